This design comes from an exercise in tuning for small area on the open sky130 flow, not from production work.
Where RTL was checked, it was by simulation tests only, not by an equivalence proof against the original.
Order is by start time. A run may have started before the one above it ended, and the first run may already hold edits.
The series may have gaps, and a smaller design here may also do less where the tests do not look.
For runs 1, 15, 16 and 18, only the layout was checked, not whether the RTL still works.

$ cat flow/run.sh
#!/bin/bash
# synth_recipe.tcl (not shown) runs the flow's synth.tcl, then flattens the netlist and writes it again
# the make line also repeats each setting of config.mk as NAME=value (left out here)
make -C /OpenROAD-flow-scripts/flow DESIGN_CONFIG=/design/flow/config.mk WORK_HOME=/design/flow/orfs CLKGATE_MAP_FILE= SYNTH_SCRIPT=/design/flow/synth_recipe.tcl finish
$ cat flow/config.mk
export PLATFORM = sky130hd
export DESIGN_NAME = xfr1_boot
export DESIGN_NICKNAME = xfr1_boot
export VERILOG_FILES = /design/flow/design.v
export SDC_FILE = /design/flow/constraint.sdc
export NUM_CORES = 4
export LEC_CHECK = 0
export CAP_MARGIN = 20
export CORE_MARGIN = 2
export CORE_UTILIZATION = 40
export PLACE_DENSITY = 0.6
export SLEW_MARGIN = 20
$ cat flow/constraint.sdc
create_clock -name core_clock -period 10.0 [get_ports {clk}]
set_input_delay 2.0000 -clock core_clock [delete_from_list [all_inputs] [get_ports {clk}]]
set_output_delay 2.0000 -clock core_clock [all_outputs]
set_load 0.01 [all_outputs]
$ cat flow/design.v
module xfr1_rx #(
    parameter integer S  = 10,
    parameter integer PH = 5
) (
    input  wire        clk,
    input  wire        rst,
    input  wire        start,      
    input  wire [8:0]  polls,      
    input  wire        line,       
    output reg         done,       
    output reg  [1:0]  status,     
    output reg  [7:0]  data
);
    localparam [1:0] IDLE = 2'd0, SEARCH = 2'd1, DATA = 2'd2, STOPCHK = 2'd3;
    reg [1:0] state;
    reg [8:0] rx_polls;
    reg [4:0] rx_wait;
    reg [3:0] rx_k;
    reg [7:0] rx_sr;
    always @(*) begin
        done   = 1'b0;
        status = 2'd0;
        data   = rx_sr;
        case (state)
            SEARCH:  if (!line && rx_polls == 9'd1) begin
                         done   = 1'b1;
                         status = 2'd1;
                     end
            STOPCHK: if (rx_wait == 5'd0) begin
                         done   = 1'b1;
                         status = line ? 2'd2 : 2'd0;
                     end
            default: ;
        endcase
    end
    always @(posedge clk) begin
        if (rst) begin
            state <= IDLE;
        end else if (start) begin
            state    <= SEARCH;
            rx_polls <= polls;
        end else begin
            case (state)
                SEARCH: begin
                    if (line) begin
                        state   <= DATA;
                        rx_wait <= S + PH - 1;
                        rx_k    <= 4'd0;
                        rx_sr   <= 8'd0;
                    end else begin
                        rx_polls <= rx_polls - 9'd1;
                        if (rx_polls == 9'd1)
                            state <= IDLE;
                    end
                end
                DATA: begin
                    if (rx_wait != 5'd0) begin
                        rx_wait <= rx_wait - 5'd1;
                    end else begin
                        rx_sr   <= {rx_sr[6:0], line};
                        rx_k    <= rx_k + 4'd1;
                        rx_wait <= S - 1;
                        if (rx_k == 4'd7)
                            state <= STOPCHK;
                    end
                end
                STOPCHK: begin
                    if (rx_wait != 5'd0)
                        rx_wait <= rx_wait - 5'd1;
                    else
                        state <= IDLE;
                end
                default: ;
            endcase
        end
    end
endmodule
module xfr1_tx #(
    parameter integer S = 10
) (
    input  wire       clk,
    input  wire       rst,
    input  wire       start,
    input  wire [7:0] value,
    output wire       line_out,
    output wire       active,
    output wire       last
);
    reg       tx_active;
    reg [7:0] tx_sr;
    reg [3:0] tx_slot;
    reg [3:0] tx_sub;
    reg level;
    always @(*) begin
        case (tx_slot)
            4'd0:    level = 1'b1;
            4'd1:    level = tx_sr[7];
            4'd2:    level = tx_sr[6];
            4'd3:    level = tx_sr[5];
            4'd4:    level = tx_sr[4];
            4'd5:    level = tx_sr[3];
            4'd6:    level = tx_sr[2];
            4'd7:    level = tx_sr[1];
            4'd8:    level = tx_sr[0];
            default: level = 1'b0;
        endcase
    end
    assign line_out = tx_active & level;
    assign active   = tx_active;
    assign last     = tx_active && tx_slot == 4'd9 && tx_sub == S - 1;
    always @(posedge clk) begin
        if (rst) begin
            tx_active <= 1'b0;
        end else if (start) begin
            tx_active <= 1'b1;
            tx_sr     <= value;
            tx_slot   <= 4'd0;
            tx_sub    <= 4'd0;
        end else if (tx_active) begin
            if (tx_sub == S - 1) begin
                tx_sub <= 4'd0;
                if (tx_slot == 4'd9)
                    tx_active <= 1'b0;
                else
                    tx_slot <= tx_slot + 4'd1;
            end else begin
                tx_sub <= tx_sub + 4'd1;
            end
        end
    end
endmodule
module xfr1_boot (
    input  wire        clk,
    input  wire        rst,          
    input  wire        line_in,      
    output wire        line_out,     
    output reg         boot_user,    
    output reg         fl_req,
    output reg  [1:0]  fl_cmd,       
    output reg  [15:0] fl_addr,
    output reg  [15:0] fl_wdata,
    input  wire        fl_ack,
    input  wire [7:0]  fl_rdata,
    output reg         adc_req,
    input  wire        adc_ack,
    input  wire [7:0]  adc_data
);
    localparam integer S           = 10;
    localparam integer PH          = 5;
    localparam integer PAGE_SIZE   = 128;
    localparam [15:0]  USER_LIMIT  = 16'h7000;
    localparam [16:0]  PROG_MEM_SZ = 17'h08000;
    localparam integer BOOT_GRACE  = 2;
    localparam integer T_OPCODE    = 50;
    localparam integer T_OPERAND   = 5;
    localparam [1:0] FL_READ = 2'd0, FL_LOAD = 2'd1, FL_ERASE = 2'd2, FL_WRITE = 2'd3;
    localparam [2:0] ST_BOOT = 3'd0, ST_USER = 3'd1, ST_RX   = 3'd2, ST_FILL = 3'd3,
                     ST_COMMIT = 3'd4, ST_ADC = 3'd5, ST_WAIT = 3'd6, ST_TX  = 3'd7;
    reg [7:0] pb [0:PAGE_SIZE-1];
    reg [7:0] pb_hash;
    integer i;
    always @(*) begin
        pb_hash = 8'd0;
        for (i = 0; i < PAGE_SIZE; i = i + 1)
            pb_hash = {pb_hash[6:0], pb_hash[7]} ^ pb[i];
    end
    reg        rx_start;
    reg [8:0]  rx_polls;
    wire       rx_done;
    wire [1:0] rx_status;
    wire [7:0] rx_data;
    xfr1_rx #(.S(S), .PH(PH)) u_rx (
        .clk(clk), .rst(rst), .start(rx_start), .polls(rx_polls),
        .line(line_in), .done(rx_done), .status(rx_status), .data(rx_data)
    );
    reg        tx_start;
    reg [7:0]  tx_value;
    wire       tx_active, tx_last;
    xfr1_tx #(.S(S)) u_tx (
        .clk(clk), .rst(rst), .start(tx_start), .value(tx_value),
        .line_out(line_out), .active(tx_active), .last(tx_last)
    );
    reg [2:0]  state;
    reg [4:0]  boot_cnt;
    reg [1:0]  byte_no;      
    reg [7:0]  op, a0, a1;
    reg [7:0]  req_hash;     
    reg [1:0]  wait_cnt;     
    reg [7:0]  resp;         
    reg [6:0]  fcnt;         
    reg [1:0]  cphase;       
    wire [15:0] addr   = {a0, a1};
    wire [15:0] pa     = {addr[15:7], 7'd0};
    wire [7:0]  cur_op = (byte_no == 2'd0) ? rx_data : op;
    wire [2:0]  nops   = (cur_op == 8'd0) ? 3'd1 :
                         (cur_op == 8'd1 || cur_op == 8'd4 || cur_op == 8'd5) ? 3'd2 :
                         (cur_op == 8'd2 || cur_op == 8'd3) ? 3'd0 : 3'd7;
    wire [7:0]  rx_hash = {req_hash[6:0], req_hash[7]} ^ rx_data;
    task recv_next(input [8:0] n);
        begin
            rx_start = 1'b1;
            rx_polls = n;
        end
    endtask
    reg [2:0] state_n;
    reg       req_more;      
    reg       pb_we;
    reg [6:0] pb_wa;
    reg [7:0] pb_wd;
    always @(*) begin
        state_n  = state;
        req_more = 1'b0;
        rx_start = 1'b0;
        rx_polls = T_OPCODE * S;
        tx_start = 1'b0;
        tx_value = resp;
        pb_we    = 1'b0;
        pb_wa    = fcnt;
        pb_wd    = fl_rdata;
        fl_req   = 1'b0;
        fl_cmd   = FL_READ;
        fl_addr  = 16'd0;
        fl_wdata = 16'd0;
        adc_req  = 1'b0;
        case (state)
            ST_BOOT: begin
                if (line_in) begin
                    state_n = ST_RX;
                    recv_next(T_OPCODE * S);
                end else if (boot_cnt == BOOT_GRACE * S - 1) begin
                    state_n = ST_USER;
                end
            end
            ST_USER: ;
            ST_RX: begin
                if (rx_done) begin
                    if (rx_status != 2'd0) begin
                        recv_next(T_OPCODE * S);             
                    end else if (byte_no == 2'd0 && nops == 3'd7) begin
                        recv_next(T_OPCODE * S);             
                    end else if ({1'b0, byte_no} != nops + 3'd1) begin
                        req_more = 1'b1;
                        recv_next(T_OPERAND * S);            
                    end else if (rx_data != req_hash) begin
                        recv_next(T_OPCODE * S);             
                    end else begin
                        case (op)
                            8'd0: begin                      
                                if (a0[7]) recv_next(T_OPCODE * S);
                                else       state_n = ST_WAIT;
                            end
                            8'd1: begin                      
                                if (a0[7]) begin
                                    recv_next(T_OPCODE * S);
                                end else begin
                                    pb_we   = 1'b1;
                                    pb_wa   = a0[6:0];
                                    pb_wd   = a1;
                                    state_n = ST_WAIT;
                                end
                            end
                            8'd2: state_n = ST_ADC;          
                            8'd3: state_n = ST_WAIT;         
                            8'd4: begin                      
                                if (addr[6:0] != 7'd0 || {1'b0, addr} + PAGE_SIZE > PROG_MEM_SZ)
                                    recv_next(T_OPCODE * S);
                                else
                                    state_n = ST_FILL;
                            end
                            default: begin                   
                                if (addr >= USER_LIMIT)
                                    recv_next(T_OPCODE * S);
                                else
                                    state_n = ST_COMMIT;
                            end
                        endcase
                    end
                end
            end
            ST_FILL: begin
                fl_req  = 1'b1;
                fl_cmd  = FL_READ;
                fl_addr = addr + {9'd0, fcnt};
                if (fl_ack) begin
                    pb_we = 1'b1;
                    pb_wa = fcnt;
                    pb_wd = fl_rdata;
                    if (fcnt == 7'd127)
                        state_n = (wait_cnt == 2'd0) ? ST_TX : ST_WAIT;
                end
            end
            ST_COMMIT: begin
                fl_req = 1'b1;
                case (cphase)
                    2'd0: begin
                        fl_cmd   = FL_LOAD;
                        fl_addr  = pa + {8'd0, fcnt[5:0], 1'b0};
                        fl_wdata = {pb[{fcnt[5:0], 1'b1}], pb[{fcnt[5:0], 1'b0}]};
                    end
                    2'd1: begin
                        fl_cmd  = FL_ERASE;
                        fl_addr = pa;
                    end
                    default: begin
                        fl_cmd  = FL_WRITE;
                        fl_addr = pa;
                    end
                endcase
                if (fl_ack && cphase == 2'd2)
                    state_n = (wait_cnt == 2'd0) ? ST_TX : ST_WAIT;
            end
            ST_ADC: begin
                adc_req = 1'b1;
                if (adc_ack)
                    state_n = (wait_cnt == 2'd0) ? ST_TX : ST_WAIT;
            end
            ST_WAIT: begin
                if (wait_cnt == 2'd0)
                    state_n = ST_TX;
            end
            default: begin                                   
                if (tx_last) begin
                    state_n = ST_RX;
                    recv_next(T_OPCODE * S);
                end
            end
        endcase
        if (state != ST_TX && state_n == ST_TX) begin
            tx_start = 1'b1;
            case (op)
                8'd0:    tx_value = pb[a0[6:0]];
                8'd1:    tx_value = a1;
                8'd2:    tx_value = adc_ack ? adc_data : resp;
                8'd3:    tx_value = pb_hash;
                default: tx_value = PAGE_SIZE;
            endcase
        end
    end
    always @(posedge clk) begin
        if (pb_we)
            pb[pb_wa] <= pb_wd;
    end
    always @(posedge clk) begin
        if (rst) begin
            state     <= ST_BOOT;
            boot_cnt  <= 5'd0;
            boot_user <= 1'b0;
            wait_cnt  <= 2'd0;
        end else begin
            state <= state_n;
            if (state == ST_BOOT) begin
                boot_cnt <= boot_cnt + 5'd1;
                if (state_n == ST_USER)
                    boot_user <= 1'b1;
            end
            if (wait_cnt != 2'd0)
                wait_cnt <= wait_cnt - 2'd1;
            if (state == ST_RX && rx_done) begin
                if (!req_more) begin
                    byte_no  <= 2'd0;
                    req_hash <= 8'd0;
                end else begin
                    byte_no  <= byte_no + 2'd1;
                    req_hash <= rx_hash;
                    case (byte_no)
                        2'd0:    op <= rx_data;
                        2'd1:    a0 <= rx_data;
                        default: a1 <= rx_data;
                    endcase
                end
                if (rx_status == 2'd0 && state_n != ST_RX) begin
                    wait_cnt <= 2'd3;
                    fcnt     <= 7'd0;
                    cphase   <= 2'd0;
                end
            end
            if (state == ST_BOOT && state_n == ST_RX) begin
                byte_no  <= 2'd0;
                req_hash <= 8'd0;
            end
            if (state == ST_FILL && fl_ack)
                fcnt <= fcnt + 7'd1;
            if (state == ST_COMMIT && fl_ack) begin
                if (cphase == 2'd0) begin
                    fcnt <= fcnt + 7'd1;
                    if (fcnt[5:0] == 6'd63)
                        cphase <= 2'd1;
                end else if (cphase == 2'd1) begin
                    cphase <= 2'd2;
                end
            end
            if (state == ST_ADC && adc_ack)
                resp <= adc_data;
        end
    end
endmodule
==> results of run 1 <==
[through the flow]
step,setup slack [ns],hold WS (ns)
3_5_place_dp,3.393,0.4474
6_report,2.746,0.4565
3_3_place_gp,2.934,0.4381
5_1_grt,2.617,0.4674
4_1_cts,2.770,0.4574
2_1_floorplan,4.896,0.4430
[cells in the final DEF, fill, tap and decap left out, drive strengths merged, types with 13 or more instances in the layout]
cell type	n
clkbuf	149
a21oi	40
nor2	202
edfxtp	1117
clkdlybuf4s50	58
nand3	18
nor2b	18
xor2	135
mux2i	35
o21ai	57
nand4	13
diode	31
dfxtp	27
mux4	650
ha	29
clkinv	41
o22ai	15
inv	40
mux2	29
buf	54
nand2	96
and2	41
nor3	13
a211oi	17
xnor2	909
bufinv	19
[sequential cells by signal, indices dropped and copies added, names as in the netlist, named ones only]
register / cells
wait_cnt: 2
req_hash: 8
boot_cnt: 5
u_tx.tx_sub: 4
op: 8
a0: 8
u_rx.rx_polls: 9
boot_user: 1
u_tx.tx_slot: 4
u_rx.rx_k: 4
u_rx.rx_sr: 8
pb: 1024
resp: 8
cphase: 2
fcnt: 7
u_rx.rx_wait: 5
u_tx.tx_active: 1
state: 3
u_tx.tx_sr: 8
u_rx.state: 2
byte_no: 2
a1: 8
[worst max-delay path: stages (launching register included)]
cell             delay [ns]
dfxtp_4                0.82
buf_12                 0.54
mux4_2                 0.71
mux4_2                 0.61
mux4_2                 0.66
and2_1                 0.22
clkdlybuf4s50_1        0.47
[layout make-up]
type / count / area (um2)
fillers: 13750 / 87490
inverters: 34 / 127.6
clock inverters: 75 / 944.7
diodes: 31 / 77.57
flip-flops and latches: 1144 / 34110
multi-input cells: 2456 / 28640
repair buffers: 112 / 1099
clock buffers: 149 / 3112
well taps: 2072 / 2592
[Yosys cell counts, drive strengths merged, types with 9 or more instances]
master / count / area share
nor2b: 18 / 0.0018
a31oi: 9 / 0.00088
nor2: 202 / 0.012
and2: 41 / 0.0040
nand3: 18 / 0.0014
nand2: 96 / 0.0064
dfxtp: 27 / 0.0085
ha: 29 / 0.0057
clkbuf: 124 / 0.0073
a22oi: 11 / 0.0013
a21oi: 40 / 0.0031
edfxtp: 1117 / 0.53
a211oi: 17 / 0.0020
mux4: 650 / 0.23
inv: 34 / 0.0020
mux2: 29 / 0.0052
buf: 84 / 0.0063
nor3: 13 / 0.0011
xor2: 135 / 0.019
mux2i: 35 / 0.0055
o21ai: 57 / 0.0045
o22ai: 15 / 0.0015
nand2b: 12 / 0.0012
xnor2: 909 / 0.13
nand4: 13 / 0.0013
[layer usage]
metal,global-route usage,vias to the layer above
met3,0.1841,1074
met1,0.4970,22700
li1,-,15180
met4,0.2520,48
met5,0,-
met2,0.5444,4752
[kinds of logic after synthesis]
family | after synthesis | synth area share
and+or+nand+nor | 457 | 0.03453
xor gates and xnor gates | 1051 | 0.1463
DFF | 1144 | 0.5356
AOI/OAI and AO/OA | 204 | 0.02125
buffers and inverters | 242 | 0.01559
muxes | 714 | 0.2407
adders and majority gates | 30 | 0.006017
[worst paths after layout]
kind	from	to	cells after the start
setup / recovery	flip-flop	fl_wdata[8]	6
hold / removal	boot_user	boot_user	2
setup reg to reg	byte_no[0]	pb[90][7]	14
hold reg to reg	boot_user	boot_user	2
==> flow_summary_export.csv, run 1 <==
group,metric,value,unit
clocking,clk_pin_slew,0.07,ns
place,gp_congestion,1.095,
setup_path,required,8.00,ns
place,post-dp-hpwl,250.9,mm
drt,met1_length,112.0,mm
grt,overflow,0,
sta,layout_min_cycle_time,7.254,ns
synth,async_reset_ff_frac,0,
drt,wl_met3,52.45,mm
drt,viasPerCell,7.205,
clocking,clock-sinks,1144,
die,num_rows,146,
clocking,hold_buffers,0,
sta,setup_viol,0,
finish,final_nets,3919,
die,io_pins,59,
clocking,root_buffer,"clkbuf_16",
grt,first_global_vias,39480,
setup_path,cp-end-kind,"output port",
die,die_area,0.1623,mm2
clocking,cts_buffer_depth,3,
drt,ant_nets,0,
clocking,h-tree-depth,3,
sta,period_share,0.7254,
synth,synth.net_count,3893,
sta,slew_headroom,0.1412,
setup_path,critical_path_arrival,5.25,ns
drt,top_layer,"met5",
drt,post_drt_wl_per_cell,53.26,um
synth,ys_seq_area_frac,0.5356,
drt,vias,43760,
min_path,hold_class,"reg2reg",
synth,synth_edf_count,1117,
sta,tightestPinTransition,1.284,ns
clocking,post-cts-setup-buffer-count,0,
drt,wl,323.5,mm
place,io_buffer_count,58,
sta,fmax,137.9,MHz
synth,yosys_warnings,3,
sta,rsz0062_at_grt,"false",
die,fp.dieW,402.9,um
synth,synthesis.area,0.06364,mm2
synth,synthFlopType,"edfxtp_1",
synth,netlist_instances,3842,
drt,wl_met2,132.2,mm
grt,antenna_found_initial,51,
drt,first_iter_violations,8684,
place,placed_cell_area,0.06655,mm2
die,coreArea,0.1582,mm2
place,dp_cells,5818,
grt,grt_max_degree,138,
finish,drive_gt1_frac,0.2393,
sta,finalMaxSlewViolations,0,
synth,avgSynthCellArea,16.56,um2
finish,area_growth,11.10,%
setup_path,critPathLaunchType,"flip-flop",
setup_path,path_class,"reg2out",
synth,synth-seq-cells,1144,
clocking,cts-buffers-inserted,120,
sta,clock_skew,0.03740,ns
drt,drc,0,
drt,first_pass_iters,6,
die,start_util,0.4023,
sta,fin_setup_tns,0,ns
grt,gr-usage-all-layers,0.3945,
sta,finalHoldViolations,0,
finish,stdcell_area,0.07070,mm2
setup_path,reg2reg_setup_slack,3.58,ns
outcome,outcome,"complete, no violations",
setup_path,cp_max_fo,105,
clocking,cts_tree,"done",
die,die_h,402.9,um
grt,grt_pass1_wl,413.4,mm
synth,synth_cell_types,79,
finish,final_util,0.4469,
finish,fin_cells,6073,
clocking,cts_resized,0,
clocking,insertion_delay,0.79,ns
job,maxCapViolations,0,
Power of run 1 is not shown: the default activity estimate is doubtful for this run.
==> run 2: changes to the inputs <==
==> flow/design.v (replaced) <==
module xfr1_boot (
    input  wire        clk,
    input  wire        rst,          
    input  wire        line_in,      
    output wire        line_out,     
    output wire        boot_user,    
    output wire        fl_req,
    output wire [1:0]  fl_cmd,       
    output wire [15:0] fl_addr,
    output wire [15:0] fl_wdata,
    input  wire        fl_ack,
    input  wire [7:0]  fl_rdata,
    output wire        adc_req,
    input  wire        adc_ack,
    input  wire [7:0]  adc_data
);
    localparam [2:0] ST_BOOT = 3'd0, ST_USER = 3'd1, ST_RX = 3'd2, ST_EXEC = 3'd3,
                     ST_TX = 3'd4;
    reg  [2:0]    state;
    reg  [3:0]    sub;         
    reg  [5:0]    slot;        
    reg           rx_sync;     
    reg  [7:0]    sr;          
    reg  [1:0]    byte_no;     
    reg  [2:0]    op;
    reg  [7:0]    a0, a1;
    reg  [7:0]    req_hash;
    reg           xdone;       
    reg  [1:0]    phase;       
    reg  [1023:0] ring;
    reg  [5:0]    ptr;
    reg  [7:0]    acc;
    wire s_boot = state == ST_BOOT;
    wire s_rx   = state == ST_RX;
    wire s_exec = state == ST_EXEC;
    wire s_tx   = state == ST_TX;
    wire [7:0] w_lo = ring[7:0];
    wire [7:0] w_hi = ring[15:8];
    wire [5:0] t_last  = (byte_no == 2'd0) ? 6'd49 : 6'd4;    
    wire sub9    = sub == 4'd9;
    wire rx_to   = !rx_sync && !line_in && slot == t_last && sub9;
    wire rx_stop = rx_sync && slot == 6'd9 && sub == 4'd5;
    wire rx_done = s_rx && (rx_to || rx_stop);
    wire rx_ok   = rx_stop && !line_in;
    wire rx_sync_now = s_rx && !rx_sync && line_in;
    wire       reserved = sr[7:3] != 5'd0 || sr[2:1] == 2'b11;
    wire [1:0] last_no  = (op == 3'd0) ? 2'd2 : (op[2:1] == 2'b01) ? 2'd1 : 2'd3;
    wire       is_last  = byte_no != 2'd0 && byte_no == last_no;
    wire       range_bad = (op[2:1] == 2'b00 && a0[7]) ||
                           (op == 3'd4 && (a0[7] || a1[6:0] != 7'd0)) ||
                           (op == 3'd5 && (a0[7] || a0[6:4] == 3'b111));
    wire       more     = rx_ok && !is_last && !(byte_no == 2'd0 && reserved);
    wire       exec     = rx_done && rx_ok && is_last && sr == req_hash && !range_bad;
    wire       wr_exec  = exec && op == 3'd1;
    wire adc_on = s_exec && op == 3'd2 && !xdone;
    wire fl_on  = s_exec && op[2] && !xdone;
    wire adc_go = adc_on && adc_ack;
    wire fl_go  = fl_on && fl_ack;
    wire fill_go = fl_go && !op[0];
    wire fin_now = adc_go ||
                   (fill_go && phase[0] && ptr == 6'd63) ||
                   (fl_go && op[0] && phase == 2'd3);
    wire wait_ok  = sub[1] & sub[0];                          
    wire tx_start = s_exec && (xdone || fin_now) && wait_ok;
    wire tx_last  = s_tx && slot == 6'd9 && sub9;
    reg [7:0] tx_val;
    always @(*) begin
        case (op)
            3'd0:    tx_val = a0[0] ? w_hi : w_lo;
            3'd1:    tx_val = a1;
            3'd3:    tx_val = acc;
            default: tx_val = 8'h80;
        endcase
    end
    wire [5:0] target = (op[2:1] == 2'b00) ? a0[6:1] : 6'd0;
    wire park_move = byte_no == 2'd0 || ptr != target;
    reg  rot;
    always @(*) begin
        case (state)
            ST_RX:   rot = park_move || (wr_exec && a0[0]);
            ST_EXEC: rot = fl_go && (op[0] ? phase == 2'd1 : phase[0]);
            default: rot = 1'b1;
        endcase
    end
    wire [7:0] wdat   = s_exec ? fl_rdata : a1;
    wire       we_lo  = (fill_go && !phase[0]) || (wr_exec && !a0[0]);
    wire       we_hi  = (fill_go && phase[0]) || (wr_exec && a0[0]);
    wire [7:0] t_hi   = we_hi ? wdat : w_hi;
    wire [7:0] t_lo   = w_lo;
    always @(posedge clk) begin
        if (rot) begin
            ring <= {t_hi, t_lo, ring[1023:16]};
            ptr  <= ptr + 6'd1;
            acc  <= ((ptr == 6'd0) ? 8'd0 : {acc[5:0], acc[7:6]}) ^ {t_lo[6:0], t_lo[7]} ^ t_hi;
        end else if (we_lo) begin
            ring[7:0] <= wdat;
        end
    end
    assign line_out  = s_tx && (slot == 6'd0 || sr[7]);
    assign boot_user = state == ST_USER;
    assign fl_req    = fl_on;
    assign fl_cmd    = phase & {2{op[0]}};
    assign fl_addr   = {a0, a1[7], ptr, phase[0] & !op[0]};
    assign fl_wdata  = ring[15:0];
    assign adc_req   = adc_on;
    wire clr = (s_boot && line_in) || rx_done || tx_start || tx_last;
    always @(posedge clk) begin
        if (rst || clr) begin
            sub  <= 4'd0;
            slot <= 6'd0;
        end else if (rx_sync_now) begin
            sub  <= 4'd1;
            slot <= 6'd0;
        end else if (!(s_exec && wait_ok)) begin
            sub  <= sub9 ? 4'd0 : sub + 4'd1;
            slot <= slot + {5'd0, sub9};
        end
    end
    always @(posedge clk) begin
        if (clr)
            rx_sync <= 1'b0;
        else if (rx_sync_now)
            rx_sync <= 1'b1;
    end
    always @(posedge clk) begin
        if (adc_go || (tx_start && op == 3'd2 && adc_ack))
            sr <= adc_data;
        else if (tx_start && op != 3'd2)
            sr <= tx_val;
        else if ((s_rx && sub == 4'd5) || (s_tx && sub9 && slot != 6'd0))
            sr <= {sr[6:0], line_in & s_rx};
    end
    always @(posedge clk) begin
        if (rst) begin
            state   <= ST_BOOT;
            byte_no <= 2'd0;
        end else begin
            case (state)
                ST_BOOT: begin
                    if (line_in)
                        state <= ST_RX;
                    else if (slot == 6'd1 && sub9)
                        state <= ST_USER;
                end
                ST_RX: begin
                    if (rx_done) begin
                        if (more) begin
                            byte_no <= byte_no + 2'd1;
                        end else begin
                            byte_no <= 2'd0;
                            if (exec)
                                state <= ST_EXEC;
                        end
                    end
                end
                ST_EXEC: if (tx_start) state <= ST_TX;
                ST_TX:   if (tx_last) state <= ST_RX;
                default: ;
            endcase
        end
    end
    always @(posedge clk) begin
        if (rx_done && more) begin
            req_hash <= ((byte_no == 2'd0) ? 8'd0 : {req_hash[6:0], req_hash[7]}) ^ sr;
            case (byte_no)
                2'd0:    op <= sr[2:0];
                2'd1:    a0 <= sr;
                default: a1 <= sr;
            endcase
        end
    end
    always @(posedge clk) begin
        if (exec) begin
            xdone <= op == 3'd0 || op == 3'd1 || op == 3'd3;
            phase <= {1'b0, op == 3'd5};
        end else if (fin_now) begin
            xdone <= 1'b1;
        end else if (fl_go) begin
            if (!op[0])
                phase[0] <= !phase[0];
            else if (phase != 2'd1 || ptr == 6'd63)
                phase <= phase + 2'd1;
        end
    end
endmodule
==> flow_summary_export.csv, run 2 <==
group,metric,value,unit
clocking,insertion_delay,0.66,ns
setup_path,path_class,"in2reg",
die,die_h,301.0,um
sta,period_share,0.5358,
grt,grt_pass1_wl,76.67,mm
clocking,clk_pin_slew,0.06,ns
drt,post_drt_wl_per_cell,17.95,um
sta,setup_viol,0,
finish,largest_register_ffs,1024,
outcome,outcome,"complete, no violations",
die,num_rows,108,
setup_path,cp_cell_sequence,"clkdlybuf4s50_1, a311oi_2, o2111ai_4, nor2_1, o21a_4, buf_12, buf_12",
drt,drc,0,
drt,viasPerCell,4.743,
setup_path,cp-end-kind,"flip-flop",
setup_path,reg2reg_setup_slack,5.27,ns
synth,synth_comb_area_leader,"simple AND/OR/NAND/NOR gates",
finish,drive_gt1_frac,0.1243,
die,fp.dieW,301.0,um
synth,yosys.area_share.simple,0.02302,
die,io_pins,59,
sta,tightestPinTransition,1.028,ns
setup_path,worst-path-buf-inv,3,
clocking,cts-buffers-inserted,101,
synth,async_reset_ff_frac,0,
synth,synth_top_cell_by_area,"edfxtp_1",
setup_path,cpMostUsedCell,"buf_12",
sta,slew_headroom,0.3147,
clocking,cts_buffer_depth,3,
clocking,cts_tree,"done",
setup_path,required,10.28,ns
finish,final_cell_mix,"edfxtp_1, clkbuf_16, clkdlybuf4s50_1",
setup_path,cp_max_fo,153,
synth,synth_common_cells,"edfxtp_1, nand2_1, nor2_1, xnor2_1, a21oi_1",
die,coreArea,0.08702,mm2
clocking,cts_resized,0,
die,die_area,0.09060,mm2
sta,layout_min_cycle_time,5.358,ns
setup_path,critPathLaunchType,"primary input",
synth,yosysMostFrequentCell,"edfxtp_1",
place,gp_congestion,0.8371,
synth,synth_xor_area_frac,0.01092,
sta,fin_setup_tns,0,ns
finish,largest-register,"ring",
synth,synth-seq-cells,1092,
synth,yosys_warnings,1,
synth,netlist_instances,1469,
clocking,hold_buffers,0,
drt,ant_nets,0,
synth,synth-adder-area-share,0.002837,
die,start_util,0.4054,
sta,rsz0062_at_grt,"false",
synth,synthMuxAreaShare,0.01387,
synth,synthFlopType,"edfxtp_1",
clocking,h-tree-depth,3,
clocking,clock-sinks,1092,
finish,area_growth,14.78,%
clocking,root_buffer,"clkbuf_16",
grt,gr-usage-all-layers,0.1106,
synth,synthesis.area,0.03528,mm2
sta,fmax,186.6,MHz
synth,synth.net_count,1498,
finish,final_util,0.4653,
synth,avgSynthCellArea,24.02,um2
place,post-dp-hpwl,27.73,mm
setup_path,cp_slowest_cell,"o21a_4",
synth,ys_seq_area_frac,0.9246,
job,maxCapViolations,0,
grt,overflow,0,
sta,clock_skew,0.02628,ns
drt,first_pass_iters,5,
setup_path,crit_family,"buffers and inverters",
grt,grt_max_degree,202,
synth,synth_top_area_share,0.9150,
min_path,hold_class,"reg2reg",
grt,first_global_vias,13050,
synth,synth_edf_count,1075,
sta,finalHoldViolations,0,
finish,layout_commonest_cell,"edfxtp_1",
place,io_buffer_count,58,
setup_path,critical_path_arrival,5.64,ns
sta,finalMaxSlewViolations,0,
synth,synth_compound_area_frac,0.01692,
setup_path,critPathMaxStageDelay,0.70,ns
synth,ys_top_cells_by_area,"edfxtp_1, dfxtp_1, mux2_2",
drt,wl,51.08,mm
grt,antenna_found_initial,6,
finish,final_nets,1641,
drt,vias,13500,
clocking,post-cts-setup-buffer-count,0,
synth,synth_cell_types,68,
drt,first_iter_violations,1523,
[run 2: path summary, 6_finish.rpt]
| kind | startpoint | to | cells past startpoint |
|---|---|---|---|
| max | line_in | ring[445] | 7 |
| min | ring[471] | ring[455] | 0 |
| max reg2reg | op[0] | ring[445] | 8 |
| min reg2reg | ring[471] | ring[455] | 0 |
[run 2: metal layers]
metal  global-route usage  part of all wire  wire length (um)  vias up
li1                     -                 -                 -     6102
met2               0.1443              0.41             20750      350
met3              0.03059             0.061              3116      116
met4              0.04703             0.033              1671        4
met5                    0           0.00057                29        -
met1               0.1723              0.50             25510     6928
[run 2: metrics by stage]
| stage | setup slack (ns) | hold WS (ns) | instance area, um2 | cells |
|---|---|---|---|---|
| after floorplan | 1.586 | 0.4003 | 35290 | 1469 |
| after global placement | 3.991 | 0.4011 | 37290 | 2664 |
| after detailed placement | 3.929 | 0.4045 | 37290 | 2664 |
| after CTS | 4.662 | 0.3819 | 40490 | 2845 |
| after global routing | 4.384 | 0.3977 | 40490 | 2845 |
| final | 4.642 | 0.3928 | 40500 | 2846 |
[run 2: logic make-up after synthesis]
group,after synthesis
fa+ha+maj,8
flops,1092
mux,41
buf+inv,52
simple gates,154
xor+xnor,44
compound gates,78
[run 2: cell type report]
class | instances | area (um2)
Inverter | 16 | 60.06
Timing Repair Buffer | 76 | 765.7
Antenna cell | 1 | 2.502
Clock buffer | 124 | 2645
Fill cell | 7093 | 46530
Multi-Input combinational cell | 325 | 2399
Clock inverter | 57 | 556.8
Sequential cell | 1092 | 32620
Tap cell | 1155 | 1445
[run 2: worst register-to-register path: cells and delay by family, from the launching register on]
| kind | cells | cell delay (ns) |
|---|---|---|
| AND/OR/NAND/NOR | 2 | 0.66 |
| flip-flops | 1 | 0.72 |
| buffers and inverters | 2 | 1.35 |
| AO/OA/AOI/OAI | 4 | 1.54 |
Power of run 2 is not shown: the default activity estimate is doubtful for this run.
==> run 3: changes to the inputs <==
--- a/flow/config.mk
+++ b/flow/config.mk
@@ -7,6 +7,9 @@
 export LEC_CHECK = 0
 export CAP_MARGIN = 20
 export CORE_MARGIN = 2
-export CORE_UTILIZATION = 40
-export PLACE_DENSITY = 0.6
+export CORE_UTILIZATION = 70
+export CTS_BUF_LIST = sky130_fd_sc_hd__clkbuf_16
+export CTS_CLUSTER_DIAMETER = 60
+export CTS_CLUSTER_SIZE = 30
+export PLACE_DENSITY = 0.8
 export SLEW_MARGIN = 20
==> flow_summary_export.csv, run 3 <==
group,metric,value,unit
synth,synth_common_cells,"edfxtp_1, nand2_1, nor2_1, xnor2_1, a21oi_1",
sta,layout_min_cycle_time,5.167,ns
sta,whs,0.4009,ns
sta,fin_setup_tns,0,ns
drt,first_iter_violations,1395,
setup_path,critical_path_arrival,5.54,ns
finish,area_growth,8.550,%
synth,synth_edf_count,1075,
synth,synth_top_area_share,0.9150,
finish,seqCellArea,0.03262,mm2
grt,grt_max_degree,239,
place,gp_congestion,0.8283,
setup_path,critPathMaxStageDelay,0.67,ns
setup_path,crit_family,"buffers and inverters",
finish,layout_commonest_cell,"edfxtp_1",
clocking,post-cts-setup-buffer-count,0,
finish,multi_input_comb_area,0.002404,mm2
setup_path,required,10.38,ns
clocking,clk_pin_slew,0.10,ns
setup_path,cp-end-kind,"flip-flop",
sta,clock_skew,0.02450,ns
sta,finalMaxSlewViolations,0,
job,maxCapViolations,0,
sta,fin_ws,4.833,ns
finish,final_cell_mix,"edfxtp_1, clkdlybuf4s50_1, clkbuf_16",
synth,avgSynthCellArea,24.02,um2
grt,overflow,0,
sta,tightestPinTransition,1.004,ns
drt,drc,0,
synth,synth_top_cell_by_area,"edfxtp_1",
setup_path,critPathLaunchType,"primary input",
setup_path,path_class,"in2reg",
synth,synthFlopType,"edfxtp_1",
finish,largest-register,"ring",
synth,netlist_instances,1469,
drt,vias,13080,
sta,finalHoldViolations,0,
finish,diodes,0,
die,die_area,0.05221,mm2
drt,wl,51.41,mm
finish,drive_gt1_frac,0.08591,
die,coreArea,0.04997,mm2
finish,final_nets,1581,
synth,async_reset_ff_frac,0,
outcome,outcome,"complete, no violations",
synth,yosysMostFrequentCell,"edfxtp_1",
die,num_rows,82,
grt,grt_use_met2,0.2951,
grt,antenna_found_initial,4,
die,start_util,0.7061,
clocking,cts-buffers-inserted,50,
synth,synth_cell_types,68,
clocking,cts_buffer_depth,3,
drt,ant_nets,0,
clocking,clock-sinks,1092,
drt,viasPerCell,5.802,
sta,rsz0062_at_grt,"false",
synth,synth-seq-cells,1092,
setup_path,reg2reg_setup_slack,5.52,ns
synth,synth.net_count,1498,
grt,gr-usage-all-layers,0.1959,
setup_path,cp_max_fo,147,
finish,largest_register_ffs,1024,
setup_path,worst-path-buf-inv,3,
grt,grt_pass1_wl,75.84,mm
synth,ys_seq_area_frac,0.9246,
setup_path,cp_cell_sequence,"clkdlybuf4s50_1, a311oi_2, o2111ai_4, nor2_1, o21a_4, buf_12, buf_16, mux2_1",
drt,first_pass_iters,5,
grt,grt_busiest_layer,"met1",
die,fp.dieW,228.5,um
sta,period_share,0.5167,
die,die_h,228.5,um
synth,ys_top_cells_by_area,"edfxtp_1, dfxtp_1, mux2_2",
place,post-dp-hpwl,26.26,mm
place,place_ws,4.288,ns
place,io_buffer_count,58,
drt,post_drt_wl_per_cell,22.80,um
clocking,insertion_delay,0.63,ns
sta,fmax,193.5,MHz
die,io_pins,59,
clocking,hold_buffers,0,
min_path,hold_class,"reg2reg",
setup_path,cp_slowest_cell,"clkdlybuf4s50_1",
finish,fillers,2511,
grt,globalRouteMet1Util,0.3096,
clocking,cts_resized,0,
clocking,cts_tree,"done",
clocking,h-tree-depth,2,
sta,slew_headroom,0.3309,
synth,yosys_warnings,1,
clocking,root_buffer,"clkbuf_16",
sta,setup_viol,0,
grt,first_global_vias,12600,
grt,grtUsageMet3,0.03069,
synth,synthesis.area,0.03528,mm2
## run 3: changes by cell type in the layout (fill, tap and decap cells not counted), moves of 2 or more
cell	previous run	this run
clkbuf_16	102	51
clkinv_2	24	2
clkbuf_1	21	0
clkinv_1	17	2
buf_4	14	3
bufinv_16	7	1
clkinv_8	1	7
inv_6	1	6
inv_8	0	5
inv_1	15	19
clkinv_16	3	1
## run 3: metrics by stage
stage,area (um2),instances,utilization
6_report,38300,2255,0.7665
5_1_grt,38300,2255,0.7665
4_1_cts,38260,2254,0.7658
3_5_place_dp,36610,2171,0.7327
3_3_place_gp,36600,2171,0.7326
2_1_floorplan,35290,1469,-
## run 3: cell type report
type                            count  share of cell area
Clock buffer                       51             0.03332
Clock inverter                     32            0.009768
Inverter                           16            0.001568
Multi-Input combinational cell    325             0.06276
Sequential cell                  1092              0.8518
Tap cell                          672             0.02195
Timing Repair Buffer               67             0.01885
## run 3: logic make-up after synthesis
logic type                 after synthesis  synth area share
AOI/OAI and AO/OA                       78           0.01692
xor gates and xnor gates                44           0.01092
adders and majority gates                8          0.002837
buffers and inverters                   52          0.007837
DFF                                   1092            0.9246
muxes                                   41           0.01387
and+or+nand+nor                        154           0.02302
## run 3: final timing paths
path / from / end / cells past startpoint
max: line_in / ring[5] / 8
min: ring[182] / ring[166] / 0
max reg2reg: state[1] / ring[5] / 9
min reg2reg: ring[182] / ring[166] / 0
## run 3: routing by layer
layer / share of wire / wire, um
met4: 0.023 / 1205
met2: 0.46 / 23890
met5: 0.00019 / 10
met3: 0.053 / 2741
met1: 0.46 / 23560
Power of run 3 is not shown: the default activity estimate is doubtful for this run.
==> run 4: changes to the inputs <==
--- a/flow/config.mk
+++ b/flow/config.mk
@@ -8,8 +8,8 @@
 export CAP_MARGIN = 20
 export CORE_MARGIN = 2
 export CORE_UTILIZATION = 70
-export CTS_BUF_LIST = sky130_fd_sc_hd__clkbuf_16
-export CTS_CLUSTER_DIAMETER = 60
-export CTS_CLUSTER_SIZE = 30
+export CTS_BUF_LIST = sky130_fd_sc_hd__clkbuf_8
+export CTS_CLUSTER_DIAMETER = 50
+export CTS_CLUSTER_SIZE = 16
 export PLACE_DENSITY = 0.8
 export SLEW_MARGIN = 20
==> flow_summary_export.csv, run 4 <==
group,metric,value,unit
drt,wl,48.45,mm
sta,tightestPinTransition,1.032,ns
die,start_util,0.7061,
clocking,post-cts-setup-buffer-count,0,
setup_path,cp-end-kind,"flip-flop",
setup_path,cp_slowest_cell,"clkdlybuf4s50_1",
setup_path,critical_path_arrival,5.16,ns
place,dp_cells,2171,
synth,yosys_warnings,1,
sta,fin_setup_tns,0,ns
clocking,cts_resized,0,
grt,grt_max_degree,239,
die,num_rows,82,
sta,layout_min_cycle_time,4.849,ns
finish,area_growth,8.192,%
job,maxCapViolations,0,
die,coreArea,0.04997,mm2
synth,synth_edf_count,1075,
setup_path,cp_max_fo,166,
sta,period_share,0.4849,
clocking,clock-sinks,1092,
clocking,cts_buffer_depth,3,
synth,synth_common_cells,"edfxtp_1, nand2_1, nor2_1, xnor2_1, a21oi_1",
grt,first_global_vias,12690,
drt,top_layer,"met5",
finish,final_nets,1615,
synth,synth_top_cell_by_area,"edfxtp_1",
die,die_h,228.5,um
grt,gr-usage-all-layers,0.1869,
clocking,cts_tree,"done",
grt,antenna_found_initial,3,
synth,ys_top_cells_by_area,"edfxtp_1, dfxtp_1, mux2_2",
setup_path,worst-path-buf-inv,3,
clocking,insertion_delay,0.70,ns
clocking,root_buffer,"clkbuf_8",
synth,async_reset_ff_frac,0,
drt,vias,13100,
sta,clock_skew,0.03820,ns
drt,wl_met3,2.941,mm
drt,post_drt_wl_per_cell,21.15,um
synth,synthesis.area,0.03528,mm2
synth,yosysMostFrequentCell,"edfxtp_1",
finish,largest-register,"ring",
clocking,cts-buffers-inserted,84,
finish,diodes,0,
min_path,hold_class,"reg2reg",
place,io_buffer_count,58,
outcome,outcome,"complete, no violations",
synth,netlist_instances,1469,
synth,synth_top_area_share,0.9150,
grt,overflow,0,
sta,rsz0062_at_grt,"false",
place,placed_cell_area,0.03661,mm2
drt,ant_nets,0,
clocking,hold_buffers,0,
finish,fillers,2472,
setup_path,critPathMaxStageDelay,0.67,ns
finish,drive_gt1_frac,0.1019,
synth,avgSynthCellArea,24.02,um2
setup_path,path_class,"in2reg",
finish,largest_register_ffs,1024,
die,io_pins,59,
setup_path,critPathLaunchType,"primary input",
sta,setup_viol,0,
clocking,h-tree-depth,3,
synth,synth_cell_types,68,
sta,finalMaxSlewViolations,0,
finish,final_cell_mix,"edfxtp_1, clkbuf_8, clkdlybuf4s50_1",
drt,drc,0,
place,gp_congestion,0.8283,
drt,viasPerCell,5.719,
finish,stdcell_area,0.03817,mm2
clocking,clk_pin_slew,0.10,ns
finish,final_util,0.7640,
drt,first_iter_violations,1480,
setup_path,required,10.31,ns
drt,wl_met2,21.84,mm
setup_path,crit_family,"buffers and inverters",
synth,synth.net_count,1498,
drt,met1_length,22.47,mm
synth,ys_seq_area_frac,0.9246,
sta,finalHoldViolations,0,
drt,first_pass_iters,5,
sta,fmax,206.2,MHz
die,fp.dieW,228.5,um
die,die_area,0.05221,mm2
synth,synthFlopType,"edfxtp_1",
grt,grt_pass1_wl,72.57,mm
setup_path,cp_cell_sequence,"clkdlybuf4s50_1, a311oi_2, o2111ai_4, nor2_1, o21a_4, buf_12, buf_16",
finish,layout_commonest_cell,"edfxtp_1",
finish,fin_cells,2291,
synth,synth-seq-cells,1092,
place,post-dp-hpwl,26.26,mm
sta,slew_headroom,0.3118,
-- run 4: cell count changes in the layout (fill, tap and decap cells not counted), moves of 4 or more --
cell,previous run,this run
clkbuf_16,51,0
inv_8,5,1
clkinv_8,7,2
inv_1,19,25
clkbuf_8,0,86
bufinv_16,1,5
clkinv_4,0,4
-- run 4: logic make-up after synthesis --
logic type,share of synthesized area
AO/OA/AOI/OAI,0.01692
XOR/XNOR,0.01092
adder cells (fa/ha/maj),0.002837
buffers and inverters,0.007837
flip-flops,0.9246
multiplexers,0.01387
AND/OR/NAND/NOR,0.02302
-- run 4: path summary, 6_finish.rpt --
kind	startpoint	endpoint	slack, ns	cells after the start
worst min register to register	ring[350]	ring[334]	0.40	0
worst min-delay path	ring[350]	ring[334]	0.40	0
worst max register to register	state[1]	ring[861]	5.79	8
worst max-delay path	line_in	ring[861]	5.15	7
-- run 4: per-stage QoR --
stage               hold WS (ns)  setup WS, ns
floorplan                 0.4003         1.586
global placement          0.4003         4.376
detailed placement        0.4045         4.288
CTS                       0.4073         5.057
global route              0.4254         5.009
finish                    0.3986         5.151
-- run 4: worst reg2reg max path: stages (launching register included) --
cell and delay (ns):
dfxtp_1 0.58, nor3b_2 0.58, nand4_1 0.24, a2111oi_4 0.31
o2111ai_4 0.28, nor2_1 0.19, o21a_4 0.54, buf_12 0.43
buf_16 0.63
-- run 4: metal layers --
layer / global-route usage / vias to the layer above
met3: 0.04179 / 103
li1: - / 5990
met5: 0 / -
met4: 0.06352 / 2
met2: 0.2669 / 367
met1: 0.2949 / 6641
-- run 4: area by class of cell --
type | instances | area (um2) | area share
flip-flops and latches | 1092 | 32620 | 0.8546
multi-input cells | 325 | 2404 | 0.06297
inverters | 16 | 60.06 | 0.001573
clock inverters | 33 | 340.3 | 0.008916
well taps | 672 | 840.8 | 0.02203
repair buffers | 67 | 721.9 | 0.01891
clock buffers | 86 | 1184 | 0.03101
Power of run 4 is not shown: the default activity estimate is doubtful for this run.
==> run 5: changes to the inputs <==
--- a/flow/config.mk
+++ b/flow/config.mk
@@ -9,7 +9,7 @@
 export CORE_MARGIN = 2
 export CORE_UTILIZATION = 70
 export CTS_BUF_LIST = sky130_fd_sc_hd__clkbuf_8
-export CTS_CLUSTER_DIAMETER = 50
-export CTS_CLUSTER_SIZE = 16
+export CTS_CLUSTER_DIAMETER = 55
+export CTS_CLUSTER_SIZE = 18
 export PLACE_DENSITY = 0.8
 export SLEW_MARGIN = 20
==> flow_summary_export.csv, run 5 <==
group,metric,value,unit
outcome,outcome,"complete, no violations",
drt,first_iter_violations,1339,
synth,synthesis.area,0.03528,mm2
drt,first_pass_iters,5,
clocking,cts-buffers-inserted,73,
grt,antenna_found_initial,3,
synth,async_reset_ff_frac,0,
finish,final_util,0.7587,
die,coreArea,0.04997,mm2
synth,synth_compound_area_frac,0.01692,
finish,seqCellArea,0.03262,mm2
clocking,clk_pin_slew,0.11,ns
drt,drc,0,
setup_path,reg2reg_setup_slack,5.82,ns
finish,area_growth,7.444,%
setup_path,cp-startpoint,"line_in",
setup_path,r2r_end,"ring[661]",
clocking,cts_tree,"done",
synth,synth-adder-area-share,0.002837,
setup_path,required,10.31,ns
finish,multi_input_comb_area,0.002404,mm2
synth,yosys_warnings,1,
place,dp_cells,2171,
sta,fin_setup_tns,0,ns
die,die_h,228.5,um
die,io_pins,59,
synth,ys_seq_area_frac,0.9246,
grt,overflow,0,
clocking,insertion_delay,0.68,ns
setup_path,endpoint,"ring[661]",
sta,layout_min_cycle_time,4.854,ns
synth,yosys.area_share.simple,0.02302,
drt,wl,47.91,mm
finish,final_nets,1605,
clocking,hold_buffers,0,
place,place_ws,4.288,ns
finish,final_cell_mix,"edfxtp_1, clkbuf_8, clkdlybuf4s50_1",
synth,synthFlopType,"edfxtp_1",
synth,synth-seq-cells,1092,
setup_path,rr_worst_depth,8,
clocking,cts_resized,0,
sta,clock_skew,0.02745,ns
setup_path,critical_path_arrival,5.17,ns
sta,setup_viol,0,
finish,drive_gt1_frac,0.09216,
synth,synth_common_cells,"edfxtp_1, nand2_1, nor2_1, xnor2_1, a21oi_1",
setup_path,critPathLaunchType,"primary input",
place,io_buffer_count,58,
finish,largest-register,"ring",
synth,synth_top_area_share,0.9150,
place,post-dp-hpwl,26.26,mm
sta,rsz0062_at_grt,"false",
clocking,root_buffer,"clkbuf_8",
die,start_util,0.7061,
place,gp_congestion,0.8283,
grt,gr-usage-all-layers,0.1838,
sta,fmax,206.0,MHz
sta,period_share,0.4854,
setup_path,cp_max_fo,166,
synth,synth.net_count,1498,
setup_path,reg2reg_from,"state[1]",
grt,grt_max_degree,239,
setup_path,path_class,"in2reg",
sta,finalMaxSlewViolations,0,
grt,grt_pass1_wl,71.50,mm
clocking,post-cts-setup-buffer-count,0,
clocking,h-tree-depth,3,
drt,ant_nets,0,
synth,synth_cell_types,68,
synth,synth_xor_area_frac,0.01092,
job,maxCapViolations,0,
die,num_rows,82,
min_path,hold_class,"reg2reg",
synth,synthMuxAreaShare,0.01387,
sta,slew_headroom,0.3393,
synth,yosysMostFrequentCell,"edfxtp_1",
sta,finalHoldViolations,0,
synth,ys_top_cells_by_area,"edfxtp_1, dfxtp_1, mux2_2",
finish,largest_register_ffs,1024,
setup_path,cp_slowest_cell,"clkdlybuf4s50_1",
sta,tightestPinTransition,0.9911,ns
setup_path,cp-end-kind,"flip-flop",
synth,synth_comb_area_leader,"simple AND/OR/NAND/NOR gates",
setup_path,critPathMaxStageDelay,0.67,ns
finish,fillers,2518,
drt,viasPerCell,5.735,
die,die_area,0.05221,mm2
synth,avgSynthCellArea,24.02,um2
drt,post_drt_wl_per_cell,21.12,um
drt,vias,13010,
synth,synth_top_cell_by_area,"edfxtp_1",
synth,netlist_instances,1469,
finish,fin_cells,2268,
min_path,hold_depth,0,
finish,layout_commonest_cell,"edfxtp_1",
clocking,cts_buffer_depth,3,
sta,fin_ws,5.146,ns
die,fp.dieW,228.5,um
setup_path,cp_cell_sequence,"clkdlybuf4s50_1, a311oi_2, o2111ai_4, nor2_1, o21a_4, buf_12, buf_16",
grt,first_global_vias,12460,
synth,synth_edf_count,1075,
clocking,clock-sinks,1092,
[run 5: layout make-up]
cell class | count | share of cell area
multi-input cells | 325 | 0.06341
repair buffers | 68 | 0.01967
diodes | 1 | 0.00006601
well taps | 672 | 0.02218
flip-flops and latches | 1092 | 0.8605
clock buffers | 78 | 0.02832
inverters | 16 | 0.001584
clock inverters | 16 | 0.004225
[run 5: per-layer routing]
layer  GRT usage  routed length [um]  vias to the layer above
met5           0                   9                        -
met4     0.06311                1305                        2
met1      0.2906               22670                     6648
met2      0.2590               21080                      320
met3     0.04454                2842                       93
li1            -                   -                     5945
[run 5: worst max-delay path: cells and delay by family]
family	cells	cell delay, ns
AOI/OAI and AO/OA	3	1.19
buffers and inverters	3	1.66
and+or+nand+nor	1	0.19
[run 5: kinds of logic (layout without fill, tap and decap cells)]
logic type	after synthesis	count (layout)
AOI/OAI and AO/OA	78	78
xor gates and xnor gates	44	44
adders and majority gates	8	8
buffers and inverters	52	178
DFF	1092	1092
muxes	41	41
other	0	1
and+or+nand+nor	154	154
[run 5: worst min-delay path by stage]
stage                             to  startpoint  slack (ns)
final                      ring[413]   ring[429]        0.41
after global routing       ring[413]   ring[429]        0.41
after CTS                  ring[449]   ring[465]        0.41
after detailed placement   ring[116]   ring[132]        0.40
after global placement     ring[755]   ring[771]        0.40
after floorplan           ring[1000]  ring[1016]        0.40
[run 5: through the flow]
| stage | hold WS (ns) | instance area (um2) |
|---|---|---|
| 3_3_place_gp | 0.4003 | 36600 |
| 3_5_place_dp | 0.4045 | 36610 |
| 6_report | 0.4121 | 37910 |
| 5_1_grt | 0.4142 | 37910 |
| 2_1_floorplan | 0.4003 | 35290 |
| 4_1_cts | 0.4117 | 37850 |
Power of run 5 is not shown: the default activity estimate is doubtful for this run.
==> run 6: changes to the inputs <==
==> flow/flow/run.sh (new file) <==
#!/bin/bash
# The standard layout, with clock tree synthesis told not to add dummy loads.
set -euo pipefail
bash standard.sh "CTS_ARGS=-sink_clustering_enable -repair_clock_nets -dont_use_dummy_load -sink_clustering_size 16 -sink_clustering_max_diameter 50 -buf_list sky130_fd_sc_hd__clkbuf_8" finish > flow_make.log 2>&1
==> flow/standard.sh (new file) <==
#!/bin/bash
# synth_recipe.tcl (not shown) runs the flow's synth.tcl, then flattens the netlist and writes it again
# the make line also repeats each setting of config.mk as NAME=value (left out here)
make -C /OpenROAD-flow-scripts/flow DESIGN_CONFIG=/design/flow/config.mk WORK_HOME=/design/flow/orfs CLKGATE_MAP_FILE= SYNTH_SCRIPT=/design/flow/synth_recipe.tcl "${@:-finish}"
--- a/flow/config.mk
+++ b/flow/config.mk
@@ -9,7 +9,7 @@
 export CORE_MARGIN = 2
 export CORE_UTILIZATION = 70
 export CTS_BUF_LIST = sky130_fd_sc_hd__clkbuf_8
-export CTS_CLUSTER_DIAMETER = 55
-export CTS_CLUSTER_SIZE = 18
+export CTS_CLUSTER_DIAMETER = 50
+export CTS_CLUSTER_SIZE = 16
 export PLACE_DENSITY = 0.8
 export SLEW_MARGIN = 20
removed: flow/run.sh
==> flow_summary_export.csv, run 6 <==
group,metric,value,unit
clocking,root_buffer,"clkbuf_8",
drt,wl,48.06,mm
drt,post_drt_wl_per_cell,21.27,um
sta,layout_min_cycle_time,4.863,ns
finish,fillers,2518,
synth,avgSynthCellArea,24.02,um2
drt,viasPerCell,5.768,
synth,yosys_warnings,1,
grt,antenna_found_initial,3,
synth,synthesis.area,0.03528,mm2
finish,largest_register_ffs,1024,
synth,synth_cell_types,68,
synth,synth_common_cells,"edfxtp_1, nand2_1, nor2_1, xnor2_1, a21oi_1",
die,io_pins,59,
finish,stdcell_area,0.03783,mm2
finish,largest-register,"ring",
place,gp_congestion,0.8283,
job,maxCapViolations,0,
clocking,h-tree-depth,3,
clocking,clk_pin_slew,0.09,ns
setup_path,cp_cell_sequence,"clkdlybuf4s50_1, a311oi_2, o2111ai_4, nor2_1, o21a_4, buf_12, buf_16",
finish,drive_gt1_frac,0.09022,
setup_path,critical_path_arrival,5.15,ns
setup_path,cp-end-kind,"flip-flop",
finish,final_nets,1616,
grt,first_global_vias,12520,
grt,gr-usage-all-layers,0.1839,
grt,overflow,0,
place,placed_cell_area,0.03661,mm2
synth,async_reset_ff_frac,0,
finish,layout_commonest_cell,"edfxtp_1",
die,fp.dieW,228.5,um
sta,tightestPinTransition,0.9895,ns
finish,area_growth,7.231,%
synth,synth_edf_count,1075,
synth,synth_top_area_share,0.9150,
sta,finalHoldViolations,0,
setup_path,critPathMaxStageDelay,0.67,ns
sta,fin_setup_tns,0,ns
clocking,hold_buffers,0,
drt,vias,13030,
drt,first_pass_iters,5,
grt,grt_pass1_wl,71.70,mm
setup_path,cp_max_fo,166,
drt,first_iter_violations,1336,
clocking,cts_buffer_depth,3,
place,post-dp-hpwl,26.26,mm
die,die_h,228.5,um
sta,slew_headroom,0.3403,
finish,final_cell_mix,"edfxtp_1, clkbuf_8, clkdlybuf4s50_1",
synth,synth.net_count,1498,
setup_path,path_class,"in2reg",
sta,fmax,205.6,MHz
setup_path,worst-path-buf-inv,3,
clocking,cts-buffers-inserted,84,
synth,netlist_instances,1469,
drt,ant_nets,0,
clocking,post-cts-setup-buffer-count,0,
sta,setup_viol,0,
clocking,cts_tree,"done",
die,start_util,0.7061,
setup_path,critPathLaunchType,"primary input",
sta,rsz0062_at_grt,"false",
clocking,insertion_delay,0.68,ns
sta,clock_skew,0.07800,ns
grt,grt_max_degree,239,
synth,yosysMostFrequentCell,"edfxtp_1",
sta,period_share,0.4863,
clocking,clock-sinks,1092,
die,die_area,0.05221,mm2
synth,synth_top_cell_by_area,"edfxtp_1",
synth,ys_top_cells_by_area,"edfxtp_1, dfxtp_1, mux2_2",
sta,whs,0.3975,ns
outcome,outcome,"complete, no violations",
finish,final_util,0.7572,
die,num_rows,82,
place,io_buffer_count,58,
clocking,cts_resized,0,
setup_path,required,10.28,ns
synth,ys_seq_area_frac,0.9246,
min_path,hold_class,"reg2reg",
die,coreArea,0.04997,mm2
synth,synthFlopType,"edfxtp_1",
drt,drc,0,
synth,synth-seq-cells,1092,
setup_path,crit_family,"buffers and inverters",
setup_path,cp_slowest_cell,"clkdlybuf4s50_1",
sta,finalMaxSlewViolations,0,
==> run 6: cell counts after synthesis <==
No cell type changed its count.
==> run 6: metal layers <==
layer	track usage	vias to the layer above	wire, um
met4	0.05882	2	1127
li1	-	5950	-
met2	0.2599	378	21420
met5	0	-	10
met3	0.04179	88	3114
met1	0.2941	6611	22390
==> run 6: stage by stage <==
| stage | worst slack [ns] | std cells |
|---|---|---|
| global placement | 4.376 | 2171 |
| detailed placement | 4.288 | 2171 |
| CTS | 5.029 | 2255 |
| global route | 4.989 | 2258 |
| finish | 5.137 | 2259 |
| floorplan | 1.586 | 1469 |
==> run 6: final cells by class <==
cell class	count	area, um2	share of cell area
multi-input cells	325	2404	0.06353
well taps	672	840.8	0.02222
clock buffers	84	1156	0.03056
repair buffers	68	745.7	0.01971
inverters	16	60.06	0.001587
flip-flops and latches	1092	32620	0.8623
diodes	2	5.005	0.0001323
==> run 6: kinds of logic (layout without fill, tap and decap cells) <==
group / count (synthesis) / count (layout) / share of synthesized area
xor+xnor: 44 / 44 / 0.01092
fa+ha+maj: 8 / 8 / 0.002837
simple gates: 154 / 154 / 0.02302
buf+inv: 52 / 168 / 0.007837
other cells: 0 / 2 / 0
mux: 41 / 41 / 0.01387
compound gates: 78 / 78 / 0.01692
flops: 1092 / 1092 / 0.9246
==> run 6: final timing paths <==
check                           startpoint  cells after the start  slack (ns)        end
worst max-delay path               line_in                      7        5.14  ring[685]
worst min-delay path            ring[1010]                      0        0.40  ring[994]
worst max register to register    state[1]                      8        5.80  ring[685]
worst min register to register  ring[1010]                      0        0.40  ring[994]
Power of run 6 is not shown: the default activity estimate is doubtful for this run.
==> run 7: changes to the inputs <==
==> flow/flow/run.sh (replaced) <==
#!/bin/bash
# The standard layout (standard.sh), with clock tree synthesis told not to add
# dummy loads and the port buffers made with the smallest buffer cell.
set -euo pipefail
bash standard.sh "CTS_ARGS=-sink_clustering_enable -repair_clock_nets -dont_use_dummy_load -sink_clustering_size 18 -sink_clustering_max_diameter 55 -buf_list sky130_fd_sc_hd__clkbuf_8" "BUFFER_PORTS_ARGS=-buffer_cell sky130_fd_sc_hd__buf_1" finish > flow_make.log 2>&1
--- a/flow/config.mk
+++ b/flow/config.mk
@@ -8,8 +8,5 @@
 export CAP_MARGIN = 20
 export CORE_MARGIN = 2
 export CORE_UTILIZATION = 70
-export CTS_BUF_LIST = sky130_fd_sc_hd__clkbuf_8
-export CTS_CLUSTER_DIAMETER = 50
-export CTS_CLUSTER_SIZE = 16
 export PLACE_DENSITY = 0.8
 export SLEW_MARGIN = 20
==> flow_summary_export.csv, run 7 <==
group,metric,value,unit
outcome,outcome,"complete, no violations",
drt,drc,0,
setup_path,required,10.28,ns
setup_path,cp-end-kind,"flip-flop",
grt,first_global_vias,12530,
clocking,cts_buffer_depth,3,
finish,final_nets,1607,
finish,area_growth,5.642,%
sta,layout_min_cycle_time,4.973,ns
grt,overflow,0,
sta,tightestPinTransition,1.099,ns
sta,fin_setup_tns,0,ns
die,start_util,0.7061,
synth,synth.net_count,1498,
synth,synthesis.area,0.03528,mm2
place,placed_cell_area,0.03626,mm2
drt,first_iter_violations,1389,
die,num_rows,82,
min_path,min_from,"ring[212]",
min_path,hold_class,"reg2reg",
drt,viasPerCell,5.807,
place,place_ws,4.289,ns
setup_path,cp_slowest_cell,"buf_4",
sta,finalHoldViolations,0,
sta,slew_headroom,0.2674,
drt,wl,47.67,mm
synth,synth_top_area_share,0.9150,
clocking,h-tree-depth,3,
setup_path,critical_path_arrival,5.25,ns
finish,final_util,0.7460,
grt,grtUsageMet3,0.04903,
finish,drive_gt1_frac,0.08439,
grt,grt_max_degree,212,
sta,period_share,0.4973,
die,fp.dieW,228.5,um
finish,final_cell_mix,"edfxtp_1, clkbuf_8, buf_1",
synth,yosysMostFrequentCell,"edfxtp_1",
finish,largest_register_ffs,1024,
synth,synth_top_cell_by_area,"edfxtp_1",
drt,ant_nets,0,
setup_path,critPathMaxStageDelay,0.85,ns
drt,post_drt_wl_per_cell,21.21,um
drt,vias,13050,
synth,ys_seq_area_frac,0.9246,
synth,synth_common_cells,"edfxtp_1, nand2_1, nor2_1, xnor2_1, a21oi_1",
sta,setup_viol,0,
synth,netlist_instances,1469,
sta,rsz0062_at_grt,"false",
setup_path,cp_cell_sequence,"buf_1, a311oi_2, o2111ai_4, nor2_1, o21a_4, buf_4, buf_4",
clocking,cts-buffers-inserted,73,
sta,fmax,201.1,MHz
grt,gr-usage-all-layers,0.1843,
clocking,root_buffer,"clkbuf_8",
setup_path,path_class,"in2reg",
clocking,post-cts-setup-buffer-count,0,
synth,yosys_warnings,1,
job,maxCapViolations,0,
clocking,cts_resized,0,
die,coreArea,0.04997,mm2
place,gp_congestion,0.8482,
finish,layout_commonest_cell,"edfxtp_1",
finish,diodes,0,
synth,ys_top_cells_by_area,"edfxtp_1, dfxtp_1, mux2_2",
die,die_h,228.5,um
synth,synth-seq-cells,1092,
sta,fin_ws,5.027,ns
setup_path,reg2reg_from,"op[0]",
grt,grt_use_met2,0.2685,
sta,finalMaxSlewViolations,0,
setup_path,cp-startpoint,"line_in",
clocking,cts_tree,"done",
sta,clock_skew,0.08104,ns
setup_path,cp_max_fo,80,
grt,antenna_found_initial,10,
setup_path,critPathLaunchType,"primary input",
grt,globalRouteMet1Util,0.2789,
synth,avgSynthCellArea,24.02,um2
clocking,insertion_delay,0.70,ns
grt,grt_busiest_layer,"met1",
finish,largest-register,"ring",
clocking,clk_pin_slew,0.12,ns
drt,first_pass_iters,5,
die,die_area,0.05221,mm2
synth,async_reset_ff_frac,0,
synth,synthFlopType,"edfxtp_1",
die,io_pins,59,
grt,grt_pass1_wl,71.67,mm
clocking,hold_buffers,0,
setup_path,cpMostUsedCell,"buf_4",
clocking,clock-sinks,1092,
place,io_buffer_count,58,
finish,stdcell_area,0.03727,mm2
synth,synth_cell_types,68,
place,post-dp-hpwl,26.81,mm
synth,synth_edf_count,1075,
[run 7: cell counts after synthesis]
No cell type changed its count.
[run 7: through the flow]
stage,hold slack [ns],instances
finish,0.3908,2248
CTS,0.4007,2248
global route,0.4060,2248
detailed placement,0.4045,2175
global placement,0.4019,2175
floorplan,0.4003,1469
[run 7: final timing paths]
kind | end | slack [ns] | depth (start not counted)
worst min-delay path | ring[196] | 0.39 | 0
worst min register to register | ring[196] | 0.39 | 0
worst max-delay path | ring[724] | 5.03 | 7
worst max register to register | ring[724] | 5.26 | 8
[run 7: critical path: cells and delay by family]
| kind | cells | cell delay [ns] |
|---|---|---|
| buffers and inverters | 3 | 1.90 |
| AOI/OAI and AO/OA | 3 | 1.09 |
| and+or+nand+nor | 1 | 0.19 |
[run 7: metal layers]
layer | wire, um | part of all wire
met1 | 21720 | 0.46
met3 | 3357 | 0.070
met4 | 1099 | 0.023
met5 | 49 | 0.0010
met2 | 21450 | 0.45
[run 7: final cells by class]
cell class,count,area [um2]
Tap cell,672,840.8
Clock buffer,73,1005
Sequential cell,1092,32620
Multi-Input combinational cell,325,2396
Fill cell,2585,12690
Inverter,16,60.06
Timing Repair Buffer,70,349.1
[run 7: cells by family after synthesis]
group                    count (synthesis)  synth area share
AO/OA/AOI/OAI                           78           0.01692
XOR/XNOR                                44           0.01092
adder cells (fa/ha/maj)                  8          0.002837
buffers and inverters                   52          0.007837
flip-flops                            1092            0.9246
multiplexers                            41           0.01387
AND/OR/NAND/NOR                        154           0.02302
Power of run 7 is not shown: the default activity estimate is doubtful for this run.
==> run 8: changes to the inputs <==
==> flow/flow/run.sh (replaced) <==
#!/bin/bash
# The standard layout (standard.sh), with clock tree synthesis told not to add
# dummy loads and the port buffers made with the smallest buffer cell.
set -euo pipefail
bash standard.sh "CTS_ARGS=-sink_clustering_enable -repair_clock_nets -dont_use_dummy_load -sink_clustering_size 20 -sink_clustering_max_diameter 60 -buf_list sky130_fd_sc_hd__clkbuf_8" "BUFFER_PORTS_ARGS=-buffer_cell sky130_fd_sc_hd__buf_1" finish > flow_make.log 2>&1
--- a/flow/config.mk
+++ b/flow/config.mk
@@ -5,8 +5,8 @@
 export SDC_FILE = /design/flow/constraint.sdc
 export NUM_CORES = 4
 export LEC_CHECK = 0
-export CAP_MARGIN = 20
+export CAP_MARGIN = 0
 export CORE_MARGIN = 2
 export CORE_UTILIZATION = 70
 export PLACE_DENSITY = 0.8
-export SLEW_MARGIN = 20
+export SLEW_MARGIN = 0
==> flow_summary_export.csv, run 8 <==
group,metric,value,unit
outcome,outcome,"complete, no violations",
place,io_buffer_count,58,
min_path,hold_class,"reg2reg",
sta,finalMaxSlewViolations,0,
drt,drc,0,
clocking,cts_buffer_depth,3,
sta,rsz0062_at_grt,"false",
grt,gr-usage-all-layers,0.1843,
clocking,post-cts-setup-buffer-count,0,
finish,largest_register_ffs,1024,
finish,final_util,0.7440,
sta,fmax,200.7,MHz
die,io_pins,59,
synth,synthFlopType,"edfxtp_1",
sta,clock_skew,0.07194,ns
min_path,holdPathEnd,"ring[371]",
clocking,clock-sinks,1092,
setup_path,rr_worst_depth,8,
synth,synthesis.area,0.03528,mm2
setup_path,cp-startpoint,"line_in",
drt,vias,12960,
die,die_h,228.5,um
sta,layout_min_cycle_time,4.982,ns
sta,fin_setup_tns,0,ns
drt,first_iter_violations,1364,
clocking,hold_buffers,0,
synth,async_reset_ff_frac,0,
finish,area_growth,5.359,%
sta,finalHoldViolations,0,
synth,synth_edf_count,1075,
setup_path,r2r_end,"ring[724]",
grt,antenna_found_initial,11,
drt,wl,47.69,mm
setup_path,critPathMaxStageDelay,0.86,ns
synth,synth-seq-cells,1092,
synth,synth_common_cells,"edfxtp_1, nand2_1, nor2_1, xnor2_1, a21oi_1",
clocking,insertion_delay,0.68,ns
sta,setup_viol,0,
die,num_rows,82,
setup_path,cp_slowest_cell,"buf_4",
drt,ant_nets,0,
setup_path,reg2reg_from,"op[0]",
finish,drive_gt1_frac,0.07967,
drt,post_drt_wl_per_cell,21.26,um
setup_path,critical_path_arrival,5.27,ns
setup_path,worst-path-buf-inv,3,
setup_path,cpMostUsedCell,"buf_4",
sta,slew_headroom,0.2289,
sta,period_share,0.4982,
synth,ys_seq_area_frac,0.9246,
min_path,min_from,"ring[387]",
grt,first_global_vias,12410,
setup_path,cp_max_fo,80,
die,coreArea,0.04997,mm2
setup_path,crit_family,"buffers and inverters",
setup_path,cp-end-kind,"flip-flop",
synth,synth_cell_types,68,
die,die_area,0.05221,mm2
sta,tightestPinTransition,1.154,ns
finish,final_cell_mix,"edfxtp_1, clkbuf_8, buf_1",
clocking,cts_tree,"done",
die,start_util,0.7061,
setup_path,reg2reg_setup_slack,5.22,ns
synth,synth_top_area_share,0.9150,
synth,synth_top_cell_by_area,"edfxtp_1",
setup_path,path_class,"in2reg",
clocking,clk_pin_slew,0.10,ns
setup_path,required,10.29,ns
drt,first_pass_iters,5,
place,gp_congestion,0.8482,
setup_path,critPathLaunchType,"primary input",
drt,viasPerCell,5.779,
grt,grt_pass1_wl,71.34,mm
setup_path,cp_cell_sequence,"buf_1, a311oi_2, o2111ai_4, nor2_1, o21a_4, buf_4, buf_4",
finish,layout_commonest_cell,"edfxtp_1",
grt,overflow,0,
place,post-dp-hpwl,26.81,mm
grt,grt_max_degree,212,
synth,synth.net_count,1498,
min_path,hold_depth,0,
finish,final_nets,1600,
synth,avgSynthCellArea,24.02,um2
clocking,cts_resized,0,
clocking,root_buffer,"clkbuf_8",
synth,netlist_instances,1469,
die,fp.dieW,228.5,um
finish,largest-register,"ring",
finish,fillers,2578,
synth,yosys_warnings,1,
synth,yosysMostFrequentCell,"edfxtp_1",
synth,ys_top_cells_by_area,"edfxtp_1, dfxtp_1, mux2_2",
clocking,h-tree-depth,3,
job,maxCapViolations,0,
clocking,cts-buffers-inserted,66,
run 8: cell counts after synthesis:
Identical to the previous run, type by type.
run 8: per-stage QoR:
stage / hold slack (ns) / area [um2] / worst slack [ns] / instances
floorplan: 0.4003 / 35290 / 1.586 / 1469
global placement: 0.4019 / 36260 / 4.373 / 2175
detailed placement: 0.4045 / 36260 / 4.289 / 2175
CTS: 0.4000 / 37170 / 5.080 / 2241
global route: 0.4110 / 37170 / 4.768 / 2242
finish: 0.3975 / 37170 / 5.018 / 2243
run 8: worst max path at each step:
| stage | endpoint | cells past startpoint |
|---|---|---|
| CTS | ring[900] | 7 |
| detailed placement | ring[772] | 7 |
| floorplan | ring[0] | 7 |
| global placement | ring[852] | 7 |
| finish | ring[724] | 7 |
| global route | ring[869] | 7 |
run 8: worst register-to-register path, delay by kind of cell, from the launching register on:
| kind | cells | cell delay [ns] |
|---|---|---|
| compound gates | 4 | 1.29 |
| buf+inv | 2 | 1.70 |
| flops | 1 | 0.71 |
| simple gates | 2 | 0.70 |
run 8: cells by family (layout without fill, tap and decap cells):
group,after synthesis,count (layout),synth area share
compound gates,78,78,0.01692
xor+xnor,44,44,0.01092
flops,1092,1092,0.9246
mux,41,41,0.01387
buf+inv,52,152,0.007837
fa+ha+maj,8,8,0.002837
simple gates,154,154,0.02302
other cells,0,2,0
run 8: final cells by class:
cell class | instances | area (um2) | area share
Sequential cell | 1092 | 32620 | 0.8776
Multi-Input combinational cell | 325 | 2391 | 0.06432
Clock buffer | 66 | 908.4 | 0.02444
Antenna cell | 2 | 5.005 | 0.0001346
Tap cell | 672 | 840.8 | 0.02262
Inverter | 16 | 60.06 | 0.001616
Timing Repair Buffer | 70 | 345.3 | 0.009290
run 8: routing by layer:
layer | part of all wire | vias up | wire length [um] | track usage
met5 | 0.0010 | - | 50 | 0
met1 | 0.46 | 6646 | 21980 | 0.2804
met2 | 0.45 | 304 | 21540 | 0.2680
met3 | 0.062 | 90 | 2954 | 0.04953
met4 | 0.024 | 10 | 1160 | 0.06046
li1 | - | 5913 | - | -
Power of run 8 is not shown: the default activity estimate is doubtful for this run.
==> run 9: changes to the inputs <==
==> flow/flow/run.sh (replaced) <==
#!/bin/bash
# The standard layout (standard.sh), with clock tree synthesis told not to add
# dummy loads and the port buffers made with the smallest buffer cell.
set -euo pipefail
bash standard.sh "CTS_ARGS=-sink_clustering_enable -repair_clock_nets -dont_use_dummy_load -sink_clustering_size 34 -sink_clustering_max_diameter 50 -buf_list sky130_fd_sc_hd__clkbuf_16" "BUFFER_PORTS_ARGS=-buffer_cell sky130_fd_sc_hd__buf_1" finish > flow_make.log 2>&1
==> flow/config.mk (replaced) <==
export PLATFORM = sky130hd
export DESIGN_NAME = xfr1_boot
export DESIGN_NICKNAME = xfr1_boot
export VERILOG_FILES = /design/flow/design.v
export SDC_FILE = /design/flow/constraint.sdc
export NUM_CORES = 4
export LEC_CHECK = 0
export CAP_MARGIN = 20
export CORE_MARGIN = 2
export CORE_UTILIZATION = 80
export PLACE_DENSITY = 0.85
export SLEW_MARGIN = 20
==> flow_summary_export.csv, run 9 <==
group,metric,value,unit
outcome,outcome,"did not finish",
outcome,haltStage,"4_1_cts",
outcome,firstError,"[ERROR DPL-0033] detailed placement checks failed during check placement.",
place,io_buffer_count,58,
die,fp.dieW,214.0,um
clocking,h-tree-depth,2,
synth,synth_cell_types,68,
clocking,cts_resized,0,
die,die_h,214.0,um
synth,synth-seq-cells,1092,
clocking,clock-sinks,1092,
clocking,root_buffer,"clkbuf_16",
synth,synth.net_count,1498,
place,post-dp-hpwl,32.26,mm
synth,synthFlopType,"edfxtp_1",
synth,yosys_warnings,1,
synth,yosysMostFrequentCell,"edfxtp_1",
place,gp_congestion,0.8671,
synth,netlist_instances,1469,
clocking,hold_buffers,0,
synth,ys_top_cells_by_area,"edfxtp_1, dfxtp_1, mux2_2",
synth,synth_common_cells,"edfxtp_1, nand2_1, nor2_1, xnor2_1, a21oi_1",
synth,avgSynthCellArea,24.02,um2
synth,synthesis.area,0.03528,mm2
clocking,post-cts-setup-buffer-count,0,
die,io_pins,59,
synth,ys_seq_area_frac,0.9246,
synth,synth_top_cell_by_area,"edfxtp_1",
clocking,cts-buffers-inserted,51,
clocking,cts_buffer_depth,3,
synth,synth_top_area_share,0.9150,
die,start_util,0.8154,
synth,synth_edf_count,1075,
die,num_rows,76,
synth,async_reset_ff_frac,0,
[run 9: cell counts after synthesis]
Identical to the previous run, type by type.
[run 9: kinds of logic after synthesis]
| family | share of synthesized area |
|---|---|
| muxes | 0.01387 |
| xor gates and xnor gates | 0.01092 |
| adders and majority gates | 0.002837 |
| DFF | 0.9246 |
| buffers and inverters | 0.007837 |
| and+or+nand+nor | 0.02302 |
| AOI/OAI and AO/OA | 0.01692 |
[run 9: how the worst max path moves through the flow]
stage          startpoint        end  slack, ns
3_3_place_gp      line_in  ring[455]       4.40
3_5_place_dp      line_in  ring[465]       4.15
2_1_floorplan     line_in    ring[0]       1.59
[run 9: per-stage QoR]
step	hold WS, ns	setup slack (ns)	area (um2)	utilization	cells
2_1_floorplan	0.4003	1.586	35290	-	1469
3_3_place_gp	0.4014	4.395	36130	0.8350	2085
3_5_place_dp	0.4045	4.150	36130	0.8352	2085
==> run 10: changes to the inputs <==
--- a/flow/design.v
+++ b/flow/design.v
@@ -14,8 +14,9 @@
     input  wire        adc_ack,
     input  wire [7:0]  adc_data
 );
-    localparam [2:0] ST_BOOT = 3'd0, ST_USER = 3'd1, ST_RX = 3'd2, ST_EXEC = 3'd3,
-                     ST_TX = 3'd4;
+    localparam [2:0] ST_BOOT = 3'd0, ST_USER = 3'd1, ST_RX = 3'd2, ST_TX = 3'd4,
+                     ST_EXEC = 3'd6,    
+                     ST_EXDN = 3'd7;    
     reg  [2:0]    state;
     reg  [3:0]    sub;         
     reg  [5:0]    slot;        
@@ -25,7 +26,6 @@
     reg  [2:0]    op;
     reg  [7:0]    a0, a1;
     reg  [7:0]    req_hash;
-    reg           xdone;       
     reg  [1:0]    phase;       
     reg  [1023:0] ring;
     reg  [5:0]    ptr;
@@ -33,6 +33,8 @@
     wire s_boot = state == ST_BOOT;
     wire s_rx   = state == ST_RX;
     wire s_exec = state == ST_EXEC;
+    wire s_exdn = state == ST_EXDN;
+    wire s_ex   = state[2] & state[1];
     wire s_tx   = state == ST_TX;
     wire [7:0] w_lo = ring[7:0];
     wire [7:0] w_hi = ring[15:8];
@@ -52,8 +54,8 @@
     wire       more     = rx_ok && !is_last && !(byte_no == 2'd0 && reserved);
     wire       exec     = rx_done && rx_ok && is_last && sr == req_hash && !range_bad;
     wire       wr_exec  = exec && op == 3'd1;
-    wire adc_on = s_exec && op == 3'd2 && !xdone;
-    wire fl_on  = s_exec && op[2] && !xdone;
+    wire adc_on = s_exec && op == 3'd2;
+    wire fl_on  = s_exec && op[2];
     wire adc_go = adc_on && adc_ack;
     wire fl_go  = fl_on && fl_ack;
     wire fill_go = fl_go && !op[0];
@@ -61,7 +63,7 @@
                    (fill_go && phase[0] && ptr == 6'd63) ||
                    (fl_go && op[0] && phase == 2'd3);
     wire wait_ok  = sub[1] & sub[0];                          
-    wire tx_start = s_exec && (xdone || fin_now) && wait_ok;
+    wire tx_start = (s_exdn || fin_now) && wait_ok;
     wire tx_last  = s_tx && slot == 6'd9 && sub9;
     reg [7:0] tx_val;
     always @(*) begin
@@ -79,6 +81,7 @@
         case (state)
             ST_RX:   rot = park_move || (wr_exec && a0[0]);
             ST_EXEC: rot = fl_go && (op[0] ? phase == 2'd1 : phase[0]);
+            ST_EXDN: rot = 1'b0;
             default: rot = 1'b1;
         endcase
     end
@@ -111,7 +114,7 @@
         end else if (rx_sync_now) begin
             sub  <= 4'd1;
             slot <= 6'd0;
-        end else if (!(s_exec && wait_ok)) begin
+        end else if (!(s_ex && wait_ok)) begin
             sub  <= sub9 ? 4'd0 : sub + 4'd1;
             slot <= slot + {5'd0, sub9};
         end
@@ -149,11 +152,13 @@
                         end else begin
                             byte_no <= 2'd0;
                             if (exec)
-                                state <= ST_EXEC;
+                                state <= (op == 3'd0 || op == 3'd1 || op == 3'd3) ? ST_EXDN : ST_EXEC;
                         end
                     end
                 end
                 ST_EXEC: if (tx_start) state <= ST_TX;
+                         else if (fin_now) state <= ST_EXDN;
+                ST_EXDN: if (tx_start) state <= ST_TX;
                 ST_TX:   if (tx_last) state <= ST_RX;
                 default: ;
             endcase
@@ -171,10 +176,7 @@
     end
     always @(posedge clk) begin
         if (exec) begin
-            xdone <= op == 3'd0 || op == 3'd1 || op == 3'd3;
             phase <= {1'b0, op == 3'd5};
-        end else if (fin_now) begin
-            xdone <= 1'b1;
         end else if (fl_go) begin
             if (!op[0])
                 phase[0] <= !phase[0];
==> flow/flow/run.sh (replaced) <==
#!/bin/bash
# The standard layout (standard.sh), with clock tree synthesis told not to add
# dummy loads and the port buffers made with the smallest buffer cell.
set -euo pipefail
bash standard.sh "CTS_ARGS=-sink_clustering_enable -repair_clock_nets -dont_use_dummy_load -sink_clustering_size 32 -sink_clustering_max_diameter 50 -buf_list sky130_fd_sc_hd__clkbuf_16" "BUFFER_PORTS_ARGS=-buffer_cell sky130_fd_sc_hd__buf_1" finish > flow_make.log 2>&1
--- a/flow/config.mk
+++ b/flow/config.mk
@@ -7,6 +7,6 @@
 export LEC_CHECK = 0
 export CAP_MARGIN = 20
 export CORE_MARGIN = 2
-export CORE_UTILIZATION = 80
-export PLACE_DENSITY = 0.85
+export CORE_UTILIZATION = 70
+export PLACE_DENSITY = 0.8
 export SLEW_MARGIN = 20
==> flow_summary_export.csv, run 10 <==
group,metric,value,unit
grt,first_global_vias,12980,
synth,yosysMostFrequentCell,"edfxtp_1",
drt,vias,13480,
grt,antenna_found_initial,3,
setup_path,reg2reg_setup_slack,5.05,ns
synth,synth_top_area_share,0.9154,
finish,final_nets,1598,
synth,synth_cell_types,67,
die,die_h,228.3,um
die,fp.dieW,228.3,um
setup_path,critPathLaunchType,"primary input",
clocking,hold_buffers,0,
synth,ys_seq_area_frac,0.9251,
grt,gr-usage-all-layers,0.2016,
sta,slew_headroom,0.2431,
drt,wl,52.23,mm
synth,synthFlopType,"edfxtp_1",
outcome,outcome,"complete, no violations",
finish,largest-register,"ring",
die,start_util,0.7051,
drt,first_iter_violations,1612,
setup_path,cp_cell_sequence,"buf_1, nand2b_1, nor4_4, nand2_1, o2bb2ai_4, clkinvlp_4, buf_12, buf_12, buf_4",
grt,overflow,0,
sta,period_share,0.5130,
clocking,clk_pin_slew,0.10,ns
clocking,cts_tree,"done",
finish,fillers,2555,
die,coreArea,0.04997,mm2
setup_path,cp-end-kind,"flip-flop",
sta,fmax,194.9,MHz
die,num_rows,82,
clocking,cts-buffers-inserted,67,
clocking,cts_resized,0,
clocking,cts_buffer_depth,3,
clocking,insertion_delay,0.64,ns
clocking,root_buffer,"clkbuf_16",
setup_path,critPathMaxStageDelay,0.64,ns
drt,first_pass_iters,5,
setup_path,required,10.25,ns
sta,setup_viol,0,
sta,layout_min_cycle_time,5.130,ns
synth,async_reset_ff_frac,0,
drt,ant_nets,0,
clocking,h-tree-depth,3,
drt,viasPerCell,6.020,
synth,avgSynthCellArea,24.05,um2
finish,layout_commonest_cell,"edfxtp_1",
min_path,hold_class,"reg2reg",
sta,clock_skew,0.05904,ns
sta,whs,0.3660,ns
finish,diodes,0,
place,io_buffer_count,58,
synth,yosys_warnings,1,
synth,synthesis.area,0.03523,mm2
setup_path,cp_max_fo,210,
synth,synth-seq-cells,1091,
synth,synth_edf_count,1074,
setup_path,cp_slowest_cell,"buf_12",
clocking,post-cts-setup-buffer-count,0,
setup_path,critical_path_arrival,5.38,ns
setup_path,worst-path-buf-inv,5,
setup_path,crit_family,"buffers and inverters",
setup_path,path_class,"in2reg",
drt,drc,0,
sta,finalHoldViolations,0,
synth,ys_top_cells_by_area,"edfxtp_1, mux2_2, dfxtp_1",
grt,grt_max_degree,214,
setup_path,cpMostUsedCell,"buf_12",
synth,synth.net_count,1494,
sta,tightestPinTransition,1.135,ns
grt,grt_pass1_wl,77.47,mm
synth,synth_top_cell_by_area,"edfxtp_1",
place,gp_congestion,0.8781,
finish,final_cell_mix,"edfxtp_1, clkbuf_16, buf_1",
finish,drive_gt1_frac,0.09190,
die,io_pins,59,
sta,finalMaxSlewViolations,0,
die,die_area,0.05214,mm2
job,maxCapViolations,0,
synth,synth_common_cells,"edfxtp_1, mux2_2, nor2_1, nand2_1, xnor2_1",
drt,post_drt_wl_per_cell,23.33,um
finish,largest_register_ffs,1024,
place,post-dp-hpwl,25.97,mm
clocking,clock-sinks,1091,
sta,rsz0062_at_grt,"false",
synth,netlist_instances,1465,
finish,area_growth,7.703,%
run 10: final cells by class:
class                           instances  area (um2)  share of cell area
Clock buffer                           67        1677             0.04419
Inverter                               18       71.32            0.001880
Multi-Input combinational cell        321        2394             0.06308
Sequential cell                      1091       32590              0.8589
Tap cell                              672       840.8             0.02216
Timing Repair Buffer                   70       370.4            0.009761
run 10: metal layers:
layer | vias to the layer above | track usage | share of wire
li1 | 5930 | - | -
met1 | 6848 | 0.2944 | 0.42
met2 | 575 | 0.2937 | 0.45
met3 | 122 | 0.06400 | 0.099
met4 | 4 | 0.07659 | 0.029
met5 | - | 0 | 0.00044
run 10: worst paths after layout:
kind,from,endpoint,cells after the start
worst min register to register,ring[302],ring[286],0
worst max register to register,state[2],ring[437],9
worst max-delay path,line_in,ring[437],9
worst min-delay path,ring[302],ring[286],0
run 10: logic make-up after synthesis:
family                     count (synthesis)  share of synthesized area
AOI/OAI and AO/OA                         72                    0.01506
xor gates and xnor gates                  41                    0.01019
adders and majority gates                  8                   0.002841
buffers and inverters                     53                   0.008275
DFF                                     1091                     0.9251
muxes                                     43                    0.01357
and+or+nand+nor                          157                    0.02497
run 10: worst register-to-register path, cell delays in order, from the launching register on:
cell and delay, ns:
dfxtp_1 0.64, nand3b_1 0.78, a211oi_4 0.54, a21oi_1 0.10, and3_1 0.21, o2bb2ai_4 0.24
clkinvlp_4 0.39, buf_12 0.27, buf_12 0.65, buf_4 0.79
run 10: stage by stage:
step / std cells / TNS, ns / utilization / instance area (um2) / setup slack [ns]
global placement: 2171 / 0 / 0.7253 / 36240 / 4.199
finish: 2239 / 0 / 0.7594 / 37940 / 4.870
global route: 2239 / 0 / 0.7594 / 37940 / 4.674
CTS: 2238 / 0 / 0.7589 / 37920 / 4.712
floorplan: 1465 / -8858.47 / - / 35280 / -8.600
detailed placement: 2171 / 0 / 0.7253 / 36240 / 4.070
Power of run 10 is not shown: the default activity estimate is doubtful for this run.
==> run 11: changes to the inputs <==
==> flow/flow/run.sh (replaced) <==
#!/bin/bash
# The standard layout (standard.sh), with clock tree synthesis told not to add
# dummy loads and the port buffers made with the smallest buffer cell.
set -euo pipefail
bash standard.sh "CTS_ARGS=-sink_clustering_enable -repair_clock_nets -dont_use_dummy_load -sink_clustering_size 20 -sink_clustering_max_diameter 60 -buf_list sky130_fd_sc_hd__clkbuf_8" "BUFFER_PORTS_ARGS=-buffer_cell sky130_fd_sc_hd__buf_1" finish > flow_make.log 2>&1
--- a/flow/config.mk
+++ b/flow/config.mk
@@ -5,8 +5,8 @@
 export SDC_FILE = /design/flow/constraint.sdc
 export NUM_CORES = 4
 export LEC_CHECK = 0
-export CAP_MARGIN = 20
+export CAP_MARGIN = 0
 export CORE_MARGIN = 2
 export CORE_UTILIZATION = 70
 export PLACE_DENSITY = 0.8
-export SLEW_MARGIN = 20
+export SLEW_MARGIN = 0
==> flow_summary_export.csv, run 11 <==
group,metric,value,unit
outcome,outcome,"complete, no violations",
drt,vias,13140,
finish,largest-register,"ring",
setup_path,reg2reg_from,"state[2]",
sta,fmax,191.3,MHz
synth,synth_cell_types,67,
sta,rsz0062_at_grt,"false",
sta,slew_headroom,0.2079,
finish,fillers,2603,
sta,fin_ws,4.771,ns
drt,viasPerCell,5.873,
setup_path,critPathMaxStageDelay,0.78,ns
finish,diodes,0,
synth,synth_top_cell_by_area,"edfxtp_1",
grt,grt_max_degree,214,
finish,stdcell_area,0.03716,mm2
synth,yosys_warnings,1,
setup_path,critPathLaunchType,"primary input",
grt,gr-usage-all-layers,0.1791,
synth,synth-seq-cells,1091,
setup_path,cpMostUsedCell,"buf_4",
grt,first_global_vias,12390,
synth,synth_common_cells,"edfxtp_1, mux2_2, nor2_1, nand2_1, xnor2_1",
sta,finalMaxSlewViolations,0,
finish,fin_cells,2238,
die,coreArea,0.04997,mm2
synth,ys_seq_area_frac,0.9251,
die,start_util,0.7051,
finish,multi_input_comb_area,0.002389,mm2
setup_path,cp-end-kind,"flip-flop",
grt,antenna_found_initial,3,
finish,seqCellArea,0.03259,mm2
clocking,clk_pin_slew,0.10,ns
setup_path,required,10.26,ns
grt,grt_pass1_wl,70.07,mm
place,gp_congestion,0.8781,
setup_path,worst-path-buf-inv,4,
clocking,insertion_delay,0.66,ns
clocking,cts_buffer_depth,3,
clocking,cts_tree,"done",
drt,wl,46.83,mm
setup_path,critical_path_arrival,5.49,ns
drt,ant_nets,0,
finish,final_util,0.7438,
synth,synth_edf_count,1074,
sta,clock_skew,0.05863,ns
setup_path,cp-startpoint,"line_in",
clocking,h-tree-depth,3,
synth,synth.net_count,1494,
min_path,hold_class,"reg2reg",
setup_path,endpoint,"ring[636]",
min_path,min_from,"ring[504]",
die,io_pins,59,
die,num_rows,82,
sta,layout_min_cycle_time,5.229,ns
finish,final_cell_mix,"edfxtp_1, clkbuf_8, buf_1",
clocking,hold_buffers,0,
drt,first_iter_violations,1590,
place,place_ws,4.070,ns
place,placed_cell_area,0.03624,mm2
finish,drive_gt1_frac,0.09068,
synth,yosysMostFrequentCell,"edfxtp_1",
die,die_h,228.3,um
die,die_area,0.05214,mm2
drt,first_pass_iters,5,
synth,async_reset_ff_frac,0,
clocking,cts-buffers-inserted,67,
synth,synth_top_area_share,0.9154,
finish,final_nets,1597,
synth,ys_top_cells_by_area,"edfxtp_1, mux2_2, dfxtp_1",
place,dp_cells,2171,
setup_path,reg2reg_setup_slack,4.97,ns
finish,area_growth,5.491,%
clocking,cts_resized,0,
setup_path,rr_worst_depth,8,
finish,largest_register_ffs,1024,
synth,avgSynthCellArea,24.05,um2
die,fp.dieW,228.3,um
synth,synthesis.area,0.03523,mm2
clocking,post-cts-setup-buffer-count,0,
sta,period_share,0.5229,
sta,setup_viol,0,
synth,synthFlopType,"edfxtp_1",
clocking,clock-sinks,1091,
grt,overflow,0,
setup_path,path_class,"in2reg",
job,maxCapViolations,0,
setup_path,cp_max_fo,68,
sta,finalHoldViolations,0,
setup_path,cp_slowest_cell,"clkinvlp_4",
setup_path,r2r_end,"ring[636]",
finish,layout_commonest_cell,"edfxtp_1",
drt,drc,0,
drt,post_drt_wl_per_cell,20.92,um
setup_path,crit_family,"buffers and inverters",
setup_path,cp_cell_sequence,"buf_1, nand2b_1, nor4_4, nand2_1, o2bb2ai_4, clkinvlp_4, buf_4, buf_4",
sta,tightestPinTransition,1.188,ns
place,post-dp-hpwl,25.97,mm
synth,netlist_instances,1465,
place,io_buffer_count,58,
clocking,root_buffer,"clkbuf_8",
setup_path,cp.depth,8,
## run 11: cell types whose count changed in the layout (fill, tap and decap cells not counted)
cell	before	now
nor3b_2	2	1
clkbuf_8	0	67
buf_12	5	4
clkbuf_16	67	0
nor3b_1	1	2
## run 11: layout make-up
class	count	share of cell area
sequential	1091	0.8769
multi-input combinational	321	0.06427
clock buffer	67	0.02481
tap	672	0.02262
timing repair buffer	69	0.009427
inverter	18	0.001919
## run 11: worst min-delay path by stage
stage	to	cells past startpoint	slack, ns
global placement	ring[963]	0	0.40
global route	ring[390]	0	0.39
floorplan	ring[1000]	0	0.40
CTS	ring[488]	0	0.39
detailed placement	ring[109]	0	0.40
finish	ring[488]	0	0.38
## run 11: kinds of logic after synthesis
| group | synth area share |
|---|---|
| AOI/OAI and AO/OA | 0.01506 |
| muxes | 0.01357 |
| DFF | 0.9251 |
| xor gates and xnor gates | 0.01019 |
| buffers and inverters | 0.008275 |
| and+or+nand+nor | 0.02497 |
| adders and majority gates | 0.002841 |
## run 11: worst register-to-register path, delay by kind of cell (launching register included)
kind / cells / cell delay [ns]
buffers and inverters: 3 / 2.21
AOI/OAI and AO/OA: 3 / 0.83
and+or+nand+nor: 2 / 0.97
DFF: 1 / 0.65
## run 11: per-layer routing
metal  part of all wire  track usage  vias up
met5            0.00047            0        -
met4              0.022      0.05249        4
met3              0.087      0.05264       86
met2               0.42       0.2469      468
met1               0.47       0.2862     6675
li1                   -            -     5911
## run 11: metrics by stage
stage | hold slack [ns] | TNS (ns)
after floorplan | 0.4003 | -8858.47
after global placement | 0.4007 | 0
after detailed placement | 0.4045 | 0
after CTS | 0.3851 | 0
after global routing | 0.3920 | 0
final | 0.3819 | 0
Power of run 11 is not shown: the default activity estimate is doubtful for this run.
==> run 12: changes to the inputs <==
==> flow/flow/run.sh (replaced) <==
#!/bin/bash
# The standard layout (standard.sh), with clock tree synthesis told not to add
# dummy loads and the port buffers made with the smallest buffer cell.
set -euo pipefail
bash standard.sh "CTS_ARGS=-sink_clustering_enable -repair_clock_nets -dont_use_dummy_load -sink_clustering_size 20 -sink_clustering_max_diameter 60 -buf_list {sky130_fd_sc_hd__clkbuf_4 sky130_fd_sc_hd__clkbuf_8}" "BUFFER_PORTS_ARGS=-buffer_cell sky130_fd_sc_hd__buf_1" finish > flow_make.log 2>&1
==> flow_summary_export.csv, run 12 <==
group,metric,value,unit
outcome,outcome,"complete, no violations",
grt,overflow,0,
synth,synth-seq-cells,1091,
drt,first_pass_iters,5,
clocking,root_buffer,"clkbuf_8",
synth,avgSynthCellArea,24.05,um2
synth,yosysMostFrequentCell,"edfxtp_1",
setup_path,cp_max_fo,68,
place,placed_cell_area,0.03624,mm2
synth,synthesis.area,0.03523,mm2
setup_path,path_class,"in2reg",
setup_path,cp-end-kind,"flip-flop",
finish,stdcell_area,0.03716,mm2
sta,fmax,191.3,MHz
drt,ant_nets,0,
synth,synth_top_cell_by_area,"edfxtp_1",
setup_path,required,10.26,ns
sta,layout_min_cycle_time,5.229,ns
drt,post_drt_wl_per_cell,20.92,um
synth,synth_edf_count,1074,
synth,synth_top_area_share,0.9154,
synth,ys_top_cells_by_area,"edfxtp_1, mux2_2, dfxtp_1",
setup_path,reg2reg_from,"state[2]",
grt,gr-usage-all-layers,0.1791,
die,num_rows,82,
die,coreArea,0.04997,mm2
drt,wl,46.83,mm
clocking,cts_resized,0,
setup_path,rr_worst_depth,8,
finish,layout_commonest_cell,"edfxtp_1",
synth,synth_common_cells,"edfxtp_1, mux2_2, nor2_1, nand2_1, xnor2_1",
die,die_h,228.3,um
die,fp.dieW,228.3,um
clocking,cts_buffer_depth,3,
sta,finalMaxSlewViolations,0,
place,gp_congestion,0.8781,
clocking,insertion_delay,0.66,ns
drt,drc,0,
die,start_util,0.7051,
sta,clock_skew,0.05863,ns
finish,final_cell_mix,"edfxtp_1, clkbuf_8, buf_1",
synth,async_reset_ff_frac,0,
setup_path,reg2reg_setup_slack,4.97,ns
synth,synth.net_count,1494,
min_path,hold_class,"reg2reg",
finish,final_util,0.7438,
clocking,hold_buffers,0,
sta,rsz0062_at_grt,"false",
finish,area_growth,5.491,%
sta,period_share,0.5229,
drt,viasPerCell,5.873,
clocking,post-cts-setup-buffer-count,0,
finish,largest_register_ffs,1024,
synth,synth_cell_types,67,
sta,setup_viol,0,
clocking,clk_pin_slew,0.10,ns
finish,diodes,0,
min_path,hold_depth,0,
clocking,h-tree-depth,3,
place,post-dp-hpwl,25.97,mm
drt,vias,13140,
finish,final_nets,1597,
grt,grt_max_degree,214,
setup_path,critPathLaunchType,"primary input",
clocking,clock-sinks,1091,
sta,finalHoldViolations,0,
sta,slew_headroom,0.2079,
synth,ys_seq_area_frac,0.9251,
setup_path,critical_path_arrival,5.49,ns
place,io_buffer_count,58,
min_path,holdPathEnd,"ring[488]",
synth,synthFlopType,"edfxtp_1",
grt,grt_pass1_wl,70.07,mm
clocking,cts_tree,"done",
finish,drive_gt1_frac,0.09068,
grt,first_global_vias,12390,
synth,netlist_instances,1465,
synth,yosys_warnings,1,
job,maxCapViolations,0,
die,io_pins,59,
die,die_area,0.05214,mm2
drt,first_iter_violations,1590,
setup_path,r2r_end,"ring[636]",
grt,antenna_found_initial,3,
min_path,min_from,"ring[504]",
finish,largest-register,"ring",
clocking,cts-buffers-inserted,67,
sta,tightestPinTransition,1.188,ns
-- run 12: cell counts after synthesis --
Identical to the previous run, type by type.
-- run 12: final cells by class --
class | count | area (um2)
clock buffers | 67 | 922.1
fillers | 2603 | 12800
inverters | 18 | 71.32
multi-input cells | 321 | 2389
flip-flops and latches | 1091 | 32590
well taps | 672 | 840.8
repair buffers | 69 | 350.3
-- run 12: worst max-delay path by stage --
stage,from,end,slack (ns),cells past startpoint
3_3_place_gp,line_in,ring[593],4.20,8
6_report,line_in,ring[636],4.77,8
3_5_place_dp,line_in,ring[465],4.07,8
5_1_grt,line_in,ring[625],4.54,8
4_1_cts,line_in,ring[625],4.85,8
2_1_floorplan,fl_ack,acc[0],-8.60,6
-- run 12: kinds of logic after synthesis --
| logic type | Yosys count | synth area share |
|---|---|---|
| AOI/OAI and AO/OA | 72 | 0.01506 |
| xor gates and xnor gates | 41 | 0.01019 |
| DFF | 1091 | 0.9251 |
| and+or+nand+nor | 157 | 0.02497 |
| buffers and inverters | 53 | 0.008275 |
| muxes | 43 | 0.01357 |
| adders and majority gates | 8 | 0.002841 |
-- run 12: critical path, stage by stage --
cell        delay [ns]
buf_1             0.18
nand2b_1          0.26
nor4_4            0.39
nand2_1           0.17
o2bb2ai_4         0.27
clkinvlp_4        0.78
buf_4             0.64
buf_4             0.74
-- run 12: per-layer routing --
layer | track usage | wire length [um] | vias to the layer above
met5 | 0 | 22 | -
met2 | 0.2469 | 19880 | 468
met3 | 0.05264 | 4074 | 86
met4 | 0.05249 | 1039 | 4
met1 | 0.2862 | 21820 | 6675
li1 | - | - | 5911
-- run 12: per-stage QoR --
stage	std cells	hold WS, ns	setup WS [ns]	setup TNS (ns)
2_1_floorplan	1465	0.4003	-8.600	-8858.47
3_3_place_gp	2171	0.4007	4.199	0
3_5_place_dp	2171	0.4045	4.070	0
4_1_cts	2238	0.3851	4.852	0
5_1_grt	2238	0.3920	4.543	0
6_report	2238	0.3819	4.771	0
Power of run 12 is not shown: the default activity estimate is doubtful for this run.
==> run 13: changes to the inputs <==
--- a/flow/design.v
+++ b/flow/design.v
@@ -24,8 +24,8 @@
     reg  [7:0]    sr;          
     reg  [1:0]    byte_no;     
     reg  [2:0]    op;
-    reg  [7:0]    a0, a1;
-    reg  [7:0]    req_hash;
+    reg  [7:0]    a0;
+    reg  [7:0]    req_hash;    
     reg  [1:0]    phase;       
     reg  [1023:0] ring;
     reg  [5:0]    ptr;
@@ -45,14 +45,15 @@
     wire rx_done = s_rx && (rx_to || rx_stop);
     wire rx_ok   = rx_stop && !line_in;
     wire rx_sync_now = s_rx && !rx_sync && line_in;
+    wire rx_sample   = s_rx && sub == 4'd5;
     wire       reserved = sr[7:3] != 5'd0 || sr[2:1] == 2'b11;
     wire [1:0] last_no  = (op == 3'd0) ? 2'd2 : (op[2:1] == 2'b01) ? 2'd1 : 2'd3;
     wire       is_last  = byte_no != 2'd0 && byte_no == last_no;
     wire       range_bad = (op[2:1] == 2'b00 && a0[7]) ||
-                           (op == 3'd4 && (a0[7] || a1[6:0] != 7'd0)) ||
+                           (op == 3'd4 && (a0[7] || sr[6:0] != 7'd0)) ||
                            (op == 3'd5 && (a0[7] || a0[6:4] == 3'b111));
     wire       more     = rx_ok && !is_last && !(byte_no == 2'd0 && reserved);
-    wire       exec     = rx_done && rx_ok && is_last && sr == req_hash && !range_bad;
+    wire       exec     = rx_done && rx_ok && is_last && req_hash == 8'd0 && !range_bad;
     wire       wr_exec  = exec && op == 3'd1;
     wire adc_on = s_exec && op == 3'd2;
     wire fl_on  = s_exec && op[2];
@@ -69,7 +70,6 @@
     always @(*) begin
         case (op)
             3'd0:    tx_val = a0[0] ? w_hi : w_lo;
-            3'd1:    tx_val = a1;
             3'd3:    tx_val = acc;
             default: tx_val = 8'h80;
         endcase
@@ -85,7 +85,7 @@
             default: rot = 1'b1;
         endcase
     end
-    wire [7:0] wdat   = s_exec ? fl_rdata : a1;
+    wire [7:0] wdat   = s_exec ? fl_rdata : sr;
     wire       we_lo  = (fill_go && !phase[0]) || (wr_exec && !a0[0]);
     wire       we_hi  = (fill_go && phase[0]) || (wr_exec && a0[0]);
     wire [7:0] t_hi   = we_hi ? wdat : w_hi;
@@ -103,7 +103,7 @@
     assign boot_user = state == ST_USER;
     assign fl_req    = fl_on;
     assign fl_cmd    = phase & {2{op[0]}};
-    assign fl_addr   = {a0, a1[7], ptr, phase[0] & !op[0]};
+    assign fl_addr   = {a0, sr[7], ptr, phase[0] & !op[0]};
     assign fl_wdata  = ring[15:0];
     assign adc_req   = adc_on;
     wire clr = (s_boot && line_in) || rx_done || tx_start || tx_last;
@@ -128,9 +128,9 @@
     always @(posedge clk) begin
         if (adc_go || (tx_start && op == 3'd2 && adc_ack))
             sr <= adc_data;
-        else if (tx_start && op != 3'd2)
+        else if (tx_start && op != 3'd1 && op != 3'd2)
             sr <= tx_val;
-        else if ((s_rx && sub == 4'd5) || (s_tx && sub9 && slot != 6'd0))
+        else if ((rx_sample && !is_last && !rx_stop) || (s_tx && sub9 && slot != 6'd0))
             sr <= {sr[6:0], line_in & s_rx};
     end
     always @(posedge clk) begin
@@ -165,13 +165,18 @@
         end
     end
     always @(posedge clk) begin
+        if ((s_boot && line_in) || (rx_done && !more))
+            req_hash <= 8'd0;
+        else if (rx_sample && rx_sync && slot != 6'd0)
+            req_hash <= {req_hash[6:0], req_hash[7]} ^
+                        {6'd0, line_in & is_last, line_in & !is_last};
+    end
+    always @(posedge clk) begin
         if (rx_done && more) begin
-            req_hash <= ((byte_no == 2'd0) ? 8'd0 : {req_hash[6:0], req_hash[7]}) ^ sr;
-            case (byte_no)
-                2'd0:    op <= sr[2:0];
-                2'd1:    a0 <= sr;
-                default: a1 <= sr;
-            endcase
+            if (byte_no == 2'd0)
+                op <= sr[2:0];
+            if (byte_no == 2'd1)
+                a0 <= sr;
         end
     end
     always @(posedge clk) begin
==> flow_summary_export.csv, run 13 <==
group,metric,value,unit
synth,synth_cell_types,54,
grt,antenna_found_initial,2,
setup_path,cp_max_fo,167,
synth,netlist_instances,1463,
place,gp_congestion,0.8763,
synth,async_reset_ff_frac,0,
job,maxCapViolations,0,
sta,slew_headroom,0.2544,
synth,synthesis.area,0.03471,mm2
clocking,cts_buffer_depth,3,
die,die_area,0.05139,mm2
synth,synth_comb_area_leader,"simple AND/OR/NAND/NOR gates",
finish,largest-register,"ring",
synth,synth_common_cells,"edfxtp_1, nand2_1, nor2_1, mux2_2, dfxtp_1",
grt,gr-usage-all-layers,0.1767,
drt,first_iter_violations,1396,
setup_path,required,10.28,ns
drt,post_drt_wl_per_cell,20.23,um
synth,synth.net_count,1492,
synth,yosys.area_share.simple,0.02501,
drt,first_pass_iters,8,
finish,fillers,2484,
grt,globalRouteMet1Util,0.2791,
synth,synth_compound_area_frac,0.01323,
sta,finalMaxSlewViolations,0,
clocking,h-tree-depth,3,
setup_path,critical_path_arrival,5.10,ns
clocking,cts-buffers-inserted,66,
setup_path,path_class,"in2reg",
synth,ys_top_cells_by_area,"edfxtp_1, dfxtp_1, mux2_2",
drt,drc,0,
setup_path,crit_family,"buffers and inverters",
finish,stdcell_area,0.03665,mm2
clocking,clock-sinks,1083,
sta,rsz0062_at_grt,"false",
clocking,cts_tree,"done",
setup_path,cp_slowest_cell,"buf_4",
sta,tightestPinTransition,1.118,ns
synth,synth_top_area_share,0.9152,
clocking,cts_resized,0,
synth,yosysMostFrequentCell,"edfxtp_1",
clocking,root_buffer,"clkbuf_8",
sta,setup_viol,0,
drt,vias,12870,
die,die_h,226.7,um
grt,grt_pass1_wl,67.10,mm
synth,ys_seq_area_frac,0.9296,
die,io_pins,59,
synth,synth_top_cell_by_area,"edfxtp_1",
synth,synth-adder-area-share,0.002883,
synth,yosys_warnings,1,
synth,synth_edf_count,1058,
drt,ant_nets,0,
finish,drive_gt1_frac,0.07540,
sta,fmax,207.4,MHz
sta,finalHoldViolations,0,
sta,period_share,0.4821,
place,placed_cell_area,0.03574,mm2
drt,wl,45.09,mm
sta,layout_min_cycle_time,4.821,ns
grt,first_global_vias,12070,
finish,layout_commonest_cell,"edfxtp_1",
clocking,hold_buffers,0,
grt,grt_busiest_layer,"met1",
synth,avgSynthCellArea,23.73,um2
clocking,insertion_delay,0.66,ns
grt,grt_use_met2,0.2579,
setup_path,cp_cell_sequence,"buf_1, nor3_4, nand3_4, o21ai_2, a21oi_4, clkinvlp_4, buf_12, buf_4",
die,fp.dieW,226.7,um
grt,overflow,0,
die,start_util,0.7092,
setup_path,critPathMaxStageDelay,0.94,ns
clocking,post-cts-setup-buffer-count,0,
min_path,hold_class,"reg2reg",
finish,area_growth,5.572,%
synth,synthMuxAreaShare,0.01460,
die,num_rows,81,
synth,synth-seq-cells,1083,
setup_path,critPathLaunchType,"primary input",
die,coreArea,0.04895,mm2
outcome,outcome,"complete, no violations",
place,io_buffer_count,58,
finish,final_cell_mix,"edfxtp_1, nand2_1, clkbuf_8",
setup_path,cp-end-kind,"flip-flop",
synth,synth_xor_area_frac,0.007569,
finish,diodes,0,
finish,largest_register_ffs,1024,
sta,whs,0.3802,ns
grt,grtUsageMet3,0.03602,
finish,final_nets,1596,
synth,synthFlopType,"edfxtp_1",
clocking,clk_pin_slew,0.10,ns
place,post-dp-hpwl,24.90,mm
sta,clock_skew,0.05568,ns
setup_path,worst-path-buf-inv,4,
grt,grt_max_degree,215,
drt,viasPerCell,5.773,
-- run 13: cell count changes in the layout (fill, tap and decap cells not counted), moves of 7 or more --
cell | before | now
edfxtp_1 | 1074 | 1058
nor2_1 | 34 | 41
a221oi_1 | 8 | 0
nand2_1 | 32 | 66
nor3_1 | 6 | 13
dfxtp_1 | 17 | 25
xnor2_1 | 28 | 13
mux2_2 | 38 | 29
nand2b_1 | 11 | 4
mux2i_1 | 5 | 18
-- run 13: per-stage QoR --
step	util	setup TNS [ns]	std cells	setup slack, ns
after floorplan	-	-8771.46	1463	-8.516
after global placement	0.7301	0	2163	4.549
after detailed placement	0.7301	0	2163	4.443
after CTS	0.7487	0	2229	5.265
after global routing	0.7487	0	2229	4.918
final	0.7487	0	2229	5.179
-- run 13: layout make-up --
class                   count  area [um2]  share of cell area
flip-flops and latches   1083       32270              0.8805
multi-input cells         332        2232             0.06091
clock buffers              66       908.4             0.02479
inverters                  16       63.81            0.001741
repair buffers             68       342.8            0.009354
well taps                 664       830.8             0.02267
-- run 13: worst paths after layout --
kind	start	to	cells after the start	slack, ns
max	line_in	ring[412]	8	5.18
min	ring[871]	ring[855]	0	0.38
max reg2reg	op[2]	ring[412]	9	5.23
min reg2reg	ring[871]	ring[855]	0	0.38
-- run 13: per-layer routing --
| layer | part of all wire | vias to the layer above | routed length (um) |
|---|---|---|---|
| met1 | 0.48 | 6527 | 21420 |
| met4 | 0.025 | 0 | 1116 |
| li1 | - | 5862 | - |
| met3 | 0.059 | 94 | 2672 |
| met5 | 0 | - | 0 |
| met2 | 0.44 | 386 | 19880 |
-- run 13: kinds of logic (layout without fill, tap and decap cells) --
| logic type | count (synthesis) | in the layout |
|---|---|---|
| buffers and inverters | 48 | 150 |
| multiplexers | 47 | 47 |
| flip-flops | 1083 | 1083 |
| adder cells (fa/ha/maj) | 8 | 8 |
| AO/OA/AOI/OAI | 67 | 67 |
| XOR/XNOR | 30 | 30 |
| AND/OR/NAND/NOR | 180 | 180 |
Power of run 13 is not shown: the default activity estimate is doubtful for this run.
==> run 14: changes to the inputs <==
==> flow/flow/run.sh (replaced) <==
#!/bin/bash
# The standard layout (standard.sh), with clock tree synthesis told not to add
# dummy loads and the port buffers made with the smallest buffer cell.
set -euo pipefail
bash standard.sh "CTS_ARGS=-sink_clustering_enable -repair_clock_nets -dont_use_dummy_load -sink_clustering_size 20 -sink_clustering_max_diameter 60 -buf_list sky130_fd_sc_hd__clkbuf_8" "BUFFER_PORTS_ARGS=-buffer_cell sky130_fd_sc_hd__buf_1" finish > flow_make.log 2>&1
--- a/flow/config.mk
+++ b/flow/config.mk
@@ -8,5 +8,7 @@
 export CAP_MARGIN = 0
 export CORE_MARGIN = 2
 export CORE_UTILIZATION = 70
+export GPL_ROUTABILITY_DRIVEN = 0
+export GPL_TIMING_DRIVEN = 0
 export PLACE_DENSITY = 0.8
 export SLEW_MARGIN = 0
==> flow_summary_export.csv, run 14 <==
group,metric,value,unit
die,die_h,226.7,um
synth,yosysMostFrequentCell,"edfxtp_1",
drt,viasPerCell,5.814,
clocking,hold_buffers,0,
synth,ys_seq_area_frac,0.9296,
die,fp.dieW,226.7,um
setup_path,crit_family,"buffers and inverters",
synth,synthesis.area,0.03471,mm2
setup_path,critPathMaxStageDelay,0.82,ns
drt,vias,13200,
drt,first_iter_violations,1599,
synth,async_reset_ff_frac,0,
grt,grt_pass1_wl,70.12,mm
sta,finalMaxSlewViolations,0,
finish,final_util,0.7587,
clocking,h-tree-depth,2,
clocking,root_buffer,"clkbuf_8",
finish,largest-register,"ring",
synth,synthFlopType,"edfxtp_1",
sta,tightestPinTransition,1.096,ns
finish,diodes,0,
grt,antenna_found_initial,5,
finish,area_growth,6.981,%
setup_path,critPathLaunchType,"flip-flop",
drt,wl,46.31,mm
grt,grt_max_degree,53,
synth,ys_top_cells_by_area,"edfxtp_1, dfxtp_1, mux2_2",
sta,setup_viol,0,
die,coreArea,0.04895,mm2
sta,layout_min_cycle_time,4.556,ns
clocking,cts_tree,"done",
drt,first_pass_iters,5,
synth,avgSynthCellArea,23.73,um2
drt,ant_nets,0,
synth,synth_cell_types,54,
setup_path,worst-path-buf-inv,6,
grt,first_global_vias,12850,
synth,synth_edf_count,1058,
synth,netlist_instances,1463,
synth,synth-seq-cells,1083,
min_path,hold_class,"reg2reg",
drt,drc,0,
synth,synth.net_count,1492,
synth,synth_common_cells,"edfxtp_1, nand2_1, nor2_1, mux2_2, dfxtp_1",
clocking,cts_resized,0,
setup_path,critical_path_arrival,4.96,ns
drt,post_drt_wl_per_cell,20.40,um
grt,gr-usage-all-layers,0.1823,
clocking,insertion_delay,0.69,ns
setup_path,cpMostUsedCell,"buf_12",
setup_path,cp_cell_sequence,"inv_1, ha_1, or4_1, nor3_1, o21ai_2, a21oi_4, clkinvlp_4, buf_12, buf_12, buf_12, buf_12",
clocking,clk_pin_slew,0.11,ns
setup_path,required,10.41,ns
place,placed_cell_area,0.03630,mm2
synth,synth_top_area_share,0.9152,
finish,drive_gt1_frac,0.09153,
sta,rsz0062_at_grt,"false",
grt,overflow,0,
clocking,post-cts-setup-buffer-count,0,
clocking,cts-buffers-inserted,61,
sta,clock_skew,0.04114,ns
sta,period_share,0.4556,
die,io_pins,59,
sta,finalHoldViolations,0,
job,maxCapViolations,0,
place,io_buffer_count,57,
die,num_rows,81,
setup_path,cp_max_fo,52,
finish,final_cell_mix,"edfxtp_1, nand2_1, clkbuf_8",
die,start_util,0.7092,
finish,layout_commonest_cell,"edfxtp_1",
synth,synth_top_cell_by_area,"edfxtp_1",
synth,yosys_warnings,1,
sta,slew_headroom,0.2679,
sta,whs,0.3972,ns
clocking,cts_buffer_depth,3,
finish,largest_register_ffs,1024,
place,post-dp-hpwl,27.31,mm
finish,stdcell_area,0.03714,mm2
outcome,outcome,"complete, no violations",
setup_path,cp-end-kind,"flip-flop",
setup_path,cp_slowest_cell,"clkinvlp_4",
finish,final_nets,1637,
clocking,clock-sinks,1083,
setup_path,path_class,"reg2reg",
die,die_area,0.05139,mm2
sta,fmax,219.5,MHz
-- run 14: cell count changes in the layout (fill, tap and decap cells not counted) --
cell,delta
buf_4,+11
buf_1,+1
buf_2,+2
clkbuf_8,-5
buf_12,+21
clkbuf_1,+11
-- run 14: metrics by stage --
step | TNS (ns) | instances | setup WS (ns)
after floorplan | -8771.46 | 1463 | -8.516
after global placement | - | 2184 | -13.00
after detailed placement | 0 | 2209 | 4.887
after CTS | 0 | 2270 | 5.510
after global routing | 0 | 2270 | 5.277
final | 0 | 2270 | 5.444
-- run 14: final cells by class --
cell class / count / area, um2
Sequential cell: 1083 / 32270
Fill cell: 2458 / 11810
Multi-Input combinational cell: 332 / 2232
Clock buffer: 61 / 839.6
Tap cell: 664 / 830.8
Timing Repair Buffer: 82 / 714.4
Buffer: 32 / 186.4
Inverter: 16 / 63.81
-- run 14: kinds of logic after synthesis --
| group | count (synthesis) | share of synthesized area |
|---|---|---|
| flops | 1083 | 0.9296 |
| simple gates | 180 | 0.02501 |
| compound gates | 67 | 0.01323 |
| buf+inv | 48 | 0.007100 |
| mux | 47 | 0.01460 |
| fa+ha+maj | 8 | 0.002884 |
| xor+xnor | 30 | 0.007569 |
-- run 14: path summary, 6_finish.rpt --
| path | startpoint | end | slack [ns] | cells past startpoint |
|---|---|---|---|---|
| max | byte_no[0] | ring[775] | 5.44 | 11 |
| min reg2reg | ring[608] | ring[592] | 0.40 | 0 |
| max reg2reg | byte_no[0] | ring[775] | 5.44 | 11 |
| min | ring[608] | ring[592] | 0.40 | 0 |
-- run 14: routing by layer --
metal | share of wire | GRT usage
met5 | 0 | 0
met4 | 0.023 | 0.05327
met3 | 0.061 | 0.02942
met2 | 0.45 | 0.2778
met1 | 0.46 | 0.2821
-- run 14: worst reg2reg max path: cells and delay by family (launching register included) --
kind                     cells  cell delay, ns
AND/OR/NAND/NOR              2            0.95
adder cells (fa/ha/maj)      1            0.33
flip-flops                   1            0.43
buffers and inverters        6            2.02
AO/OA/AOI/OAI                2            0.54
Power of run 14 is not shown: the default activity estimate is doubtful for this run.
==> run 15: changes to the inputs <==
--- a/flow/design.v
+++ b/flow/design.v
@@ -29,7 +29,6 @@
     reg  [1:0]    phase;       
     reg  [1023:0] ring;
     reg  [5:0]    ptr;
-    reg  [7:0]    acc;
     wire s_boot = state == ST_BOOT;
     wire s_rx   = state == ST_RX;
     wire s_exec = state == ST_EXEC;
@@ -70,16 +69,19 @@
     always @(*) begin
         case (op)
             3'd0:    tx_val = a0[0] ? w_hi : w_lo;
-            3'd3:    tx_val = acc;
             default: tx_val = 8'h80;
         endcase
     end
     wire [5:0] target = (op[2:1] == 2'b00) ? a0[6:1] : 6'd0;
+    wire hb      = s_rx && byte_no == 2'd1 && op == 3'd3;
+    wire h_start = hb && phase == 2'b00 && ptr[4:0] == 5'd0;
+    wire h_fold  = h_start || (hb && phase[0]);
+    wire h_last  = hb && phase[0] && ptr[4:0] == 5'd31 && ptr[5] != phase[1];
     wire park_move = byte_no == 2'd0 || ptr != target;
     reg  rot;
     always @(*) begin
         case (state)
-            ST_RX:   rot = park_move || (wr_exec && a0[0]);
+            ST_RX:   rot = hb ? phase != 2'b10 : park_move || (wr_exec && a0[0]);
             ST_EXEC: rot = fl_go && (op[0] ? phase == 2'd1 : phase[0]);
             ST_EXDN: rot = 1'b0;
             default: rot = 1'b1;
@@ -94,7 +96,6 @@
         if (rot) begin
             ring <= {t_hi, t_lo, ring[1023:16]};
             ptr  <= ptr + 6'd1;
-            acc  <= ((ptr == 6'd0) ? 8'd0 : {acc[5:0], acc[7:6]}) ^ {t_lo[6:0], t_lo[7]} ^ t_hi;
         end else if (we_lo) begin
             ring[7:0] <= wdat;
         end
@@ -128,8 +129,10 @@
     always @(posedge clk) begin
         if (adc_go || (tx_start && op == 3'd2 && adc_ack))
             sr <= adc_data;
-        else if (tx_start && op != 3'd1 && op != 3'd2)
+        else if (tx_start && (op == 3'd0 || op[2]))
             sr <= tx_val;
+        else if (h_fold)
+            sr <= (h_start ? 8'd0 : {sr[5:0], sr[7:6]}) ^ {w_lo[6:0], w_lo[7]} ^ w_hi;
         else if ((rx_sample && !is_last && !rx_stop) || (s_tx && sub9 && slot != 6'd0))
             sr <= {sr[6:0], line_in & s_rx};
     end
@@ -180,7 +183,13 @@
         end
     end
     always @(posedge clk) begin
-        if (exec) begin
+        if (rx_done && more && byte_no == 2'd0) begin
+            phase <= 2'b00;
+        end else if (h_start) begin
+            phase <= {ptr[5], 1'b1};
+        end else if (h_last) begin
+            phase <= 2'b10;
+        end else if (exec) begin
             phase <= {1'b0, op == 3'd5};
         end else if (fl_go) begin
             if (!op[0])
==> flow/flow/run.sh (replaced) <==
#!/bin/bash
# The standard layout (standard.sh), with clock tree synthesis told not to add
# dummy loads and the port buffers made with the smallest buffer cell.
set -euo pipefail
bash standard.sh "CTS_ARGS=-sink_clustering_enable -repair_clock_nets -dont_use_dummy_load -sink_clustering_size 20 -sink_clustering_max_diameter 60 -buf_list {sky130_fd_sc_hd__clkbuf_4 sky130_fd_sc_hd__clkbuf_8}" "BUFFER_PORTS_ARGS=-buffer_cell sky130_fd_sc_hd__buf_1" finish > flow_make.log 2>&1
--- a/flow/config.mk
+++ b/flow/config.mk
@@ -8,7 +8,5 @@
 export CAP_MARGIN = 0
 export CORE_MARGIN = 2
 export CORE_UTILIZATION = 70
-export GPL_ROUTABILITY_DRIVEN = 0
-export GPL_TIMING_DRIVEN = 0
 export PLACE_DENSITY = 0.8
 export SLEW_MARGIN = 0
==> flow_summary_export.csv, run 15 <==
group,metric,value,unit
outcome,outcome,"complete, no violations",
sta,clock_skew,0.07909,ns
finish,drive_gt1_frac,0.08608,
die,num_rows,81,
place,gp_congestion,0.8502,
clocking,hold_buffers,0,
setup_path,critical_path_arrival,5.63,ns
finish,layout_commonest_cell,"edfxtp_1",
sta,fin_ws,4.710,ns
setup_path,cp_cell_sequence,"buf_1, nor4_4, nand4_4, a31o_1, clkinvlp_4, buf_4, buf_4",
grt,overflow,0,
synth,ys_top_cells_by_area,"edfxtp_1, dfxtp_1, mux2_2",
setup_path,crit_family,"buffers and inverters",
grt,first_global_vias,12320,
die,die_area,0.05159,mm2
job,maxCapViolations,0,
clocking,clk_pin_slew,0.11,ns
drt,drc,0,
clocking,cts_buffer_depth,3,
setup_path,cp-end-kind,"flip-flop",
synth,synth_top_area_share,0.9039,
finish,fillers,2564,
clocking,cts_resized,0,
synth,synth_top_cell_by_area,"edfxtp_1",
synth,async_reset_ff_frac,0,
sta,setup_viol,0,
setup_path,path_class,"in2reg",
clocking,post-cts-setup-buffer-count,0,
drt,first_iter_violations,1337,
synth,synthesis.area,0.03485,mm2
synth,ys_seq_area_frac,0.9188,
place,post-dp-hpwl,27.06,mm
sta,finalMaxSlewViolations,0,
grt,gr-usage-all-layers,0.1867,
sta,fmax,189.1,MHz
synth,synthFlopType,"edfxtp_1",
finish,seqCellArea,0.03202,mm2
synth,netlist_instances,1480,
synth,synth_cell_types,79,
clocking,cts-buffers-inserted,66,
sta,fin_setup_tns,0,ns
setup_path,critPathMaxStageDelay,1.08,ns
clocking,cts_tree,"done",
place,dp_cells,2178,
finish,largest-register,"ring",
place,io_buffer_count,58,
drt,vias,13210,
setup_path,required,10.34,ns
sta,tightestPinTransition,1.048,ns
synth,yosysMostFrequentCell,"edfxtp_1",
die,start_util,0.7105,
drt,post_drt_wl_per_cell,21.35,um
min_path,hold_class,"reg2reg",
sta,period_share,0.5290,
sta,finalHoldViolations,0,
place,place_ws,4.058,ns
clocking,h-tree-depth,3,
die,coreArea,0.04905,mm2
setup_path,cpMostUsedCell,"buf_4",
clocking,root_buffer,"clkbuf_8",
sta,rsz0062_at_grt,"false",
grt,grt_pass1_wl,70.58,mm
grt,antenna_found_initial,2,
setup_path,critPathLaunchType,"primary input",
finish,area_growth,5.461,%
die,fp.dieW,227.1,um
synth,yosys_warnings,1,
synth,synth.net_count,1512,
finish,fin_cells,2244,
die,io_pins,59,
synth,synth_common_cells,"edfxtp_1, nor2_1, nand2_1, dfxtp_1, a21oi_1",
finish,final_nets,1614,
setup_path,cp_max_fo,58,
finish,largest_register_ffs,1024,
drt,ant_nets,0,
clocking,clock-sinks,1075,
grt,grt_max_degree,204,
synth,avgSynthCellArea,23.55,um2
setup_path,cp_slowest_cell,"clkinvlp_4",
drt,first_pass_iters,5,
setup_path,worst-path-buf-inv,4,
sta,layout_min_cycle_time,5.290,ns
drt,viasPerCell,5.888,
finish,multi_input_comb_area,0.002552,mm2
finish,stdcell_area,0.03675,mm2
sta,slew_headroom,0.3000,
synth,synth_edf_count,1049,
finish,final_cell_mix,"edfxtp_1, clkbuf_8, buf_1",
die,die_h,227.1,um
place,placed_cell_area,0.03584,mm2
clocking,insertion_delay,0.67,ns
synth,synth-seq-cells,1075,
drt,wl,47.91,mm
finish,diodes,0,
==> run 15: worst paths after layout <==
check | startpoint | end | slack, ns | cells past startpoint
setup / recovery | line_in | ring[961] | 4.71 | 7
hold / removal | ring[224] | ring[208] | 0.40 | 0
setup reg to reg | state[0] | ring[961] | 5.03 | 8
hold reg to reg | ring[224] | ring[208] | 0.40 | 0
==> run 15: logic make-up (layout without fill, tap and decap cells) <==
| kind of cell | after synthesis | after routing | share of synthesized area |
|---|---|---|---|
| compound gates | 104 | 104 | 0.02090 |
| buf+inv | 54 | 154 | 0.008329 |
| xor+xnor | 24 | 24 | 0.006032 |
| flops | 1075 | 1075 | 0.9188 |
| simple gates | 174 | 174 | 0.02933 |
| fa+ha+maj | 11 | 11 | 0.003949 |
| mux | 38 | 38 | 0.01264 |
==> run 15: area by class of cell <==
| type | instances | area share |
|---|---|---|
| clock buffer | 66 | 0.02472 |
| inverter | 15 | 0.001634 |
| multi-input combinational | 351 | 0.06945 |
| sequential | 1075 | 0.8712 |
| tap | 664 | 0.02261 |
| timing repair buffer | 73 | 0.01035 |
==> run 15: stage by stage <==
stage               hold slack (ns)  utilization
global route                 0.3902       0.7493
finish                       0.3950       0.7493
detailed placement           0.4045       0.7307
floorplan                    0.4003            -
global placement             0.4010       0.7307
CTS                          0.3935       0.7493
==> run 15: routing by layer <==
layer,track usage,vias up,routed length (um)
li1,-,5988,-
met1,0.3047,6733,23040
met2,0.2639,425,20690
met3,0.03369,67,3256
met4,0.06072,0,921
met5,0,-,0
==> run 15: worst register-to-register path: stages (launching register included) <==
cell and delay (ns):
dfxtp_1 0.66, nor3b_2 0.19, nand4_1 0.45, nand2_1 0.16
nor4_1 0.33, a31o_1 0.69, clkinvlp_4 1.09, buf_4 0.69
buf_4 0.43
Power of run 15 is not shown: the default activity estimate is doubtful for this run.
==> run 16: changes to the inputs <==
--- a/flow/design.v
+++ b/flow/design.v
@@ -167,12 +167,12 @@
             endcase
         end
     end
-    always @(posedge clk) begin
-        if ((s_boot && line_in) || (rx_done && !more))
-            req_hash <= 8'd0;
-        else if (rx_sample && rx_sync && slot != 6'd0)
-            req_hash <= {req_hash[6:0], req_hash[7]} ^
-                        {6'd0, line_in & is_last, line_in & !is_last};
+    wire first_bit = byte_no == 2'd0 && !rx_stop;
+    always @(posedge clk) begin
+        if (rx_sample && rx_sync && slot != 6'd0)
+            req_hash <= {req_hash[6:1],
+                         req_hash[0] ^ (line_in & is_last),
+                         (req_hash[7] & !first_bit) ^ (line_in & !is_last)};
     end
     always @(posedge clk) begin
         if (rx_done && more) begin
==> flow_summary_export.csv, run 16 <==
group,metric,value,unit
outcome,outcome,"complete, no violations",
place,gp_congestion,0.8911,
grt,first_global_vias,12440,
finish,layout_commonest_cell,"edfxtp_1",
synth,ys_seq_area_frac,0.9200,
die,coreArea,0.04905,mm2
drt,first_pass_iters,5,
sta,fin_setup_tns,0,ns
synth,synthFlopType,"edfxtp_1",
clocking,root_buffer,"clkbuf_8",
synth,netlist_instances,1469,
drt,wl,48.04,mm
setup_path,critical_path_arrival,5.08,ns
die,die_area,0.05165,mm2
synth,synth_top_cell_by_area,"edfxtp_1",
grt,antenna_found_initial,2,
clocking,cts-buffers-inserted,61,
die,num_rows,81,
setup_path,cp_max_fo,76,
setup_path,reg2reg_setup_slack,5.67,ns
finish,drive_gt1_frac,0.07253,
place,post-dp-hpwl,27.02,mm
finish,final_nets,1592,
setup_path,path_class,"in2reg",
grt,gr-usage-all-layers,0.1868,
sta,fmax,216.0,MHz
synth,async_reset_ff_frac,0,
sta,layout_min_cycle_time,4.629,ns
drt,drc,0,
drt,first_iter_violations,1675,
clocking,cts_resized,0,
finish,largest-register,"ring",
synth,synth.net_count,1501,
drt,post_drt_wl_per_cell,21.62,um
synth,synth-seq-cells,1075,
sta,tightestPinTransition,1.167,ns
clocking,cts_buffer_depth,3,
clocking,insertion_delay,0.73,ns
synth,synth_top_area_share,0.9097,
sta,slew_headroom,0.2188,
clocking,h-tree-depth,2,
sta,rsz0062_at_grt,"false",
sta,period_share,0.4629,
die,start_util,0.7113,
grt,grt_max_degree,224,
synth,yosys_warnings,1,
place,io_buffer_count,58,
sta,setup_viol,0,
clocking,clk_pin_slew,0.12,ns
sta,clock_skew,0.07579,ns
clocking,post-cts-setup-buffer-count,0,
setup_path,critPathLaunchType,"primary input",
finish,seqCellArea,0.03210,mm2
grt,overflow,0,
drt,viasPerCell,5.974,
clocking,cts_tree,"done",
setup_path,cp-end-kind,"flip-flop",
sta,finalHoldViolations,0,
setup_path,required,10.45,ns
die,io_pins,59,
finish,multi_input_comb_area,0.002480,mm2
finish,area_growth,5.142,%
synth,synth_common_cells,"edfxtp_1, nand2_1, nor2_1, mux2_2, dfxtp_1",
min_path,hold_class,"reg2reg",
synth,ys_top_cells_by_area,"edfxtp_1, dfxtp_1, mux2_2",
synth,avgSynthCellArea,23.75,um2
finish,diodes,0,
job,maxCapViolations,0,
clocking,hold_buffers,0,
sta,finalMaxSlewViolations,0,
synth,synth_cell_types,81,
synth,synth_edf_count,1057,
finish,final_cell_mix,"edfxtp_1, clkbuf_8, buf_1",
die,die_h,227.3,um
finish,fillers,2530,
synth,synthesis.area,0.03489,mm2
clocking,clock-sinks,1075,
die,fp.dieW,227.3,um
drt,ant_nets,0,
grt,grt_pass1_wl,70.86,mm
finish,largest_register_ffs,1024,
drt,vias,13280,
synth,yosysMostFrequentCell,"edfxtp_1",
-- run 16: cell count changes after synthesis, sizes merged, moves of 5 or more --
| cell | before | now |
|---|---|---|
| nor4 | 6 | 17 |
| a22o | 1 | 6 |
| o21ai | 21 | 12 |
| nor2 | 41 | 27 |
| a21oi | 25 | 13 |
| edfxtp | 1049 | 1057 |
| o211ai | 14 | 6 |
| mux2i | 14 | 9 |
| nand2 | 34 | 28 |
| a221o | 0 | 7 |
| o221ai | 7 | 2 |
| dfxtp | 26 | 18 |
| a211o | 2 | 8 |
-- run 16: metrics by stage --
| stage | area, um2 | util | hold WS (ns) | std cells | worst slack, ns |
|---|---|---|---|---|---|
| floorplan | 34910 | - | 0.4003 | 1469 | -12.01 |
| global placement | 35850 | 0.7308 | 0.4010 | 2161 | 4.743 |
| detailed placement | 35850 | 0.7308 | 0.4045 | 2161 | 4.641 |
| CTS | 36690 | 0.7479 | 0.3921 | 2222 | 5.431 |
| global route | 36690 | 0.7479 | 0.4000 | 2222 | 5.212 |
| finish | 36690 | 0.7479 | 0.3908 | 2222 | 5.371 |
-- run 16: routing by layer --
| metal | wire length (um) | vias to the layer above | GRT usage |
|---|---|---|---|
| met1 | 23000 | 6761 | 0.3033 |
| li1 | - | 5979 | - |
| met4 | 1201 | 0 | 0.05397 |
| met5 | 0 | - | 0 |
| met3 | 2876 | 105 | 0.03485 |
| met2 | 20970 | 430 | 0.2682 |
-- run 16: path summary, 6_finish.rpt --
check	from	endpoint	cells past startpoint
worst max-delay path	line_in	ring[7]	8
worst min-delay path	ring[498]	ring[482]	0
worst max register to register	phase[0]	ring[7]	9
worst min register to register	ring[498]	ring[482]	0
-- run 16: cell families after synthesis --
family,share of synthesized area
flops,0.9200
fa+ha+maj,0.003944
mux,0.01065
compound gates,0.02395
simple gates,0.02697
buf+inv,0.009215
xor+xnor,0.005271
-- run 16: layout make-up --
class,count,share of cell area
Sequential cell,1075,0.8750
Multi-Input combinational cell,331,0.06760
Clock buffer,61,0.02288
Tap cell,664,0.02265
Timing Repair Buffer,73,0.01003
Inverter,18,0.001842
-- run 16: worst max-delay path: stages --
cell	delay (ns)
buf_1	0.21
and4b_1	0.35
and4_1	0.25
o311ai_4	0.12
a31oi_4	0.36
buf_4	0.53
buf_4	0.80
mux2_2	0.43
Power of run 16 is not shown: the default activity estimate is doubtful for this run.
==> run 17: changes to the inputs <==
==> flow/design.v: back to that of run 13 <==
==> flow/run.sh (new file) <==
#!/bin/bash
# synth_recipe.tcl (not shown) runs the flow's synth.tcl, then flattens the netlist and writes it again
# the make line also repeats each setting of config.mk as NAME=value (left out here)
make -C /OpenROAD-flow-scripts/flow DESIGN_CONFIG=/design/flow/config.mk WORK_HOME=/design/flow/orfs CLKGATE_MAP_FILE= SYNTH_SCRIPT=/design/flow/synth_recipe.tcl finish
--- a/flow/config.mk
+++ b/flow/config.mk
@@ -8,5 +8,8 @@
 export CAP_MARGIN = 0
 export CORE_MARGIN = 2
 export CORE_UTILIZATION = 70
+export CTS_BUF_LIST = sky130_fd_sc_hd__clkbuf_8
+export CTS_CLUSTER_DIAMETER = 55
+export CTS_CLUSTER_SIZE = 18
 export PLACE_DENSITY = 0.8
 export SLEW_MARGIN = 0
removed: flow/flow/run.sh
removed: flow/standard.sh
==> flow_summary_export.csv, run 17 <==
group,metric,value,unit
synth,yosysMostFrequentCell,"edfxtp_1",
clocking,cts_resized,0,
drt,wl,44.97,mm
finish,largest_register_ffs,1024,
die,coreArea,0.04895,mm2
drt,post_drt_wl_per_cell,19.95,um
synth,synth_top_cell_by_area,"edfxtp_1",
setup_path,required,10.30,ns
setup_path,reg2reg_from,"op[2]",
synth,yosys_warnings,1,
synth,avgSynthCellArea,23.73,um2
clocking,h-tree-depth,3,
finish,stdcell_area,0.03727,mm2
synth,synth.net_count,1492,
setup_path,cp-end-kind,"flip-flop",
clocking,post-cts-setup-buffer-count,0,
grt,first_global_vias,12200,
setup_path,path_class,"in2reg",
setup_path,cp-startpoint,"line_in",
outcome,outcome,"complete, no violations",
synth,synth_edf_count,1058,
finish,drive_gt1_frac,0.08559,
drt,ant_nets,0,
synth,ys_seq_area_frac,0.9296,
die,fp.dieW,226.7,um
finish,fillers,2468,
job,maxCapViolations,0,
die,die_area,0.05139,mm2
synth,netlist_instances,1463,
sta,finalHoldViolations,0,
drt,vias,12880,
synth,synthFlopType,"edfxtp_1",
clocking,cts-buffers-inserted,71,
setup_path,critPathLaunchType,"primary input",
drt,first_iter_violations,1334,
grt,grt_pass1_wl,67.25,mm
setup_path,critical_path_arrival,5.58,ns
grt,gr-usage-all-layers,0.1762,
sta,finalMaxSlewViolations,0,
clocking,cts_tree,"done",
setup_path,r2r_end,"ring[284]",
sta,period_share,0.5278,
die,die_h,226.7,um
grt,overflow,0,
setup_path,rr_worst_depth,9,
synth,async_reset_ff_frac,0,
drt,drc,0,
die,num_rows,81,
synth,synth_common_cells,"edfxtp_1, nand2_1, nor2_1, mux2_2, dfxtp_1",
place,placed_cell_area,0.03612,mm2
min_path,hold_class,"reg2reg",
synth,synth_top_area_share,0.9152,
sta,layout_min_cycle_time,5.278,ns
clocking,root_buffer,"clkbuf_8",
clocking,cts_buffer_depth,3,
sta,rsz0062_at_grt,"false",
synth,synth-seq-cells,1083,
clocking,insertion_delay,0.67,ns
sta,slew_headroom,0.1419,
clocking,clk_pin_slew,0.10,ns
sta,tightestPinTransition,1.270,ns
die,io_pins,59,
sta,whs,0.4021,ns
synth,synth_cell_types,54,
die,start_util,0.7092,
clocking,clock-sinks,1083,
sta,fin_setup_tns,0,ns
sta,fin_ws,4.722,ns
finish,layout_commonest_cell,"edfxtp_1",
setup_path,cp_max_fo,187,
place,post-dp-hpwl,24.38,mm
finish,largest-register,"ring",
finish,seqCellArea,0.03227,mm2
drt,viasPerCell,5.712,
grt,grt_max_degree,225,
sta,fmax,189.5,MHz
synth,ys_top_cells_by_area,"edfxtp_1, dfxtp_1, mux2_2",
sta,setup_viol,0,
place,place_ws,4.055,ns
finish,final_nets,1603,
clocking,hold_buffers,0,
drt,first_pass_iters,6,
synth,synthesis.area,0.03471,mm2
setup_path,reg2reg_setup_slack,5.12,ns
place,io_buffer_count,58,
place,gp_congestion,0.9320,
finish,final_cell_mix,"edfxtp_1, clkbuf_8, nand2_1",
finish,multi_input_comb_area,0.002232,mm2
sta,clock_skew,0.03721,ns
finish,area_growth,7.356,%
grt,antenna_found_initial,0,
setup_path,endpoint,"ring[284]",
-- run 17: cell count changes after synthesis, sizes merged, moves of 5 or more --
cell,change
buf,-12
nor4,-12
a221o,-7
nand2,+38
mux2i,+9
xor2,+5
a22o,-6
nor2,+15
dfxtp,+7
a211o,-6
nor3,+6
-- run 17: cell type report --
class | count | share of cell area
Antenna cell | 1 | 0.00006715
Clock buffer | 76 | 0.02807
Clock inverter | 12 | 0.002719
Inverter | 16 | 0.001712
Multi-Input combinational cell | 332 | 0.05989
Sequential cell | 1083 | 0.8659
Tap cell | 664 | 0.02229
Timing Repair Buffer | 70 | 0.01934
-- run 17: stage by stage --
stage	util	std cells
after floorplan	-	1463
after global placement	0.7379	2165
after detailed placement	0.7379	2165
after CTS	0.7613	2253
after global routing	0.7613	2253
final	0.7613	2254
-- run 17: worst min path at each step --
stage / from / to / slack [ns] / cells after the start
floorplan: ring[1016] / ring[1000] / 0.40 / 0
global placement: ring[533] / ring[517] / 0.40 / 0
detailed placement: ring[32] / ring[16] / 0.40 / 0
CTS: ring[39] / ring[23] / 0.41 / 0
global route: ring[39] / ring[23] / 0.41 / 0
finish: ring[513] / ring[497] / 0.40 / 0
-- run 17: cells by family after synthesis --
logic type      after synthesis  share of synthesized area
mux                          47                    0.01460
simple gates                180                    0.02501
fa+ha+maj                     8                   0.002884
buf+inv                      48                   0.007100
flops                      1083                     0.9296
compound gates               67                    0.01323
xor+xnor                     30                   0.007569
-- run 17: metal layers --
| metal | vias to the layer above | share of wire | GRT usage |
|---|---|---|---|
| met3 | 82 | 0.061 | 0.03965 |
| met2 | 382 | 0.44 | 0.2542 |
| li1 | 5902 | - | - |
| met1 | 6509 | 0.48 | 0.2783 |
| met5 | - | 0 | 0 |
| met4 | 0 | 0.023 | 0.05199 |
-- run 17: worst max-delay path, stage by stage --
cell and delay (ns):
clkdlybuf4s50_1 0.64, nor3_4 0.33, nand3_4 0.14, o21ai_2 0.21
a21oi_4 0.15, clkinvlp_4 0.55, buf_4 0.65, buf_12 0.65
Power of run 17 is not shown: the default activity estimate is doubtful for this run.
==> run 18: changes to the inputs <==
==> flow/design.v: back to that of run 16 <==
==> flow/flow/run.sh (new file) <==
#!/bin/bash
# The standard layout (standard.sh), with clock tree synthesis told not to add
# dummy loads and the port buffers made with the smallest buffer cell.
set -euo pipefail
bash standard.sh "CTS_ARGS=-sink_clustering_enable -repair_clock_nets -dont_use_dummy_load -sink_clustering_size 20 -sink_clustering_max_diameter 60 -buf_list {sky130_fd_sc_hd__clkbuf_4 sky130_fd_sc_hd__clkbuf_8}" "BUFFER_PORTS_ARGS=-buffer_cell sky130_fd_sc_hd__buf_1" finish > flow_make.log 2>&1
==> flow/standard.sh (new file) <==
#!/bin/bash
# synth_recipe.tcl (not shown) runs the flow's synth.tcl, then flattens the netlist and writes it again
# the make line also repeats each setting of config.mk as NAME=value (left out here)
make -C /OpenROAD-flow-scripts/flow DESIGN_CONFIG=/design/flow/config.mk WORK_HOME=/design/flow/orfs CLKGATE_MAP_FILE= SYNTH_SCRIPT=/design/flow/synth_recipe.tcl "${@:-finish}"
==> flow/config.mk (replaced) <==
export PLATFORM = sky130hd
export DESIGN_NAME = xfr1_boot
export DESIGN_NICKNAME = xfr1_boot
export VERILOG_FILES = /design/flow/design.v
export SDC_FILE = /design/flow/constraint.sdc
export NUM_CORES = 4
export LEC_CHECK = 0
export ABC_AREA = 1
export CAP_MARGIN = 0
export CORE_MARGIN = 2
export CORE_UTILIZATION = 70
export PLACE_DENSITY = 0.8
export SLEW_MARGIN = 0
removed: flow/run.sh
==> flow_summary_export.csv, run 18 <==
group,metric,value,unit
finish,multi_input_comb_area,0.002235,mm2
finish,layout_commonest_cell,"edfxtp_1",
outcome,violatedChecks,"antenna violations",
synth,synthesis.area,0.03471,mm2
die,die_h,226.7,um
sta,layout_min_cycle_time,4.854,ns
synth,avgSynthCellArea,21.64,um2
synth,synth_cell_types,34,
die,coreArea,0.04895,mm2
sta,period_share,0.4854,
grt,grtUsageMet3,0.03952,
synth,netlist_instances,1604,
sta,slew_headroom,0.2363,
die,die_area,0.05139,mm2
setup_path,cp_max_fo,238,
finish,fillers,2623,
drt,post_drt_wl_per_cell,20.02,um
place,io_buffer_count,58,
finish,area_growth,5.299,%
outcome,outcome,"complete, but fails checks",
sta,rsz0062_at_grt,"false",
grt,grt_busiest_layer,"met1",
clocking,clk_pin_slew,0.11,ns
setup_path,critical_path_arrival,5.12,ns
clocking,hold_buffers,0,
synth,synth_common_cells,"edfxtp_1, nand2_1, nor2_1, inv_1, nand3_1",
setup_path,required,10.26,ns
sta,fmax,206.0,MHz
clocking,insertion_delay,0.71,ns
drt,drc,0,
die,io_pins,59,
setup_path,path_class,"in2reg",
clocking,cts_tree,"done",
finish,largest-register,"ring",
synth,yosys_warnings,1,
synth,synth_top_cell_by_area,"edfxtp_1",
grt,grt_pass1_wl,69.71,mm
clocking,cts_buffer_depth,3,
sta,finalHoldViolations,0,
setup_path,critPathLaunchType,"primary input",
setup_path,rr_worst_depth,14,
place,post-dp-hpwl,27.35,mm
clocking,cts_resized,0,
grt,globalRouteMet1Util,0.2908,
grt,grt_use_met2,0.2669,
synth,yosysMostFrequentCell,"edfxtp_1",
setup_path,reg2reg_from,"op[1]",
sta,tightestPinTransition,1.146,ns
synth,synth.net_count,1636,
die,num_rows,81,
sta,clock_skew,0.08260,ns
sta,setup_viol,0,
grt,first_global_vias,12370,
finish,seqCellArea,0.03210,mm2
setup_path,reg2reg_setup_slack,5.74,ns
clocking,post-cts-setup-buffer-count,0,
grt,gr-usage-all-layers,0.1849,
finish,drive_gt1_frac,0.05510,
grt,overflow,0,
min_path,hold_class,"reg2reg",
synth,async_reset_ff_frac,0,
drt,ant_nets,1,
synth,synth_edf_count,1057,
synth,synthFlopType,"edfxtp_1",
place,gp_congestion,0.8784,
finish,largest_register_ffs,1024,
drt,first_iter_violations,1575,
finish,final_cell_mix,"edfxtp_1, nand2_1, nor2_1",
grt,antenna_found_initial,0,
synth,ys_top_cells_by_area,"edfxtp_1, nand2_1, dfxtp_1",
clocking,root_buffer,"clkbuf_8",
die,start_util,0.7091,
clocking,h-tree-depth,2,
sta,fin_setup_tns,0,ns
synth,ys_seq_area_frac,0.9247,
min_path,holdPathEnd,"ring[745]",
die,fp.dieW,226.7,um
synth,synth_top_area_share,0.9144,
setup_path,r2r_end,"ring[338]",
finish,final_nets,1740,
min_path,hold_depth,0,
min_path,min_from,"ring[761]",
sta,finalMaxSlewViolations,0,
drt,viasPerCell,5.611,
drt,wl,47.55,mm
drt,vias,13330,
drt,first_pass_iters,6,
setup_path,cp-end-kind,"flip-flop",
clocking,cts-buffers-inserted,61,
synth,synth-seq-cells,1075,
job,maxCapViolations,0,
grt,grt_max_degree,239,
clocking,clock-sinks,1075,
==> run 18: cell types whose count changed after synthesis, sizes merged, moves of 18 or more <==
cell and change:
nand2 +148, inv +41, mux2 -29, nor2 +28, nand3 +27, mux2i -18
==> run 18: kinds of logic (layout without fill, tap and decap cells) <==
group | Yosys count | in the layout | share of synthesized area
XOR/XNOR | 27 | 27 | 0.006812
adder cells (fa/ha/maj) | 11 | 11 | 0.003965
buffers and inverters | 82 | 184 | 0.01088
other | 0 | 5 | 0
AND/OR/NAND/NOR | 358 | 358 | 0.04570
AO/OA/AOI/OAI | 51 | 51 | 0.007894
flip-flops | 1075 | 1075 | 0.9247
==> run 18: worst max-delay path by stage <==
stage	slack, ns	from	endpoint	depth (start not counted)
after floorplan	2.62	fl_ack	ptr[0]	6
after global placement	4.65	line_in	ring[570]	13
after detailed placement	4.48	line_in	ring[361]	13
after CTS	5.25	line_in	ring[791]	13
after global routing	4.82	line_in	ring[752]	13
final	5.15	line_in	ring[338]	13
==> run 18: cell type report <==
cell class | count | area share
Antenna cell | 5 | 0.0003423
Clock buffer | 61 | 0.02297
Inverter | 59 | 0.006059
Multi-Input combinational cell | 447 | 0.06113
Sequential cell | 1075 | 0.8782
Tap cell | 664 | 0.02273
Timing Repair Buffer | 64 | 0.008558
==> run 18: critical path, cell delays in order <==
cell	delay (ns)
buf_1	0.12
nor2_1	0.11
nand3_1	0.07
nor2_1	0.14
nand3_1	0.09
nand2_1	0.07
nand2_1	0.12
nor2_4	0.23
nand3_4	0.16
nand2_4	0.13
nand2_8	0.08
nand2_8	0.70
buf_12	0.90
==> run 18: through the flow <==
stage	cells	cell area (um2)	hold slack (ns)	setup slack, ns	util
after global placement	2309	35700	0.4011	4.650	0.7293
after detailed placement	2309	35700	0.4045	4.482	0.7293
final	2375	36550	0.3572	5.146	0.7467
after CTS	2370	36540	0.3644	5.249	0.7465
after floorplan	1604	34710	0.4003	2.624	-
after global routing	2370	36540	0.3701	4.818	0.7465
==> run 18: per-layer routing <==
metal  vias to the layer above  share of wire
met5                         -              0
met4                         0          0.023
met3                        68          0.067
met2                       383           0.44
met1                      6705           0.47
li1                       6169              -
Power of run 18 is not shown: the default activity estimate is doubtful for this run.
==> run 19: changes to the inputs <==
==> flow/design.v: back to that of run 13 <==
==> flow/flow/run.sh (replaced) <==
#!/bin/bash
# The standard layout (standard.sh), with clock tree synthesis told not to add
# dummy loads and the port buffers made with the smallest buffer cell.
set -euo pipefail
bash standard.sh "CTS_ARGS=-sink_clustering_enable -repair_clock_nets -dont_use_dummy_load -sink_clustering_size 20 -sink_clustering_max_diameter 60 -buf_list sky130_fd_sc_hd__clkbuf_8" "BUFFER_PORTS_ARGS=-buffer_cell sky130_fd_sc_hd__buf_1" finish > flow_make.log 2>&1
--- a/flow/config.mk
+++ b/flow/config.mk
@@ -5,9 +5,8 @@
 export SDC_FILE = /design/flow/constraint.sdc
 export NUM_CORES = 4
 export LEC_CHECK = 0
-export ABC_AREA = 1
 export CAP_MARGIN = 0
 export CORE_MARGIN = 2
 export CORE_UTILIZATION = 70
-export PLACE_DENSITY = 0.8
+export PLACE_DENSITY = 0.9
 export SLEW_MARGIN = 0
==> flow_summary_export.csv, run 19 <==
group,metric,value,unit
min_path,hold_depth,0,
drt,viasPerCell,5.908,
sta,period_share,0.4889,
synth,synth_top_cell_by_area,"edfxtp_1",
min_path,holdPathEnd,"ring[775]",
setup_path,reg2reg_setup_slack,5.11,ns
place,post-dp-hpwl,27.87,mm
drt,ant_nets,0,
synth,ys_top_cells_by_area,"edfxtp_1, dfxtp_1, mux2_2",
setup_path,rr_worst_depth,9,
synth,synth.net_count,1492,
die,die_area,0.05139,mm2
die,start_util,0.7092,
synth,async_reset_ff_frac,0,
job,maxCapViolations,0,
finish,area_growth,5.551,%
drt,vias,13160,
setup_path,critPathLaunchType,"flip-flop",
setup_path,r2r_end,"ring[504]",
synth,synth_top_area_share,0.9152,
min_path,min_from,"ring[791]",
synth,synth-seq-cells,1083,
drt,first_iter_violations,1627,
synth,synthFlopType,"edfxtp_1",
sta,finalHoldViolations,0,
sta,layout_min_cycle_time,4.889,ns
setup_path,critical_path_arrival,5.11,ns
sta,slew_headroom,0.2394,
clocking,insertion_delay,0.66,ns
setup_path,cp_slowest_cell,"clkinvlp_4",
min_path,hold_class,"reg2reg",
clocking,cts_buffer_depth,3,
setup_path,worst-path-buf-inv,3,
setup_path,cp-end-kind,"flip-flop",
synth,avgSynthCellArea,23.73,um2
synth,ys_seq_area_frac,0.9296,
outcome,outcome,"complete, no violations",
clocking,cts_resized,0,
grt,overflow,0,
setup_path,crit_family,"buffers and inverters",
synth,synth_compound_area_frac,0.01323,
setup_path,path_class,"reg2reg",
finish,final_nets,1595,
finish,layout_commonest_cell,"edfxtp_1",
sta,fmax,204.5,MHz
drt,drc,0,
setup_path,critPathMaxStageDelay,0.72,ns
synth,synthMuxAreaShare,0.01460,
finish,seqCellArea,0.03227,mm2
drt,wl,48.61,mm
finish,drive_gt1_frac,0.07481,
die,coreArea,0.04895,mm2
die,fp.dieW,226.7,um
clocking,post-cts-setup-buffer-count,0,
synth,synth_common_cells,"edfxtp_1, nand2_1, nor2_1, mux2_2, dfxtp_1",
sta,rsz0062_at_grt,"false",
synth,synthesis.area,0.03471,mm2
die,io_pins,59,
synth,netlist_instances,1463,
synth,synth_xor_area_frac,0.007569,
setup_path,cp-startpoint,"op[2]",
synth,synth_cell_types,54,
setup_path,cp_max_fo,219,
sta,whs,0.3155,ns
clocking,cts-buffers-inserted,66,
drt,post_drt_wl_per_cell,21.82,um
synth,yosysMostFrequentCell,"edfxtp_1",
clocking,clock-sinks,1083,
setup_path,reg2reg_from,"op[2]",
grt,gr-usage-all-layers,0.1896,
synth,yosys_warnings,1,
sta,clock_skew,0.09258,ns
clocking,hold_buffers,0,
place,gp_congestion,0.8497,
finish,largest-register,"ring",
grt,first_global_vias,12380,
finish,final_cell_mix,"edfxtp_1, nand2_1, clkbuf_8",
setup_path,cp_cell_sequence,"nor3b_1, xor2_1, or4_1, nor3_1, o21ai_2, a21oi_4, clkinvlp_4, buf_4, buf_12",
grt,grt_max_degree,220,
clocking,root_buffer,"clkbuf_8",
place,io_buffer_count,58,
synth,synth_comb_area_leader,"simple AND/OR/NAND/NOR gates",
grt,antenna_found_initial,1,
clocking,clk_pin_slew,0.12,ns
synth,synth-adder-area-share,0.002883,
finish,largest_register_ffs,1024,
finish,multi_input_comb_area,0.002232,mm2
sta,tightestPinTransition,1.141,ns
clocking,h-tree-depth,3,
synth,synth_edf_count,1058,
drt,first_pass_iters,5,
finish,diodes,0,
grt,grt_pass1_wl,71.23,mm
synth,yosys.area_share.simple,0.02501,
setup_path,required,10.22,ns
finish,fillers,2385,
sta,finalMaxSlewViolations,0,
clocking,cts_tree,"done",
sta,setup_viol,0,
die,num_rows,81,
die,die_h,226.7,um
==> run 19: layout make-up <==
type	instances	area share
sequential	1083	0.8807
multi-input combinational	332	0.06092
clock buffer	66	0.02479
tap	664	0.02267
timing repair buffer	67	0.009151
inverter	16	0.001742
==> run 19: worst register-to-register path, cell delays in order (launching register included) <==
cell and delay, ns:
edfxtp_1 0.71, nor3b_1 0.37, xor2_1 0.12, or4_1 0.52
nor3_1 0.37, o21ai_2 0.13, a21oi_4 0.41, clkinvlp_4 0.72
buf_4 0.51, buf_12 0.40
==> run 19: how the worst max path moves through the flow <==
stage                     end  slack [ns]  cells past startpoint
detailed placement  ring[444]        4.60                      8
CTS                 ring[624]        5.26                      9
global placement    ring[469]        4.77                      8
floorplan              acc[0]       -8.52                      4
finish              ring[504]        5.11                      9
global route        ring[608]        4.95                      9
==> run 19: cell families (layout without fill, tap and decap cells) <==
logic type | Yosys count | in the layout
AOI/OAI and AO/OA | 67 | 67
xor gates and xnor gates | 30 | 30
adders and majority gates | 8 | 8
buffers and inverters | 48 | 149
DFF | 1083 | 1083
muxes | 47 | 47
and+or+nand+nor | 180 | 180
==> run 19: through the flow <==
| stage | utilization | setup WS (ns) | cell area, um2 | TNS, ns | instances |
|---|---|---|---|---|---|
| 6_report | 0.7485 | 5.111 | 36640 | 0 | 2228 |
| 5_1_grt | 0.7485 | 4.949 | 36640 | 0 | 2228 |
| 4_1_cts | 0.7485 | 5.264 | 36640 | 0 | 2228 |
| 3_5_place_dp | 0.7300 | 4.604 | 35730 | 0 | 2162 |
| 3_3_place_gp | 0.7300 | 4.774 | 35730 | 0 | 2162 |
| 2_1_floorplan | - | -8.516 | 34750 | -8771.46 | 1463 |
==> run 19: per-layer routing <==
metal	vias up	wire length, um	global-route usage	part of all wire
met5	-	0	0	0
met4	0	1105	0.05709	0.023
met3	80	3516	0.03926	0.072
met2	517	22750	0.2895	0.47
met1	6706	21230	0.2853	0.44
li1	5859	-	-	-
Power of run 19 is not shown: the default activity estimate is doubtful for this run.

[what the ideal ports hide]
Ports are ideal in the flow. The routed layouts listed here were re-timed in OpenROAD.
Step 1: set_driving_cell puts a clkbuf_16 on clk and a buf_2 on each other input, an assumption about the parent block.
Step 2 times the ports against the registers' clock, not the clock port: input delays grow and output delays shrink by t, the midpoint of the rising clock arrivals with the driver on.
a / b / c = no drivers / after step 1 / after step 2; a / b = the first two.
run	t, ns	setup slack, ns	latest minus earliest clock arrival (ns)	worst register clock-pin slew, ns	pins driven straight from the clock port
run 1	0.862	2.746 / 2.664 / 3.083	0.054 / 0.054	0.07 / 0.07	1
run 2	0.706	4.642 / 4.673 / 3.967	0.029 / 0.029	0.06 / 0.06	1
run 3	0.677	4.833 / 4.866 / 4.189	0.026 / 0.025	0.11 / 0.11	1
run 4	0.734	5.151 / 5.180 / 4.446	0.041 / 0.040	0.10 / 0.10	1
run 5	0.722	5.146 / 5.176 / 4.453	0.028 / 0.029	0.11 / 0.11	1
run 6	0.697	5.137 / 5.165 / 4.468	0.078 / 0.078	0.10 / 0.10	1
run 7	0.711	5.027 / 5.056 / 4.346	0.081 / 0.081	0.12 / 0.12	1
run 8	0.695	5.018 / 5.049 / 4.354	0.073 / 0.072	0.12 / 0.12	1
run 10	0.663	4.870 / 4.869 / 4.206	0.064 / 0.064	0.11 / 0.11	1
run 11	0.680	4.771 / 4.768 / 4.088	0.058 / 0.059	0.11 / 0.11	1
run 12	0.680	4.771 / 4.768 / 4.088	0.058 / 0.059	0.11 / 0.11	1
run 13	0.687	5.179 / 5.210 / 4.523	0.056 / 0.056	0.11 / 0.11	1
run 14	0.718	5.444 / 5.444 / 4.858	0.041 / 0.041	0.11 / 0.11	1
run 15	0.680	4.710 / 4.739 / 4.058	0.079 / 0.079	0.12 / 0.12	1
run 16	0.738	5.371 / 5.400 / 4.662	0.076 / 0.076	0.12 / 0.12	1
run 17	0.705	4.722 / 4.740 / 4.035	0.041 / 0.040	0.11 / 0.11	1
run 18	0.723	5.146 / 5.159 / 4.436	0.083 / 0.083	0.11 / 0.11	1
run 19	0.664	5.111 / 5.111 / 4.556	0.095 / 0.095	0.12 / 0.12	1
For run 18, which loses most, drivers alone change the setup slack by +0.013 ns; drivers and shift together by -0.710 ns.
